Background: an optimization exercise with open tools, aiming at small area, a short achievable clock period and few clock cycles. Do not read the settings as production practice. Only simulation tests tie the RTL to the original design; equivalence was not proved. Runs are listed by start time; runs that overlapped did not see each other's results, and the first one shown may already differ from the original design. Some runs may be left out. An edit can pass the tests and still lose a function that they never use. The clock port is modelled as an ideal driver; clocking choices that lean on that would not hold on a real chip. Power figures rest on the tool's default switching activity, not on a simulated workload.

==> design.v <==
module fp_mul (
    input  wire [31:0] a,
    input  wire [31:0] b,
    output reg  [31:0] y
);
    wire        sa = a[31];
    wire        sb = b[31];
    wire [7:0]  ea = a[30:23];
    wire [7:0]  eb = b[30:23];
    wire [22:0] fa = a[22:0];
    wire [22:0] fb = b[22:0];
    wire a_nan  = (ea == 8'hFF) && (fa != 0);
    wire b_nan  = (eb == 8'hFF) && (fb != 0);
    wire a_inf  = (ea == 8'hFF) && (fa == 0);
    wire b_inf  = (eb == 8'hFF) && (fb == 0);
    wire a_zero = (ea == 8'h00) && (fa == 0);
    wire b_zero = (eb == 8'h00) && (fb == 0);
    wire        sy = sa ^ sb;
    wire [23:0] ma = {(ea != 0), fa};
    wire [23:0] mb = {(eb != 0), fb};
    wire [9:0]  xa = (ea == 0) ? 10'd1 : {2'b00, ea};
    wire [9:0]  xb = (eb == 0) ? 10'd1 : {2'b00, eb};
    wire [47:0] p = ma * mb;
    reg  [5:0]  lz;
    integer     k;
    always @* begin
        lz = 6'd47;
        for (k = 0; k < 48; k = k + 1)
            if (p[k]) lz = 6'd47 - k[5:0];
    end
    wire [47:0] pn = p << lz;
    wire signed [11:0] e = $signed({2'b00, xa}) + $signed({2'b00, xb}) - 12'sd126 - $signed({6'b0, lz});
    reg  [47:0] ps;
    reg         st;
    reg  [7:0]  ef;
    reg  [11:0] sh;
    reg  [30:0] mag;
    reg         g, s, inc;
    integer     j;
    always @* begin
        sh = 12'd0;
        if (e >= 1) begin
            ps = pn;
            st = 1'b0;
            ef = e[7:0];
        end else begin
            sh = 12'd1 - e;
            if (sh > 12'd49) sh = 12'd49;
            ps = pn >> sh;
            st = 1'b0;
            for (j = 0; j < 48; j = j + 1)
                if (j < sh && pn[j]) st = 1'b1;
            ef = 8'd0;
        end
        g   = ps[23];
        s   = (ps[22:0] != 0) || st;
        inc = g && (s || ps[24]);
        mag = {ef, ps[46:24]} + {30'd0, inc};
        if (a_nan || b_nan || (a_inf && b_zero) || (b_inf && a_zero))
            y = 32'h7FC00000;
        else if (a_inf || b_inf)
            y = {sy, 8'hFF, 23'd0};
        else if (p == 0)
            y = {sy, 31'd0};
        else if (e >= 255 || mag[30:23] == 8'hFF)
            y = {sy, 8'hFF, 23'd0};
        else
            y = {sy, mag};
    end
endmodule
module fp_add (
    input  wire [31:0] a,
    input  wire [31:0] b,
    output reg  [31:0] y
);
    wire a_nan = (a[30:23] == 8'hFF) && (a[22:0] != 0);
    wire b_nan = (b[30:23] == 8'hFF) && (b[22:0] != 0);
    wire a_inf = (a[30:23] == 8'hFF) && (a[22:0] == 0);
    wire b_inf = (b[30:23] == 8'hFF) && (b[22:0] == 0);
    wire        swap = (b[30:0] > a[30:0]);
    wire [31:0] x = swap ? b : a;
    wire [31:0] z = swap ? a : b;
    wire        sx = x[31];
    wire        sz = z[31];
    wire [7:0]  ex = (x[30:23] == 0) ? 8'd1 : x[30:23];
    wire [7:0]  ez = (z[30:23] == 0) ? 8'd1 : z[30:23];
    wire [23:0] mx = {(x[30:23] != 0), x[22:0]};
    wire [23:0] mz = {(z[30:23] != 0), z[22:0]};
    wire [7:0]  d  = ex - ez;
    wire [26:0] ax = {mx, 3'b000};
    reg  [26:0] az;
    reg         stz;
    always @* begin
        if (d >= 8'd27) begin
            az  = 27'd0;
            stz = (mz != 0);
        end else begin
            az  = {mz, 3'b000} >> d;
            stz = (({mz, 3'b000} & ((27'd1 << d) - 27'd1)) != 0);
        end
    end
    wire        sub = sx ^ sz;
    wire [26:0] azs = {az[26:1], az[0] | stz};
    wire [27:0] sum = sub ? ({1'b0, ax} - {1'b0, azs}) : ({1'b0, ax} + {1'b0, azs});
    reg  [4:0]  lz;
    integer     k;
    always @* begin
        lz = 5'd27;
        for (k = 0; k < 28; k = k + 1)
            if (sum[k]) lz = 5'd27 - k[4:0];
    end
    wire [27:0] pn = sum << lz;
    wire signed [10:0] e = $signed({3'b000, ex}) + 11'sd1 - $signed({6'b0, lz});
    reg  [27:0] ps;
    reg         st;
    reg  [7:0]  ef;
    reg  [10:0] sh;
    reg  [30:0] mag;
    reg         g, s, inc;
    integer     i;
    always @* begin
        sh = 11'd0;
        st = 1'b0;
        if (e >= 1) begin
            ps = pn;
            ef = e[7:0];
        end else begin
            sh = 11'd1 - e;
            if (sh > 11'd29) sh = 11'd29;
            ps = pn >> sh;
            for (i = 0; i < 28; i = i + 1)
                if (i < sh && pn[i]) st = 1'b1;
            ef = 8'd0;
        end
        g   = ps[3];
        s   = (ps[2:0] != 0) || st;
        inc = g && (s || ps[4]);
        mag = {ef, ps[26:4]} + {30'd0, inc};
        if (a_nan || b_nan || (a_inf && b_inf && (a[31] != b[31])))
            y = 32'h7FC00000;
        else if (a_inf)
            y = a;
        else if (b_inf)
            y = b;
        else if (sum == 0)
            y = {a[31] & b[31], 31'd0};
        else if (e >= 255 || mag[30:23] == 8'hFF)
            y = {sx, 8'hFF, 23'd0};
        else
            y = {sx, mag};
    end
endmodule
module mm_core (
    input  wire        clk,
    input  wire        rst,
    input  wire        cmd_valid,
    output wire        cmd_ready,
    input  wire [31:0] cmd_word,
    output reg         rsp_valid,
    output reg  [2:0]  rsp_status,
    output reg  [31:0] rsp_data
);
    localparam [2:0] ST_OK      = 3'd0;
    localparam [2:0] ST_INDEX   = 3'd1;
    localparam [2:0] ST_ILLEGAL = 3'd3;
    localparam [1:0] S_CMD  = 2'd0;    
    localparam [1:0] S_DATA = 2'd1;    
    localparam [1:0] S_EXEC = 2'd2;    
    localparam [1:0] S_TICK = 2'd3;    
    reg  [1:0]  state;
    reg  [31:0] cw;                    
    reg  [31:0] dw;                    
    reg  [31:0] coef   [0:255];
    reg  [31:0] in_reg [0:15];
    reg  [31:0] out_reg[0:15];
    reg  [31:0] acc    [0:3];
    reg  [1:0]  grp;                   
    reg  [3:0]  ich;                   
    reg  [4:0]  nin, nout;             
    assign cmd_ready = (state == S_CMD) || (state == S_DATA);
    wire [5:0]  opc    = cmd_word[31:26];
    wire        w_data = (opc == 6'h01) || (opc == 6'h03) || (opc == 6'h06) ||
                         (opc == 6'h09) || (opc == 6'h10) || (opc == 6'h11);
    wire [5:0]  c_opc  = cw[31:26];
    wire [7:0]  c_out  = cw[15:8];
    wire [7:0]  c_in   = cw[7:0];
    wire [15:0] c_idx  = cw[15:0];
    wire [3:0]  c_ch   = cw[3:0];
    wire [4:0]  c_nin  = cw[4:0];
    wire [4:0]  c_nout = cw[9:5];
    wire        pair_ok = (c_out < 8'd16) && (c_in < 8'd16);
    wire        idx_ok  = (c_idx < 16'd256);
    wire [7:0]  pair_a  = {c_out[3:0], c_in[3:0]};
    reg         legal;
    always @* begin
        case (c_opc)
            6'h00: legal = (cw[25:0] == 26'd0);
            6'h01, 6'h02, 6'h03, 6'h04: legal = (cw[25:16] == 10'd0);
            6'h09, 6'h0B: legal = (cw[25:4] == 22'd0);
            6'h0A: legal = (cw[25:10] == 16'd0);
            default: legal = 1'b0;
        endcase
    end
    function [4:0] clamp116(input [4:0] v);
        if (v == 5'd0)       clamp116 = 5'd1;
        else if (v > 5'd16)  clamp116 = 5'd16;
        else                 clamp116 = v;
    endfunction
    wire [31:0] lane_c[0:3];
    wire [31:0] lane_p[0:3];
    wire [31:0] lane_s[0:3];
    wire [31:0] bcast = in_reg[ich];
    genvar l;
    generate
        for (l = 0; l < 4; l = l + 1) begin : g_lane
            assign lane_c[l] = coef[{grp, l[1:0], ich}];
            fp_mul u_mul (.a(lane_c[l]), .b(bcast), .y(lane_p[l]));
            fp_add u_add (.a((ich == 4'd0) ? 32'h00000000 : acc[l]), .b(lane_p[l]), .y(lane_s[l]));
        end
    endgenerate
    wire last_in = ({1'b0, ich} == nin - 5'd1);
    integer k;
    always @(posedge clk) begin
        if (rst) begin
            state      <= S_CMD;
            cw         <= 32'd0;
            dw         <= 32'd0;
            rsp_valid  <= 1'b0;
            rsp_status <= 3'd0;
            rsp_data   <= 32'd0;
            grp        <= 2'd0;
            ich        <= 4'd0;
            nin        <= 5'd1;
            nout       <= 5'd1;
            for (k = 0; k < 256; k = k + 1) coef[k] <= 32'd0;
            for (k = 0; k < 16; k = k + 1) begin
                in_reg[k]  <= 32'd0;
                out_reg[k] <= 32'd0;
            end
            for (k = 0; k < 4; k = k + 1) acc[k] <= 32'd0;
        end else begin
            rsp_valid <= 1'b0;
            case (state)
                S_CMD: begin
                    if (cmd_valid) begin
                        cw    <= cmd_word;
                        state <= w_data ? S_DATA : S_EXEC;
                    end
                end
                S_DATA: begin
                    if (cmd_valid) begin
                        dw    <= cmd_word;
                        state <= S_EXEC;
                    end
                end
                S_EXEC: begin
                    state      <= S_CMD;
                    rsp_valid  <= 1'b1;
                    rsp_status <= ST_OK;
                    rsp_data   <= 32'd0;
                    if (!legal) begin
                        rsp_status <= ST_ILLEGAL;
                    end else begin
                        case (c_opc)
                            6'h01: begin                          
                                if (pair_ok) coef[pair_a] <= dw;
                                else rsp_status <= ST_INDEX;
                            end
                            6'h02: begin                          
                                if (pair_ok) rsp_data <= coef[pair_a];
                                else rsp_status <= ST_INDEX;
                            end
                            6'h03: begin                          
                                if (idx_ok) coef[c_idx[7:0]] <= dw;
                                else rsp_status <= ST_INDEX;
                            end
                            6'h04: begin                          
                                if (idx_ok) rsp_data <= coef[c_idx[7:0]];
                                else rsp_status <= ST_INDEX;
                            end
                            6'h09: in_reg[c_ch] <= dw;            
                            6'h0B: rsp_data <= out_reg[c_ch];     
                            6'h0A: begin                          
                                rsp_valid <= 1'b0;
                                nin       <= clamp116(c_nin);
                                nout      <= clamp116(c_nout);
                                grp       <= 2'd0;
                                ich       <= 4'd0;
                                state     <= S_TICK;
                            end
                            default: ;                            
                        endcase
                    end
                end
                S_TICK: begin
                    for (k = 0; k < 4; k = k + 1) begin
                        acc[k] <= lane_s[k];
                        if (last_in && ({1'b0, grp, k[1:0]} < nout))
                            out_reg[{grp, k[1:0]}] <= lane_s[k];
                    end
                    if (last_in) begin
                        ich <= 4'd0;
                        grp <= grp + 2'd1;
                        if (grp == 2'd3) begin
                            state      <= S_CMD;
                            rsp_valid  <= 1'b1;
                            rsp_status <= ST_OK;
                            rsp_data   <= 32'd0;
                        end
                    end else begin
                        ich <= ich + 4'd1;
                    end
                end
            endcase
        end
    end
endmodule
==> run.sh <==
#!/bin/bash
# synth_recipe.tcl (not shown) runs the flow's synth.tcl, then flattens the netlist and writes it again
# the make line also repeats each setting of config.mk as NAME=value (left out here)
make -C /OpenROAD-flow-scripts/flow DESIGN_CONFIG=/design/flow/config.mk WORK_HOME=/design/flow/orfs CLKGATE_MAP_FILE= SYNTH_SCRIPT=/design/flow/synth_recipe.tcl finish
==> config.mk <==
export PLATFORM = sky130hd
export DESIGN_NAME = mm_core
export DESIGN_NICKNAME = mm_core
export VERILOG_FILES = /design/flow/design.v
export SDC_FILE = /design/flow/constraint.sdc
export NUM_CORES = 8
export LEC_CHECK = 0
export ABC_AREA = 1
export CAP_MARGIN = 20
export CORE_MARGIN = 2
export CORE_UTILIZATION = 40
export PLACE_DENSITY = 0.6
export SLEW_MARGIN = 20
export SYNTH_MEMORY_MAX_BITS = 16384
==> constraint.sdc <==
create_clock -name core_clock -period 45.0 [get_ports {clk}]
set_input_delay 9.0000 -clock core_clock [delete_from_list [all_inputs] [get_ports {clk}]]
set_output_delay 9.0000 -clock core_clock [all_outputs]
set_load 0.01 [all_outputs]
==> metrics.yaml, run 1 <==
sta:
  clock.fmax_mhz: 23.6
  final_period_minus_worst_setup_slack_ns: 42.34
  relSlewSlack_pct: 6.40
  timing.setup.tns_ns: 0
  timing_max_transition_violations_final: 0
  timing.final.setup_violations: 0
  unrepaired_setup_endpoints_after_global_routing: "false"
  hold_viol: 0
  worst-slew-pin-transition_ns: 1.39
  post-route-period-util_pct: 94.1
  fin_worst_skew_ns: 0.122
die:
  dieArea_um2: 1650000
  num_io_pins: 72
  fp-row-count: 470
  fp.dieH_mm: 1.28
  core_region_area_um2: 1640000
  die_width_mm: 1.28
  start_util_pct: 40.1
worst_setup_path:
  critPathLaunchType: "register"
  worst_r2r_path_cells: 197
  cp.arrival_ns: 43.49
  r2r-end: "out_reg[5][9]$_SDFFCE_PN0P_"
  critical_path_class: "register to register"
  worst_setup_slack_for_register_to_register_paths_ns: 2.66
  timing.critical_path.required_ns: 46.15
  worstPathMaxFanout: 114
  cp_slowest_cell: "sky130_fd_sc_hd__nand2_1"
  crit-reg2reg-launch: "ich[0]$_SDFFE_PP0P_"
  timing.critical_path.slowest_cell_delay_ns: 0.81
  timing.critical_path.to_type: "register"
  cpMostUsedCell: "sky130_fd_sc_hd__nand2_1"
layout:
  fill_cell_total_of_the_finished_layout: 161000
  drive_above_1_share_pct: 7.38
  multi_input_comb_area_um2: 328000
  layout-area-overhead-vs-synth_pct: 8.10
  layout.cell_area.non_filler_um2: 709000
  finalNetCount: 81200
  flip_flop_count_of_the_largest_register_all_copies_and_words_added: 8192
  flip_flop_and_latch_area_um2: 282000
clocking:
  tritoncts_buffer_count: 1134
  cts.repair.resized: 0
  htree_num_levels: 7
  post-cts-setup-buffers: 0
  tritoncts: "done"
  cts.root.buffer_cell: "sky130_fd_sc_hd__clkbuf_16"
  cts.reportedPaths.clkPinSlew_ns: 0.06
  clk_path_buf_depth: 6
  clkLatencyLatePin_ns: 1.40
  cts-hold-fix-buffers: 0
  cts.sinks: 9477
logic_synthesis:
  synthDominantAreaCellType: "sky130_fd_sc_hd__edfxtp_1"
  netlist_instances: 81900
  syn-cell-area_um2: 656000
  synthesized_net_count: 85100
  count_of_flip_flops_with_a_built_in_enable_after_synthesis: 9216
  netlist-cell-type-count: 127
  synth_area_leaders: "sky130_fd_sc_hd__edfxtp_1 42%, sky130_fd_sc_hd__nor2_1 10%, sky130_fd_sc_hd__o21ai_0 8.3%"
  synthesis.yosys.warnings: 5
  netlist.area_leader.share_pct: 42.2
  post_synthesis_sequential_area_ratio_pct: 43.0
  synthesis.area_per_instance_um2: 8.00
  synth_flop_cell: "sky130_fd_sc_hd__edfxtp_1"
  proportion_of_register_bits_with_asynchronous_set_or_reset_after_synthesis_pct: 0
  flops_latches_synth: 9477
global_routing:
  wire_length_of_the_first_global_routing_pass_mm: 4520
  globalRouteMet2Util_pct: 53.4
  globalRouteMet3Util_pct: 15.0
  antenna_found_initial: 276
  grt_max_degree: 177
  grt.total_usage_pct: 37.9
  top_usage_layer: "met2"
  first_global_vias: 585000
  grt.met1_usage_pct: 46.6
  remaining_global_route_overflow: 0
min_path:
  worstHoldPathCells: 2
  worstHoldEndpoint: "cw[18]$_SDFFE_PP0P_"
  hold_wc_path_type: "register to register"
  hold_path_startpoint: "cw[18]$_SDFFE_PP0P_"
placed_design:
  place_congestion: 1.02
  detailed_place.area_um2: 674000
  placement.io_buffers: 70
  place.detailed.hpwl_mm: 2170
detailed_routing:
  drcViolationCount: 0
  post_drt_via_cell_ratio: 6.35
  total_via_count_in_the_routed_design: 641000
  drt_pass1_iterations: 20
  routed_wire_length_per_instance_um: 32.5
  first_iter_violations: 102000
  ant_nets: 0
  routed_wirelength_mm: 3280
flow_run:
  cap_viol_max_count: 0
status:
  outcome: "timing/DRC/antenna clean"
-- through the flow --
| stage | hold slack, ns | utilization (%) | std cells | worst slack [ns] |
|---|---|---|---|---|
| after floorplan | 0.430 | - | 81900 | 14.23 |
| after global placement | 0.445 | 41.1 | 98600 | 2.29 |
| after detailed placement | 0.448 | 41.2 | 98600 | 3.36 |
| after CTS | 0.457 | 43.2 | 101000 | 3.15 |
| after global routing | 0.471 | 43.3 | 101000 | 0.00449 |
| final | 0.457 | 43.3 | 101000 | 2.66 |
-- routing by layer --
metal	wire [µm]	vias to the layer above
met1	1160000	310000
met2	1330000	49000
met5	1200	-
met3	497000	9708
met4	294000	136
li1	-	272000
-- cell type report --
| cell class | count | share of cell area, % |
|---|---|---|
| multi-input cells | 60300 | 46.2 |
| repair buffers | 2079 | 2.51 |
| inverters | 5098 | 2.76 |
| repair inverters | 1 | 0.00106 |
| clock inverters | 494 | 0.527 |
| clock buffers | 1403 | 4.25 |
| well taps | 21700 | 3.83 |
| diodes | 344 | 0.121 |
| flip-flops and latches | 9477 | 39.8 |
-- cell families after synthesis --
group / after synthesis / synth area share (%)
and+or+nand+nor: 36600 / 23.3
AOI/OAI and AO/OA: 19900 / 17.1
other: 1 / 0.000572
buffers and inverters: 12200 / 7.47
DFF: 9477 / 43.0
adders and majority gates: 3147 / 8.23
muxes: 130 / 0.199
xor gates and xnor gates: 514 / 0.718
-- cell usage after synthesis, drive strengths merged (362+ instances only) --
master / n
nor2: 18100
a21oi: 3866
nand2: 11500
edfxtp: 9216
o211ai: 1390
ha: 1198
inv: 4997
buf: 956
nand4: 712
xor2: 362
clkbuf: 6110
nand3: 5670
o22ai: 1768
o221ai: 782
o21ai: 11100
fa: 1948
-- layout by cell type, fill, tap and decap left out, drive strengths merged, types with 105 or more instances in the layout --
cell and count:
edfxtp 9216, inv 5022, a31oi 170, nor3 304, buf 2009, xnor2 152, mux2i 129, dfxtp 261
nor4 105, a211oi 119, o22ai 1768, nand4 712, nand2 11500, a21oi 3866, o211ai 1390, clkbuf 1404
o221ai 782, xor2 362, nor2 18100, fa 1948, ha 1198, clkinv 501, nand3 5670, o21ai 11100
diode 344
-- worst max-delay path, delay by kind of cell, from the launching register on --
kind            cells  cell delay, ns
buf+inv            42            8.82
simple gates       84           14.45
fa+ha+maj          16            5.89
compound gates     50            9.99
flops               1            0.45
xor+xnor            5            1.74
-- how the worst max path moves through the flow --
stage,start,end,slack [ns],cells after the start
global route,ich[1]$_SDFFE_PP0P_,out_reg[7][5]$_SDFFCE_PN0P_,0.004,191
detailed placement,ich[0]$_SDFFE_PP0P_,out_reg[9][9]$_SDFFCE_PN0P_,3.36,198
CTS,ich[0]$_SDFFE_PP0P_,acc[1][9]$_SDFFE_PP0P_,3.15,198
floorplan,ich[0]$_SDFFE_PP0P_,out_reg[0][10]$_SDFFCE_PN0P_,14.23,207
finish,ich[0]$_SDFFE_PP0P_,out_reg[5][9]$_SDFFCE_PN0P_,2.66,197
global placement,ich[1]$_SDFFE_PP0P_,out_reg[6][28]$_SDFFCE_PN0P_,2.29,195
Testbench counts, summed over its fixed seeds: cycles 38,152.
Power of run 1 is left out: the tool's default activity adds up to more than one toggle a clock period on the data nets, which glitch-free logic cannot reach.
## Run 2: large edit since run 1, in outline
design.v: 317 -> 1857 lines; modules unchanged: 0
  fp_unpack: new, 22 lines
  fp_norm23: new, 19 lines
  fp_store: new, 10 lines
  fp_repack: new, 7 lines
  fp_fetch: new, 19 lines
  fp_mul_round: new, 40 lines
  mul24b: new, 1171 lines, shown in part
  booth_enc: new, 16 lines
  fp_add_order: new, 11 lines
  fp_add_align: new, 46 lines
  fp_add_round: new, 38 lines
  mm_core: edited, 165 -> 374 lines
  mm_lane: new, 84 lines
  removed: fp_mul, fp_add
==> module fp_unpack as of run 2 <==
module fp_unpack (
    input  wire [31:0] a,
    output wire [22:0] m,
    output wire [9:0]  e,
    output wire        sgn,
    output wire        nan,
    output wire        inf,
    output wire        zero
);
    wire [4:0]  lz;
    wire [22:0] fs;
    fp_norm23 u_n (.f(a[22:0]), .lz(lz), .fs(fs));
    wire       sub = (a[30:23] == 8'd0);
    wire       mx  = (a[30:23] == 8'hFF);
    wire       fz  = (a[22:0] == 23'd0);
    assign sgn  = a[31];
    assign nan  = mx & ~fz;
    assign inf  = mx & fz;
    assign zero = sub & fz;
    assign m = sub ? {fs[21:0], 1'b0} : a[22:0];
    assign e = sub ? (10'd0 - {5'd0, lz}) : {2'b00, a[30:23]};
endmodule
==> module fp_norm23 as of run 2 <==
module fp_norm23 (
    input  wire [22:0] f,
    output wire [4:0]  lz,
    output wire [22:0] fs
);
    wire [31:0] x0 = {f, 9'd0};
    wire        z4 = (x0[31:16] == 16'd0);
    wire [31:0] x1 = z4 ? {x0[15:0], 16'd0} : x0;
    wire        z3 = (x1[31:24] == 8'd0);
    wire [31:0] x2 = z3 ? {x1[23:0], 8'd0} : x1;
    wire        z2 = (x2[31:28] == 4'd0);
    wire [31:0] x3 = z2 ? {x2[27:0], 4'd0} : x2;
    wire        z1 = (x3[31:30] == 2'd0);
    wire [31:0] x4 = z1 ? {x3[29:0], 2'd0} : x3;
    wire        z0 = ~x4[31];
    wire [31:0] x5 = z0 ? {x4[30:0], 1'b0} : x4;
    assign lz = {z4, z3, z2, z1, z0};
    assign fs = x5[31:9];
endmodule
==> module fp_store as of run 2 <==
module fp_store (
    input  wire [31:0] a,
    output wire [32:0] q
);
    wire [4:0]  lz;
    wire [22:0] fs;
    fp_norm23 u_n (.f(a[22:0]), .lz(lz), .fs(fs));
    wire sub = (a[30:23] == 8'd0) && (a[22:0] != 23'd0);
    assign q = sub ? {1'b1, a[31], 3'd0, lz, fs[21:0], 1'b0} : {1'b0, a};
endmodule
==> module fp_repack as of run 2 <==
module fp_repack (
    input  wire [32:0] q,
    output wire [31:0] a
);
    wire [22:0] f = {1'b1, q[22:1]} >> q[27:23];
    assign a = q[32] ? {q[31], 8'd0, f} : q[31:0];
endmodule
==> module fp_fetch as of run 2 <==
module fp_fetch (
    input  wire [32:0] q,
    output wire [22:0] m,
    output wire [9:0]  e,
    output wire        sgn,
    output wire        nan,
    output wire        inf,
    output wire        zero
);
    wire sub = q[32];
    wire mx  = ~sub & (q[30:23] == 8'hFF);
    wire fz  = (q[22:0] == 23'd0);
    assign sgn  = q[31];
    assign nan  = mx & ~fz;
    assign inf  = mx & fz;
    assign zero = ~sub & (q[30:23] == 8'd0);
    assign m = q[22:0];
    assign e = sub ? (10'd0 - {5'd0, q[27:23]}) : {2'b00, q[30:23]};
endmodule
==> module fp_mul_round as of run 2 <==
module fp_mul_round (
    input  wire [26:0] p,
    input  wire        st,
    input  wire [9:0]  e0,
    input  wire        sgn,
    input  wire        nan,
    input  wire        inf,
    input  wire        zero,
    output reg  [31:0] y
);
    wire        top = p[26];
    wire [9:0]  e   = e0 + {9'd0, top};
    wire [25:0] q   = top ? p[26:1] : p[25:0];
    wire        s0  = st | (top & p[0]);
    wire        ovf = ~e[9] & (e[8] | (e[7:0] == 8'hFF));
    wire        sub = e[9] | (e == 10'd0);
    wire [9:0]  shr = 10'd1 - e;
    wire [4:0]  sh  = sub ? ((shr > 10'd26) ? 5'd26 : shr[4:0]) : 5'd0;
    wire [25:0] q1 = sh[0] ? {1'd0,  q[25:1]}  : q;
    wire        t1 = sh[0] & q[0];
    wire [25:0] q2 = sh[1] ? {2'd0,  q1[25:2]} : q1;
    wire        t2 = sh[1] & (q1[1:0] != 0);
    wire [25:0] q3 = sh[2] ? {4'd0,  q2[25:4]} : q2;
    wire        t3 = sh[2] & (q2[3:0] != 0);
    wire [25:0] q4 = sh[3] ? {8'd0,  q3[25:8]} : q3;
    wire        t4 = sh[3] & (q3[7:0] != 0);
    wire [25:0] qs = sh[4] ? {16'd0, q4[25:16]} : q4;
    wire        t5 = sh[4] & (q4[15:0] != 0);
    wire        g   = qs[1];
    wire        s   = qs[0] | s0 | t1 | t2 | t3 | t4 | t5;
    wire        inc = g & (s | qs[2]);
    wire [7:0]  ef  = sub ? 8'd0 : e[7:0];
    wire [30:0] mag = {ef, qs[24:2]} + {30'd0, inc};
    always @* begin
        if (nan)                y = 32'h7FC00000;
        else if (inf | ovf)     y = {sgn, 8'hFF, 23'd0};
        else if (zero)          y = {sgn, 31'd0};
        else                    y = {sgn, mag};
    end
endmodule
==> module mul24b as of run 2, first 31 of 1171 lines <==
module mul24b (
    input  wire [23:0] a,
    input  wire [11:0] one,       
    input  wire [11:0] two,       
    input  wire [11:0] neg,       
    output wire [26:0] ph,        
    output wire        pst        
);
    wire pp0_0 = ~((one[0] & a[0]) ^ neg[0]);
    wire pp0_1 = ~(((one[0] & a[1]) | (two[0] & a[0])) ^ neg[0]);
    wire pp0_2 = ~(((one[0] & a[2]) | (two[0] & a[1])) ^ neg[0]);
    wire pp0_3 = ~(((one[0] & a[3]) | (two[0] & a[2])) ^ neg[0]);
    wire pp0_4 = ~(((one[0] & a[4]) | (two[0] & a[3])) ^ neg[0]);
    wire pp0_5 = ~(((one[0] & a[5]) | (two[0] & a[4])) ^ neg[0]);
    wire pp0_6 = ~(((one[0] & a[6]) | (two[0] & a[5])) ^ neg[0]);
    wire pp0_7 = ~(((one[0] & a[7]) | (two[0] & a[6])) ^ neg[0]);
    wire pp0_8 = ~(((one[0] & a[8]) | (two[0] & a[7])) ^ neg[0]);
    wire pp0_9 = ~(((one[0] & a[9]) | (two[0] & a[8])) ^ neg[0]);
    wire pp0_10 = ~(((one[0] & a[10]) | (two[0] & a[9])) ^ neg[0]);
    wire pp0_11 = ~(((one[0] & a[11]) | (two[0] & a[10])) ^ neg[0]);
    wire pp0_12 = ~(((one[0] & a[12]) | (two[0] & a[11])) ^ neg[0]);
    wire pp0_13 = ~(((one[0] & a[13]) | (two[0] & a[12])) ^ neg[0]);
    wire pp0_14 = ~(((one[0] & a[14]) | (two[0] & a[13])) ^ neg[0]);
    wire pp0_15 = ~(((one[0] & a[15]) | (two[0] & a[14])) ^ neg[0]);
    wire pp0_16 = ~(((one[0] & a[16]) | (two[0] & a[15])) ^ neg[0]);
    wire pp0_17 = ~(((one[0] & a[17]) | (two[0] & a[16])) ^ neg[0]);
    wire pp0_18 = ~(((one[0] & a[18]) | (two[0] & a[17])) ^ neg[0]);
    wire pp0_19 = ~(((one[0] & a[19]) | (two[0] & a[18])) ^ neg[0]);
    wire pp0_20 = ~(((one[0] & a[20]) | (two[0] & a[19])) ^ neg[0]);
    wire pp0_21 = ~(((one[0] & a[21]) | (two[0] & a[20])) ^ neg[0]);
    wire pp0_22 = ~(((one[0] & a[22]) | (two[0] & a[21])) ^ neg[0]);
==> module booth_enc as of run 2 <==
module booth_enc (
    input  wire [23:0] b,
    output wire [11:0] one,
    output wire [11:0] two,
    output wire [11:0] neg
);
    wire [24:0] bx = {b, 1'b0};
    genvar k;
    generate
        for (k = 0; k < 12; k = k + 1) begin : g_d
            assign neg[k] = bx[2*k+2];
            assign one[k] = bx[2*k+1] ^ bx[2*k];
            assign two[k] = (bx[2*k+2] & ~bx[2*k+1] & ~bx[2*k]) | (~bx[2*k+2] & bx[2*k+1] & bx[2*k]);
        end
    endgenerate
endmodule
==> module fp_add_order as of run 2 <==
module fp_add_order (
    input  wire [31:0] a,
    input  wire [31:0] b,
    output wire        swap,     
    output wire [7:0]  d         
);
    assign swap = (b[30:0] > a[30:0]);
    wire [7:0] ea = {a[30:24], a[23] | (a[30:23] == 8'd0)};
    wire [7:0] eb = {b[30:24], b[23] | (b[30:23] == 8'd0)};
    assign d = swap ? (eb - ea) : (ea - eb);
endmodule
==> module fp_add_align as of run 2 <==
module fp_add_align (
    input  wire [31:0] a,
    input  wire [31:0] b,
    input  wire        swap,     
    input  wire [7:0]  d,
    output wire [27:0] s,        
    output wire [7:0]  ex,       
    output wire        sgn,      
    output wire        zsgn,     
    output wire        nan,
    output wire        inf,
    output wire        isgn
);
    wire a_max = (a[30:23] == 8'hFF);
    wire b_max = (b[30:23] == 8'hFF);
    wire a_fz  = (a[22:0] == 23'd0);
    wire b_fz  = (b[22:0] == 23'd0);
    assign nan  = (a_max & ~a_fz) | (b_max & ~b_fz) | (a_max & b_max & (a[31] ^ b[31]));
    assign inf  = a_max | b_max;
    assign isgn = a_max ? a[31] : b[31];
    assign zsgn = a[31] & b[31];
    wire [31:0] x = swap ? b : a;
    wire [31:0] z = swap ? a : b;
    wire        xs = (x[30:23] == 8'd0);
    wire        zs = (z[30:23] == 8'd0);
    assign ex = {x[30:24], x[23] | xs};
    wire [26:0] m0 = {~zs, z[22:0], 3'b000};
    wire        far = (d[7:5] != 3'd0);
    wire [26:0] m1 = d[0] ? {1'd0,  m0[26:1]}  : m0;
    wire        t1 = d[0] & m0[0];
    wire [26:0] m2 = d[1] ? {2'd0,  m1[26:2]}  : m1;
    wire        t2 = d[1] & (m1[1:0] != 0);
    wire [26:0] m3 = d[2] ? {4'd0,  m2[26:4]}  : m2;
    wire        t3 = d[2] & (m2[3:0] != 0);
    wire [26:0] m4 = d[3] ? {8'd0,  m3[26:8]}  : m3;
    wire        t4 = d[3] & (m3[7:0] != 0);
    wire [26:0] m5 = d[4] ? {16'd0, m4[26:16]} : m4;
    wire        t5 = d[4] & (m4[15:0] != 0);
    wire [26:0] az = far ? 27'd0 : m5;
    wire        st = far ? (m0 != 27'd0) : (t1 | t2 | t3 | t4 | t5);
    wire [27:0] ax = {1'b0, ~xs, x[22:0], 3'b000};
    wire [27:0] bz = {1'b0, az[26:1], az[0] | st};
    wire        sb  = x[31] ^ z[31];
    assign s   = ax + (bz ^ {28{sb}}) + {27'd0, sb};
    assign sgn = x[31];
endmodule
==> module fp_add_round as of run 2 <==
module fp_add_round (
    input  wire [27:0] s,
    input  wire [7:0]  ex,
    input  wire        sgn,
    input  wire        zsgn,
    input  wire        nan,
    input  wire        inf,
    input  wire        isgn,
    output reg  [31:0] y
);
    wire [31:0] x0 = {s, 4'd0};
    wire        z4 = (x0[31:16] == 16'd0);
    wire [15:0] x1 = z4 ? x0[15:0] : x0[31:16];
    wire        z3 = (x1[15:8] == 8'd0);
    wire [7:0]  x2 = z3 ? x1[7:0] : x1[15:8];
    wire        z2 = (x2[7:4] == 4'd0);
    wire [3:0]  x3 = z2 ? x2[3:0] : x2[7:4];
    wire        z1 = (x3[3:2] == 2'd0);
    wire [1:0]  x4 = z1 ? x3[1:0] : x3[3:2];
    wire        z0 = ~x4[1];
    wire [4:0]  lz = {z4, z3, z2, z1, z0};
    wire        lim = ({3'd0, lz} > {1'b0, ex});
    wire [4:0]  sh  = lim ? ex[4:0] : lz;
    wire [27:0] n   = s << sh;
    wire [8:0]  e   = {1'b0, ex} + 9'd1 - {4'd0, sh};
    wire [7:0]  ef  = n[27] ? e[7:0] : 8'd0;
    wire        g   = n[3];
    wire        st  = (n[2:0] != 3'd0);
    wire        inc = g & (st | n[4]);
    wire [30:0] mag = {ef, n[26:4]} + {30'd0, inc};
    always @* begin
        if (nan)                          y = 32'h7FC00000;
        else if (inf)                     y = {isgn, 8'hFF, 23'd0};
        else if (s == 28'd0)              y = {zsgn, 31'd0};
        else if (n[27] && e >= 9'd255)    y = {sgn, 8'hFF, 23'd0};
        else                              y = {sgn, mag};
    end
endmodule
==> module mm_core as of run 2 <==
module mm_core (
    input  wire        clk,
    input  wire        rst,
    input  wire        cmd_valid,
    output reg         cmd_ready,
    input  wire [31:0] cmd_word,
    output reg         rsp_valid,
    output reg  [2:0]  rsp_status,
    output reg  [31:0] rsp_data
);
    integer k;
    genvar  l;
    reg  [5:0] phi;                      
    reg  [1:0] psi;                      
    reg  [5:0] clr;                      
    wire       sweep = (clr != 6'd0);
    always @(posedge clk)
        if (rst) begin
            phi <= 6'd0;
            psi <= 2'd0;
            clr <= 6'd48;
        end else begin
            phi <= (phi == 6'd47) ? 6'd0 : phi + 6'd1;
            psi <= (psi == 2'd2) ? 2'd0 : psi + 2'd1;
            if (sweep) clr <= clr - 6'd1;
        end
    wire [5:0] phi1 = (phi == 6'd47) ? 6'd0 : phi + 6'd1;
    reg  [31:0] f0, f1;                  
    reg  [1:0]  fc;
    wire        push = cmd_valid & cmd_ready;
    wire        pop;                     
    wire [31:0] h = f0;
    wire        hv = (fc != 2'd0);
    wire [1:0]  fc_pop  = fc - {1'b0, pop};
    wire [1:0]  fc_next = fc_pop + {1'b0, push};
    always @(posedge clk) begin
        if (rst) begin
            fc        <= 2'd0;
            cmd_ready <= 1'b1;
        end else begin
            fc        <= fc_next;
            cmd_ready <= (fc_next != 2'd2);
        end
    end
    always @(posedge clk) begin
        if (pop)
            f0 <= (fc == 2'd2) ? f1 : cmd_word;
        else if (fc == 2'd0)
            f0 <= cmd_word;
        if (push && fc_pop == 2'd1)
            f1 <= cmd_word;
    end
    reg         expd;                    
    reg  [31:0] cw;                      
    reg  [31:0] in_reg [0:15];
    reg  [15:0] izero;                   
    reg  [15:0] ozero;                   
    reg  [4:0]  vp;                      
    reg  [15:0] fresh;                   
    reg         mid1, mid2;              
    reg  [1:0]  tap_q;
    reg  [3:0]  icol;                    
    reg         tpend;                   
    reg         tai;                     
    reg         ttag;                    
    reg         icap;                    
    reg  [4:0]  nin, nout;
    reg  [1:0]  sl;                      
    reg  [4:0]  lt;                      
    reg         cap1, cap2;              
    reg  [3:0]  wb_v;
    reg  [2:0]  wb_lane [0:3];
    reg  [5:0]  wb_slot [0:3];
    reg  [32:0] wb_data [0:3];
    localparam RQN = 24;
    reg  [RQN-1:0] rq_v;                 
    reg  [RQN-1:0] rq_mk;                
    reg  [3:0]  rq_d   [0:RQN-1];        
    reg         gbusy;
    reg  [5:0]  gslot;
    reg  [2:0]  glane;
    wire [31:0] w    = expd ? cw : h;    
    wire [5:0]  opc  = w[31:26];
    wire        two  = (opc == 6'h01) || (opc == 6'h03) || (opc == 6'h06) ||
                       (opc == 6'h09) || (opc == 6'h10) || (opc == 6'h11);
    reg         legal;
    always @* begin
        case (opc)
            6'h00:                      legal = (w[25:0] == 26'd0);
            6'h01, 6'h02, 6'h03, 6'h04: legal = (w[25:16] == 10'd0);
            6'h09, 6'h0B:               legal = (w[25:4] == 22'd0);
            6'h0A:                      legal = (w[25:10] == 16'd0);
            default:                    legal = 1'b0;
        endcase
    end
    wire        c_op    = (opc == 6'h01) || (opc == 6'h02) || (opc == 6'h03) || (opc == 6'h04);
    wire        ci_form = (opc[2:0] == 3'd3) || (opc[2:0] == 3'd4);    
    wire        c_ok    = ci_form ? (w[15:8] == 8'd0)
                                  : ((w[15:12] == 4'd0) && (w[7:4] == 4'd0));
    wire [3:0]  c_o     = ci_form ? w[7:4] : w[11:8];
    wire [3:0]  c_i     = w[3:0];
    wire [7:0]  c_o11   = {4'd0, c_o} + {3'd0, c_o, 1'b0} + {1'b0, c_o, 3'b000};
    wire [2:0]  c_lane  = c_o11[7:5];
    wire [1:0]  c_j     = c_o[1:0] - {c_lane[0], 1'b0} - {1'b0, c_lane[0]} - {c_lane[1], 1'b0};
    wire [5:0]  c_slot  = (c_lane == 3'd5) ? {2'd0, c_i} : ({2'd0, c_i} + {1'b0, c_i, 1'b0} + {4'd0, c_j});
    wire [4:0]  t_nin   = (w[4:0] == 5'd0) ? 5'd1 : (w[4:0] > 5'd16) ? 5'd16 : w[4:0];
    wire [4:0]  t_nout  = (w[9:5] == 5'd0) ? 5'd1 : (w[9:5] > 5'd16) ? 5'd16 : w[9:5];
    wire        tbusy   = tpend & ~tai;
    wire        rq_full = rq_v[RQN-1];
    wire        rq_mks  = |(rq_v & rq_mk);
    wire        wb_full = &wb_v;
    reg  [3:0]  wb_hit;
    reg  [1:0]  wb_free;
    always @* begin
        for (k = 0; k < 4; k = k + 1)
            wb_hit[k] = wb_v[k] && (wb_lane[k] == c_lane) && (wb_slot[k] == c_slot);
        wb_free = 2'd0;
        for (k = 3; k >= 0; k = k - 1)
            if (!wb_v[k]) wb_free = k[1:0];
    end
    wire        is_setc  = legal && ((opc == 6'h01) || (opc == 6'h03)) && c_ok;
    wire        is_getc  = legal && ((opc == 6'h02) || (opc == 6'h04)) && c_ok;
    wire        is_tick  = legal && (opc == 6'h0A);
    wire        is_seti  = legal && (opc == 6'h09);
    wire        is_geto  = legal && (opc == 6'h0B);
    wire        issue0;
    reg         stall;
    always @* begin
        stall = rq_full;
        if (is_seti)  stall = rq_full | (tbusy & ({1'b0, w[3:0]} >= vp));
        if (is_tick)  stall = rq_full | tpend | rq_mks;
        if (is_getc)  stall = tpend | (rq_v != {RQN{1'b0}}) | (wb_v != 4'd0) | mid1 | mid2 | issue0;
        if (is_setc)  stall = rq_full | tbusy | wb_full | (wb_hit != 4'd0);
        if (sweep)    stall = 1'b1;
    end
    wire        go      = hv & ~gbusy;
    wire        take_cw = go & two & ~expd;              
    wire        exec    = go & (~two | expd) & ~stall;   
    assign pop = take_cw | exec;
    wire        do_setc = exec & is_setc;
    wire        do_seti = exec & is_seti;
    wire        do_tick = exec & is_tick;
    wire        do_getc = exec & is_getc;
    wire        do_push = exec & ~is_getc;
    wire [1:0]  p_st    = ~legal ? 2'd3 : (c_op && !c_ok) ? 2'd1 : 2'd0;
    wire [3:0]  col     = vp[3:0];
    wire [5:0]  col3    = {2'd0, col} + {1'b0, col, 1'b0};
    wire [1:0]  jcur    = mid1 ? 2'd1 : mid2 ? 2'd2 : 2'd0;
    wire [3:0]  rcol    = (mid1 | mid2) ? icol : col;
    wire [5:0]  rd_slot = {2'd0, rcol} + {1'b0, rcol, 1'b0} + {4'd0, jcur};
    reg  [3:0]  fm;
    reg  [3:0]  cm [0:2];
    always @* begin
        for (k = 0; k < 4; k = k + 1) begin
            fm[k]    = wb_v[k] && ((wb_lane[k] == 3'd5) ? (jcur == 2'd0 && wb_slot[k][3:0] == rcol)
                                                         : (wb_slot[k] == rd_slot));
            cm[0][k] = wb_v[k] && ((wb_lane[k] == 3'd5) ? (wb_slot[k][3:0] == col)
                                                         : (wb_slot[k] == col3));
            cm[1][k] = wb_v[k] && (wb_lane[k] != 3'd5) && (wb_slot[k] == col3 + 6'd1);
            cm[2][k] = wb_v[k] && (wb_lane[k] != 3'd5) && (wb_slot[k] == col3 + 6'd2);
        end
    end
    wire        wb_blk  = ((cm[0] & (cm[0] - 4'd1)) != 4'd0) || ((cm[1] & (cm[1] - 4'd1)) != 4'd0) ||
                          ((cm[2] & (cm[2] - 4'd1)) != 4'd0);
    wire [1:0]  fe      = fm[0] ? 2'd0 : fm[1] ? 2'd1 : fm[2] ? 2'd2 : 2'd3;
    wire        fwd_v   = (fm != 4'd0) & ~gbusy;
    wire [2:0]  fwd_lane = wb_lane[fe];
    wire [32:0] fwd_data = wb_data[fe];
    wire        want    = tbusy ? (vp < nin) : (~vp[4] && fresh[col] && !icap);
    wire        aligned = (psi == 2'd0) && (phi[1:0] == col3[1:0]);
    assign      issue0  = want & aligned & ~wb_blk & ~gbusy & ~sweep;
    wire        issue   = issue0 | mid1 | mid2;
    wire [5:0]  tsl     = gbusy ? gslot : col3;
    wire [6:0]  tdr     = {1'b0, tsl} - {1'b0, phi};
    wire [5:0]  tdm     = tdr[6] ? (tdr[5:0] + 6'd48) : tdr[5:0];
    wire [1:0]  tap12   = (tdm >= 6'd36) ? 2'd3 : (tdm >= 6'd24) ? 2'd2 : (tdm >= 6'd12) ? 2'd1 : 2'd0;
    wire        gtap_ok = (tdm == 6'd0) || (tdm == 6'd12) || (tdm == 6'd24) || (tdm == 6'd36);
    wire [1:0]  tap     = (mid1 | mid2) ? tap_q : tap12;
    wire [3:0]  t5off   = (gbusy ? gslot[3:0] : col) - phi[3:0];
    wire [2:0]  tap5    = t5off[3:1];
    wire [4:0]  vp_next = vp + {4'd0, issue0};
    wire        rs_seti = do_seti && !tbusy && ({1'b0, w[3:0]} < vp_next);
    wire        rs_setc = do_setc && ({1'b0, c_i} < vp_next);
    wire        rs_tick = do_tick && (vp_next > t_nin);
    wire        done_ai = tbusy && (vp == nin);
    wire        restart = rs_seti | rs_setc | rs_tick | done_ai;
    wire        lastcol  = issue0 && tbusy && (vp_next == nin);
    wire [31:0] xin = izero[col] ? 32'd0 : in_reg[col];
    wire [22:0] xu_m; wire [9:0] xu_e; wire xu_s, xu_n, xu_i, xu_z;
    fp_unpack u_xun (.a(xin), .m(xu_m), .e(xu_e), .sgn(xu_s), .nan(xu_n), .inf(xu_i), .zero(xu_z));
    wire [11:0] xu_one, xu_two, xu_neg;
    booth_enc u_xbe (.b({1'b1, xu_m}), .one(xu_one), .two(xu_two), .neg(xu_neg));
    reg  [11:0] x_one, x_two, x_neg;
    reg  [9:0]  x_e;
    reg         x_s, x_n, x_i, x_z;
    always @(posedge clk)
        if (issue0) begin
            x_one <= xu_one; x_two <= xu_two; x_neg <= xu_neg;
            x_e <= xu_e; x_s <= xu_s; x_n <= xu_n; x_i <= xu_i; x_z <= xu_z;
        end
    reg v1, v2, f1st, f2st;
    always @(posedge clk) begin
        if (rst) begin
            v1 <= 1'b0; v2 <= 1'b0;
        end else begin
            v1 <= issue; v2 <= v1;
        end
        f1st <= (issue0 & (col == 4'd0)) | ((mid1 | mid2) & f1st);
        f2st <= f1st;
    end
    reg         ins_q;
    reg  [1:0]  ins_e;
    reg  [2:0]  ins_lane;
    reg  [32:0] ins_data;
    reg         ins_n;
    reg  [1:0]  ins_en;
    always @* begin
        ins_n = 1'b0; ins_en = 2'd0;
        for (k = 3; k >= 0; k = k - 1)
            if (wb_v[k] && !(ins_q && ins_e == k[1:0]) &&
                ((wb_lane[k] == 3'd5) ? (wb_slot[k][3:0] == phi1[3:0]) : (wb_slot[k] == phi1))) begin
                ins_n = 1'b1; ins_en = k[1:0];
            end
    end
    always @(posedge clk) begin
        if (rst) ins_q <= 1'b0;
        else     ins_q <= ins_n;
        ins_e    <= ins_en;
        ins_lane <= wb_lane[ins_en];
        ins_data <= wb_data[ins_en];
    end
    wire [32:0] lane_tap [0:5];
    wire [31:0] lane_ob  [0:5];
    wire [2:0]  cap_j;
    generate
        for (l = 0; l < 6; l = l + 1) begin : g_lane
            wire [2:0] tsel = (l == 5) ? tap5 : {1'b0, tap};
            mm_lane #(.N((l == 5) ? 16 : 48), .TS((l == 5) ? 2 : 12)) u_lane (
                .clk(clk),
                .ins(sweep || (ins_q && ins_lane == l)), .ins_data(sweep ? 33'd0 : ins_data),
                .tap(tsel), .tap_out(lane_tap[l]),
                .fwd(fwd_v && fwd_lane == l), .fwd_data(fwd_data),
                .x_one(x_one), .x_two(x_two), .x_neg(x_neg),
                .x_e(x_e), .x_s(x_s), .x_n(x_n), .x_i(x_i), .x_z(x_z),
                .v2(v2), .first2(f2st),
                .cap((cap_j[0] && 3 * l < nout) || (cap_j[1] && 3 * l + 1 < nout) ||
                     (cap_j[2] && 3 * l + 2 < nout)),
                .ob(lane_ob[l])
            );
        end
    endgenerate
    wire        cap0 = lt[4];
    wire        icap0 = icap & (sl == 2'd3) & (psi == 2'd2) & ~cap1 & ~cap2;
    assign      cap_j = {cap2, cap1, cap0 | icap0};
    wire [7:0]  rq_o11  = {4'd0, rq_d[0]} + {3'd0, rq_d[0], 1'b0} + {1'b0, rq_d[0], 3'b000};
    wire [2:0]  rq_lane = rq_o11[7:5];
    wire [1:0]  rq_j    = rq_d[0][1:0] - {rq_lane[0], 1'b0} - {1'b0, rq_lane[0]} - {rq_lane[1], 1'b0};
    wire [1:0]  psi_n   = (psi == 2'd2) ? 2'd0 : psi + 2'd1;
    wire        rq_pop  = rq_v[0] & (~rq_mk[0] | (~tpend & (rq_j == psi_n)));
    wire [RQN-1:0] rq_vs = rq_pop ? {1'b0, rq_v[RQN-1:1]} : rq_v;
    wire [31:0] o_rd    = ozero[rq_d[0]] ? 32'd0 : lane_ob[rq_lane];
    wire [31:0] g_rd;
    fp_repack u_grp (.q(lane_tap[glane]), .a(g_rd));
    wire        g_now   = gbusy && ((glane == 3'd5) ? ~t5off[0] : gtap_ok);
    wire [32:0] d_st;
    fp_store u_dst (.a(h), .q(d_st));
    always @(posedge clk) begin
        if (rst) begin
            expd  <= 1'b0;
            izero <= 16'hFFFF;
            ozero <= 16'hFFFF;
            vp    <= 5'd0;
            fresh <= 16'd0;
            mid1  <= 1'b0;
            mid2  <= 1'b0;
            tpend <= 1'b0;
            tai   <= 1'b0;
            ttag  <= 1'b0;
            icap  <= 1'b0;
            sl    <= 2'd0;
            lt    <= 5'd0;
            cap1  <= 1'b0;
            cap2  <= 1'b0;
            wb_v  <= 4'd0;
            rq_v  <= {RQN{1'b0}};
            gbusy <= 1'b0;
            rsp_valid <= 1'b0;
        end else begin
            if (take_cw)   expd <= 1'b1;
            else if (exec) expd <= 1'b0;
            if (do_seti) begin
                izero[w[3:0]] <= 1'b0;
                fresh[w[3:0]] <= 1'b1;
            end
            mid1 <= issue0;
            mid2 <= mid1;
            sl   <= issue ? 2'd1 : (sl == 2'd3) ? 2'd3 : sl + 2'd1;
            if (restart) vp <= 5'd0;
            else         vp <= vp_next;
            lt   <= {lt[3:0], lastcol};
            if (lastcol) ttag <= 1'b1;
            if (done_ai) begin
                tai   <= 1'b1;
                if (!ttag && !lastcol) icap <= 1'b1;
            end
            if (do_tick) begin
                tpend <= 1'b1;
                tai   <= 1'b0;
                ttag  <= 1'b0;
                fresh <= 16'd0;
            end
            cap1 <= cap0 | icap0;
            cap2 <= cap1;
            if (icap0) icap <= 1'b0;
            for (k = 0; k < 16; k = k + 1)
                if (k < nout && ((k % 3 == 0 && (cap0 | icap0)) || (k % 3 == 1 && cap1) || (k % 3 == 2 && cap2)))
                    ozero[k] <= 1'b0;
            if (cap2) begin
                tpend <= 1'b0;
                tai   <= 1'b0;
                ttag  <= 1'b0;
            end
            if (ins_q) wb_v[ins_e] <= 1'b0;
            if (do_setc) wb_v[wb_free] <= 1'b1;
            if (do_getc)    gbusy <= 1'b1;
            else if (g_now) gbusy <= 1'b0;
            rsp_valid <= rq_pop | g_now;
            for (k = 0; k < RQN; k = k + 1) begin
                if (rq_pop)
                    rq_v[k] <= (k < RQN - 1) ? rq_v[k + 1] : 1'b0;
                if (do_push && !rq_vs[k] && (k == 0 || rq_vs[k - 1]))
                    rq_v[k] <= 1'b1;
            end
        end
    end
    always @(posedge clk) begin
        if (take_cw) cw <= h;
        if (do_seti) in_reg[w[3:0]] <= h;
        if (do_tick) begin
            nin  <= t_nin;
            nout <= t_nout;
        end
        if (issue0) begin
            tap_q <= tap12;
            icol  <= col;
        end
        if (do_setc) begin
            wb_lane[wb_free] <= c_lane;
            wb_slot[wb_free] <= c_slot;
            wb_data[wb_free] <= d_st;
        end
        if (do_getc) begin
            gslot <= c_slot;
            glane <= c_lane;
        end
        if (rq_pop) begin
            rsp_status <= rq_mk[0] ? 3'd0 : {1'b0, rq_d[0][1:0]};
            rsp_data   <= rq_mk[0] ? o_rd : 32'd0;
        end else if (g_now) begin
            rsp_status <= 3'd0;
            rsp_data   <= g_rd;
        end
        for (k = 0; k < RQN; k = k + 1) begin
            if (rq_pop && k < RQN - 1) begin
                rq_mk[k] <= rq_mk[k + 1];
                rq_d[k]  <= rq_d[k + 1];
            end
            if (do_push && !rq_vs[k] && (k == 0 || rq_vs[k - 1])) begin
                rq_mk[k] <= is_geto;
                rq_d[k]  <= is_geto ? w[3:0] : {2'b00, p_st};
            end
        end
    end
endmodule
==> module mm_lane as of run 2 <==
module mm_lane #(
    parameter N  = 48,                
    parameter TS = 12                 
) (
    input  wire        clk,
    input  wire        ins,           
    input  wire [32:0] ins_data,
    input  wire [2:0]  tap,
    output wire [32:0] tap_out,       
    input  wire        fwd,           
    input  wire [32:0] fwd_data,
    input  wire [11:0] x_one,         
    input  wire [11:0] x_two,
    input  wire [11:0] x_neg,
    input  wire [9:0]  x_e,
    input  wire        x_s,
    input  wire        x_n,
    input  wire        x_i,
    input  wire        x_z,
    input  wire        v2,            
    input  wire        first2,        
    input  wire        cap,           
    output wire [31:0] ob             
);
    reg [33*N-1:0] ring;
    always @(posedge clk)
        ring <= {ins ? ins_data : ring[32:0], ring[33*N-1:33]};
    wire [32:0] t = ring[33*TS*tap +: 33];
    assign tap_out = t;
    wire [22:0] cu_m; wire [9:0] cu_e; wire cu_s, cu_n, cu_i, cu_z;
    fp_fetch u_cf (.q(fwd ? fwd_data : t), .m(cu_m), .e(cu_e), .sgn(cu_s), .nan(cu_n), .inf(cu_i), .zero(cu_z));
    reg [22:0] c_m; reg [9:0] c_e; reg c_s, c_n, c_i, c_z;
    always @(posedge clk) begin
        c_m <= cu_m; c_e <= cu_e; c_s <= cu_s; c_n <= cu_n; c_i <= cu_i; c_z <= cu_z;
    end
    wire [26:0] ph;
    wire        pst;
    mul24b u_mul (.a({1'b1, c_m}), .one(x_one), .two(x_two), .neg(x_neg), .ph(ph), .pst(pst));
    reg [26:0] p_p; reg p_st; reg [9:0] p_e; reg p_s, p_n, p_i, p_z;
    always @(posedge clk) begin
        p_p  <= ph;
        p_st <= pst;
        p_e  <= c_e + x_e - 10'd127;
        p_s  <= c_s ^ x_s;
        p_n  <= c_n | x_n | (c_i & x_z) | (x_i & c_z);
        p_i  <= c_i | x_i;
        p_z  <= c_z | x_z;
    end
    wire [31:0] prod;
    fp_mul_round u_rnd (.p(p_p), .st(p_st), .e0(p_e), .sgn(p_s), .nan(p_n), .inf(p_i),
                        .zero(p_z), .y(prod));
    reg [31:0] acc, acc2;
    wire [31:0] pn = v2 ? prod : 32'h80000000;
    wire [31:0] an = first2 ? 32'd0 : acc;
    wire        o_sw; wire [7:0] o_d;
    fp_add_order u_ord (.a(an), .b(pn), .swap(o_sw), .d(o_d));
    reg [31:0] r_prod;
    reg        r_sw;
    reg [7:0]  r_d;
    always @(posedge clk) begin
        r_prod <= pn;
        acc2   <= an;
        r_sw   <= o_sw;
        r_d    <= o_d;
    end
    wire [27:0] as; wire [7:0] aex; wire asg, azs, ana, ain, ais;
    fp_add_align u_aln (.a(acc2), .b(r_prod), .swap(r_sw), .d(r_d), .s(as), .ex(aex), .sgn(asg), .zsgn(azs),
                        .nan(ana), .inf(ain), .isgn(ais));
    reg [27:0] a_s; reg [7:0] a_ex; reg a_sg, a_zs, a_na, a_in, a_is;
    always @(posedge clk) begin
        a_s <= as; a_ex <= aex; a_sg <= asg; a_zs <= azs; a_na <= ana; a_in <= ain; a_is <= ais;
    end
    wire [31:0] sum;
    fp_add_round u_ard (.s(a_s), .ex(a_ex), .sgn(a_sg), .zsgn(a_zs), .nan(a_na), .inf(a_in),
                        .isgn(a_is), .y(sum));
    always @(posedge clk) acc <= sum;
    reg [31:0] ob0, ob1, ob2;
    always @(posedge clk) begin
        ob0 <= cap ? acc : ob2;
        ob1 <= ob0;
        ob2 <= ob1;
    end
    assign ob = ob2;
endmodule
removed: run.sh
==> flow/run.sh (new file) <==
#!/bin/bash
# Layout flow: the standard flow (standard.sh, run whole), with one change:
# the buffers that buffer_ports puts on every input and output port are
# sky130_fd_sc_hd__buf_4 instead of the cell it picks by default (a slow
# clock-delay buffer, about 0.5 ns on every port path).
set -euo pipefail
cd "$(dirname "$0")/.."
export BUFFER_PORTS_ARGS="-buffer_cell sky130_fd_sc_hd__buf_4"
bash standard.sh > standard.log 2>&1
==> standard.sh (new file) <==
#!/bin/bash
# synth_recipe.tcl (not shown) runs the flow's synth.tcl, then flattens the netlist and writes it again
# the make line also repeats each setting of config.mk as NAME=value (left out here)
make -C /OpenROAD-flow-scripts/flow DESIGN_CONFIG=/design/flow/config.mk WORK_HOME=/design/flow/orfs CLKGATE_MAP_FILE= SYNTH_SCRIPT=/design/flow/synth_recipe.tcl "${@:-finish}"
--- a/config.mk
+++ b/config.mk
@@ -8,7 +8,9 @@
 export ABC_AREA = 1
 export CAP_MARGIN = 20
 export CORE_MARGIN = 2
-export CORE_UTILIZATION = 40
-export PLACE_DENSITY = 0.6
+export CORE_UTILIZATION = 55
+export CTS_CLUSTER_DIAMETER = 80
+export CTS_CLUSTER_SIZE = 24
+export PLACE_DENSITY = 0.65
 export SLEW_MARGIN = 20
 export SYNTH_MEMORY_MAX_BITS = 16384
==> metrics.yaml, run 2 <==
die:
  dieArea_um2: 808000
  fp.dieH_um: 899
  core_region_area_um2: 798000
  start_util_pct: 55.2
  num_io_pins: 72
  die_width_um: 899
  fp-row-count: 328
layout:
  finish.utilization_pct: 59.0
  commonest_non_fill_non_tap_cells_in_the_layout: "10500 x sky130_fd_sc_hd__dfxtp_1, 7245 x sky130_fd_sc_hd__nand2_1, 5038 x sky130_fd_sc_hd__inv_1"
  drive_above_1_share_pct: 4.93
  flip_flop_count_of_the_largest_register_all_copies_and_words_added: 8448
  finalNetCount: 47700
  layout-area-overhead-vs-synth_pct: 6.83
  leading_cell_type_in_the_layout_fill_and_taps_excluded: "sky130_fd_sc_hd__dfxtp_1"
  layout.cell_area.non_filler_um2: 471000
clocking:
  cts.sinks: 11500
  post-cts-setup-buffers: 0
  cts.root.buffer_cell: "sky130_fd_sc_hd__clkbuf_16"
  tritoncts_buffer_count: 606
  cts-hold-fix-buffers: 0
  htree_num_levels: 6
  clkLatencyLatePin_ns: 1.30
  clk_path_buf_depth: 4
  cts.reportedPaths.clkPinSlew_ns: 0.10
  tritoncts: "done"
  cts.repair.resized: 0
global_routing:
  grt_max_degree: 141
  grt.total_usage_pct: 34.1
  remaining_global_route_overflow: 0
  antenna_found_initial: 107
  wire_length_of_the_first_global_routing_pass_mm: 2050
  first_global_vias: 306000
worst_setup_path:
  critical_path.n_buffers_inverters: 1
  timing.critical_path.slowest_cell_delay_ns: 0.46
  critical_path_class: "register to output pin"
  cp.arrival_ns: 1.72
  crit_chain: "buf_4"
  critPathLaunchType: "register"
  cp_slowest_cell: "sky130_fd_sc_hd__edfxtp_1"
  worstPathMaxFanout: 1
  timing.critical_path.to_type: "output pin"
  timing.critical_path.max_delay_family: "flip-flops"
  timing.critical_path.required_ns: 36.00
logic_synthesis:
  synth_flop_cell: "sky130_fd_sc_hd__dfxtp_1"
  count_of_flip_flops_with_a_built_in_enable_after_synthesis: 1003
  synth_area_leaders: "sky130_fd_sc_hd__dfxtp_1 48%, sky130_fd_sc_hd__fa_1 6.9%, sky130_fd_sc_hd__edfxtp_1 6.8%"
  netlist-cell-type-count: 91
  synthesized_net_count: 48500
  syn-cell-area_um2: 440000
  synthDominantAreaCellType: "sky130_fd_sc_hd__dfxtp_1"
  flops_latches_synth: 11500
  netlist_instances: 45500
  netlist.area_leader.share_pct: 47.8
  synthesis.area_per_instance_um2: 9.68
  proportion_of_register_bits_with_asynchronous_set_or_reset_after_synthesis_pct: 0
  post_synthesis_sequential_area_ratio_pct: 54.7
  synth_common_cells: "10500 x sky130_fd_sc_hd__dfxtp_1, 7251 x sky130_fd_sc_hd__nand2_1, 5065 x sky130_fd_sc_hd__inv_1, 3275 x sky130_fd_sc_hd__nand3_1, 2834 x sky130_fd_sc_hd__o21ai_0"
  yosys.cell_count.top_type: "sky130_fd_sc_hd__dfxtp_1"
  synthesis.yosys.warnings: 15
detailed_routing:
  routed_wire_length_per_instance_um: 25.6
  drcViolationCount: 0
  routed_wirelength_mm: 1420
  first_iter_violations: 32300
  total_via_count_in_the_routed_design: 315000
  drt_pass1_iterations: 10
  ant_nets: 0
  post_drt_via_cell_ratio: 5.66
flow_run:
  cap_viol_max_count: 0
placed_design:
  place.detailed.hpwl_mm: 1030
  placement.io_buffers: 70
  place_congestion: 1.00
  detailed_place.area_um2: 452000
status:
  outcome: "timing/DRC/antenna clean"
sta:
  fin_worst_skew_ns: 0.218
  final_period_minus_worst_setup_slack_ns: 10.72
  unrepaired_setup_endpoints_after_global_routing: "false"
  worst-slew-pin-transition_ns: 1.28
  timing.setup.tns_ns: 0
  timing_max_transition_violations_final: 0
  clock.fmax_mhz: 93.2
  hold_viol: 0
  post-route-period-util_pct: 23.8
  timing.final.setup_violations: 0
  relSlewSlack_pct: 12.5
min_path:
  hold_wc_path_type: "register to register"
[run 2: changes by cell type after synthesis, moves of 3787 or more]
cell                        delta
sky130_fd_sc_hd__o21ai_0    -8017
sky130_fd_sc_hd__nand2_1    -3787
sky130_fd_sc_hd__clkbuf_1   -4479
sky130_fd_sc_hd__edfxtp_1   -8213
sky130_fd_sc_hd__nor2_1    -15400
sky130_fd_sc_hd__dfxtp_1   +10300
[run 2: cell type report]
cell class / count / area (µm²)
fill: 68600 / 327000
sequential: 11500 / 241000
multi-input combinational: 26700 / 172000
inverter: 5257 / 19900
clock buffer: 665 / 15600
tap: 10600 / 13200
timing repair buffer: 722 / 5990
clock inverter: 154 / 2640
antenna: 68 / 170
[run 2: per-stage QoR]
| step | setup slack, ns | instances | hold slack, ns |
|---|---|---|---|
| after floorplan | 33.23 | 45500 | 0.310 |
| after global placement | 34.14 | 54700 | 0.310 |
| after detailed placement | 34.14 | 54700 | 0.312 |
| after CTS | 34.18 | 55500 | 0.249 |
| after global routing | 34.23 | 55600 | 0.250 |
| final | 34.28 | 55600 | 0.230 |
[run 2: cells by family (layout without fill, tap and decap cells)]
logic type,count (synthesis),after routing,share of synthesized area [%]
other,1,69,0.000851
DFF,11500,11500,54.7
AOI/OAI and AO/OA,6778,6778,8.82
adders and majority gates,2917,2917,10.9
xor gates and xnor gates,2458,2458,4.90
muxes,181,181,0.418
and+or+nand+nor,14300,14300,13.9
buffers and inverters,7333,6798,6.42
[run 2: path summary, 6_finish.rpt]
check                                           from                                 end  slack [ns]  depth (start not counted)
setup / recovery               rsp_data[4]$_DFFE_PP_                         rsp_data[4]       34.28                          1
hold / removal    g_lane[3].u_lane.ring[876]$_DFF_P_  g_lane[3].u_lane.ring[843]$_DFF_P_        0.23                          0
hold reg to reg   g_lane[3].u_lane.ring[876]$_DFF_P_  g_lane[3].u_lane.ring[843]$_DFF_P_        0.23                          0
setup reg to reg                  x_one[2]$_DFFE_PP_    g_lane[3].u_lane.p_p[25]$_DFF_P_       34.80                         38
[run 2: routing by layer]
metal | GRT usage, % | routed length [µm]
met5 | 0.640 | 1030
met2 | 52.4 | 614000
met4 | 19.9 | 102000
met3 | 7.96 | 127000
met1 | 44.1 | 577000
Testbench counts for the RTL of run 2, summed over its fixed seeds: cycles 13,282.
Power of run 2 is not shown: the default activity estimate is doubtful for this run.
==> run 3: changes to the inputs <==
--- a/design.v
+++ b/design.v
@@ -107,7 +107,8 @@
     wire        s   = qs[0] | s0 | t1 | t2 | t3 | t4 | t5;
     wire        inc = g & (s | qs[2]);
     wire [7:0]  ef  = sub ? 8'd0 : e[7:0];
-    wire [30:0] mag = {ef, qs[24:2]} + {30'd0, inc};
+    wire [30:0] mag;
+    inc31 u_inc (.a({ef, qs[24:2]}), .ci(inc), .y(mag));
     always @* begin
         if (nan)                y = 32'h7FC00000;
         else if (inf | ovf)     y = {sgn, 8'hFF, 23'd0};
@@ -1302,13 +1303,397 @@
         end
     endgenerate
 endmodule
+module inc31 (
+    input  wire [30:0] a,
+    input  wire        ci,
+    output wire [30:0] y
+);
+    wire t1 = a[0] & ci;
+    wire t2 = a[2] & a[1];
+    wire t3 = a[4] & a[3];
+    wire t4 = a[6] & a[5];
+    wire t5 = a[8] & a[7];
+    wire t6 = a[10] & a[9];
+    wire t7 = a[12] & a[11];
+    wire t8 = a[14] & a[13];
+    wire t9 = a[16] & a[15];
+    wire t10 = a[18] & a[17];
+    wire t11 = a[20] & a[19];
+    wire t12 = a[22] & a[21];
+    wire t13 = a[24] & a[23];
+    wire t14 = a[26] & a[25];
+    wire t15 = a[28] & a[27];
+    wire t16 = a[30] & a[29];
+    wire t17 = t2 & t1;
+    wire t18 = t4 & t3;
+    wire t19 = t6 & t5;
+    wire t20 = t8 & t7;
+    wire t21 = t10 & t9;
+    wire t22 = t12 & t11;
+    wire t23 = t14 & t13;
+    wire t24 = t16 & t15;
+    wire t25 = t18 & t17;
+    wire t26 = t20 & t19;
+    wire t27 = t22 & t21;
+    wire t28 = t24 & t23;
+    wire t29 = t26 & t25;
+    wire t30 = t28 & t27;
+    wire t31 = t30 & t29;
+    wire t32 = t27 & t29;
+    wire t33 = t19 & t25;
+    wire t34 = t21 & t29;
+    wire t35 = t23 & t32;
+    wire t36 = t3 & t17;
+    wire t37 = t5 & t25;
+    wire t38 = t7 & t33;
+    wire t39 = t9 & t29;
+    wire t40 = t11 & t34;
+    wire t41 = t13 & t32;
+    wire t42 = t15 & t35;
+    wire t43 = a[1] & t1;
+    wire t44 = a[3] & t17;
+    wire t45 = a[5] & t36;
+    wire t46 = a[7] & t25;
+    wire t47 = a[9] & t37;
+    wire t48 = a[11] & t33;
+    wire t49 = a[13] & t38;
+    wire t50 = a[15] & t29;
+    wire t51 = a[17] & t39;
+    wire t52 = a[19] & t34;
+    wire t53 = a[21] & t40;
+    wire t54 = a[23] & t32;
+    wire t55 = a[25] & t41;
+    wire t56 = a[27] & t35;
+    wire t57 = a[29] & t42;
+    assign y[0] = a[0] ^ ci;
+    assign y[1] = a[1] ^ t1;
+    assign y[2] = a[2] ^ t43;
+    assign y[3] = a[3] ^ t17;
+    assign y[4] = a[4] ^ t44;
+    assign y[5] = a[5] ^ t36;
+    assign y[6] = a[6] ^ t45;
+    assign y[7] = a[7] ^ t25;
+    assign y[8] = a[8] ^ t46;
+    assign y[9] = a[9] ^ t37;
+    assign y[10] = a[10] ^ t47;
+    assign y[11] = a[11] ^ t33;
+    assign y[12] = a[12] ^ t48;
+    assign y[13] = a[13] ^ t38;
+    assign y[14] = a[14] ^ t49;
+    assign y[15] = a[15] ^ t29;
+    assign y[16] = a[16] ^ t50;
+    assign y[17] = a[17] ^ t39;
+    assign y[18] = a[18] ^ t51;
+    assign y[19] = a[19] ^ t34;
+    assign y[20] = a[20] ^ t52;
+    assign y[21] = a[21] ^ t40;
+    assign y[22] = a[22] ^ t53;
+    assign y[23] = a[23] ^ t32;
+    assign y[24] = a[24] ^ t54;
+    assign y[25] = a[25] ^ t41;
+    assign y[26] = a[26] ^ t55;
+    assign y[27] = a[27] ^ t35;
+    assign y[28] = a[28] ^ t56;
+    assign y[29] = a[29] ^ t42;
+    assign y[30] = a[30] ^ t57;
+endmodule
+module add28 (
+    input  wire [27:0] a,
+    input  wire [27:0] b,
+    input  wire        ci,
+    output wire [27:0] y
+);
+    wire t1 = a[0] & b[0];
+    wire t2 = a[1] & b[1];
+    wire t3 = a[2] & b[2];
+    wire t4 = a[3] & b[3];
+    wire t5 = a[4] & b[4];
+    wire t6 = a[5] & b[5];
+    wire t7 = a[6] & b[6];
+    wire t8 = a[7] & b[7];
+    wire t9 = a[8] & b[8];
+    wire t10 = a[9] & b[9];
+    wire t11 = a[10] & b[10];
+    wire t12 = a[11] & b[11];
+    wire t13 = a[12] & b[12];
+    wire t14 = a[13] & b[13];
+    wire t15 = a[14] & b[14];
+    wire t16 = a[15] & b[15];
+    wire t17 = a[16] & b[16];
+    wire t18 = a[17] & b[17];
+    wire t19 = a[18] & b[18];
+    wire t20 = a[19] & b[19];
+    wire t21 = a[20] & b[20];
+    wire t22 = a[21] & b[21];
+    wire t23 = a[22] & b[22];
+    wire t24 = a[23] & b[23];
+    wire t25 = a[24] & b[24];
+    wire t26 = a[25] & b[25];
+    wire t27 = a[26] & b[26];
+    wire t28 = a[27] & b[27];
+    wire t29 = a[0] ^ b[0];
+    wire t30 = a[1] ^ b[1];
+    wire t31 = a[2] ^ b[2];
+    wire t32 = a[3] ^ b[3];
+    wire t33 = a[4] ^ b[4];
+    wire t34 = a[5] ^ b[5];
+    wire t35 = a[6] ^ b[6];
+    wire t36 = a[7] ^ b[7];
+    wire t37 = a[8] ^ b[8];
+    wire t38 = a[9] ^ b[9];
+    wire t39 = a[10] ^ b[10];
+    wire t40 = a[11] ^ b[11];
+    wire t41 = a[12] ^ b[12];
+    wire t42 = a[13] ^ b[13];
+    wire t43 = a[14] ^ b[14];
+    wire t44 = a[15] ^ b[15];
+    wire t45 = a[16] ^ b[16];
+    wire t46 = a[17] ^ b[17];
+    wire t47 = a[18] ^ b[18];
+    wire t48 = a[19] ^ b[19];
+    wire t49 = a[20] ^ b[20];
+    wire t50 = a[21] ^ b[21];
+    wire t51 = a[22] ^ b[22];
+    wire t52 = a[23] ^ b[23];
+    wire t53 = a[24] ^ b[24];
+    wire t54 = a[25] ^ b[25];
+    wire t55 = a[26] ^ b[26];
+    wire t56 = a[27] ^ b[27];
+    wire t57 = t1 | (t29 & ci);
+    wire t58 = t3 | (t31 & t2);
+    wire t59 = t31 & t30;
+    wire t60 = t5 | (t33 & t4);
+    wire t61 = t33 & t32;
+    wire t62 = t7 | (t35 & t6);
+    wire t63 = t35 & t34;
+    wire t64 = t9 | (t37 & t8);
+    wire t65 = t37 & t36;
+    wire t66 = t11 | (t39 & t10);
+    wire t67 = t39 & t38;
+    wire t68 = t13 | (t41 & t12);
+    wire t69 = t41 & t40;
+    wire t70 = t15 | (t43 & t14);
+    wire t71 = t43 & t42;
+    wire t72 = t17 | (t45 & t16);
+    wire t73 = t45 & t44;
+    wire t74 = t19 | (t47 & t18);
+    wire t75 = t47 & t46;
+    wire t76 = t21 | (t49 & t20);
+    wire t77 = t49 & t48;
+    wire t78 = t23 | (t51 & t22);
+    wire t79 = t51 & t50;
+    wire t80 = t25 | (t53 & t24);
+    wire t81 = t53 & t52;
+    wire t82 = t27 | (t55 & t26);
+    wire t83 = t55 & t54;
+    wire t84 = t58 | (t59 & t57);
+    wire t85 = t62 | (t63 & t60);
+    wire t86 = t63 & t61;
+    wire t87 = t66 | (t67 & t64);
+    wire t88 = t67 & t65;
+    wire t89 = t70 | (t71 & t68);
+    wire t90 = t71 & t69;
+    wire t91 = t74 | (t75 & t72);
+    wire t92 = t75 & t73;
+    wire t93 = t78 | (t79 & t76);
+    wire t94 = t79 & t77;
+    wire t95 = t82 | (t83 & t80);
+    wire t96 = t83 & t81;
+    wire t97 = t85 | (t86 & t84);
+    wire t98 = t89 | (t90 & t87);
+    wire t99 = t90 & t88;
+    wire t100 = t93 | (t94 & t91);
+    wire t101 = t94 & t92;
+    wire t102 = t98 | (t99 & t97);
+    wire t103 = t100 | (t101 & t102);
+    wire t104 = t87 | (t88 & t97);
+    wire t105 = t91 | (t92 & t102);
+    wire t106 = t95 | (t96 & t103);
+    wire t107 = t60 | (t61 & t84);
+    wire t108 = t64 | (t65 & t97);
+    wire t109 = t68 | (t69 & t104);
+    wire t110 = t72 | (t73 & t102);
+    wire t111 = t76 | (t77 & t105);
+    wire t112 = t80 | (t81 & t103);
+    wire t113 = t2 | (t30 & t57);
+    wire t114 = t4 | (t32 & t84);
+    wire t115 = t6 | (t34 & t107);
+    wire t116 = t8 | (t36 & t97);
+    wire t117 = t10 | (t38 & t108);
+    wire t118 = t12 | (t40 & t104);
+    wire t119 = t14 | (t42 & t109);
+    wire t120 = t16 | (t44 & t102);
+    wire t121 = t18 | (t46 & t110);
+    wire t122 = t20 | (t48 & t105);
+    wire t123 = t22 | (t50 & t111);
+    wire t124 = t24 | (t52 & t103);
+    wire t125 = t26 | (t54 & t112);
+    wire t126 = t28 | (t56 & t106);
+    assign y[0] = t29 ^ ci;
+    assign y[1] = t30 ^ t57;
+    assign y[2] = t31 ^ t113;
+    assign y[3] = t32 ^ t84;
+    assign y[4] = t33 ^ t114;
+    assign y[5] = t34 ^ t107;
+    assign y[6] = t35 ^ t115;
+    assign y[7] = t36 ^ t97;
+    assign y[8] = t37 ^ t116;
+    assign y[9] = t38 ^ t108;
+    assign y[10] = t39 ^ t117;
+    assign y[11] = t40 ^ t104;
+    assign y[12] = t41 ^ t118;
+    assign y[13] = t42 ^ t109;
+    assign y[14] = t43 ^ t119;
+    assign y[15] = t44 ^ t102;
+    assign y[16] = t45 ^ t120;
+    assign y[17] = t46 ^ t110;
+    assign y[18] = t47 ^ t121;
+    assign y[19] = t48 ^ t105;
+    assign y[20] = t49 ^ t122;
+    assign y[21] = t50 ^ t111;
+    assign y[22] = t51 ^ t123;
+    assign y[23] = t52 ^ t103;
+    assign y[24] = t53 ^ t124;
+    assign y[25] = t54 ^ t112;
+    assign y[26] = t55 ^ t125;
+    assign y[27] = t56 ^ t106;
+endmodule
+module gt31 (
+    input  wire [30:0] a,
+    input  wire [30:0] b,
+    output wire        gt
+);
+    wire t1 = a[0] & ~b[0];
+    wire t2 = a[0] | ~b[0];
+    wire t3 = a[1] & ~b[1];
+    wire t4 = a[1] | ~b[1];
+    wire t5 = a[2] & ~b[2];
+    wire t6 = a[2] | ~b[2];
+    wire t7 = a[3] & ~b[3];
+    wire t8 = a[3] | ~b[3];
+    wire t9 = a[4] & ~b[4];
+    wire t10 = a[4] | ~b[4];
+    wire t11 = a[5] & ~b[5];
+    wire t12 = a[5] | ~b[5];
+    wire t13 = a[6] & ~b[6];
+    wire t14 = a[6] | ~b[6];
+    wire t15 = a[7] & ~b[7];
+    wire t16 = a[7] | ~b[7];
+    wire t17 = a[8] & ~b[8];
+    wire t18 = a[8] | ~b[8];
+    wire t19 = a[9] & ~b[9];
+    wire t20 = a[9] | ~b[9];
+    wire t21 = a[10] & ~b[10];
+    wire t22 = a[10] | ~b[10];
+    wire t23 = a[11] & ~b[11];
+    wire t24 = a[11] | ~b[11];
+    wire t25 = a[12] & ~b[12];
+    wire t26 = a[12] | ~b[12];
+    wire t27 = a[13] & ~b[13];
+    wire t28 = a[13] | ~b[13];
+    wire t29 = a[14] & ~b[14];
+    wire t30 = a[14] | ~b[14];
+    wire t31 = a[15] & ~b[15];
+    wire t32 = a[15] | ~b[15];
+    wire t33 = a[16] & ~b[16];
+    wire t34 = a[16] | ~b[16];
+    wire t35 = a[17] & ~b[17];
+    wire t36 = a[17] | ~b[17];
+    wire t37 = a[18] & ~b[18];
+    wire t38 = a[18] | ~b[18];
+    wire t39 = a[19] & ~b[19];
+    wire t40 = a[19] | ~b[19];
+    wire t41 = a[20] & ~b[20];
+    wire t42 = a[20] | ~b[20];
+    wire t43 = a[21] & ~b[21];
+    wire t44 = a[21] | ~b[21];
+    wire t45 = a[22] & ~b[22];
+    wire t46 = a[22] | ~b[22];
+    wire t47 = a[23] & ~b[23];
+    wire t48 = a[23] | ~b[23];
+    wire t49 = a[24] & ~b[24];
+    wire t50 = a[24] | ~b[24];
+    wire t51 = a[25] & ~b[25];
+    wire t52 = a[25] | ~b[25];
+    wire t53 = a[26] & ~b[26];
+    wire t54 = a[26] | ~b[26];
+    wire t55 = a[27] & ~b[27];
+    wire t56 = a[27] | ~b[27];
+    wire t57 = a[28] & ~b[28];
+    wire t58 = a[28] | ~b[28];
+    wire t59 = a[29] & ~b[29];
+    wire t60 = a[29] | ~b[29];
+    wire t61 = a[30] & ~b[30];
+    wire t62 = a[30] | ~b[30];
+    wire t63 = t3 | (t4 & t1);
+    wire t64 = t4 & t2;
+    wire t65 = t7 | (t8 & t5);
+    wire t66 = t8 & t6;
+    wire t67 = t11 | (t12 & t9);
+    wire t68 = t12 & t10;
+    wire t69 = t15 | (t16 & t13);
+    wire t70 = t16 & t14;
+    wire t71 = t19 | (t20 & t17);
+    wire t72 = t20 & t18;
+    wire t73 = t23 | (t24 & t21);
+    wire t74 = t24 & t22;
+    wire t75 = t27 | (t28 & t25);
+    wire t76 = t28 & t26;
+    wire t77 = t31 | (t32 & t29);
+    wire t78 = t32 & t30;
+    wire t79 = t35 | (t36 & t33);
+    wire t80 = t36 & t34;
+    wire t81 = t39 | (t40 & t37);
+    wire t82 = t40 & t38;
+    wire t83 = t43 | (t44 & t41);
+    wire t84 = t44 & t42;
+    wire t85 = t47 | (t48 & t45);
+    wire t86 = t48 & t46;
+    wire t87 = t51 | (t52 & t49);
+    wire t88 = t52 & t50;
+    wire t89 = t55 | (t56 & t53);
+    wire t90 = t56 & t54;
+    wire t91 = t59 | (t60 & t57);
+    wire t92 = t60 & t58;
+    wire t93 = t65 | (t66 & t63);
+    wire t94 = t66 & t64;
+    wire t95 = t69 | (t70 & t67);
+    wire t96 = t70 & t68;
+    wire t97 = t73 | (t74 & t71);
+    wire t98 = t74 & t72;
+    wire t99 = t77 | (t78 & t75);
+    wire t100 = t78 & t76;
+    wire t101 = t81 | (t82 & t79);
+    wire t102 = t82 & t80;
+    wire t103 = t85 | (t86 & t83);
+    wire t104 = t86 & t84;
+    wire t105 = t89 | (t90 & t87);
+    wire t106 = t90 & t88;
+    wire t107 = t61 | (t62 & t91);
+    wire t108 = t62 & t92;
+    wire t109 = t95 | (t96 & t93);
+    wire t110 = t96 & t94;
+    wire t111 = t99 | (t100 & t97);
+    wire t112 = t100 & t98;
+    wire t113 = t103 | (t104 & t101);
+    wire t114 = t104 & t102;
+    wire t115 = t107 | (t108 & t105);
+    wire t116 = t108 & t106;
+    wire t117 = t111 | (t112 & t109);
+    wire t118 = t112 & t110;
+    wire t119 = t115 | (t116 & t113);
+    wire t120 = t116 & t114;
+    wire t121 = t119 | (t120 & t117);
+    wire t122 = t120 & t118;
+    assign gt = t121;
+endmodule
 module fp_add_order (
     input  wire [31:0] a,
     input  wire [31:0] b,
     output wire        swap,     
     output wire [7:0]  d         
 );
-    assign swap = (b[30:0] > a[30:0]);
+    gt31 u_gt (.a(b[30:0]), .b(a[30:0]), .gt(swap));
     wire [7:0] ea = {a[30:24], a[23] | (a[30:23] == 8'd0)};
     wire [7:0] eb = {b[30:24], b[23] | (b[30:23] == 8'd0)};
     assign d = swap ? (eb - ea) : (ea - eb);
@@ -1356,7 +1741,7 @@
     wire [27:0] ax = {1'b0, ~xs, x[22:0], 3'b000};
     wire [27:0] bz = {1'b0, az[26:1], az[0] | st};
     wire        sb  = x[31] ^ z[31];
-    assign s   = ax + (bz ^ {28{sb}}) + {27'd0, sb};
+    add28 u_add (.a(ax), .b(bz ^ {28{sb}}), .ci(sb), .y(s));
     assign sgn = x[31];
 endmodule
 module fp_add_round (
@@ -1388,7 +1773,8 @@
     wire        g   = n[3];
     wire        st  = (n[2:0] != 3'd0);
     wire        inc = g & (st | n[4]);
-    wire [30:0] mag = {ef, n[26:4]} + {30'd0, inc};
+    wire [30:0] mag;
+    inc31 u_inc (.a({ef, n[26:4]}), .ci(inc), .y(mag));
     always @* begin
         if (nan)                          y = 32'h7FC00000;
         else if (inf)                     y = {isgn, 8'hFF, 23'd0};
@@ -1823,21 +2209,15 @@
     fp_mul_round u_rnd (.p(p_p), .st(p_st), .e0(p_e), .sgn(p_s), .nan(p_n), .inf(p_i),
                         .zero(p_z), .y(prod));
     reg [31:0] acc, acc2;
-    wire [31:0] pn = v2 ? prod : 32'h80000000;
-    wire [31:0] an = first2 ? 32'd0 : acc;
-    wire        o_sw; wire [7:0] o_d;
-    fp_add_order u_ord (.a(an), .b(pn), .swap(o_sw), .d(o_d));
     reg [31:0] r_prod;
-    reg        r_sw;
-    reg [7:0]  r_d;
     always @(posedge clk) begin
-        r_prod <= pn;
-        acc2   <= an;
-        r_sw   <= o_sw;
-        r_d    <= o_d;
+        r_prod <= v2 ? prod : 32'h80000000;
+        acc2   <= first2 ? 32'd0 : acc;
     end
+    wire        o_sw; wire [7:0] o_d;
+    fp_add_order u_ord (.a(acc2), .b(r_prod), .swap(o_sw), .d(o_d));
     wire [27:0] as; wire [7:0] aex; wire asg, azs, ana, ain, ais;
-    fp_add_align u_aln (.a(acc2), .b(r_prod), .swap(r_sw), .d(r_d), .s(as), .ex(aex), .sgn(asg), .zsgn(azs),
+    fp_add_align u_aln (.a(acc2), .b(r_prod), .swap(o_sw), .d(o_d), .s(as), .ex(aex), .sgn(asg), .zsgn(azs),
                         .nan(ana), .inf(ain), .isgn(ais));
     reg [27:0] a_s; reg [7:0] a_ex; reg a_sg, a_zs, a_na, a_in, a_is;
     always @(posedge clk) begin
--- a/config.mk
+++ b/config.mk
@@ -8,9 +8,9 @@
 export ABC_AREA = 1
 export CAP_MARGIN = 20
 export CORE_MARGIN = 2
-export CORE_UTILIZATION = 55
-export CTS_CLUSTER_DIAMETER = 80
-export CTS_CLUSTER_SIZE = 24
-export PLACE_DENSITY = 0.65
+export CORE_UTILIZATION = 62
+export CTS_CLUSTER_DIAMETER = 90
+export CTS_CLUSTER_SIZE = 28
+export PLACE_DENSITY = 0.7
 export SLEW_MARGIN = 20
 export SYNTH_MEMORY_MAX_BITS = 16384
==> metrics.yaml, run 3 <==
logic_synthesis:
  proportion_of_register_bits_with_asynchronous_set_or_reset_after_synthesis_pct: 0
  post_synthesis_sequential_area_ratio_pct: 55.7
  synth_common_cells: "10500 x sky130_fd_sc_hd__dfxtp_1, 6334 x sky130_fd_sc_hd__nand2_1, 4969 x sky130_fd_sc_hd__inv_1, 2490 x sky130_fd_sc_hd__o21ai_0, 2404 x sky130_fd_sc_hd__nor2_1"
  netlist-cell-type-count: 96
  count_of_flip_flops_with_a_built_in_enable_after_synthesis: 1003
  synth_flop_cell: "sky130_fd_sc_hd__dfxtp_1"
  synthesized_net_count: 46000
  synthesis.yosys.warnings: 15
  netlist_instances: 43000
  flops_latches_synth: 11500
  yosys.cell_count.top_type: "sky130_fd_sc_hd__dfxtp_1"
  synthDominantAreaCellType: "sky130_fd_sc_hd__dfxtp_1"
  synthesis.area_per_instance_um2: 10.0
  syn-cell-area_um2: 430000
  netlist.area_leader.share_pct: 48.7
  synth_area_leaders: "sky130_fd_sc_hd__dfxtp_1 49%, sky130_fd_sc_hd__fa_1 7.4%, sky130_fd_sc_hd__edfxtp_1 7.0%"
die:
  die_width_um: 837
  core_region_area_um2: 693000
  fp-row-count: 306
  start_util_pct: 62.1
  num_io_pins: 72
  fp.dieH_um: 837
  dieArea_um2: 701000
worst_setup_path:
  timing.critical_path.slowest_cell_delay_ns: 0.53
  cp.arrival_ns: 1.84
  critical_path.n_buffers_inverters: 1
  worstPathMaxFanout: 1
  critical_path_class: "register to output pin"
  critPathLaunchType: "register"
  cp_slowest_cell: "sky130_fd_sc_hd__edfxtp_1"
  timing.critical_path.to_type: "output pin"
  crit_chain: "buf_4"
  timing.critical_path.max_delay_family: "flip-flops"
  timing.critical_path.required_ns: 36.00
  worst_setup_startpoint: "rsp_data[28]$_DFFE_PP_"
  crit-reg2reg-launch: "x_one[0]$_DFFE_PP_"
min_path:
  hold_wc_path_type: "register to register"
  hold_path_startpoint: "g_lane[2].u_lane.ring[346]$_DFF_P_"
detailed_routing:
  routed_wire_length_per_instance_um: 25.5
  ant_nets: 0
  first_iter_violations: 33000
  post_drt_via_cell_ratio: 5.79
  drt_pass1_iterations: 20
  routed_wirelength_mm: 1320
  total_via_count_in_the_routed_design: 300000
  drcViolationCount: 0
sta:
  fin_worst_skew_ns: 0.0878
  timing_max_transition_violations_final: 13
  final_period_minus_worst_setup_slack_ns: 10.84
  post-route-period-util_pct: 24.1
  hold_viol: 0
  unrepaired_setup_endpoints_after_global_routing: "false"
  timing.final.setup_violations: 0
  clock.fmax_mhz: 92.2
  worst-slew-pin-transition_ns: 1.60
  relSlewSlack_pct: -7.33
  hold_slack_ns: 0.277
  timing.setup.tns_ns: 0
placed_design:
  place_congestion: 1.05
  place.detailed.hpwl_mm: 930
  placement.io_buffers: 70
  numPlacedInstances: 50900
clocking:
  htree_num_levels: 6
  clk_path_buf_depth: 4
  cts.root.buffer_cell: "sky130_fd_sc_hd__clkbuf_16"
  clkLatencyLatePin_ns: 1.14
  post-cts-setup-buffers: 0
  cts.sinks: 11500
  cts.repair.resized: 0
  cts.reportedPaths.clkPinSlew_ns: 0.10
  tritoncts_buffer_count: 519
  tritoncts: "done"
  cts-hold-fix-buffers: 0
pwr:
  power.static_leakage_nw: 198
  vdd_ir_drop_max_mv: 0.201
  p_per_area_nw_per_um2: 53.3
  total_power_mw: 24.3
layout:
  finalNetCount: 45200
  commonest_non_fill_non_tap_cells_in_the_layout: "10500 x sky130_fd_sc_hd__dfxtp_1, 6322 x sky130_fd_sc_hd__nand2_1, 4943 x sky130_fd_sc_hd__inv_1"
  finish.cell_count_without_fillers: 51800
  drive_above_1_share_pct: 5.14
  layout-area-overhead-vs-synth_pct: 5.92
  leading_cell_type_in_the_layout_fill_and_taps_excluded: "sky130_fd_sc_hd__dfxtp_1"
  flip_flop_count_of_the_largest_register_all_copies_and_words_added: 8448
global_routing:
  grt_max_degree: 196
  grt.total_usage_pct: 36.7
  antenna_found_initial: 138
  remaining_global_route_overflow: 0
  wire_length_of_the_first_global_routing_pass_mm: 1920
  first_global_vias: 295000
status:
  outcome: "complete, but fails checks"
  checkFailReasons: "max-capacitance violations, max-slew violations"
flow_run:
  cap_viol_max_count: 1
-- run 3: where the power goes --
part / switching [mW] / internal, mW / total [mW]
logic: 5.50 / 2.15 / 7.64
registers: 0.308 / 10.9 / 11.2
clock network: 3.26 / 2.24 / 5.50
-- run 3: cell type report --
type | instances | area [µm²]
Antenna cell | 183 | 458
Clock buffer | 570 | 13300
Clock inverter | 132 | 2560
Fill cell | 53700 | 237000
Inverter | 5208 | 19700
Multi-Input combinational cell | 24400 | 164000
Sequential cell | 11500 | 240000
Tap cell | 9240 | 11600
Timing Repair Buffer | 632 | 5080
-- run 3: metal layers --
| metal | track usage, % | share of wire (%) | up-vias |
|---|---|---|---|
| met5 | 0.596 | 0.073 | - |
| met3 | 10.4 | 10 | 4047 |
| met4 | 21.9 | 7.3 | 84 |
| met2 | 55.7 | 43 | 14800 |
| met1 | 46.8 | 39 | 144000 |
| li1 | - | - | 137000 |
-- run 3: path summary, 6_finish.rpt --
| kind | endpoint | slack [ns] | cells past startpoint |
|---|---|---|---|
| min | g_lane[2].u_lane.ring[313]$_DFF_P_ | 0.28 | 0 |
| max | rsp_data[28] | 34.16 | 1 |
| max reg2reg | g_lane[1].u_lane.p_p[25]$_DFF_P_ | 34.40 | 43 |
| min reg2reg | g_lane[2].u_lane.ring[313]$_DFF_P_ | 0.28 | 0 |
-- run 3: logic make-up (layout without fill, tap and decap cells) --
logic type	count (synthesis)	count (layout)	synth area share, %
AOI/OAI and AO/OA	6547	6547	8.86
DFF	11500	11500	55.7
adders and majority gates	3006	3006	11.5
and+or+nand+nor	12200	12200	12.2
other	1	184	0.000871
buffers and inverters	7180	6542	6.49
xor gates and xnor gates	2458	2458	5.01
muxes	116	116	0.285
-- run 3: per-stage QoR --
stage                     util (%)  cell area (µm²)  setup WS [ns]
after floorplan                  -           430000          33.23
after global placement        63.4           439000          34.40
after detailed placement      63.4           439000          34.41
after CTS                     65.7           455000          34.08
after global routing          65.8           456000          33.93
final                         65.8           456000          34.16
Testbench counts for the RTL of run 3, summed over its fixed seeds: cycles 13,282.
==> run 4: changes to the inputs <==
--- a/design.v
+++ b/design.v
@@ -1020,272 +1020,11 @@
     wire t594 = (t502 & t503) | (t502 & 1'b0) | (t503 & 1'b0);
     wire t595 = t504 ^ neg[11] ^ ~a[23];
     wire t596 = (t504 & neg[11]) | (t504 & ~a[23]) | (neg[11] & ~a[23]);
-    wire c1 = ~pp0_0 & neg[0];
-    wire c2 = ~pp0_0 | neg[0];
-    wire c3 = ~pp0_1 & 1'b0;
-    wire c4 = ~pp0_1 | 1'b0;
-    wire c5 = ~t505 & neg[1];
-    wire c6 = ~t505 | neg[1];
-    wire c7 = ~t506 & ~t507;
-    wire c8 = ~t506 | ~t507;
-    wire c9 = ~t508 & ~t509;
-    wire c10 = ~t508 | ~t509;
-    wire c11 = ~t510 & ~t511;
-    wire c12 = ~t510 | ~t511;
-    wire c13 = ~t512 & ~t513;
-    wire c14 = ~t512 | ~t513;
-    wire c15 = ~t514 & ~t515;
-    wire c16 = ~t514 | ~t515;
-    wire c17 = ~t516 & ~t517;
-    wire c18 = ~t516 | ~t517;
-    wire c19 = ~t518 & ~t519;
-    wire c20 = ~t518 | ~t519;
-    wire c21 = ~t520 & ~t521;
-    wire c22 = ~t520 | ~t521;
-    wire c23 = ~t522 & ~t523;
-    wire c24 = ~t522 | ~t523;
-    wire c25 = ~t524 & ~t525;
-    wire c26 = ~t524 | ~t525;
-    wire c27 = ~t526 & ~t527;
-    wire c28 = ~t526 | ~t527;
-    wire c29 = ~t528 & ~t529;
-    wire c30 = ~t528 | ~t529;
-    wire c31 = ~t530 & ~t531;
-    wire c32 = ~t530 | ~t531;
-    wire c33 = ~t532 & ~t533;
-    wire c34 = ~t532 | ~t533;
-    wire c35 = ~t534 & ~t535;
-    wire c36 = ~t534 | ~t535;
-    wire c37 = ~t536 & ~t537;
-    wire c38 = ~t536 | ~t537;
-    wire c39 = ~t538 & ~t539;
-    wire c40 = ~t538 | ~t539;
-    wire c41 = ~t540 & ~t541;
-    wire c42 = ~t540 | ~t541;
-    wire c43 = c3 | (c4 & c1);
-    wire c44 = c4 & c2;
-    wire c45 = c7 | (c8 & c5);
-    wire c46 = c8 & c6;
-    wire c47 = c11 | (c12 & c9);
-    wire c48 = c12 & c10;
-    wire c49 = c15 | (c16 & c13);
-    wire c50 = c16 & c14;
-    wire c51 = c19 | (c20 & c17);
-    wire c52 = c20 & c18;
-    wire c53 = c23 | (c24 & c21);
-    wire c54 = c24 & c22;
-    wire c55 = c27 | (c28 & c25);
-    wire c56 = c28 & c26;
-    wire c57 = c31 | (c32 & c29);
-    wire c58 = c32 & c30;
-    wire c59 = c35 | (c36 & c33);
-    wire c60 = c36 & c34;
-    wire c61 = c39 | (c40 & c37);
-    wire c62 = c40 & c38;
-    wire c63 = c45 | (c46 & c43);
-    wire c64 = c46 & c44;
-    wire c65 = c49 | (c50 & c47);
-    wire c66 = c50 & c48;
-    wire c67 = c53 | (c54 & c51);
-    wire c68 = c54 & c52;
-    wire c69 = c57 | (c58 & c55);
-    wire c70 = c58 & c56;
-    wire c71 = c61 | (c62 & c59);
-    wire c72 = c62 & c60;
-    wire c73 = c65 | (c66 & c63);
-    wire c74 = c66 & c64;
-    wire c75 = c69 | (c70 & c67);
-    wire c76 = c70 & c68;
-    wire c77 = c41 | (c42 & c71);
-    wire c78 = c42 & c72;
-    wire c79 = c75 | (c76 & c73);
-    wire c80 = c76 & c74;
-    wire c81 = c77 | (c78 & c79);
-    wire c82 = c78 & c80;
-    wire c83 = ~(~pp0_0 ^ neg[0]) & ((~pp0_1 ^ 1'b0) == (~pp0_0 | neg[0])) & ((~t505 ^ neg[1]) == (~pp0_1 | 1'b0)) & ((~t506 ^ ~t507) == (~t505 | neg[1])) & ((~t508 ^ ~t509) == (~t506 | ~t507)) & ((~t510 ^ ~t511) == (~t508 | ~t509)) & ((~t512 ^ ~t513) == (~t510 | ~t511)) & ((~t514 ^ ~t515) == (~t512 | ~t513)) & ((~t516 ^ ~t517) == (~t514 | ~t515)) & ((~t518 ^ ~t519) == (~t516 | ~t517)) & ((~t520 ^ ~t521) == (~t518 | ~t519)) & ((~t522 ^ ~t523) == (~t520 | ~t521)) & ((~t524 ^ ~t525) == (~t522 | ~t523)) & ((~t526 ^ ~t527) == (~t524 | ~t525)) & ((~t528 ^ ~t529) == (~t526 | ~t527)) & ((~t530 ^ ~t531) == (~t528 | ~t529)) & ((~t532 ^ ~t533) == (~t530 | ~t531)) & ((~t534 ^ ~t535) == (~t532 | ~t533)) & ((~t536 ^ ~t537) == (~t534 | ~t535)) & ((~t538 ^ ~t539) == (~t536 | ~t537)) & ((~t540 ^ ~t541) == (~t538 | ~t539));
-    wire c84 = ~t542 & ~t543;
-    wire c85 = ~t544 & ~t545;
-    wire c86 = ~t546 & ~t547;
-    wire c87 = ~t548 & ~t549;
-    wire c88 = ~t550 & ~t551;
-    wire c89 = ~t552 & ~t553;
-    wire c90 = ~t554 & ~t555;
-    wire c91 = ~t556 & ~t557;
-    wire c92 = ~t558 & ~t559;
-    wire c93 = ~t560 & ~t561;
-    wire c94 = ~t562 & ~t563;
-    wire c95 = ~t564 & ~t565;
-    wire c96 = ~t566 & ~t567;
-    wire c97 = ~t568 & ~t569;
-    wire c98 = ~t570 & ~t571;
-    wire c99 = ~t572 & ~t573;
-    wire c100 = ~t574 & ~t575;
-    wire c101 = ~t576 & ~t577;
-    wire c102 = ~t578 & ~t579;
-    wire c103 = ~t580 & ~t581;
-    wire c104 = ~t582 & ~t583;
-    wire c105 = ~t584 & ~t585;
-    wire c106 = ~t586 & ~t587;
-    wire c107 = ~t588 & ~t589;
-    wire c108 = ~t590 & ~t591;
-    wire c109 = ~t592 & ~t593;
-    wire c110 = ~t594 & ~t595;
-    wire c111 = ~t542 ^ ~t543;
-    wire c112 = ~t544 ^ ~t545;
-    wire c113 = ~t546 ^ ~t547;
-    wire c114 = ~t548 ^ ~t549;
-    wire c115 = ~t550 ^ ~t551;
-    wire c116 = ~t552 ^ ~t553;
-    wire c117 = ~t554 ^ ~t555;
-    wire c118 = ~t556 ^ ~t557;
-    wire c119 = ~t558 ^ ~t559;
-    wire c120 = ~t560 ^ ~t561;
-    wire c121 = ~t562 ^ ~t563;
-    wire c122 = ~t564 ^ ~t565;
-    wire c123 = ~t566 ^ ~t567;
-    wire c124 = ~t568 ^ ~t569;
-    wire c125 = ~t570 ^ ~t571;
-    wire c126 = ~t572 ^ ~t573;
-    wire c127 = ~t574 ^ ~t575;
-    wire c128 = ~t576 ^ ~t577;
-    wire c129 = ~t578 ^ ~t579;
-    wire c130 = ~t580 ^ ~t581;
-    wire c131 = ~t582 ^ ~t583;
-    wire c132 = ~t584 ^ ~t585;
-    wire c133 = ~t586 ^ ~t587;
-    wire c134 = ~t588 ^ ~t589;
-    wire c135 = ~t590 ^ ~t591;
-    wire c136 = ~t592 ^ ~t593;
-    wire c137 = ~t594 ^ ~t595;
-    wire c138 = c84 | (c111 & c81);
-    wire c139 = c86 | (c113 & c85);
-    wire c140 = c113 & c112;
-    wire c141 = c88 | (c115 & c87);
-    wire c142 = c115 & c114;
-    wire c143 = c90 | (c117 & c89);
-    wire c144 = c117 & c116;
-    wire c145 = c92 | (c119 & c91);
-    wire c146 = c119 & c118;
-    wire c147 = c94 | (c121 & c93);
-    wire c148 = c121 & c120;
-    wire c149 = c96 | (c123 & c95);
-    wire c150 = c123 & c122;
-    wire c151 = c98 | (c125 & c97);
-    wire c152 = c125 & c124;
-    wire c153 = c100 | (c127 & c99);
-    wire c154 = c127 & c126;
-    wire c155 = c102 | (c129 & c101);
-    wire c156 = c129 & c128;
-    wire c157 = c104 | (c131 & c103);
-    wire c158 = c131 & c130;
-    wire c159 = c106 | (c133 & c105);
-    wire c160 = c133 & c132;
-    wire c161 = c108 | (c135 & c107);
-    wire c162 = c135 & c134;
-    wire c163 = c110 | (c137 & c109);
-    wire c164 = c137 & c136;
-    wire c165 = c85 | (c112 & c138);
-    wire c166 = c139 | (c140 & c138);
-    wire c167 = c89 | (c116 & c141);
-    wire c168 = c116 & c142;
-    wire c169 = c143 | (c144 & c141);
-    wire c170 = c144 & c142;
-    wire c171 = c93 | (c120 & c145);
-    wire c172 = c120 & c146;
-    wire c173 = c147 | (c148 & c145);
-    wire c174 = c148 & c146;
-    wire c175 = c97 | (c124 & c149);
-    wire c176 = c124 & c150;
-    wire c177 = c151 | (c152 & c149);
-    wire c178 = c152 & c150;
-    wire c179 = c101 | (c128 & c153);
-    wire c180 = c128 & c154;
-    wire c181 = c155 | (c156 & c153);
-    wire c182 = c156 & c154;
-    wire c183 = c105 | (c132 & c157);
-    wire c184 = c132 & c158;
-    wire c185 = c159 | (c160 & c157);
-    wire c186 = c160 & c158;
-    wire c187 = c109 | (c136 & c161);
-    wire c188 = c136 & c162;
-    wire c189 = c163 | (c164 & c161);
-    wire c190 = c164 & c162;
-    wire c191 = c87 | (c114 & c166);
-    wire c192 = c141 | (c142 & c166);
-    wire c193 = c167 | (c168 & c166);
-    wire c194 = c169 | (c170 & c166);
-    wire c195 = c95 | (c122 & c173);
-    wire c196 = c122 & c174;
-    wire c197 = c149 | (c150 & c173);
-    wire c198 = c150 & c174;
-    wire c199 = c175 | (c176 & c173);
-    wire c200 = c176 & c174;
-    wire c201 = c177 | (c178 & c173);
-    wire c202 = c178 & c174;
-    wire c203 = c103 | (c130 & c181);
-    wire c204 = c130 & c182;
-    wire c205 = c157 | (c158 & c181);
-    wire c206 = c158 & c182;
-    wire c207 = c183 | (c184 & c181);
-    wire c208 = c184 & c182;
-    wire c209 = c185 | (c186 & c181);
-    wire c210 = c186 & c182;
-    wire c211 = c91 | (c118 & c194);
-    wire c212 = c145 | (c146 & c194);
-    wire c213 = c171 | (c172 & c194);
-    wire c214 = c173 | (c174 & c194);
-    wire c215 = c195 | (c196 & c194);
-    wire c216 = c197 | (c198 & c194);
-    wire c217 = c199 | (c200 & c194);
-    wire c218 = c201 | (c202 & c194);
-    wire c219 = c107 | (c134 & c209);
-    wire c220 = c134 & c210;
-    wire c221 = c161 | (c162 & c209);
-    wire c222 = c162 & c210;
-    wire c223 = c187 | (c188 & c209);
-    wire c224 = c188 & c210;
-    wire c225 = c189 | (c190 & c209);
-    wire c226 = c190 & c210;
-    wire c227 = c99 | (c126 & c218);
-    wire c228 = c153 | (c154 & c218);
-    wire c229 = c179 | (c180 & c218);
-    wire c230 = c181 | (c182 & c218);
-    wire c231 = c203 | (c204 & c218);
-    wire c232 = c205 | (c206 & c218);
-    wire c233 = c207 | (c208 & c218);
-    wire c234 = c209 | (c210 & c218);
-    wire c235 = c219 | (c220 & c218);
-    wire c236 = c221 | (c222 & c218);
-    wire c237 = c223 | (c224 & c218);
-    wire c238 = c225 | (c226 & c218);
-    assign ph[0] = c111 ^ c81;
-    assign ph[1] = c112 ^ c138;
-    assign ph[2] = c113 ^ c165;
-    assign ph[3] = c114 ^ c166;
-    assign ph[4] = c115 ^ c191;
-    assign ph[5] = c116 ^ c192;
-    assign ph[6] = c117 ^ c193;
-    assign ph[7] = c118 ^ c194;
-    assign ph[8] = c119 ^ c211;
-    assign ph[9] = c120 ^ c212;
-    assign ph[10] = c121 ^ c213;
-    assign ph[11] = c122 ^ c214;
-    assign ph[12] = c123 ^ c215;
-    assign ph[13] = c124 ^ c216;
-    assign ph[14] = c125 ^ c217;
-    assign ph[15] = c126 ^ c218;
-    assign ph[16] = c127 ^ c227;
-    assign ph[17] = c128 ^ c228;
-    assign ph[18] = c129 ^ c229;
-    assign ph[19] = c130 ^ c230;
-    assign ph[20] = c131 ^ c231;
-    assign ph[21] = c132 ^ c232;
-    assign ph[22] = c133 ^ c233;
-    assign ph[23] = c134 ^ c234;
-    assign ph[24] = c135 ^ c235;
-    assign ph[25] = c136 ^ c236;
-    assign ph[26] = c137 ^ c237;
-    assign pst = ~c83;
+    wire [47:0] fx = {~t594, ~t592, ~t590, ~t588, ~t586, ~t584, ~t582, ~t580, ~t578, ~t576, ~t574, ~t572, ~t570, ~t568, ~t566, ~t564, ~t562, ~t560, ~t558, ~t556, ~t554, ~t552, ~t550, ~t548, ~t546, ~t544, ~t542, ~t540, ~t538, ~t536, ~t534, ~t532, ~t530, ~t528, ~t526, ~t524, ~t522, ~t520, ~t518, ~t516, ~t514, ~t512, ~t510, ~t508, ~t506, ~t505, ~pp0_1, ~pp0_0};
+    wire [47:0] fy = {~t595, ~t593, ~t591, ~t589, ~t587, ~t585, ~t583, ~t581, ~t579, ~t577, ~t575, ~t573, ~t571, ~t569, ~t567, ~t565, ~t563, ~t561, ~t559, ~t557, ~t555, ~t553, ~t551, ~t549, ~t547, ~t545, ~t543, ~t541, ~t539, ~t537, ~t535, ~t533, ~t531, ~t529, ~t527, ~t525, ~t523, ~t521, ~t519, ~t517, ~t515, ~t513, ~t511, ~t509, ~t507, neg[1], 1'b0, neg[0]};
+    wire [47:0] fs = fx + fy;
+    assign ph  = fs[47:21];
+    assign pst = (fs[20:0] != 21'd0);
 endmodule
 module booth_enc (
     input  wire [23:0] b,
@@ -1912,7 +1651,7 @@
     reg         stall;
     always @* begin
         stall = rq_full;
-        if (is_seti)  stall = rq_full | (tbusy & ({1'b0, w[3:0]} >= vp));
+        if (is_seti)  stall = rq_full | (tbusy & (({1'b0, w[3:0]} >= vp) | ((mid1 | mid2) & (w[3:0] == icol))));
         if (is_tick)  stall = rq_full | tpend | rq_mks;
         if (is_getc)  stall = tpend | (rq_v != {RQN{1'b0}}) | (wb_v != 4'd0) | mid1 | mid2 | issue0;
         if (is_setc)  stall = rq_full | tbusy | wb_full | (wb_hit != 4'd0);
@@ -1970,7 +1709,8 @@
     wire        done_ai = tbusy && (vp == nin);
     wire        restart = rs_seti | rs_setc | rs_tick | done_ai;
     wire        lastcol  = issue0 && tbusy && (vp_next == nin);
-    wire [31:0] xin = izero[col] ? 32'd0 : in_reg[col];
+    wire [3:0]  xcol = (mid1 | mid2) ? icol : col;
+    wire [31:0] xin = izero[xcol] ? 32'd0 : in_reg[xcol];
     wire [22:0] xu_m; wire [9:0] xu_e; wire xu_s, xu_n, xu_i, xu_z;
     fp_unpack u_xun (.a(xin), .m(xu_m), .e(xu_e), .sgn(xu_s), .nan(xu_n), .inf(xu_i), .zero(xu_z));
     wire [11:0] xu_one, xu_two, xu_neg;
@@ -1979,7 +1719,7 @@
     reg  [9:0]  x_e;
     reg         x_s, x_n, x_i, x_z;
     always @(posedge clk)
-        if (issue0) begin
+        begin
             x_one <= xu_one; x_two <= xu_two; x_neg <= xu_neg;
             x_e <= xu_e; x_s <= xu_s; x_n <= xu_n; x_i <= xu_i; x_z <= xu_z;
         end
@@ -2020,7 +1760,7 @@
     generate
         for (l = 0; l < 6; l = l + 1) begin : g_lane
             wire [2:0] tsel = (l == 5) ? tap5 : {1'b0, tap};
-            mm_lane #(.N((l == 5) ? 16 : 48), .TS((l == 5) ? 2 : 12)) u_lane (
+            mm_lane #(.N((l == 5) ? 16 : 48), .TS((l == 5) ? 2 : 12), .J((l == 5) ? 1 : 3)) u_lane (
                 .clk(clk),
                 .ins(sweep || (ins_q && ins_lane == l)), .ins_data(sweep ? 33'd0 : ins_data),
                 .tap(tsel), .tap_out(lane_tap[l]),
@@ -2138,13 +1878,8 @@
             gslot <= c_slot;
             glane <= c_lane;
         end
-        if (rq_pop) begin
-            rsp_status <= rq_mk[0] ? 3'd0 : {1'b0, rq_d[0][1:0]};
-            rsp_data   <= rq_mk[0] ? o_rd : 32'd0;
-        end else if (g_now) begin
-            rsp_status <= 3'd0;
-            rsp_data   <= g_rd;
-        end
+        rsp_status <= (rq_pop && !rq_mk[0]) ? {1'b0, rq_d[0][1:0]} : 3'd0;
+        rsp_data   <= !rq_pop ? g_rd : rq_mk[0] ? o_rd : 32'd0;
         for (k = 0; k < RQN; k = k + 1) begin
             if (rq_pop && k < RQN - 1) begin
                 rq_mk[k] <= rq_mk[k + 1];
@@ -2159,7 +1894,8 @@
 endmodule
 module mm_lane #(
     parameter N  = 48,                
-    parameter TS = 12                 
+    parameter TS = 12,                
+    parameter J  = 3                  
 ) (
     input  wire        clk,
     input  wire        ins,           
@@ -2227,11 +1963,20 @@
     fp_add_round u_ard (.s(a_s), .ex(a_ex), .sgn(a_sg), .zsgn(a_zs), .nan(a_na), .inf(a_in),
                         .isgn(a_is), .y(sum));
     always @(posedge clk) acc <= sum;
-    reg [31:0] ob0, ob1, ob2;
-    always @(posedge clk) begin
-        ob0 <= cap ? acc : ob2;
-        ob1 <= ob0;
-        ob2 <= ob1;
-    end
-    assign ob = ob2;
+    generate
+        if (J == 3) begin : g_ob3
+            reg [31:0] ob0, ob1, ob2;
+            always @(posedge clk) begin
+                ob0 <= cap ? acc : ob2;
+                ob1 <= ob0;
+                ob2 <= ob1;
+            end
+            assign ob = ob2;
+        end else begin : g_ob1
+            reg [31:0] ob0;
+            always @(posedge clk)
+                if (cap) ob0 <= acc;
+            assign ob = ob0;
+        end
+    endgenerate
 endmodule
==> flow/run.sh (replaced) <==
#!/bin/bash
# Layout flow: the standard flow (standard.sh, run whole), with two changes:
# - the buffers that buffer_ports puts on every input and output port are
#   sky130_fd_sc_hd__buf_4 instead of the cell it picks by default (a slow
#   clock-delay buffer, about 0.5 ns on every port path);
# - before clock tree synthesis, pre_cts.tcl gives the flip-flops that drive
#   the output ports a stronger drive of the same cell type.
set -euo pipefail
cd "$(dirname "$0")/.."
export BUFFER_PORTS_ARGS="-buffer_cell sky130_fd_sc_hd__buf_4"
export PRE_CTS_TCL="$PWD/flow/pre_cts.tcl"
bash standard.sh > standard.log 2>&1
==> flow/pre_cts.tcl (new file) <==
# Before clock tree synthesis, give some flip-flops the strongest drive of
# their cell type (dfxtp_1 -> dfxtp_4):
# - those that drive an output port through its port buffer, so the
#   clock-to-output path is shorter;
# - those whose output drives many pins (the column's Booth digits, the
#   pipeline tags), so the buffer tree behind them is shallower.
set block [ord::get_db_block]
set strong [[ord::get_db] findMaster sky130_fd_sc_hd__dfxtp_4]
set n_out 0
set n_fan 0
proc drives_output {net} {
  foreach it [$net getITerms] {
    set inst [$it getInst]
    foreach oit [$inst getITerms] {
      if {![$oit isOutputSignal]} { continue }
      set n2 [$oit getNet]
      if {$n2 ne "NULL" && [llength [$n2 getBTerms]] > 0} { return 1 }
    }
  }
  return 0
}
foreach inst [$block getInsts] {
  if {[[$inst getMaster] getName] ne "sky130_fd_sc_hd__dfxtp_1"} { continue }
  set q [$inst findITerm Q]
  set net [$q getNet]
  if {$net eq "NULL"} { continue }
  if {[llength [$net getBTerms]] > 0 || [drives_output $net]} {
    $inst swapMaster $strong
    incr n_out
  } elseif {[llength [$net getITerms]] > 9} {
    $inst swapMaster $strong
    incr n_fan
  }
}
puts "pre_cts: upsized $n_out flip-flops at outputs and $n_fan with a large fanout"
# Buffers and inverters that drive many pins get a stronger drive too.
set n_buf 0
foreach inst [$block getInsts] {
  set m [[$inst getMaster] getName]
  if {![regexp {^sky130_fd_sc_hd__(buf|inv)_[1246]$} $m -> kind]} { continue }
  set out [expr {$kind eq "buf" ? "X" : "Y"}]
  set net [[$inst findITerm $out] getNet]
  if {$net eq "NULL" || [llength [$net getITerms]] <= 25} { continue }
  $inst swapMaster [[ord::get_db] findMaster sky130_fd_sc_hd__${kind}_8]
  incr n_buf
}
puts "pre_cts: upsized $n_buf buffers and inverters with a large fanout"
--- a/config.mk
+++ b/config.mk
@@ -8,9 +8,9 @@
 export ABC_AREA = 1
 export CAP_MARGIN = 20
 export CORE_MARGIN = 2
-export CORE_UTILIZATION = 62
-export CTS_CLUSTER_DIAMETER = 90
-export CTS_CLUSTER_SIZE = 28
-export PLACE_DENSITY = 0.7
+export CORE_UTILIZATION = 55
+export CTS_CLUSTER_DIAMETER = 80
+export CTS_CLUSTER_SIZE = 24
+export PLACE_DENSITY = 0.65
 export SLEW_MARGIN = 20
 export SYNTH_MEMORY_MAX_BITS = 16384
==> metrics.yaml, run 4 <==
worst_setup_path:
  timing.critical_path.max_delay_family: "flip-flops"
  cp_slowest_cell: "sky130_fd_sc_hd__dfxtp_4"
  crit_chain: "buf_4"
  timing.critical_path.depth: 1
  critical_path_class: "register to output pin"
  worst_r2r_path_cells: 38
  timing.critical_path.to_type: "output pin"
  worstPathMaxFanout: 1
  timing.critical_path.slowest_cell_delay_ns: 0.35
  cp.arrival_ns: 1.62
  critical_path.n_buffers_inverters: 1
  timing.critical_path.required_ns: 36.00
  critPathLaunchType: "register"
min_path:
  hold_wc_path_type: "register to register"
  worstHoldPathCells: 0
detailed_routing:
  total_via_count_in_the_routed_design: 301000
  drcViolationCount: 0
  routed_wirelength_mm: 1370
  post_drt_via_cell_ratio: 5.66
  routed_wire_length_per_instance_um: 25.7
  first_iter_violations: 30700
  drt_pass1_iterations: 10
  ant_nets: 0
global_routing:
  remaining_global_route_overflow: 0
  wire_length_of_the_first_global_routing_pass_mm: 1980
  first_global_vias: 294000
  grt_max_degree: 165
  antenna_found_initial: 102
  grt.total_usage_pct: 33.9
layout:
  leading_cell_type_in_the_layout_fill_and_taps_excluded: "sky130_fd_sc_hd__dfxtp_1"
  finish.utilization_pct: 59.1
  layout.cell_area.non_filler_um2: 460000
  drive_above_1_share_pct: 5.02
  finalNetCount: 45600
  flip_flop_count_of_the_largest_register_all_copies_and_words_added: 8448
  finish.cell_count_without_fillers: 53300
  commonest_non_fill_non_tap_cells_in_the_layout: "10400 x sky130_fd_sc_hd__dfxtp_1, 7190 x sky130_fd_sc_hd__nand2_1, 4438 x sky130_fd_sc_hd__inv_1"
  layout-area-overhead-vs-synth_pct: 7.28
logic_synthesis:
  synth_area_leaders: "sky130_fd_sc_hd__dfxtp_1 49%, sky130_fd_sc_hd__fa_1 7.3%, sky130_fd_sc_hd__edfxtp_1 6.7%"
  synthesis.yosys.warnings: 15
  netlist.area_leader.share_pct: 48.9
  synthesis.area_per_instance_um2: 9.86
  synthesized_net_count: 46400
  netlist_instances: 43500
  syn-cell-area_um2: 429000
  proportion_of_register_bits_with_asynchronous_set_or_reset_after_synthesis_pct: 0
  post_synthesis_sequential_area_ratio_pct: 55.5
  synthDominantAreaCellType: "sky130_fd_sc_hd__dfxtp_1"
  netlist-cell-type-count: 87
  synth_flop_cell: "sky130_fd_sc_hd__dfxtp_1"
  flops_latches_synth: 11400
  synth_common_cells: "10500 x sky130_fd_sc_hd__dfxtp_1, 7204 x sky130_fd_sc_hd__nand2_1, 4477 x sky130_fd_sc_hd__inv_1, 2759 x sky130_fd_sc_hd__nand3_1, 2379 x sky130_fd_sc_hd__o21ai_0"
  yosys.cell_count.top_type: "sky130_fd_sc_hd__dfxtp_1"
  count_of_flip_flops_with_a_built_in_enable_after_synthesis: 953
sta:
  timing_max_transition_violations_final: 0
  post-route-period-util_pct: 23.6
  hold_viol: 0
  clock.fmax_mhz: 94.2
  unrepaired_setup_endpoints_after_global_routing: "false"
  timing.setup.tns_ns: 0
  fin_worst_skew_ns: 0.178
  relSlewSlack_pct: 11.3
  worst-slew-pin-transition_ns: 1.32
  final_period_minus_worst_setup_slack_ns: 10.62
  timing.final.setup_violations: 0
pwr:
  vdd_ir_drop_max_mv: 0.159
  total_power_mw: 25.5
  power.static_leakage_nw: 203
  p_per_area_nw_per_um2: 55.5
clocking:
  clkLatencyLatePin_ns: 1.25
  cts.repair.resized: 0
  post-cts-setup-buffers: 0
  cts.reportedPaths.clkPinSlew_ns: 0.09
  tritoncts_buffer_count: 592
  cts.sinks: 11400
  cts-hold-fix-buffers: 0
  tritoncts: "done"
placed_design:
  numPlacedInstances: 52400
  placement.io_buffers: 70
  place_congestion: 1.01
  detailed_place.area_um2: 439000
  place.detailed.hpwl_mm: 986
die:
  fp.dieH_um: 887
  die_width_um: 887
  start_util_pct: 55.1
  core_region_area_um2: 778000
  num_io_pins: 72
  fp-row-count: 324
  dieArea_um2: 786000
status:
  outcome: "timing/DRC/antenna clean"
flow_run:
  cap_viol_max_count: 0
## run 4: cell types whose count changed after synthesis, sizes merged, moves of 46 or more
cell	delta
o21ai	-232
a21oi	+279
nand3	+506
o221ai	-52
o22ai	-151
nand2	+841
o211ai	+46
nor2	-175
a31oi	+79
ha	-109
edfxtp	-50
inv	-537
## run 4: layout make-up
class / count / area (µm²)
antenna: 81 / 203
clock buffer: 654 / 15300
clock inverter: 135 / 2180
fill: 66000 / 318000
inverter: 4659 / 18300
multi-input combinational: 25400 / 166000
sequential: 11400 / 238000
tap: 10300 / 12800
timing repair buffer: 657 / 6900
## run 4: metrics by stage
stage	setup WS (ns)	hold slack, ns
3_5_place_dp	34.24	0.312
5_1_grt	34.29	0.206
2_1_floorplan	33.23	0.310
3_3_place_gp	34.20	0.310
4_1_cts	34.27	0.188
6_report	34.38	0.180
## run 4: worst paths after layout
path,slack [ns],start,end
max,34.38,rsp_data[3]$_DFF_P_,rsp_data[3]
min,0.18,g_lane[4].u_lane.ring[872]$_DFF_P_,g_lane[4].u_lane.ring[839]$_DFF_P_
min reg2reg,0.18,g_lane[4].u_lane.ring[872]$_DFF_P_,g_lane[4].u_lane.ring[839]$_DFF_P_
max reg2reg,35.05,expd$_SDFFE_PP0N_,in_reg[4][1]$_DFFE_PP_
## run 4: power breakdown
| part | total, mW | internal [mW] | switching (mW) |
|---|---|---|---|
| sequential | 11.3 | 10.8 | 0.503 |
| clock | 5.79 | 2.54 | 3.24 |
| combinational | 8.46 | 2.50 | 5.96 |
| total | 25.5 | 15.8 | 9.71 |
## run 4: routing by layer
layer	vias up	track usage [%]	share of wire, %
li1	139000	-	-
met1	145000	43.8	41
met2	13600	52.1	43
met3	3758	9.46	9.7
met4	49	17.7	6.4
met5	-	0	0.028
## run 4: kinds of logic after synthesis
group                    share of synthesized area, %
AO/OA/AOI/OAI                                    8.82
XOR/XNOR                                         5.14
adder cells (fa/ha/maj)                          11.1
buffers and inverters                            5.98
flip-flops                                       55.5
multiplexers                                    0.203
other                                        0.000875
AND/OR/NAND/NOR                                  13.3
Testbench counts for the RTL of run 4, summed over its fixed seeds: cycles 13,282.
==> run 5: changes to the inputs <==
--- a/config.mk
+++ b/config.mk
@@ -6,11 +6,11 @@
 export NUM_CORES = 8
 export LEC_CHECK = 0
 export ABC_AREA = 1
-export CAP_MARGIN = 20
+export CAP_MARGIN = 35
 export CORE_MARGIN = 2
-export CORE_UTILIZATION = 55
+export CORE_UTILIZATION = 58
 export CTS_CLUSTER_DIAMETER = 80
 export CTS_CLUSTER_SIZE = 24
-export PLACE_DENSITY = 0.65
-export SLEW_MARGIN = 20
+export PLACE_DENSITY = 0.68
+export SLEW_MARGIN = 35
 export SYNTH_MEMORY_MAX_BITS = 16384
==> metrics.yaml, run 5 <==
logic_synthesis:
  proportion_of_register_bits_with_asynchronous_set_or_reset_after_synthesis_pct: 0
  netlist.area_leader.share_pct: 48.9
  netlist-cell-type-count: 87
  synth_flop_cell: "sky130_fd_sc_hd__dfxtp_1"
  syn-cell-area_um2: 429000
  yosys.cell_count.top_type: "sky130_fd_sc_hd__dfxtp_1"
  synth_area_leaders: "sky130_fd_sc_hd__dfxtp_1 49%, sky130_fd_sc_hd__fa_1 7.3%, sky130_fd_sc_hd__edfxtp_1 6.7%"
  netlist_instances: 43500
  flops_latches_synth: 11400
  synthDominantAreaCellType: "sky130_fd_sc_hd__dfxtp_1"
  synthesis.area_per_instance_um2: 9.86
  post_synthesis_sequential_area_ratio_pct: 55.5
  synth_common_cells: "10500 x sky130_fd_sc_hd__dfxtp_1, 7204 x sky130_fd_sc_hd__nand2_1, 4477 x sky130_fd_sc_hd__inv_1, 2759 x sky130_fd_sc_hd__nand3_1, 2379 x sky130_fd_sc_hd__o21ai_0"
  synthesized_net_count: 46400
  count_of_flip_flops_with_a_built_in_enable_after_synthesis: 953
  synthesis.yosys.warnings: 15
worst_setup_path:
  timing.critical_path.required_ns: 36.00
  timing.critical_path.to_type: "output pin"
  cp.arrival_ns: 1.63
  critPathLaunchType: "register"
  critical_path_class: "register to output pin"
  timing.critical_path.slowest_cell_delay_ns: 0.35
  worstPathMaxFanout: 2
  timing.critical_path.max_delay_family: "flip-flops"
  critical_path.n_buffers_inverters: 1
  crit_chain: "buf_4"
  cp_slowest_cell: "sky130_fd_sc_hd__dfxtp_4"
placed_design:
  numPlacedInstances: 52000
  place_congestion: 1.03
  placement.io_buffers: 70
  place.detailed.hpwl_mm: 989
pwr:
  power.share.switching_pct: 38.3
  clockPowerShare_pct: 22.9
  p_per_area_nw_per_um2: 55.9
  total_power_mw: 25.8
  vdd_ir_drop_max_mv: 0.213
  power_switching_mw: 9.87
  seq_power_share_pct: 43.7
  power.static_leakage_nw: 203
  internal_power_mw: 15.9
  share_comb_of_total_power_pct: 33.4
global_routing:
  grt.met1_usage_pct: 46.5
  grt.total_usage_pct: 36.0
  top_usage_layer: "met2"
  remaining_global_route_overflow: 0
  antenna_found_initial: 131
  grt_max_degree: 179
  first_global_vias: 298000
  wire_length_of_the_first_global_routing_pass_mm: 2000
  globalRouteMet3Util_pct: 10.4
  globalRouteMet2Util_pct: 54.7
layout:
  finish.cell_count_without_fillers: 52900
  finalNetCount: 45600
  layout-area-overhead-vs-synth_pct: 7.53
  fill_cell_total_of_the_finished_layout: 59900
  leading_cell_type_in_the_layout_fill_and_taps_excluded: "sky130_fd_sc_hd__dfxtp_1"
  commonest_non_fill_non_tap_cells_in_the_layout: "10400 x sky130_fd_sc_hd__dfxtp_1, 7182 x sky130_fd_sc_hd__nand2_1, 4429 x sky130_fd_sc_hd__inv_1"
  flip_flop_count_of_the_largest_register_all_copies_and_words_added: 8448
  drive_above_1_share_pct: 5.27
sta:
  timing_max_transition_violations_final: 0
  hold_viol: 0
  final_period_minus_worst_setup_slack_ns: 10.63
  worst-slew-pin-transition_ns: 1.15
  unrepaired_setup_endpoints_after_global_routing: "false"
  timing.final.setup_violations: 0
  timing.setup.tns_ns: 0
  fin_worst_skew_ns: 0.176
  post-route-period-util_pct: 23.6
  relSlewSlack_pct: 23.0
  clock.fmax_mhz: 94.1
clocking:
  cts.reportedPaths.clkPinSlew_ns: 0.09
  clkLatencyLatePin_ns: 1.27
  cts-hold-fix-buffers: 0
  tritoncts_buffer_count: 596
  post-cts-setup-buffers: 0
  cts.sinks: 11400
  cts.repair.resized: 0
  tritoncts: "done"
detailed_routing:
  total_via_count_in_the_routed_design: 307000
  drt_pass1_iterations: 10
  drcViolationCount: 0
  routed_wirelength_mm: 1380
  first_iter_violations: 33600
  ant_nets: 0
  post_drt_via_cell_ratio: 5.80
  routed_wire_length_per_instance_um: 26.1
die:
  start_util_pct: 58.2
  num_io_pins: 72
  core_region_area_um2: 736000
  die_width_um: 864
  fp-row-count: 315
  dieArea_um2: 746000
  fp.dieH_um: 864
flow_run:
  cap_viol_max_count: 0
min_path:
  hold_wc_path_type: "register to register"
status:
  outcome: "timing/DRC/antenna clean"
-- run 5: cell counts after synthesis --
Identical to the previous run, type by type.
-- run 5: routing by layer --
layer  vias up  share of wire [%]
li1     139000                  -
met1    147000                 40
met2     15500                 43
met3      4338                 10
met4        64                6.9
met5         -              0.045
-- run 5: layout make-up --
type                            instances  area (µm²)  share of cell area [%]
Timing Repair Buffer                  670        7300                    1.58
Clock inverter                        148        2580                   0.561
Inverter                             4659       18300                    3.98
Antenna cell                          166         415                  0.0901
Sequential cell                     11400      238000                    51.7
Clock buffer                          648       15400                    3.34
Multi-Input combinational cell      25400      166000                    36.1
Tap cell                             9827       12300                    2.67
-- run 5: worst register-to-register path: cells and delay by family (launching register included) --
| family | cells | cell delay [ns] |
|---|---|---|
| AND/OR/NAND/NOR | 18 | 3.22 |
| adder cells (fa/ha/maj) | 6 | 2.23 |
| AO/OA/AOI/OAI | 6 | 1.40 |
| buffers and inverters | 4 | 1.05 |
| flip-flops | 1 | 0.85 |
| XOR/XNOR | 3 | 0.55 |
-- run 5: worst paths after layout --
path,slack [ns],start,end,cells past startpoint
setup / recovery,34.37,cmd_ready$_SDFF_PP1_,cmd_ready,1
hold / removal,0.23,g_lane[3].u_lane.ring[87]$_DFF_P_,g_lane[3].u_lane.ring[54]$_DFF_P_,0
setup reg to reg,35.33,f0[26]$_DFFE_PP_,in_reg[4][15]$_DFFE_PP_,37
hold reg to reg,0.23,g_lane[3].u_lane.ring[87]$_DFF_P_,g_lane[3].u_lane.ring[54]$_DFF_P_,0
-- run 5: power by group through the flow --
| stage | clock network [mW] | logic, mW | registers, mW |
|---|---|---|---|
| final | 5.90 | 8.61 | 11.3 |
| after global routing | 6.33 | 9.32 | 11.3 |
| after CTS | 5.98 | 8.38 | 11.2 |
| after detailed placement | 0 | 8.28 | 11.4 |
| after global placement | 0 | 8.27 | 11.4 |
| after floorplan | 0 | 5.32 | 11.2 |
-- run 5: cell families (layout without fill, tap and decap cells) --
family,count (synthesis),after routing,synth area share (%)
adder cells (fa/ha/maj),2855,2855,11.1
multiplexers,82,82,0.203
AO/OA/AOI/OAI,6538,6538,8.82
XOR/XNOR,2513,2513,5.14
flip-flops,11400,11400,55.5
AND/OR/NAND/NOR,13400,13400,13.3
buffers and inverters,6657,6125,5.98
other,1,167,0.000875
-- run 5: metrics by stage --
stage | utilization, % | cell area (µm²) | hold slack [ns] | setup slack [ns]
CTS | 62.5 | 460000 | 0.240 | 34.28
global route | 62.6 | 461000 | 0.244 | 34.31
finish | 62.6 | 461000 | 0.232 | 34.37
floorplan | - | 429000 | 0.310 | 33.23
global placement | 59.6 | 439000 | 0.310 | 34.36
detailed placement | 59.7 | 440000 | 0.312 | 34.33
==> run 6: changes to the inputs <==
==> flow/run.sh (replaced) <==
#!/bin/bash
set -euo pipefail
cd "$(dirname "$0")/.."
export BUFFER_PORTS_ARGS="-buffer_cell sky130_fd_sc_hd__buf_4"
export PRE_CTS_TCL="$PWD/flow/pre_cts.tcl"
export CTS_ARGS="-sink_clustering_enable -repair_clock_nets -sink_clustering_size 24 -sink_clustering_max_diameter 80 -wire_unit 30"
bash standard.sh > standard.log 2>&1
==> flow/pre_cts.tcl (replaced) <==
# Before clock tree synthesis, give some flip-flops the strongest drive of
# their cell type (dfxtp_1 -> dfxtp_4):
# - those that drive an output port through its port buffer, so the
#   clock-to-output path is shorter;
# - those whose output drives many pins directly.
set block [ord::get_db_block]
set strong [[ord::get_db] findMaster sky130_fd_sc_hd__dfxtp_4]
set n_out 0
set n_fan 0
proc drives_output {net} {
  foreach it [$net getITerms] {
    set inst [$it getInst]
    foreach oit [$inst getITerms] {
      if {![$oit isOutputSignal]} { continue }
      set n2 [$oit getNet]
      if {$n2 ne "NULL" && [llength [$n2 getBTerms]] > 0} { return 1 }
    }
  }
  return 0
}
foreach inst [$block getInsts] {
  if {[[$inst getMaster] getName] ne "sky130_fd_sc_hd__dfxtp_1"} { continue }
  set q [$inst findITerm Q]
  set net [$q getNet]
  if {$net eq "NULL"} { continue }
  if {[llength [$net getBTerms]] > 0 || [drives_output $net]} {
    $inst swapMaster $strong
    incr n_out
  } elseif {[llength [$net getITerms]] > 9} {
    $inst swapMaster $strong
    incr n_fan
  }
}
puts "pre_cts: upsized $n_out flip-flops at outputs and $n_fan with a large fanout"
--- a/config.mk
+++ b/config.mk
@@ -6,11 +6,11 @@
 export NUM_CORES = 8
 export LEC_CHECK = 0
 export ABC_AREA = 1
-export CAP_MARGIN = 35
+export CAP_MARGIN = 20
 export CORE_MARGIN = 2
-export CORE_UTILIZATION = 58
+export CORE_UTILIZATION = 55
 export CTS_CLUSTER_DIAMETER = 80
 export CTS_CLUSTER_SIZE = 24
-export PLACE_DENSITY = 0.68
-export SLEW_MARGIN = 35
+export PLACE_DENSITY = 0.65
+export SLEW_MARGIN = 20
 export SYNTH_MEMORY_MAX_BITS = 16384
==> metrics.yaml, run 6 <==
placed_design:
  placement.io_buffers: 70
  numPlacedInstances: 52400
  place_congestion: 1.01
  place.detailed.hpwl_mm: 986
  preCtsSetupSlack_ns: 34.24
worst_setup_path:
  worst_r2r_path_cells: 38
  timing.critical_path.max_delay_family: "flip-flops"
  timing.critical_path.required_ns: 36.00
  cp.arrival_ns: 1.56
  timing.critical_path.slowest_cell_delay_ns: 0.35
  crit_chain: "buf_4"
  critical_path.n_buffers_inverters: 1
  worst_setup_slack_for_register_to_register_paths_ns: 35.01
  cp_slowest_cell: "sky130_fd_sc_hd__dfxtp_4"
  worstPathMaxFanout: 2
  timing.critical_path.depth: 1
  timing.critical_path.to_type: "output pin"
  critical_path_class: "register to output pin"
  critPathLaunchType: "register"
min_path:
  hold_wc_path_type: "register to register"
  worstHoldPathCells: 0
clocking:
  tritoncts: "done"
  cts.reportedPaths.clkPinSlew_ns: 0.09
  cts.repair.resized: 0
  clkLatencyLatePin_ns: 1.20
  tritoncts_buffer_count: 600
  cts-hold-fix-buffers: 0
  cts.sinks: 11400
  post-cts-setup-buffers: 0
sta:
  timing.setup.tns_ns: 0
  post-route-period-util_pct: 23.5
  clock.fmax_mhz: 94.7
  timing.final.setup_violations: 0
  relSlewSlack_pct: 15.1
  hold_viol: 0
  fin_worst_skew_ns: 0.199
  finalWorstSetupSlack_ns: 34.44
  timing_max_transition_violations_final: 0
  final_period_minus_worst_setup_slack_ns: 10.56
  worst-slew-pin-transition_ns: 1.26
  unrepaired_setup_endpoints_after_global_routing: "false"
detailed_routing:
  ant_nets: 0
  routed_wire_length_per_instance_um: 25.7
  routed_wirelength_mm: 1370
  total_via_count_in_the_routed_design: 302000
  first_iter_violations: 30800
  drcViolationCount: 0
  post_drt_via_cell_ratio: 5.66
  drt_pass1_iterations: 10
global_routing:
  grt_max_degree: 165
  grt.met1_usage_pct: 43.7
  first_global_vias: 294000
  top_usage_layer: "met2"
  antenna_found_initial: 102
  remaining_global_route_overflow: 0
  grt.total_usage_pct: 33.9
  wire_length_of_the_first_global_routing_pass_mm: 1980
  globalRouteMet2Util_pct: 52.1
  globalRouteMet3Util_pct: 9.57
logic_synthesis:
  synthesis.yosys.warnings: 15
  flops_latches_synth: 11400
  synth_flop_cell: "sky130_fd_sc_hd__dfxtp_1"
  synthDominantAreaCellType: "sky130_fd_sc_hd__dfxtp_1"
  yosys.cell_count.top_type: "sky130_fd_sc_hd__dfxtp_1"
  synth_common_cells: "10500 x sky130_fd_sc_hd__dfxtp_1, 7204 x sky130_fd_sc_hd__nand2_1, 4477 x sky130_fd_sc_hd__inv_1, 2759 x sky130_fd_sc_hd__nand3_1, 2379 x sky130_fd_sc_hd__o21ai_0"
  netlist.area_leader.share_pct: 48.9
  synthesis.area_per_instance_um2: 9.86
  post_synthesis_sequential_area_ratio_pct: 55.5
  synth_area_leaders: "sky130_fd_sc_hd__dfxtp_1 49%, sky130_fd_sc_hd__fa_1 7.3%, sky130_fd_sc_hd__edfxtp_1 6.7%"
  count_of_flip_flops_with_a_built_in_enable_after_synthesis: 953
  proportion_of_register_bits_with_asynchronous_set_or_reset_after_synthesis_pct: 0
  netlist_instances: 43500
  syn-cell-area_um2: 429000
  synthesized_net_count: 46400
  netlist-cell-type-count: 87
pwr:
  vdd_ir_drop_max_mv: 0.158
  power.static_leakage_nw: 202
  p_per_area_nw_per_um2: 55.7
die:
  die_width_um: 887
  fp.dieH_um: 887
  start_util_pct: 55.1
  num_io_pins: 72
  core_region_area_um2: 778000
  dieArea_um2: 786000
  fp-row-count: 324
status:
  outcome: "timing/DRC/antenna clean"
layout:
  layout-area-overhead-vs-synth_pct: 6.76
  commonest_non_fill_non_tap_cells_in_the_layout: "10400 x sky130_fd_sc_hd__dfxtp_1, 7190 x sky130_fd_sc_hd__nand2_1, 4452 x sky130_fd_sc_hd__inv_1"
  flip_flop_count_of_the_largest_register_all_copies_and_words_added: 8448
  finish.cell_count_without_fillers: 53300
  drive_above_1_share_pct: 4.99
  leading_cell_type_in_the_layout_fill_and_taps_excluded: "sky130_fd_sc_hd__dfxtp_1"
  finalNetCount: 45600
flow_run:
  cap_viol_max_count: 0
run 6: logic make-up (layout without fill, tap and decap cells):
kind of cell    count (synthesis)  in the layout  share of synthesized area [%]
simple gates                13400          13400                           13.3
flops                       11400          11400                           55.5
buf+inv                      6657           6109                           5.98
compound gates               6538           6538                           8.82
fa+ha+maj                    2855           2855                           11.1
xor+xnor                     2513           2513                           5.14
mux                            82             82                          0.203
other cells                     1            118                       0.000875
run 6: report_power, final:
| part | internal, mW | switching [mW] | total [mW] | leakage [nW] |
|---|---|---|---|---|
| Clock | 2.58 | 3.23 | 5.81 | 8.53 |
| Combinational | 2.46 | 5.96 | 8.42 | 99.9 |
| Sequential | 10.8 | 0.486 | 11.3 | 93.3 |
| Total | 15.8 | 9.68 | 25.5 | 202 |
run 6: layer usage:
metal  wire length [µm]  vias up  share of wire [%]
met2             595000    14000                 43
met1             554000   145000                 40
li1                   -   139000                  -
met3             132000     3792                9.7
met5                555        -              0.041
met4              86400       46                6.3
run 6: worst paths after layout:
kind | start | end
worst max register to register | expd$_SDFFE_PP0N_ | in_reg[4][0]$_DFFE_PP_
worst min register to register | g_lane[4].u_lane.ring[872]$_DFF_P_ | g_lane[4].u_lane.ring[839]$_DFF_P_
worst max-delay path | cmd_ready$_SDFF_PP1_ | cmd_ready
worst min-delay path | g_lane[4].u_lane.ring[872]$_DFF_P_ | g_lane[4].u_lane.ring[839]$_DFF_P_
run 6: final cells by class:
class	count	area (µm²)
clock inverter	130	2010
sequential	11400	238000
fill	66300	320000
inverter	4659	17600
timing repair buffer	657	5210
tap	10300	12800
clock buffer	663	15500
antenna	117	293
multi-input combinational	25400	166000
run 6: through the flow:
| step | area [µm²] | total power [mW] | utilization, % | hold WS [ns] |
|---|---|---|---|---|
| 4_1_cts | 457000 | 25.4 | 58.8 | 0.211 |
| 2_1_floorplan | 429000 | 16.5 | - | 0.310 |
| 6_report | 458000 | 25.5 | 58.8 | 0.223 |
| 3_3_place_gp | 439000 | 19.7 | 56.5 | 0.310 |
| 5_1_grt | 457000 | 26.7 | 58.8 | 0.233 |
| 3_5_place_dp | 439000 | 19.7 | 56.5 | 0.312 |
==> run 7: changes to the inputs <==
--- a/design.v
+++ b/design.v
@@ -1426,6 +1426,453 @@
     wire t122 = t120 & t118;
     assign gt = t121;
 endmodule
+module mul24s (
+    input  wire        clk,
+    input  wire [1:0]  g,         
+    input  wire [23:0] a,
+    input  wire [11:0] one_all,   
+    input  wire [11:0] two_all,
+    input  wire [11:0] neg_all,
+    output wire [26:0] ph,        
+    output wire        pst        
+);
+    wire        last = (g == 2'd2);
+    wire [3:0]  one = (g == 2'd0) ? one_all[3:0] : (g == 2'd1) ? one_all[7:4] : one_all[11:8];
+    wire [3:0]  two = (g == 2'd0) ? two_all[3:0] : (g == 2'd1) ? two_all[7:4] : two_all[11:8];
+    wire [3:0]  neg = (g == 2'd0) ? neg_all[3:0] : (g == 2'd1) ? neg_all[7:4] : neg_all[11:8];
+    reg  [27:0] sr, cr;
+    reg         cir, str;
+    wire        first = (g == 2'd0);
+    wire [27:0] s  = first ? 28'd0 : sr;
+    wire [27:0] c  = first ? 28'd0 : cr;
+    wire        ci = ~first & cir;
+    wire pp0_0 = (one[0] & a[0]) ^ neg[0];
+    wire pp0_1 = ((one[0] & a[1]) | (two[0] & a[0])) ^ neg[0];
+    wire pp0_2 = ((one[0] & a[2]) | (two[0] & a[1])) ^ neg[0];
+    wire pp0_3 = ((one[0] & a[3]) | (two[0] & a[2])) ^ neg[0];
+    wire pp0_4 = ((one[0] & a[4]) | (two[0] & a[3])) ^ neg[0];
+    wire pp0_5 = ((one[0] & a[5]) | (two[0] & a[4])) ^ neg[0];
+    wire pp0_6 = ((one[0] & a[6]) | (two[0] & a[5])) ^ neg[0];
+    wire pp0_7 = ((one[0] & a[7]) | (two[0] & a[6])) ^ neg[0];
+    wire pp0_8 = ((one[0] & a[8]) | (two[0] & a[7])) ^ neg[0];
+    wire pp0_9 = ((one[0] & a[9]) | (two[0] & a[8])) ^ neg[0];
+    wire pp0_10 = ((one[0] & a[10]) | (two[0] & a[9])) ^ neg[0];
+    wire pp0_11 = ((one[0] & a[11]) | (two[0] & a[10])) ^ neg[0];
+    wire pp0_12 = ((one[0] & a[12]) | (two[0] & a[11])) ^ neg[0];
+    wire pp0_13 = ((one[0] & a[13]) | (two[0] & a[12])) ^ neg[0];
+    wire pp0_14 = ((one[0] & a[14]) | (two[0] & a[13])) ^ neg[0];
+    wire pp0_15 = ((one[0] & a[15]) | (two[0] & a[14])) ^ neg[0];
+    wire pp0_16 = ((one[0] & a[16]) | (two[0] & a[15])) ^ neg[0];
+    wire pp0_17 = ((one[0] & a[17]) | (two[0] & a[16])) ^ neg[0];
+    wire pp0_18 = ((one[0] & a[18]) | (two[0] & a[17])) ^ neg[0];
+    wire pp0_19 = ((one[0] & a[19]) | (two[0] & a[18])) ^ neg[0];
+    wire pp0_20 = ((one[0] & a[20]) | (two[0] & a[19])) ^ neg[0];
+    wire pp0_21 = ((one[0] & a[21]) | (two[0] & a[20])) ^ neg[0];
+    wire pp0_22 = ((one[0] & a[22]) | (two[0] & a[21])) ^ neg[0];
+    wire pp0_23 = ((one[0] & a[23]) | (two[0] & a[22])) ^ neg[0];
+    wire pp0_24 = (two[0] & a[23]) ^ neg[0];
+    wire pp1_0 = (one[1] & a[0]) ^ neg[1];
+    wire pp1_1 = ((one[1] & a[1]) | (two[1] & a[0])) ^ neg[1];
+    wire pp1_2 = ((one[1] & a[2]) | (two[1] & a[1])) ^ neg[1];
+    wire pp1_3 = ((one[1] & a[3]) | (two[1] & a[2])) ^ neg[1];
+    wire pp1_4 = ((one[1] & a[4]) | (two[1] & a[3])) ^ neg[1];
+    wire pp1_5 = ((one[1] & a[5]) | (two[1] & a[4])) ^ neg[1];
+    wire pp1_6 = ((one[1] & a[6]) | (two[1] & a[5])) ^ neg[1];
+    wire pp1_7 = ((one[1] & a[7]) | (two[1] & a[6])) ^ neg[1];
+    wire pp1_8 = ((one[1] & a[8]) | (two[1] & a[7])) ^ neg[1];
+    wire pp1_9 = ((one[1] & a[9]) | (two[1] & a[8])) ^ neg[1];
+    wire pp1_10 = ((one[1] & a[10]) | (two[1] & a[9])) ^ neg[1];
+    wire pp1_11 = ((one[1] & a[11]) | (two[1] & a[10])) ^ neg[1];
+    wire pp1_12 = ((one[1] & a[12]) | (two[1] & a[11])) ^ neg[1];
+    wire pp1_13 = ((one[1] & a[13]) | (two[1] & a[12])) ^ neg[1];
+    wire pp1_14 = ((one[1] & a[14]) | (two[1] & a[13])) ^ neg[1];
+    wire pp1_15 = ((one[1] & a[15]) | (two[1] & a[14])) ^ neg[1];
+    wire pp1_16 = ((one[1] & a[16]) | (two[1] & a[15])) ^ neg[1];
+    wire pp1_17 = ((one[1] & a[17]) | (two[1] & a[16])) ^ neg[1];
+    wire pp1_18 = ((one[1] & a[18]) | (two[1] & a[17])) ^ neg[1];
+    wire pp1_19 = ((one[1] & a[19]) | (two[1] & a[18])) ^ neg[1];
+    wire pp1_20 = ((one[1] & a[20]) | (two[1] & a[19])) ^ neg[1];
+    wire pp1_21 = ((one[1] & a[21]) | (two[1] & a[20])) ^ neg[1];
+    wire pp1_22 = ((one[1] & a[22]) | (two[1] & a[21])) ^ neg[1];
+    wire pp1_23 = ((one[1] & a[23]) | (two[1] & a[22])) ^ neg[1];
+    wire pp1_24 = (two[1] & a[23]) ^ neg[1];
+    wire pp2_0 = (one[2] & a[0]) ^ neg[2];
+    wire pp2_1 = ((one[2] & a[1]) | (two[2] & a[0])) ^ neg[2];
+    wire pp2_2 = ((one[2] & a[2]) | (two[2] & a[1])) ^ neg[2];
+    wire pp2_3 = ((one[2] & a[3]) | (two[2] & a[2])) ^ neg[2];
+    wire pp2_4 = ((one[2] & a[4]) | (two[2] & a[3])) ^ neg[2];
+    wire pp2_5 = ((one[2] & a[5]) | (two[2] & a[4])) ^ neg[2];
+    wire pp2_6 = ((one[2] & a[6]) | (two[2] & a[5])) ^ neg[2];
+    wire pp2_7 = ((one[2] & a[7]) | (two[2] & a[6])) ^ neg[2];
+    wire pp2_8 = ((one[2] & a[8]) | (two[2] & a[7])) ^ neg[2];
+    wire pp2_9 = ((one[2] & a[9]) | (two[2] & a[8])) ^ neg[2];
+    wire pp2_10 = ((one[2] & a[10]) | (two[2] & a[9])) ^ neg[2];
+    wire pp2_11 = ((one[2] & a[11]) | (two[2] & a[10])) ^ neg[2];
+    wire pp2_12 = ((one[2] & a[12]) | (two[2] & a[11])) ^ neg[2];
+    wire pp2_13 = ((one[2] & a[13]) | (two[2] & a[12])) ^ neg[2];
+    wire pp2_14 = ((one[2] & a[14]) | (two[2] & a[13])) ^ neg[2];
+    wire pp2_15 = ((one[2] & a[15]) | (two[2] & a[14])) ^ neg[2];
+    wire pp2_16 = ((one[2] & a[16]) | (two[2] & a[15])) ^ neg[2];
+    wire pp2_17 = ((one[2] & a[17]) | (two[2] & a[16])) ^ neg[2];
+    wire pp2_18 = ((one[2] & a[18]) | (two[2] & a[17])) ^ neg[2];
+    wire pp2_19 = ((one[2] & a[19]) | (two[2] & a[18])) ^ neg[2];
+    wire pp2_20 = ((one[2] & a[20]) | (two[2] & a[19])) ^ neg[2];
+    wire pp2_21 = ((one[2] & a[21]) | (two[2] & a[20])) ^ neg[2];
+    wire pp2_22 = ((one[2] & a[22]) | (two[2] & a[21])) ^ neg[2];
+    wire pp2_23 = ((one[2] & a[23]) | (two[2] & a[22])) ^ neg[2];
+    wire pp2_24 = (two[2] & a[23]) ^ neg[2];
+    wire pp3_0 = (one[3] & a[0]) ^ neg[3];
+    wire pp3_1 = ((one[3] & a[1]) | (two[3] & a[0])) ^ neg[3];
+    wire pp3_2 = ((one[3] & a[2]) | (two[3] & a[1])) ^ neg[3];
+    wire pp3_3 = ((one[3] & a[3]) | (two[3] & a[2])) ^ neg[3];
+    wire pp3_4 = ((one[3] & a[4]) | (two[3] & a[3])) ^ neg[3];
+    wire pp3_5 = ((one[3] & a[5]) | (two[3] & a[4])) ^ neg[3];
+    wire pp3_6 = ((one[3] & a[6]) | (two[3] & a[5])) ^ neg[3];
+    wire pp3_7 = ((one[3] & a[7]) | (two[3] & a[6])) ^ neg[3];
+    wire pp3_8 = ((one[3] & a[8]) | (two[3] & a[7])) ^ neg[3];
+    wire pp3_9 = ((one[3] & a[9]) | (two[3] & a[8])) ^ neg[3];
+    wire pp3_10 = ((one[3] & a[10]) | (two[3] & a[9])) ^ neg[3];
+    wire pp3_11 = ((one[3] & a[11]) | (two[3] & a[10])) ^ neg[3];
+    wire pp3_12 = ((one[3] & a[12]) | (two[3] & a[11])) ^ neg[3];
+    wire pp3_13 = ((one[3] & a[13]) | (two[3] & a[12])) ^ neg[3];
+    wire pp3_14 = ((one[3] & a[14]) | (two[3] & a[13])) ^ neg[3];
+    wire pp3_15 = ((one[3] & a[15]) | (two[3] & a[14])) ^ neg[3];
+    wire pp3_16 = ((one[3] & a[16]) | (two[3] & a[15])) ^ neg[3];
+    wire pp3_17 = ((one[3] & a[17]) | (two[3] & a[16])) ^ neg[3];
+    wire pp3_18 = ((one[3] & a[18]) | (two[3] & a[17])) ^ neg[3];
+    wire pp3_19 = ((one[3] & a[19]) | (two[3] & a[18])) ^ neg[3];
+    wire pp3_20 = ((one[3] & a[20]) | (two[3] & a[19])) ^ neg[3];
+    wire pp3_21 = ((one[3] & a[21]) | (two[3] & a[20])) ^ neg[3];
+    wire pp3_22 = ((one[3] & a[22]) | (two[3] & a[21])) ^ neg[3];
+    wire pp3_23 = ((one[3] & a[23]) | (two[3] & a[22])) ^ neg[3];
+    wire pp3_24 = (two[3] & a[23]) ^ neg[3];
+    wire t1 = pp0_6 ^ pp1_4;
+    wire t2 = pp0_6 & pp1_4;
+    wire t3 = pp0_7 ^ pp1_5;
+    wire t4 = pp0_7 & pp1_5;
+    wire t5 = pp0_8 ^ pp1_6 ^ pp2_4;
+    wire t6 = (pp0_8 & pp1_6) | (pp0_8 & pp2_4) | (pp1_6 & pp2_4);
+    wire t7 = pp0_9 ^ pp1_7 ^ pp2_5;
+    wire t8 = (pp0_9 & pp1_7) | (pp0_9 & pp2_5) | (pp1_7 & pp2_5);
+    wire t9 = pp3_3 ^ s[9];
+    wire t10 = pp3_3 & s[9];
+    wire t11 = pp0_10 ^ pp1_8 ^ pp2_6;
+    wire t12 = (pp0_10 & pp1_8) | (pp0_10 & pp2_6) | (pp1_8 & pp2_6);
+    wire t13 = pp3_4 ^ s[10] ^ c[10];
+    wire t14 = (pp3_4 & s[10]) | (pp3_4 & c[10]) | (s[10] & c[10]);
+    wire t15 = pp0_11 ^ pp1_9 ^ pp2_7;
+    wire t16 = (pp0_11 & pp1_9) | (pp0_11 & pp2_7) | (pp1_9 & pp2_7);
+    wire t17 = pp3_5 ^ s[11];
+    wire t18 = pp3_5 & s[11];
+    wire t19 = pp0_12 ^ pp1_10 ^ pp2_8;
+    wire t20 = (pp0_12 & pp1_10) | (pp0_12 & pp2_8) | (pp1_10 & pp2_8);
+    wire t21 = pp3_6 ^ s[12] ^ c[12];
+    wire t22 = (pp3_6 & s[12]) | (pp3_6 & c[12]) | (s[12] & c[12]);
+    wire t23 = pp0_13 ^ pp1_11 ^ pp2_9;
+    wire t24 = (pp0_13 & pp1_11) | (pp0_13 & pp2_9) | (pp1_11 & pp2_9);
+    wire t25 = pp3_7 ^ s[13];
+    wire t26 = pp3_7 & s[13];
+    wire t27 = pp0_14 ^ pp1_12 ^ pp2_10;
+    wire t28 = (pp0_14 & pp1_12) | (pp0_14 & pp2_10) | (pp1_12 & pp2_10);
+    wire t29 = pp3_8 ^ s[14] ^ c[14];
+    wire t30 = (pp3_8 & s[14]) | (pp3_8 & c[14]) | (s[14] & c[14]);
+    wire t31 = pp0_15 ^ pp1_13 ^ pp2_11;
+    wire t32 = (pp0_15 & pp1_13) | (pp0_15 & pp2_11) | (pp1_13 & pp2_11);
+    wire t33 = pp3_9 ^ s[15];
+    wire t34 = pp3_9 & s[15];
+    wire t35 = pp0_16 ^ pp1_14 ^ pp2_12;
+    wire t36 = (pp0_16 & pp1_14) | (pp0_16 & pp2_12) | (pp1_14 & pp2_12);
+    wire t37 = pp3_10 ^ s[16] ^ c[16];
+    wire t38 = (pp3_10 & s[16]) | (pp3_10 & c[16]) | (s[16] & c[16]);
+    wire t39 = pp0_17 ^ pp1_15 ^ pp2_13;
+    wire t40 = (pp0_17 & pp1_15) | (pp0_17 & pp2_13) | (pp1_15 & pp2_13);
+    wire t41 = pp3_11 ^ s[17];
+    wire t42 = pp3_11 & s[17];
+    wire t43 = pp0_18 ^ pp1_16 ^ pp2_14;
+    wire t44 = (pp0_18 & pp1_16) | (pp0_18 & pp2_14) | (pp1_16 & pp2_14);
+    wire t45 = pp3_12 ^ s[18] ^ c[18];
+    wire t46 = (pp3_12 & s[18]) | (pp3_12 & c[18]) | (s[18] & c[18]);
+    wire t47 = pp0_19 ^ pp1_17 ^ pp2_15;
+    wire t48 = (pp0_19 & pp1_17) | (pp0_19 & pp2_15) | (pp1_17 & pp2_15);
+    wire t49 = pp3_13 ^ s[19];
+    wire t50 = pp3_13 & s[19];
+    wire t51 = pp0_20 ^ pp1_18 ^ pp2_16;
+    wire t52 = (pp0_20 & pp1_18) | (pp0_20 & pp2_16) | (pp1_18 & pp2_16);
+    wire t53 = pp3_14 ^ s[20] ^ c[20];
+    wire t54 = (pp3_14 & s[20]) | (pp3_14 & c[20]) | (s[20] & c[20]);
+    wire t55 = pp0_21 ^ pp1_19 ^ pp2_17;
+    wire t56 = (pp0_21 & pp1_19) | (pp0_21 & pp2_17) | (pp1_19 & pp2_17);
+    wire t57 = pp3_15 ^ s[21];
+    wire t58 = pp3_15 & s[21];
+    wire t59 = pp0_22 ^ pp1_20 ^ pp2_18;
+    wire t60 = (pp0_22 & pp1_20) | (pp0_22 & pp2_18) | (pp1_20 & pp2_18);
+    wire t61 = pp3_16 ^ s[22] ^ c[22];
+    wire t62 = (pp3_16 & s[22]) | (pp3_16 & c[22]) | (s[22] & c[22]);
+    wire t63 = pp0_23 ^ pp1_21 ^ pp2_19;
+    wire t64 = (pp0_23 & pp1_21) | (pp0_23 & pp2_19) | (pp1_21 & pp2_19);
+    wire t65 = pp3_17 ^ s[23];
+    wire t66 = pp3_17 & s[23];
+    wire t67 = pp0_24 ^ pp1_22 ^ pp2_20;
+    wire t68 = (pp0_24 & pp1_22) | (pp0_24 & pp2_20) | (pp1_22 & pp2_20);
+    wire t69 = pp3_18 ^ s[24] ^ c[24];
+    wire t70 = (pp3_18 & s[24]) | (pp3_18 & c[24]) | (s[24] & c[24]);
+    wire t71 = ~neg[0] ^ pp1_23 ^ pp2_21;
+    wire t72 = (~neg[0] & pp1_23) | (~neg[0] & pp2_21) | (pp1_23 & pp2_21);
+    wire t73 = pp3_19 ^ s[25];
+    wire t74 = pp3_19 & s[25];
+    wire t75 = pp1_24 ^ pp2_22 ^ pp3_20;
+    wire t76 = (pp1_24 & pp2_22) | (pp1_24 & pp3_20) | (pp2_22 & pp3_20);
+    wire t77 = s[26] ^ c[26];
+    wire t78 = s[26] & c[26];
+    wire t79 = ~neg[1] ^ pp2_23 ^ pp3_21;
+    wire t80 = (~neg[1] & pp2_23) | (~neg[1] & pp3_21) | (pp2_23 & pp3_21);
+    wire t81 = pp0_0 ^ neg[0];
+    wire t82 = pp0_0 & neg[0];
+    wire t83 = pp0_2 ^ pp1_0;
+    wire t84 = pp0_2 & pp1_0;
+    wire t85 = pp0_3 ^ pp1_1;
+    wire t86 = pp0_3 & pp1_1;
+    wire t87 = pp0_4 ^ pp1_2 ^ pp2_0;
+    wire t88 = (pp0_4 & pp1_2) | (pp0_4 & pp2_0) | (pp1_2 & pp2_0);
+    wire t89 = neg[2] ^ s[4];
+    wire t90 = neg[2] & s[4];
+    wire t91 = pp0_5 ^ pp1_3 ^ pp2_1;
+    wire t92 = (pp0_5 & pp1_3) | (pp0_5 & pp2_1) | (pp1_3 & pp2_1);
+    wire t93 = s[5] ^ c[5];
+    wire t94 = s[5] & c[5];
+    wire t95 = t1 ^ pp2_2 ^ pp3_0;
+    wire t96 = (t1 & pp2_2) | (t1 & pp3_0) | (pp2_2 & pp3_0);
+    wire t97 = neg[3] ^ s[6] ^ c[6];
+    wire t98 = (neg[3] & s[6]) | (neg[3] & c[6]) | (s[6] & c[6]);
+    wire t99 = t2 ^ t3 ^ pp2_3;
+    wire t100 = (t2 & t3) | (t2 & pp2_3) | (t3 & pp2_3);
+    wire t101 = pp3_1 ^ s[7] ^ c[7];
+    wire t102 = (pp3_1 & s[7]) | (pp3_1 & c[7]) | (s[7] & c[7]);
+    wire t103 = t4 ^ t5 ^ pp3_2;
+    wire t104 = (t4 & t5) | (t4 & pp3_2) | (t5 & pp3_2);
+    wire t105 = s[8] ^ c[8] ^ (a[0] & last);
+    wire t106 = (s[8] & c[8]) | (s[8] & (a[0] & last)) | (c[8] & (a[0] & last));
+    wire t107 = t6 ^ t7 ^ t9;
+    wire t108 = (t6 & t7) | (t6 & t9) | (t7 & t9);
+    wire t109 = c[9] ^ (a[1] & last) ^ last;
+    wire t110 = (c[9] & (a[1] & last)) | (c[9] & last) | ((a[1] & last) & last);
+    wire t111 = t8 ^ t10 ^ t11;
+    wire t112 = (t8 & t10) | (t8 & t11) | (t10 & t11);
+    wire t113 = t13 ^ (a[2] & last) ^ last;
+    wire t114 = (t13 & (a[2] & last)) | (t13 & last) | ((a[2] & last) & last);
+    wire t115 = t12 ^ t14 ^ t15;
+    wire t116 = (t12 & t14) | (t12 & t15) | (t14 & t15);
+    wire t117 = t17 ^ c[11] ^ (a[3] & last);
+    wire t118 = (t17 & c[11]) | (t17 & (a[3] & last)) | (c[11] & (a[3] & last));
+    wire t119 = t16 ^ t18 ^ t19;
+    wire t120 = (t16 & t18) | (t16 & t19) | (t18 & t19);
+    wire t121 = t21 ^ (a[4] & last) ^ last;
+    wire t122 = (t21 & (a[4] & last)) | (t21 & last) | ((a[4] & last) & last);
+    wire t123 = t20 ^ t22 ^ t23;
+    wire t124 = (t20 & t22) | (t20 & t23) | (t22 & t23);
+    wire t125 = t25 ^ c[13] ^ (a[5] & last);
+    wire t126 = (t25 & c[13]) | (t25 & (a[5] & last)) | (c[13] & (a[5] & last));
+    wire t127 = t24 ^ t26 ^ t27;
+    wire t128 = (t24 & t26) | (t24 & t27) | (t26 & t27);
+    wire t129 = t29 ^ (a[6] & last) ^ last;
+    wire t130 = (t29 & (a[6] & last)) | (t29 & last) | ((a[6] & last) & last);
+    wire t131 = t28 ^ t30 ^ t31;
+    wire t132 = (t28 & t30) | (t28 & t31) | (t30 & t31);
+    wire t133 = t33 ^ c[15] ^ (a[7] & last);
+    wire t134 = (t33 & c[15]) | (t33 & (a[7] & last)) | (c[15] & (a[7] & last));
+    wire t135 = t32 ^ t34 ^ t35;
+    wire t136 = (t32 & t34) | (t32 & t35) | (t34 & t35);
+    wire t137 = t37 ^ (a[8] & last) ^ last;
+    wire t138 = (t37 & (a[8] & last)) | (t37 & last) | ((a[8] & last) & last);
+    wire t139 = t36 ^ t38 ^ t39;
+    wire t140 = (t36 & t38) | (t36 & t39) | (t38 & t39);
+    wire t141 = t41 ^ c[17] ^ (a[9] & last);
+    wire t142 = (t41 & c[17]) | (t41 & (a[9] & last)) | (c[17] & (a[9] & last));
+    wire t143 = t40 ^ t42 ^ t43;
+    wire t144 = (t40 & t42) | (t40 & t43) | (t42 & t43);
+    wire t145 = t45 ^ (a[10] & last) ^ last;
+    wire t146 = (t45 & (a[10] & last)) | (t45 & last) | ((a[10] & last) & last);
+    wire t147 = t44 ^ t46 ^ t47;
+    wire t148 = (t44 & t46) | (t44 & t47) | (t46 & t47);
+    wire t149 = t49 ^ c[19] ^ (a[11] & last);
+    wire t150 = (t49 & c[19]) | (t49 & (a[11] & last)) | (c[19] & (a[11] & last));
+    wire t151 = t48 ^ t50 ^ t51;
+    wire t152 = (t48 & t50) | (t48 & t51) | (t50 & t51);
+    wire t153 = t53 ^ (a[12] & last) ^ last;
+    wire t154 = (t53 & (a[12] & last)) | (t53 & last) | ((a[12] & last) & last);
+    wire t155 = t52 ^ t54 ^ t55;
+    wire t156 = (t52 & t54) | (t52 & t55) | (t54 & t55);
+    wire t157 = t57 ^ c[21] ^ (a[13] & last);
+    wire t158 = (t57 & c[21]) | (t57 & (a[13] & last)) | (c[21] & (a[13] & last));
+    wire t159 = t56 ^ t58 ^ t59;
+    wire t160 = (t56 & t58) | (t56 & t59) | (t58 & t59);
+    wire t161 = t61 ^ (a[14] & last) ^ last;
+    wire t162 = (t61 & (a[14] & last)) | (t61 & last) | ((a[14] & last) & last);
+    wire t163 = t60 ^ t62 ^ t63;
+    wire t164 = (t60 & t62) | (t60 & t63) | (t62 & t63);
+    wire t165 = t65 ^ c[23] ^ (a[15] & last);
+    wire t166 = (t65 & c[23]) | (t65 & (a[15] & last)) | (c[23] & (a[15] & last));
+    wire t167 = t64 ^ t66 ^ t67;
+    wire t168 = (t64 & t66) | (t64 & t67) | (t66 & t67);
+    wire t169 = t69 ^ (a[16] & last) ^ last;
+    wire t170 = (t69 & (a[16] & last)) | (t69 & last) | ((a[16] & last) & last);
+    wire t171 = t68 ^ t70 ^ t71;
+    wire t172 = (t68 & t70) | (t68 & t71) | (t70 & t71);
+    wire t173 = t73 ^ c[25] ^ (a[17] & last);
+    wire t174 = (t73 & c[25]) | (t73 & (a[17] & last)) | (c[25] & (a[17] & last));
+    wire t175 = t72 ^ t74 ^ t75;
+    wire t176 = (t72 & t74) | (t72 & t75) | (t74 & t75);
+    wire t177 = t77 ^ (a[18] & last) ^ last;
+    wire t178 = (t77 & (a[18] & last)) | (t77 & last) | ((a[18] & last) & last);
+    wire t179 = t76 ^ t78 ^ t79;
+    wire t180 = (t76 & t78) | (t76 & t79) | (t78 & t79);
+    wire t181 = s[27] ^ c[27] ^ (a[19] & last);
+    wire t182 = (s[27] & c[27]) | (s[27] & (a[19] & last)) | (c[27] & (a[19] & last));
+    wire t183 = t80 ^ pp2_24 ^ pp3_22;
+    wire t184 = (t80 & pp2_24) | (t80 & pp3_22) | (pp2_24 & pp3_22);
+    wire t185 = (a[20] & last) ^ last;
+    wire t186 = (a[20] & last) & last;
+    wire t187 = ~neg[2] ^ pp3_23;
+    wire t188 = ~neg[2] & pp3_23;
+    wire t189 = t81 ^ s[0];
+    wire t190 = t81 & s[0];
+    wire t191 = t82 ^ pp0_1 ^ s[1];
+    wire t192 = (t82 & pp0_1) | (t82 & s[1]) | (pp0_1 & s[1]);
+    wire t193 = t83 ^ neg[1] ^ s[2];
+    wire t194 = (t83 & neg[1]) | (t83 & s[2]) | (neg[1] & s[2]);
+    wire t195 = t84 ^ t85 ^ s[3];
+    wire t196 = (t84 & t85) | (t84 & s[3]) | (t85 & s[3]);
+    wire t197 = t86 ^ t87 ^ t89;
+    wire t198 = (t86 & t87) | (t86 & t89) | (t87 & t89);
+    wire t199 = t88 ^ t90 ^ t91;
+    wire t200 = (t88 & t90) | (t88 & t91) | (t90 & t91);
+    wire t201 = t92 ^ t94 ^ t95;
+    wire t202 = (t92 & t94) | (t92 & t95) | (t94 & t95);
+    wire t203 = t96 ^ t98 ^ t99;
+    wire t204 = (t96 & t98) | (t96 & t99) | (t98 & t99);
+    wire t205 = t100 ^ t102 ^ t103;
+    wire t206 = (t100 & t102) | (t100 & t103) | (t102 & t103);
+    wire t207 = t104 ^ t106 ^ t107;
+    wire t208 = (t104 & t106) | (t104 & t107) | (t106 & t107);
+    wire t209 = t108 ^ t110 ^ t111;
+    wire t210 = (t108 & t110) | (t108 & t111) | (t110 & t111);
+    wire t211 = t112 ^ t114 ^ t115;
+    wire t212 = (t112 & t114) | (t112 & t115) | (t114 & t115);
+    wire t213 = t116 ^ t118 ^ t119;
+    wire t214 = (t116 & t118) | (t116 & t119) | (t118 & t119);
+    wire t215 = t120 ^ t122 ^ t123;
+    wire t216 = (t120 & t122) | (t120 & t123) | (t122 & t123);
+    wire t217 = t124 ^ t126 ^ t127;
+    wire t218 = (t124 & t126) | (t124 & t127) | (t126 & t127);
+    wire t219 = t128 ^ t130 ^ t131;
+    wire t220 = (t128 & t130) | (t128 & t131) | (t130 & t131);
+    wire t221 = t132 ^ t134 ^ t135;
+    wire t222 = (t132 & t134) | (t132 & t135) | (t134 & t135);
+    wire t223 = t136 ^ t138 ^ t139;
+    wire t224 = (t136 & t138) | (t136 & t139) | (t138 & t139);
+    wire t225 = t140 ^ t142 ^ t143;
+    wire t226 = (t140 & t142) | (t140 & t143) | (t142 & t143);
+    wire t227 = t144 ^ t146 ^ t147;
+    wire t228 = (t144 & t146) | (t144 & t147) | (t146 & t147);
+    wire t229 = t148 ^ t150 ^ t151;
+    wire t230 = (t148 & t150) | (t148 & t151) | (t150 & t151);
+    wire t231 = t152 ^ t154 ^ t155;
+    wire t232 = (t152 & t154) | (t152 & t155) | (t154 & t155);
+    wire t233 = t156 ^ t158 ^ t159;
+    wire t234 = (t156 & t158) | (t156 & t159) | (t158 & t159);
+    wire t235 = t160 ^ t162 ^ t163;
+    wire t236 = (t160 & t162) | (t160 & t163) | (t162 & t163);
+    wire t237 = t164 ^ t166 ^ t167;
+    wire t238 = (t164 & t166) | (t164 & t167) | (t166 & t167);
+    wire t239 = t168 ^ t170 ^ t171;
+    wire t240 = (t168 & t170) | (t168 & t171) | (t170 & t171);
+    wire t241 = t172 ^ t174 ^ t175;
+    wire t242 = (t172 & t174) | (t172 & t175) | (t174 & t175);
+    wire t243 = t176 ^ t178 ^ t179;
+    wire t244 = (t176 & t178) | (t176 & t179) | (t178 & t179);
+    wire t245 = t180 ^ t182 ^ t183;
+    wire t246 = (t180 & t182) | (t180 & t183) | (t182 & t183);
+    wire t247 = t184 ^ t186 ^ t187;
+    wire t248 = (t184 & t186) | (t184 & t187) | (t186 & t187);
+    wire t249 = t188 ^ pp3_24 ^ (a[22] & last);
+    wire t250 = (t188 & pp3_24) | (t188 & (a[22] & last)) | (pp3_24 & (a[22] & last));
+    wire t251 = t189 ^ c[0];
+    wire t252 = t189 & c[0];
+    wire t253 = t190 ^ t191 ^ c[1];
+    wire t254 = (t190 & t191) | (t190 & c[1]) | (t191 & c[1]);
+    wire t255 = t192 ^ t193 ^ c[2];
+    wire t256 = (t192 & t193) | (t192 & c[2]) | (t193 & c[2]);
+    wire t257 = t194 ^ t195 ^ c[3];
+    wire t258 = (t194 & t195) | (t194 & c[3]) | (t195 & c[3]);
+    wire t259 = t196 ^ t197 ^ c[4];
+    wire t260 = (t196 & t197) | (t196 & c[4]) | (t197 & c[4]);
+    wire t261 = t198 ^ t199 ^ t93;
+    wire t262 = (t198 & t199) | (t198 & t93) | (t199 & t93);
+    wire t263 = t200 ^ t201 ^ t97;
+    wire t264 = (t200 & t201) | (t200 & t97) | (t201 & t97);
+    wire t265 = t202 ^ t203 ^ t101;
+    wire t266 = (t202 & t203) | (t202 & t101) | (t203 & t101);
+    wire t267 = t204 ^ t205 ^ t105;
+    wire t268 = (t204 & t205) | (t204 & t105) | (t205 & t105);
+    wire t269 = t206 ^ t207 ^ t109;
+    wire t270 = (t206 & t207) | (t206 & t109) | (t207 & t109);
+    wire t271 = t208 ^ t209 ^ t113;
+    wire t272 = (t208 & t209) | (t208 & t113) | (t209 & t113);
+    wire t273 = t210 ^ t211 ^ t117;
+    wire t274 = (t210 & t211) | (t210 & t117) | (t211 & t117);
+    wire t275 = t212 ^ t213 ^ t121;
+    wire t276 = (t212 & t213) | (t212 & t121) | (t213 & t121);
+    wire t277 = t214 ^ t215 ^ t125;
+    wire t278 = (t214 & t215) | (t214 & t125) | (t215 & t125);
+    wire t279 = t216 ^ t217 ^ t129;
+    wire t280 = (t216 & t217) | (t216 & t129) | (t217 & t129);
+    wire t281 = t218 ^ t219 ^ t133;
+    wire t282 = (t218 & t219) | (t218 & t133) | (t219 & t133);
+    wire t283 = t220 ^ t221 ^ t137;
+    wire t284 = (t220 & t221) | (t220 & t137) | (t221 & t137);
+    wire t285 = t222 ^ t223 ^ t141;
+    wire t286 = (t222 & t223) | (t222 & t141) | (t223 & t141);
+    wire t287 = t224 ^ t225 ^ t145;
+    wire t288 = (t224 & t225) | (t224 & t145) | (t225 & t145);
+    wire t289 = t226 ^ t227 ^ t149;
+    wire t290 = (t226 & t227) | (t226 & t149) | (t227 & t149);
+    wire t291 = t228 ^ t229 ^ t153;
+    wire t292 = (t228 & t229) | (t228 & t153) | (t229 & t153);
+    wire t293 = t230 ^ t231 ^ t157;
+    wire t294 = (t230 & t231) | (t230 & t157) | (t231 & t157);
+    wire t295 = t232 ^ t233 ^ t161;
+    wire t296 = (t232 & t233) | (t232 & t161) | (t233 & t161);
+    wire t297 = t234 ^ t235 ^ t165;
+    wire t298 = (t234 & t235) | (t234 & t165) | (t235 & t165);
+    wire t299 = t236 ^ t237 ^ t169;
+    wire t300 = (t236 & t237) | (t236 & t169) | (t237 & t169);
+    wire t301 = t238 ^ t239 ^ t173;
+    wire t302 = (t238 & t239) | (t238 & t173) | (t239 & t173);
+    wire t303 = t240 ^ t241 ^ t177;
+    wire t304 = (t240 & t241) | (t240 & t177) | (t241 & t177);
+    wire t305 = t242 ^ t243 ^ t181;
+    wire t306 = (t242 & t243) | (t242 & t181) | (t243 & t181);
+    wire t307 = t244 ^ t245 ^ t185;
+    wire t308 = (t244 & t245) | (t244 & t185) | (t245 & t185);
+    wire t309 = t246 ^ t247 ^ (a[21] & last);
+    wire t310 = (t246 & t247) | (t246 & (a[21] & last)) | (t247 & (a[21] & last));
+    wire t311 = t248 ^ t249 ^ last;
+    wire t312 = (t248 & t249) | (t248 & last) | (t249 & last);
+    wire t313 = t250 ^ ~neg[3] ^ (a[23] & last);
+    wire t314 = (t250 & ~neg[3]) | (t250 & (a[23] & last)) | (~neg[3] & (a[23] & last));
+    wire [35:0] r0 = {1'b0, 1'b0, 1'b0, t314, t312, t310, t308, t306, t304, t302, t300, t298, t296, t294, t292, t290, t288, t286, t284, t282, t280, t278, t276, t274, t272, t270, t268, t266, t264, t262, t260, t258, t256, t254, t252, t251};
+    wire [35:0] r1 = {1'b0, 1'b0, 1'b0, 1'b0, t313, t311, t309, t307, t305, t303, t301, t299, t297, t295, t293, t291, t289, t287, t285, t283, t281, t279, t277, t275, t273, t271, t269, t267, t265, t263, t261, t259, t257, t255, t253, ci};
+    wire [8:0]  lo = {1'b0, r0[7:0]} + {1'b0, r1[7:0]};
+    always @(posedge clk) begin
+        sr  <= r0[35:8];
+        cr  <= r1[35:8];
+        cir <= lo[8];
+        str <= (~first & str) | (lo[7:0] != 8'd0);
+    end
+    wire [31:0] pf = r0[31:0] + r1[31:0];
+    assign ph  = pf[31:5];
+    assign pst = str | (pf[4:0] != 5'd0);
+endmodule
 module fp_add_order (
     input  wire [31:0] a,
     input  wire [31:0] b,
@@ -1765,11 +2212,12 @@
                 .ins(sweep || (ins_q && ins_lane == l)), .ins_data(sweep ? 33'd0 : ins_data),
                 .tap(tsel), .tap_out(lane_tap[l]),
                 .fwd(fwd_v && fwd_lane == l), .fwd_data(fwd_data),
+                .ld_c(issue0), .psi(psi),
                 .x_one(x_one), .x_two(x_two), .x_neg(x_neg),
                 .x_e(x_e), .x_s(x_s), .x_n(x_n), .x_i(x_i), .x_z(x_z),
                 .v2(v2), .first2(f2st),
-                .cap((cap_j[0] && 3 * l < nout) || (cap_j[1] && 3 * l + 1 < nout) ||
-                     (cap_j[2] && 3 * l + 2 < nout)),
+                .cap((cap_j[0] && l != 5 && 3 * l < nout) || (cap_j[1] && 3 * l + 1 < nout) ||
+                     (cap_j[2] && ((l == 5) ? (5'd15 < nout) : (3 * l + 2 < nout)))),
                 .ob(lane_ob[l])
             );
         end
@@ -1904,6 +2352,8 @@
     output wire [32:0] tap_out,       
     input  wire        fwd,           
     input  wire [32:0] fwd_data,
+    input  wire        ld_c,          
+    input  wire [1:0]  psi,           
     input  wire [11:0] x_one,         
     input  wire [11:0] x_two,
     input  wire [11:0] x_neg,
@@ -1925,12 +2375,21 @@
     wire [22:0] cu_m; wire [9:0] cu_e; wire cu_s, cu_n, cu_i, cu_z;
     fp_fetch u_cf (.q(fwd ? fwd_data : t), .m(cu_m), .e(cu_e), .sgn(cu_s), .nan(cu_n), .inf(cu_i), .zero(cu_z));
     reg [22:0] c_m; reg [9:0] c_e; reg c_s, c_n, c_i, c_z;
-    always @(posedge clk) begin
-        c_m <= cu_m; c_e <= cu_e; c_s <= cu_s; c_n <= cu_n; c_i <= cu_i; c_z <= cu_z;
-    end
+    always @(posedge clk)
+        if (J == 3 || ld_c) begin
+            c_m <= cu_m; c_e <= cu_e; c_s <= cu_s; c_n <= cu_n; c_i <= cu_i; c_z <= cu_z;
+        end
     wire [26:0] ph;
     wire        pst;
-    mul24b u_mul (.a({1'b1, c_m}), .one(x_one), .two(x_two), .neg(x_neg), .ph(ph), .pst(pst));
+    generate
+        if (J == 3) begin : g_mul
+            mul24b u_mul (.a({1'b1, c_m}), .one(x_one), .two(x_two), .neg(x_neg), .ph(ph), .pst(pst));
+        end else begin : g_muls
+            wire [1:0] g = (psi == 2'd1) ? 2'd0 : (psi == 2'd2) ? 2'd1 : 2'd2;
+            mul24s u_mul (.clk(clk), .g(g), .a({1'b1, c_m}), .one_all(x_one), .two_all(x_two),
+                          .neg_all(x_neg), .ph(ph), .pst(pst));
+        end
+    endgenerate
     reg [26:0] p_p; reg p_st; reg [9:0] p_e; reg p_s, p_n, p_i, p_z;
     always @(posedge clk) begin
         p_p  <= ph;
==> metrics.yaml, run 7 <==
die:
  core_region_area_um2: 769000
  start_util_pct: 55.2
  fp.dieH_um: 882
  fp-row-count: 322
  die_width_um: 882
  num_io_pins: 72
  dieArea_um2: 779000
worst_setup_path:
  critical_path.n_buffers_inverters: 1
  cp_slowest_cell: "sky130_fd_sc_hd__dfxtp_4"
  crit_chain: "buf_4"
  critical_path_class: "register to output pin"
  timing.critical_path.slowest_cell_delay_ns: 0.35
  critPathLaunchType: "register"
  cp.arrival_ns: 1.60
  timing.critical_path.to_type: "output pin"
  crit-reg2reg-launch: "expd$_SDFFE_PP0N_"
  worst_r2r_path_cells: 37
  worstPathMaxFanout: 2
  timing.critical_path.required_ns: 36.00
  r2r-end: "in_reg[7][23]$_DFFE_PP_"
  timing.critical_path.max_delay_family: "flip-flops"
  worst_setup_slack_for_register_to_register_paths_ns: 34.84
logic_synthesis:
  synth_common_cells: "10500 x sky130_fd_sc_hd__dfxtp_1, 7029 x sky130_fd_sc_hd__nand2_1, 4330 x sky130_fd_sc_hd__inv_1, 2980 x sky130_fd_sc_hd__nand3_1, 2264 x sky130_fd_sc_hd__nor2_1"
  flops_latches_synth: 11500
  count_of_flip_flops_with_a_built_in_enable_after_synthesis: 989
  yosys.cell_count.top_type: "sky130_fd_sc_hd__dfxtp_1"
  synthesis.area_per_instance_um2: 9.91
  synthesized_net_count: 45600
  synthesis.yosys.warnings: 16
  netlist_instances: 42800
  synthDominantAreaCellType: "sky130_fd_sc_hd__dfxtp_1"
  synth_area_leaders: "sky130_fd_sc_hd__dfxtp_1 49%, sky130_fd_sc_hd__edfxtp_1 7.0%, sky130_fd_sc_hd__fa_1 6.8%"
  post_synthesis_sequential_area_ratio_pct: 56.4
  syn-cell-area_um2: 424000
  synth_flop_cell: "sky130_fd_sc_hd__dfxtp_1"
  proportion_of_register_bits_with_asynchronous_set_or_reset_after_synthesis_pct: 0
  netlist.area_leader.share_pct: 49.4
  netlist-cell-type-count: 92
pwr:
  seq_power_share_pct: 42.0
  power.share.switching_pct: 39.2
  total_power_mw: 26.9
  vdd_ir_drop_max_mv: 0.193
  clockPowerShare_pct: 22.1
  power.static_leakage_nw: 199
  share_comb_of_total_power_pct: 35.9
  p_per_area_nw_per_um2: 59.3
  power_switching_mw: 10.6
  internal_power_mw: 16.4
sta:
  hold_viol: 0
  timing_max_transition_violations_final: 0
  fin_worst_skew_ns: 0.127
  final_period_minus_worst_setup_slack_ns: 10.60
  relSlewSlack_pct: 7.32
  timing.final.setup_violations: 0
  clock.fmax_mhz: 94.3
  worst-slew-pin-transition_ns: 1.38
  unrepaired_setup_endpoints_after_global_routing: "false"
  post-route-period-util_pct: 23.6
  timing.setup.tns_ns: 0
global_routing:
  first_global_vias: 287000
  grt.total_usage_pct: 33.4
  wire_length_of_the_first_global_routing_pass_mm: 1920
  remaining_global_route_overflow: 0
  grt_max_degree: 168
  antenna_found_initial: 112
min_path:
  hold_wc_path_type: "register to register"
  worstHoldEndpoint: "g_lane[1].u_lane.ring[1241]$_DFF_P_"
  hold_path_startpoint: "g_lane[1].u_lane.ring[1274]$_DFF_P_"
  worstHoldPathCells: 0
detailed_routing:
  routed_wire_length_per_instance_um: 25.3
  total_via_count_in_the_routed_design: 298000
  drcViolationCount: 0
  drt_pass1_iterations: 14
  first_iter_violations: 30500
  ant_nets: 0
  post_drt_via_cell_ratio: 5.65
  routed_wirelength_mm: 1330
clocking:
  clkLatencyLatePin_ns: 1.14
  tritoncts: "done"
  cts.repair.resized: 0
  cts-hold-fix-buffers: 0
  post-cts-setup-buffers: 0
  cts.reportedPaths.clkPinSlew_ns: 0.09
  tritoncts_buffer_count: 613
  cts.sinks: 11500
placed_design:
  place_congestion: 1.00
  place.detailed.hpwl_mm: 972
  detailed_place.area_um2: 435000
  placement.io_buffers: 70
layout:
  layout-area-overhead-vs-synth_pct: 7.07
  leading_cell_type_in_the_layout_fill_and_taps_excluded: "sky130_fd_sc_hd__dfxtp_1"
  layout.cell_area.non_filler_um2: 454000
  commonest_non_fill_non_tap_cells_in_the_layout: "10400 x sky130_fd_sc_hd__dfxtp_1, 7017 x sky130_fd_sc_hd__nand2_1, 4303 x sky130_fd_sc_hd__inv_1"
  drive_above_1_share_pct: 5.17
  fill_cell_total_of_the_finished_layout: 65600
  finalNetCount: 44900
  flip_flop_count_of_the_largest_register_all_copies_and_words_added: 8448
flow_run:
  cap_viol_max_count: 0
status:
  outcome: "timing/DRC/antenna clean"
## run 7: changes by cell type after synthesis, moves of 36 or more
cell | previous run | this run
sky130_fd_sc_hd__nand4_1 | 338 | 380
sky130_fd_sc_hd__o21ai_1 | 135 | 224
sky130_fd_sc_hd__inv_1 | 4477 | 4330
sky130_fd_sc_hd__o211ai_1 | 212 | 171
sky130_fd_sc_hd__nand2_1 | 7204 | 7029
sky130_fd_sc_hd__buf_2 | 225 | 265
sky130_fd_sc_hd__edfxtp_1 | 953 | 989
sky130_fd_sc_hd__o21ai_0 | 2379 | 2260
sky130_fd_sc_hd__clkbuf_1 | 1390 | 1222
sky130_fd_sc_hd__a21oi_1 | 1175 | 1135
sky130_fd_sc_hd__nand3_1 | 2759 | 2980
sky130_fd_sc_hd__xor2_1 | 2279 | 2086
sky130_fd_sc_hd__fa_1 | 1557 | 1436
sky130_fd_sc_hd__o22ai_1 | 1780 | 1676
## run 7: worst max path at each step
stage | start | endpoint | cells past startpoint
floorplan | cmd_valid | f1[0]$_DFFE_PP_ | 2
global placement | rst | fresh[6]$_SDFFE_PP0P_ | 5
detailed placement | rst | fresh[6]$_SDFFE_PP0P_ | 5
CTS | cmd_ready$_SDFF_PP1_ | cmd_ready | 1
global route | expd$_SDFFE_PP0N_ | in_reg[7][23]$_DFFE_PP_ | 37
finish | cmd_ready$_SDFF_PP1_ | cmd_ready | 1
## run 7: final cells by class
| class | instances | area, µm² | area share (%) |
|---|---|---|---|
| Clock buffer | 692 | 16000 | 3.52 |
| Timing Repair Buffer | 655 | 5340 | 1.18 |
| Tap cell | 10200 | 12800 | 2.81 |
| Multi-Input combinational cell | 24900 | 161000 | 35.4 |
| Inverter | 4527 | 17100 | 3.76 |
| Antenna cell | 97 | 243 | 0.0534 |
| Sequential cell | 11500 | 240000 | 52.7 |
| Clock inverter | 142 | 2340 | 0.514 |
## run 7: per-layer routing
layer	vias to the layer above	GRT usage [%]	wire (µm)
li1	138000	-	-
met1	143000	44.0	551000
met2	13600	49.7	560000
met3	3613	8.94	127000
met4	44	19.2	92900
met5	-	0.369	841
## run 7: cells by family after synthesis
kind of cell | Yosys count | share of synthesized area (%)
adder cells (fa/ha/maj) | 2715 | 10.5
other | 1 | 0.000884
XOR/XNOR | 2337 | 4.83
multiplexers | 60 | 0.143
flip-flops | 11500 | 56.4
buffers and inverters | 6430 | 5.87
AND/OR/NAND/NOR | 13500 | 13.6
AO/OA/AOI/OAI | 6315 | 8.60
## run 7: per-stage QoR
step	setup WS [ns]	util (%)	hold WS, ns	cells
finish	34.40	59.1	0.251	52700
global route	34.07	59.1	0.264	52600
floorplan	33.23	-	0.310	42800
detailed placement	34.04	56.6	0.312	51800
CTS	34.31	59.0	0.257	52600
global placement	34.08	56.6	0.309	51800
## run 7: power by group through the flow
stage	registers, mW	clock network (mW)	logic (mW)
CTS	11.3	6.06	9.39
global route	11.3	6.42	10.5
global placement	11.5	0	9.34
detailed placement	11.5	0	9.34
finish	11.3	5.96	9.66
floorplan	11.3	0	5.91
Testbench counts for the RTL of run 7, summed over its fixed seeds: cycles 13,282.

==> what the ideal ports hide <==
Ports are ideal in the flow. The routed layouts listed here were re-timed in OpenROAD. Step 1 assumes that a clkbuf_16 drives the clock port and a buf_2 every other input. Step 2, shift: input delay + t, output delay - t, t = (earliest + latest rising clock arrival at the registers) / 2. This alone moves slack from input paths to output paths. Slacks: no drivers / after step 1 / after step 2; pairs: no drivers / after step 1.
| run | t (ns) | setup slack, ns | worst register clock-pin slew, ns | worst slew at a driven data input, ns |
|---|---|---|---|---|
| run 1 | 1.561 | 2.660 / 2.660 / 2.660 | 0.09 / 0.09 | 0.06 |
| run 2 | 1.336 | 34.275 / 34.126 / 34.042 | 0.10 / 0.10 | 0.04 |
| run 3 | 1.250 | 34.157 / 34.017 / 34.374 | 0.12 / 0.12 | 0.09 |
| run 4 | 1.295 | 34.380 / 34.232 / 34.351 | 0.10 / 0.10 | 0.05 |
| run 5 | 1.333 | 34.370 / 34.212 / 34.440 | 0.10 / 0.10 | 0.05 |
| run 6 | 1.250 | 34.440 / 34.291 / 34.127 | 0.10 / 0.10 | 0.05 |
| run 7 | 1.240 | 34.396 / 34.249 / 34.052 | 0.10 / 0.10 | 0.05 |
The setup slack of run 7, which loses most, moves by -0.147 ns with the drivers and by -0.344 ns with both steps.
